Context: an optimization exercise on an open-source flow, tuned for small area, a short achievable clock period and few clock cycles. The choices shown serve that exercise and are no tape-out recipe.
Only simulation tests tie the RTL to the original design; equivalence was not proved.
Runs are listed by start time; runs that overlapped did not see each other's results, and the first one shown may already differ from the original design.
Not every run is shown, and edits may drop behaviour that the tests do not exercise.
Power and IR drop assume default switching activity.

===== design/flow/config.mk =====
export PLATFORM = sky130hd
export DESIGN_NAME = gf_ref_alu
export DESIGN_NICKNAME = gf_ref_alu
export VERILOG_FILES = /design/flow/design.v
export SDC_FILE = /design/flow/constraint.sdc
export NUM_CORES = 4
export LEC_CHECK = 0
export CAP_MARGIN = 20
export CORE_MARGIN = 2
export CORE_UTILIZATION = 30
export PLACE_DENSITY = 0.5
export SLEW_MARGIN = 20

===== design/flow/constraint.sdc =====
create_clock -name core_clock -period 8.0 [get_ports {clk}]
set_input_delay 1.6000 -clock core_clock [delete_from_list [all_inputs] [get_ports {clk}]]
set_output_delay 1.6000 -clock core_clock [all_outputs]
set_load 0.01 [all_outputs]

===== design/flow/design.v =====
module gf_serial_mul (
    input  wire        clk,
    input  wire        rst,
    input  wire        start,
    input  wire        reduce,
    input  wire [1:0]  ksel,
    input  wire [31:0] poly,
    input  wire [31:0] a,
    input  wire [31:0] b,
    output reg         done,
    output wire [63:0] result
);
    reg [63:0] acc;
    reg [63:0] p;
    reg [31:0] bsh;
    reg [5:0]  cnt;
    reg        busy;
    reg [31:0] fmask;
    reg [5:0]  last;
    reg        top_bit;
    always @(*) begin
        case (ksel)
            2'd0: begin fmask = 32'h0000000F; last = 6'd3;  top_bit = p[3];  end
            2'd1: begin fmask = 32'h000000FF; last = 6'd7;  top_bit = p[7];  end
            2'd2: begin fmask = 32'h0000FFFF; last = 6'd15; top_bit = p[15]; end
            default: begin fmask = 32'hFFFFFFFF; last = 6'd31; top_bit = p[31]; end
        endcase
    end
    wire [63:0] p_shl = p << 1;
    wire [63:0] p_next = (reduce && top_bit) ? ((p_shl ^ {32'd0, poly}) & {32'd0, fmask})
                                             : p_shl;
    assign result = acc;
    always @(posedge clk) begin
        if (rst) begin
            busy <= 1'b0;
            done <= 1'b0;
            acc  <= 64'd0;
            p    <= 64'd0;
            bsh  <= 32'd0;
            cnt  <= 6'd0;
        end else begin
            done <= 1'b0;
            if (start) begin
                acc  <= 64'd0;
                p    <= {32'd0, a};
                bsh  <= b;
                cnt  <= 6'd0;
                busy <= 1'b1;
            end else if (busy) begin
                if (bsh[0])
                    acc <= acc ^ p;
                p   <= p_next;
                bsh <= bsh >> 1;
                cnt <= cnt + 6'd1;
                if (cnt == last) begin
                    busy <= 1'b0;
                    done <= 1'b1;
                end
            end
        end
    end
endmodule
module gf_inv_euclid (
    input  wire        clk,
    input  wire        rst,
    input  wire        start,
    input  wire [1:0]  ksel,
    input  wire [31:0] poly,
    input  wire [31:0] a,
    output reg         done,
    output reg         noinv,
    output wire [31:0] result
);
    reg [32:0] u, v, z, g;
    reg        busy;
    function [5:0] deg33;
        input [32:0] x;
        integer i;
        begin
            deg33 = 6'd0;
            for (i = 0; i < 33; i = i + 1)
                if (x[i]) deg33 = i[5:0];
        end
    endfunction
    reg [32:0] full_poly;
    always @(*) begin
        case (ksel)
            2'd0: full_poly = {1'b0, poly} | 33'h000000010;
            2'd1: full_poly = {1'b0, poly} | 33'h000000100;
            2'd2: full_poly = {1'b0, poly} | 33'h000010000;
            default: full_poly = {1'b0, poly} | 33'h100000000;
        endcase
    end
    wire [5:0]  du = deg33(u);
    wire [5:0]  dv = deg33(v);
    wire        swap = du < dv;
    wire [32:0] u_s = swap ? v : u;
    wire [32:0] z_s = swap ? g : z;
    wire [32:0] v_s = swap ? u : v;
    wire [32:0] g_s = swap ? z : g;
    wire [5:0]  sh  = swap ? (dv - du) : (du - dv);
    assign result = z[31:0];
    always @(posedge clk) begin
        if (rst) begin
            busy  <= 1'b0;
            done  <= 1'b0;
            noinv <= 1'b0;
            u <= 33'd0; v <= 33'd0; z <= 33'd0; g <= 33'd0;
        end else begin
            done <= 1'b0;
            if (start) begin
                u     <= full_poly;
                z     <= 33'd0;
                v     <= {1'b0, a};
                g     <= 33'd1;
                noinv <= 1'b0;
                busy  <= 1'b1;
            end else if (busy) begin
                if (u == 33'd1) begin
                    busy <= 1'b0;
                    done <= 1'b1;
                end else if (u == 33'd0) begin
                    busy  <= 1'b0;
                    done  <= 1'b1;
                    noinv <= 1'b1;
                end else begin
                    u <= u_s ^ (v_s << sh);
                    z <= z_s ^ (g_s << sh);
                    v <= v_s;
                    g <= g_s;
                end
            end
        end
    end
endmodule
module gf_ref_alu (
    input  wire        clk,
    input  wire        rst,
    input  wire        cmd_valid,
    output wire        cmd_ready,
    input  wire [7:0]  cmd_op,
    input  wire [1:0]  cmd_ksel,
    input  wire [31:0] cmd_poly,
    input  wire [63:0] cmd_a,
    input  wire [63:0] cmd_b,
    output wire        rsp_valid,
    input  wire        rsp_ready,
    output reg  [3:0]  rsp_cc,
    output reg  [63:0] rsp_result
);
    localparam OP_ADD  = 8'h10;
    localparam OP_MUL  = 8'h11;
    localparam OP_MULL = 8'h12;
    localparam OP_MODR = 8'h13;
    localparam OP_INV  = 8'h14;
    localparam OP_DIV  = 8'h15;
    localparam OP_POW  = 8'h16;
    localparam CC_OK       = 4'd0;
    localparam CC_ILLEGAL  = 4'd1;
    localparam CC_OPERAND  = 4'd4;
    localparam CC_NOTINV   = 4'd7;
    localparam S_IDLE  = 4'd0;
    localparam S_CHECK = 4'd1;
    localparam S_RESP  = 4'd2;
    localparam S_MUL   = 4'd3;    
    localparam S_INV   = 4'd4;    
    localparam S_MODR  = 4'd5;
    localparam S_FOLD  = 4'd6;    
    localparam S_PSKIP = 4'd7;    
    localparam S_PSQ   = 4'd8;    
    localparam S_PMA   = 4'd9;    
    reg [3:0]  state;
    reg [7:0]  op;
    reg [1:0]  ksel;
    reg [31:0] poly;
    reg [63:0] a;
    reg [63:0] b;
    reg [31:0] fmask;       
    reg [63:0] eemask;      
    reg [5:0]  kval;        
    reg [5:0]  ee_top;      
    reg [2:0]  nchunks;     
    always @(*) begin
        case (ksel)
            2'd0: begin fmask = 32'h0000000F; eemask = 64'h000000000000FFFF; kval = 6'd4;
                        ee_top = 6'd15; nchunks = 3'd4; end
            2'd1: begin fmask = 32'h000000FF; eemask = 64'h000000000000FFFF; kval = 6'd8;
                        ee_top = 6'd15; nchunks = 3'd2; end
            2'd2: begin fmask = 32'h0000FFFF; eemask = 64'h00000000FFFFFFFF; kval = 6'd16;
                        ee_top = 6'd31; nchunks = 3'd2; end
            default: begin fmask = 32'hFFFFFFFF; eemask = 64'hFFFFFFFFFFFFFFFF; kval = 6'd32;
                        ee_top = 6'd63; nchunks = 3'd2; end
        endcase
    end
    wire [64:0] full_poly = {33'd0, poly} | ({65'd1} << kval);
    wire a_el_bad = |(a & ~{32'd0, fmask});
    wire b_el_bad = |(b & ~{32'd0, fmask});
    wire a_ee_bad = |(a & ~eemask);
    wire b_ee_bad = |(b & ~eemask);
    wire poly_bad = |(poly & ~fmask);
    reg illegal;
    reg opnd_bad;
    always @(*) begin
        illegal  = 1'b0;
        opnd_bad = 1'b0;
        case (op)
            OP_ADD, OP_MUL, OP_MULL, OP_DIV: opnd_bad = a_el_bad | b_el_bad;
            OP_MODR:                         opnd_bad = a_ee_bad;
            OP_INV:                          opnd_bad = a_el_bad;
            OP_POW:                          opnd_bad = a_el_bad | b_ee_bad;
            default:                         illegal  = 1'b1;
        endcase
    end
    reg         mul_start;
    reg         mul_reduce;
    reg  [31:0] mul_a, mul_b;
    wire        mul_done;
    wire [63:0] mul_res;
    gf_serial_mul u_mul (
        .clk    (clk),
        .rst    (rst),
        .start  (mul_start),
        .reduce (mul_reduce),
        .ksel   (ksel),
        .poly   (poly),
        .a      (mul_a),
        .b      (mul_b),
        .done   (mul_done),
        .result (mul_res)
    );
    reg         inv_start;
    reg  [31:0] inv_a;
    wire        inv_done;
    wire        inv_noinv;
    wire [31:0] inv_res;
    gf_inv_euclid u_inv (
        .clk    (clk),
        .rst    (rst),
        .start  (inv_start),
        .ksel   (ksel),
        .poly   (poly),
        .a      (inv_a),
        .done   (inv_done),
        .noinv  (inv_noinv),
        .result (inv_res)
    );
    reg [63:0] x;
    reg [5:0]  bit_i;
    reg [63:0] bsh;         
    reg [32:0] facc;        
    reg [2:0]  fcnt;
    reg [31:0] e;
    reg [31:0] r;
    reg [5:0]  pi;
    wire [32:0] fsum  = facc + {1'b0, bsh[31:0] & fmask};
    wire [32:0] ffold = ({1'b0, fsum[31:0]} & {1'b0, fmask}) + {32'd0, fsum[kval]};
    wire [31:0] e_red = (facc[31:0] == fmask) ? 32'd0 : facc[31:0];
    assign cmd_ready = (state == S_IDLE);
    assign rsp_valid = (state == S_RESP);
    always @(posedge clk) begin
        if (rst) begin
            state      <= S_IDLE;
            op         <= 8'd0;
            ksel       <= 2'd0;
            poly       <= 32'd0;
            a          <= 64'd0;
            b          <= 64'd0;
            rsp_cc     <= CC_OK;
            rsp_result <= 64'd0;
            mul_start  <= 1'b0;
            mul_reduce <= 1'b0;
            mul_a      <= 32'd0;
            mul_b      <= 32'd0;
            inv_start  <= 1'b0;
            inv_a      <= 32'd0;
            x          <= 64'd0;
            bit_i      <= 6'd0;
            bsh        <= 64'd0;
            facc       <= 33'd0;
            fcnt       <= 3'd0;
            e          <= 32'd0;
            r          <= 32'd0;
            pi         <= 6'd0;
        end else begin
            mul_start <= 1'b0;
            inv_start <= 1'b0;
            case (state)
                S_IDLE: begin
                    if (cmd_valid) begin
                        op    <= cmd_op;
                        ksel  <= cmd_ksel;
                        poly  <= cmd_poly;
                        a     <= cmd_a;
                        b     <= cmd_b;
                        state <= S_CHECK;
                    end
                end
                S_CHECK: begin
                    rsp_cc     <= CC_OK;
                    rsp_result <= 64'd0;
                    if (illegal) begin
                        rsp_cc <= CC_ILLEGAL;
                        state  <= S_RESP;
                    end else if (poly_bad || opnd_bad) begin
                        rsp_cc <= CC_OPERAND;
                        state  <= S_RESP;
                    end else begin
                        case (op)
                            OP_ADD: begin
                                rsp_result <= a ^ b;
                                state      <= S_RESP;
                            end
                            OP_MUL, OP_MULL: begin
                                mul_start  <= 1'b1;
                                mul_reduce <= (op == OP_MUL);
                                mul_a      <= a[31:0];
                                mul_b      <= b[31:0];
                                state      <= S_MUL;
                            end
                            OP_MODR: begin
                                x     <= a;
                                bit_i <= ee_top;
                                state <= S_MODR;
                            end
                            OP_INV: begin
                                if (a[31:1] == 31'd0) begin
                                    rsp_result <= a;         
                                    state      <= S_RESP;
                                end else begin
                                    inv_start <= 1'b1;
                                    inv_a     <= a[31:0];
                                    state     <= S_INV;
                                end
                            end
                            OP_DIV: begin
                                if (b[31:1] == 31'd0) begin
                                    mul_start  <= 1'b1;
                                    mul_reduce <= 1'b1;
                                    mul_a      <= a[31:0];
                                    mul_b      <= b[31:0];
                                    state      <= S_MUL;
                                end else begin
                                    inv_start <= 1'b1;
                                    inv_a     <= b[31:0];
                                    state     <= S_INV;
                                end
                            end
                            default: begin  
                                bsh   <= b;
                                facc  <= 33'd0;
                                fcnt  <= 3'd0;
                                state <= S_FOLD;
                            end
                        endcase
                    end
                end
                S_MUL: begin
                    if (mul_done) begin
                        rsp_result <= mul_res;
                        state      <= S_RESP;
                    end
                end
                S_INV: begin
                    if (inv_done) begin
                        if (inv_noinv) begin
                            rsp_cc <= CC_NOTINV;
                            state  <= S_RESP;
                        end else if (op == OP_DIV) begin
                            mul_start  <= 1'b1;
                            mul_reduce <= 1'b1;
                            mul_a      <= a[31:0];
                            mul_b      <= inv_res;
                            state      <= S_MUL;
                        end else begin
                            rsp_result <= {32'd0, inv_res};
                            state      <= S_RESP;
                        end
                    end
                end
                S_MODR: begin
                    if (x[bit_i])
                        x <= x ^ (full_poly[63:0] << (bit_i - kval));
                    if (bit_i == kval) begin
                        state <= S_RESP;
                        if (x[bit_i])
                            rsp_result <= x ^ (full_poly[63:0] << (bit_i - kval));
                        else
                            rsp_result <= x;
                    end else begin
                        bit_i <= bit_i - 6'd1;
                    end
                end
                S_FOLD: begin
                    facc <= ffold;
                    bsh  <= bsh >> kval;
                    fcnt <= fcnt + 3'd1;
                    if (fcnt + 3'd1 == nchunks)
                        state <= S_PSKIP;
                end
                S_PSKIP: begin
                    if (fcnt != 3'd0) begin
                        fcnt <= 3'd0;
                        e    <= e_red;
                        r    <= 32'd1;
                        pi   <= kval - 6'd1;
                        if (e_red == 32'd0) begin
                            rsp_result <= 64'd1;      
                            state      <= S_RESP;
                        end
                    end else if (e[pi]) begin
                        mul_start  <= 1'b1;
                        mul_reduce <= 1'b1;
                        mul_a      <= r;
                        mul_b      <= r;
                        state      <= S_PSQ;
                    end else begin
                        pi <= pi - 6'd1;
                    end
                end
                S_PSQ: begin
                    if (mul_done) begin
                        if (e[pi]) begin
                            mul_start  <= 1'b1;
                            mul_reduce <= 1'b1;
                            mul_a      <= mul_res[31:0];
                            mul_b      <= a[31:0];
                            state      <= S_PMA;
                        end else if (pi == 6'd0) begin
                            rsp_result <= mul_res;
                            state      <= S_RESP;
                        end else begin
                            r          <= mul_res[31:0];
                            pi         <= pi - 6'd1;
                            mul_start  <= 1'b1;
                            mul_reduce <= 1'b1;
                            mul_a      <= mul_res[31:0];
                            mul_b      <= mul_res[31:0];
                        end
                    end
                end
                S_PMA: begin
                    if (mul_done) begin
                        if (pi == 6'd0) begin
                            rsp_result <= mul_res;
                            state      <= S_RESP;
                        end else begin
                            r          <= mul_res[31:0];
                            pi         <= pi - 6'd1;
                            mul_start  <= 1'b1;
                            mul_reduce <= 1'b1;
                            mul_a      <= mul_res[31:0];
                            mul_b      <= mul_res[31:0];
                            state      <= S_PSQ;
                        end
                    end
                end
                S_RESP: begin
                    if (rsp_ready)
                        state <= S_IDLE;
                end
                default: state <= S_IDLE;
            endcase
        end
    end
endmodule

===== design/flow/run.sh =====
#!/bin/bash
# synth_recipe.tcl (not shown) runs the flow's synth.tcl, then flattens the netlist and writes it again
# the make line also repeats each setting of config.mk as NAME=value (left out here)
make -C /OpenROAD-flow-scripts/flow DESIGN_CONFIG=/design/flow/config.mk WORK_HOME=/design/flow/orfs CLKGATE_MAP_FILE= SYNTH_SCRIPT=/design/flow/synth_recipe.tcl finish

==> impl_results.md, run 1 <==
* Run status: complete, no violations
* Mux contribution to synthesized area at 12.21%
* IO Port Bufs at 242
* Crit Path Category: reg2reg
* Htree depth at 3
* Max Freq at 137.7 MHz
* DR WL/cell at 26.94 um
* Hold WC Path Type: reg2reg
* Clk latency of the worst-skew pair at 0.77 ns
* CP endpoint kind: register
* Internal power at 0.01124 W
* R2r startpoint: ksel[0]$_SDFFE_PP0P_
* Max-slew violations at 0
* Initial antenna violation count at 22
* Syn_nets at 7,427
* EDFF count, synth at 0
* Starting density of the core at 30.15%
* Clock transition at path regs at 0.06 ns
* Synth Instances at 7,189
* CTS tree: done
* Clock Skews at 0.05572 ns
* Top FF cell, synth: dfxtp_1
* Area added between synthesis and finish at 15.31%
* Fin crit share at 90.80%
* Die height at 429.8 um
* Seq/Total Area, Yosys at 32.43%
* Avg Inst Size Synth at 7.564 um^2
* GRT Resource Usage Total at 26.65%
* WP depth at 28
* Maximum vdd drop at 0.0005542 V
* Worst setup path start: ksel[0]$_SDFFE_PP0P_
* Post-synthesis compound-gate area fraction at 22.30%
* DP Wirelength at 180,600 um
* Die width at 429.8 um
* Psw at 0.01002 W
* Critical path's slowest cell: nor4b_1
* Post-route ant nets at 0
* Ports at 244
* CTS sink count at 881
* Worst-margin pin slew at 1.248 ns
* Minimum clock period at 7.264 ns
* Setup violators final at 0
* Largest net degree at the start of global routing at 183
* CTS hold repair buffers at 0
* Die area at 0.1847 mm^2
* Tot Pwr at 0.02126 W
* Post-CTS Resized at 0
* Max_slew headroom at 16.48%
* FP Rows at 156
* FFs w/ async S/R, synth at 0%
* Final Hold Violating Endpoints at 0
* CP Max Fanout at 10
* Detailed Route Iter0 Violations at 6,540
* Via density at 5.872
* TritonCTS Buffers at 105
* Cell Pwr Density at 339.0 mW/mm^2
* Detailed Routing Iterations Pass 1 at 7
* Core area at 0.1804 mm^2
* # nets final at 7,272
* Max_cap viols at 0
* Reg power frac at 27.1%
* Synth unique cells at 91
* Simple-Gate Fraction of Synth Area at 22.82%
* Clock share of power at 25.1%
* Drc violations at 0
* Post-synthesis adder-cell area fraction at 1.528%
* Final GP Congestion at 0.9784
* Critical Path AT at 7.89 ns
* Setup tns final at 0 ns
* WP buf/inv at 2
* Grt total ovfl at 0
* Logic pwr share at 47.8%
* Number of warnings issued by yosys at 3
* Top Family by Delay on Critical Path: simple AND/OR/NAND/NOR gates
* Largest family of logic cells by synthesized area: simple AND/OR/NAND/NOR gates
* Xor/xnor share of the synthesized area at 3.511%
* Layout Cells excl Fill at 9,506
* Worst Min Path Start: e[17]$_SDFFE_PP0P_
* Net Sw Frac at 47.12%
* Share of layout cells above drive strength 1 at 8.882%
* Number of global-route vias before repair at 51.54k
* Global-route wire length before repair at 369,700 um
* DR vias at 55.82k
* Post-synthesis cell area at 0.05438 mm^2
* Reg2reg path depth at 28
* CTS root buffer: clkbuf_16
* RSZ-0062 raised after global routing: no
* Seq cells post-synth at 881
* Critical path startpoint category: register
* Post-CTS Setup Bufs at 0
* Hold Crit Depth at 2
* Max incr delay on CP at 0.57 ns
* Final wirelength at 256,100 um
* CP required at 8.63 ns
* Lkg Pwr at 21.76 nW
* Bufs on Longest Clock Path at 3
* DP Cell Count at 9,297
[cell usage in the layout, fill, tap and decap left out, types with 103 or more instances in the layout]
cell type	synthesis	final
clkbuf_16	0	106
nor3_1	169	167
nand3_1	214	211
mux2i_1	331	331
a211oi_1	151	150
o21ai_0	244	244
a21oi_1	775	772
a31oi_1	103	103
dfxtp_1	881	876
nand2_1	1233	1230
a221oi_1	135	134
nor2_1	887	875
xor2_1	134	132
buf_4	6	156
clkdlybuf4s50_1	0	241
mux4_2	119	119
[routing by layer]
| layer | share of wire, % | up-vias | wire length (um) | GRT usage [%] |
|---|---|---|---|---|
| li1 | - | 25520 | - | - |
| met1 | 43 | 27080 | 108900 | 35.92 |
| met2 | 43 | 2673 | 109400 | 39.99 |
| met3 | 8.2 | 529 | 20940 | 4.502 |
| met4 | 6.5 | 12 | 16770 | 15.48 |
| met5 | 0.037 | - | 96 | 0 |
[cells by family after synthesis]
group	after synthesis
adders and majority gates	64
other	1
xor gates and xnor gates	218
buffers and inverters	733
muxes	507
DFF	881
AOI/OAI and AO/OA	1899
and+or+nand+nor	2886
[power by group through the flow]
stage | clock network, W | registers (W) | logic, W
floorplan | 0 | 0.00533 | 0.00649
global placement | 0 | 0.00582 | 0.00992
detailed placement | 0 | 0.00582 | 0.00995
CTS | 0.00542 | 0.00573 | 0.00998
global route | 0.00559 | 0.00579 | 0.0108
finish | 0.00533 | 0.00577 | 0.0102
[through the flow]
stage | hold WS (ns) | utilization [%] | setup slack (ns) | instance area (um^2)
after floorplan | 0.4287 | - | 0.5756 | 54380
after global placement | 0.4368 | 32.62 | 0.9143 | 58840
after detailed placement | 0.4439 | 32.62 | 0.8586 | 58840
after CTS | 0.4519 | 34.75 | 0.8412 | 62680
after global routing | 0.4663 | 34.76 | 0.1791 | 62700
final | 0.4511 | 34.77 | 0.7356 | 62710
[worst min-delay path, delay by kind of cell, from the launching register on]
family	cells	cell delay [ns]
simple gates	1	0.05
flops	1	0.31
compound gates	1	0.05
[worst paths after layout]
| check | endpoint | slack, ns |
|---|---|---|
| worst max-delay path | facc[24]$_SDFFE_PP0P_ | 0.74 |
| worst min-delay path | e[17]$_SDFFE_PP0P_ | 0.45 |
| worst max register to register | facc[24]$_SDFFE_PP0P_ | 0.74 |
| worst min register to register | e[17]$_SDFFE_PP0P_ | 0.45 |
[final cells by class]
cell class	instances	area [um^2]
Antenna cell	9	22.52
Clock inverter	65	869.6
Multi-Input combinational cell	5575	34280
Timing Repair Buffer	403	3699
Fill cell	19180	117600
Inverter	68	255.2
Tap cell	2370	2965
Clock buffer	135	2972
Sequential cell	881	17650
[cells in the mapped netlist (41+ instances only)]
cell type,count,share of area (%)
inv_1,64,0.44
nand3_1,214,2.0
a221oi_1,135,2.2
nand4_1,41,0.47
clkbuf_1,540,3.7
a311oi_1,44,0.71
o211ai_1,56,0.77
a211oi_1,151,2.1
ha_1,60,1.4
mux2_2,56,1.2
nand2b_1,46,0.53
dfxtp_1,881,32
a31oi_1,103,1.2
mux4_2,119,4.9
nor2_1,887,6.1
nand2_1,1233,8.5
nor3_1,169,1.6
mux2i_1,331,6.1
o21ai_0,244,2.2
xor2_1,134,2.2
xnor2_1,84,1.4
and2_1,45,0.52
a22oi_1,58,0.80
buf_1,79,0.55
a21oi_1,775,7.1
nor4_1,71,0.82
[sequential cells by signal (all words and copies together) (netlist names), 33 cells and up, named ones only]
register and cells:
a 64, b 64, u_inv.u 33, u_inv.v 33
rsp_result 64, u_mul.acc 64, x 64, facc 33
bsh 64, u_mul.p 64
Testbench counts, summed over its fixed seeds: cycles 265,643.
==> run 2: changes to the inputs <==
==> design/flow/design.v (replaced) <==
module gf_serial_mul #(parameter D = 8) (
    input  wire         red,
    input  wire [31:0]  poly,
    input  wire [D-1:1] mt,
    input  wire [63:0]  r,
    input  wire [31:0]  x,
    input  wire [D-1:0] dg,
    output reg  [63:0]  rn
);
    integer i, j, l;
    reg [31+D:0] pp;
    always @(*) begin
        pp = {(32+D){1'b0}};
        for (j = 0; j < D; j = j + 1)
            if (dg[j]) pp = pp ^ ({{D{1'b0}}, x} << j);
    end
    wire [63:0] t = {r[63-D:0], {D{1'b0}}} ^ {{(32-D){1'b0}}, pp};
    reg [D-1:0] mm;
    reg [D-1:0] q;
    reg [D-1:0] n [0:D-1];
    reg [D-1:0] qr;
    always @(*) begin
        mm = {mt, 1'b1};
        for (i = 0; i < D; i = i + 1) begin
            n[i] = {D{1'b0}};
            for (l = i + 1; l < D; l = l + 1)
                for (j = i; j < l; j = j + 1)
                    n[i][l] = n[i][l] ^ (mm[j-i] & x[32+j-l]);
            qr[i] = 1'b0;
            for (j = i; j < D; j = j + 1)
                qr[i] = qr[i] ^ (mm[j-i] & r[32+j-D]);
        end
        for (i = 0; i < D; i = i + 1) begin
            q[i] = qr[i];
            for (l = i + 1; l < D; l = l + 1)
                q[i] = q[i] ^ (dg[l] & n[i][l]);
        end
    end
    reg [31+D:0] qp;
    always @(*) begin
        qp = {(32+D){1'b0}};
        for (j = 0; j < D; j = j + 1)
            if (q[j]) qp = qp ^ ({{D{1'b0}}, poly} << j);
        if (red) rn = {32'd0, t[31:0] ^ qp[31:0]};
        else     rn = t;
    end
endmodule
module gf_inv_euclid (
    input  wire [32:0] u,
    input  wire [32:0] v,
    input  wire [32:0] zn,
    input  wire [32:0] gn,
    input  wire [5:0]  du,
    input  wire [5:0]  dv,
    input  wire        fin,      
    output wire        finn,     
    input  wire [4:0]  fl,       
    output wire [4:0]  fln,      
    output wire        top,
    output wire        sw,
    output reg  [32:0] un,
    output reg  [32:0] znn,
    output wire [5:0]  dun
);
    assign top = u[32];
    wire xe = u[32] & ~fin;
    assign sw = xe & fl[4];
    wire [32:0] w  = u  ^ (xe ? v  : 33'd0);
    wire [32:0] wz = zn ^ (xe ? gn : 33'd0);
    wire ge2 = sw ? fl[1] : fl[3];
    wire ge3 = sw ? fl[0] : fl[2];
    wire s2 = ~w[31] & ge2;
    wire s3 = ~w[31] & ~w[30] & ge3;
    wire [5:0] du1 = du - 6'd1, du2 = du - 6'd2, du3 = du - 6'd3;
    wire [5:0] dv1 = dv - 6'd1, dv2 = dv - 6'd2, dv3 = dv - 6'd3;
    always @(*) begin
        if (s3) begin
            un  = {w[29:0], 3'b000};
            znn = {wz[29:0], wz[32:30]};
        end else if (s2) begin
            un  = {w[30:0], 2'b00};
            znn = {wz[30:0], wz[32:31]};
        end else begin
            un  = {w[31:0], 1'b0};
            znn = {wz[31:0], wz[32]};
        end
    end
    assign dun = sw ? (s3 ? dv3 : s2 ? dv2 : dv1)
                    : (s3 ? du3 : s2 ? du2 : du1);
    function pick;
        input a1, a2, a3, b1, b2, b3;
        begin
            pick = sw ? (s3 ? b3 : s2 ? b2 : b1) : (s3 ? a3 : s2 ? a2 : a1);
        end
    endfunction
    wire [6:0] du_e = {1'b0, du}, dv_e = {1'b0, dv};
    assign fln[4] = pick(du_e < dv_e + 7'd1, du_e < dv_e + 7'd2, du_e < dv_e + 7'd3,
                         dv_e < du_e + 7'd1, dv_e < du_e + 7'd2, dv_e < du_e + 7'd3);
    assign fln[3] = pick(du >= 6'd3, du >= 6'd4, du >= 6'd5, dv >= 6'd3, dv >= 6'd4, dv >= 6'd5);
    assign fln[2] = pick(du >= 6'd4, du >= 6'd5, du >= 6'd6, dv >= 6'd4, dv >= 6'd5, dv >= 6'd6);
    assign fln[1] = sw ? fl[3] : fl[1];
    assign fln[0] = sw ? fl[2] : fl[0];
    assign finn = sw ? (s3 ? (dv == 6'd3) : s2 ? (dv == 6'd2) : (dv == 6'd1))
                     : (s3 ? (du == 6'd3) : s2 ? (du == 6'd2) : (du == 6'd1));
endmodule
module gf_ref_alu (
    input  wire        clk,
    input  wire        rst,
    input  wire        cmd_valid,
    output wire        cmd_ready,
    input  wire [7:0]  cmd_op,
    input  wire [1:0]  cmd_ksel,
    input  wire [31:0] cmd_poly,
    input  wire [63:0] cmd_a,
    input  wire [63:0] cmd_b,
    output wire        rsp_valid,
    input  wire        rsp_ready,
    output wire [3:0]  rsp_cc,
    output wire [63:0] rsp_result
);
    localparam D = 8;             
    localparam CW = 3;            
    localparam S_IDLE = 3'd0, S_MUL = 3'd2, S_INV = 3'd3,
               S_FA = 3'd4, S_FC = 3'd5, S_PSCAN = 3'd6;
    localparam M_B  = 3'd0,       
               M_R  = 3'd1,       
               M_A  = 3'd2,       
               M_SQ = 3'd3,       
               M_MA = 3'd4;       
    reg [2:0]  state;
    reg        eflg;              
    reg        eill;              
    reg        z0;                
    reg        fz;                
    reg  [4:0] efl;               
    reg        resp;              
    reg        la;                
    reg        rdy;               
    reg [2:0]  op;                
    reg        k4, k8, k16, k32;  
    reg [63:0] A, B;
    reg [31:0] R, X;
    reg        ux, zx, gx;        
    reg [D-1:0] DG;
    reg [D-1:1] MT;
    reg [CW-1:0] cnt;             
    reg [1:0]  dt;                
    reg [2:0]  mode;
    reg        red;
    reg [2:0]  cc;
    reg [5:0]  ecnt;
    reg        pbit;
    reg        w4;                
    reg        fc;                
    reg [5:0]  du, dv;
    wire [31:0] P  = B[63:32];
    wire [32:0] U  = {ux, B[31:0]};
    wire [32:0] V  = {1'b1, A[63:32]};
    wire [32:0] Zn = {zx, X};
    wire [32:0] Gn = {gx, R};
    assign cmd_ready  = rdy;
    assign rsp_valid  = resp;
    assign rsp_result = {A[63:32],
                         ({32{~la | k32}} & R) | ({32{la & k16}} & {16'd0, R[31:16]}) |
                         ({32{la & k8}} & {24'd0, R[31:24]}) | ({32{la & k4}} & {28'd0, R[31:28]})};
    assign rsp_cc     = {1'b0, cc};
    function [31:0] align;        
        input [31:0] v;
        input [1:0]  k;
        begin
            case (k)
                2'd0: align = {v[3:0], 28'd0};
                2'd1: align = {v[7:0], 24'd0};
                2'd2: align = {v[15:0], 16'd0};
                default: align = v;
            endcase
        end
    endfunction
    reg [31:0] c_fm;
    reg [63:0] c_em;
    always @(*) begin
        case (cmd_ksel)
            2'd0: begin c_fm = 32'h0000000F; c_em = 64'h000000000000FFFF; end
            2'd1: begin c_fm = 32'h000000FF; c_em = 64'h000000000000FFFF; end
            2'd2: begin c_fm = 32'h0000FFFF; c_em = 64'h00000000FFFFFFFF; end
            default: begin c_fm = 32'hFFFFFFFF; c_em = 64'hFFFFFFFFFFFFFFFF; end
        endcase
    end
    wire c_a_el = |(cmd_a & ~{32'd0, c_fm});
    wire c_b_el = |(cmd_b & ~{32'd0, c_fm});
    wire c_a_ee = |(cmd_a & ~c_em);
    wire c_b_ee = |(cmd_b & ~c_em);
    wire c_p    = |(cmd_poly & ~c_fm);
    wire c_ill  = (cmd_op[7:3] != 5'b00010) || (cmd_op[2:0] == 3'd7);
    reg  c_opnd;
    always @(*) begin
        case (cmd_op[2:0])
            3'd3:    c_opnd = c_a_ee;
            3'd4:    c_opnd = c_a_el;
            3'd6:    c_opnd = c_a_el | c_b_ee;
            default: c_opnd = c_a_el | c_b_el;
        endcase
    end
    wire c_inv = (cmd_op[2:0] == 3'd4);
    wire c_ala = (cmd_op[2:0] == 3'd1) | c_inv | (cmd_op[2:0] == 3'd5) | (cmd_op[2:0] == 3'd6);
    wire c_alb = (cmd_op[2:0] == 3'd1) | (cmd_op[2:0] == 3'd2) | (cmd_op[2:0] == 3'd5);
    wire c_euc = c_inv | (cmd_op[2:0] == 3'd5);
    wire [31:0] c_al_a = align(cmd_a[31:0], cmd_ksel);
    wire [31:0] c_al_b = align(cmd_b[31:0], cmd_ksel);
    wire [31:0] c_al_p = align(cmd_poly, cmd_ksel);
    wire        c_pow  = (cmd_op[2:0] == 3'd6);
    wire [31:0] c_b_hi = (cmd_ksel == 2'd3) ? cmd_b[63:32] :
                         (cmd_ksel == 2'd2) ? {16'd0, cmd_b[31:16]} : {24'd0, cmd_b[15:8]};
    wire [31:0] c_b_lm = ~c_pow ? 32'hFFFFFFFF : (cmd_ksel == 2'd3) ? 32'hFFFFFFFF :
                         (cmd_ksel == 2'd2) ? 32'h0000FFFF : 32'h000000FF;
    wire        c_k4 = (cmd_ksel == 2'd0), c_k8 = (cmd_ksel == 2'd1),
                c_k16 = (cmd_ksel == 2'd2), c_k32 = (cmd_ksel == 2'd3);
    wire [2:0]  c_op = cmd_op[2:0];
    wire        c_err = c_ill | c_p | c_opnd;
    wire        c_z0  = (cmd_op[0] ? cmd_b[31:0] : cmd_a[31:0]) == 32'd0;
    wire [5:0]  kval  = {k32, k16, k8, k4, 2'b00};
    wire [CW-1:0] nde = {1'b0, k32, k32 | k16};                      
    wire [CW-1:0] ndw = {k32, k32 | k16, 1'b1};              
    wire [31:0] one_l = {3'd0, k4, 3'd0, k8, 7'd0, k16, 15'd0, k32};  
    wire [31:0] fmask = {{16{k32}}, {8{k32 | k16}}, {4{~k4}}, 4'hF};
    function [D-1:1] mt_of;
        input [31:0] pl;
        reg [D-1:0] m;
        integer i, l;
        begin
            m[0] = 1'b1;
            for (i = 1; i < D; i = i + 1) begin
                m[i] = 1'b0;
                for (l = 1; l <= i; l = l + 1)
                    m[i] = m[i] ^ (pl[32-l] & m[i-l]);
            end
            mt_of = m[D-1:1];
        end
    endfunction
    wire [D-1:1] c_mt = c_k4  ? mt_of({cmd_poly[3:0], 28'd0}) :
                        c_k8  ? mt_of({cmd_poly[7:0], 24'd0}) :
                        c_k16 ? mt_of({cmd_poly[15:0], 16'd0}) : mt_of(cmd_poly);
    function [D-1:0] dsel_l;
        input [31:0] v;
        input        q4;
        input [1:0]  t;
        begin
            if (q4) dsel_l = {4'd0, v[31:28]};
            else begin
                case (t)
                    2'd0: dsel_l = v[31:24];
                    2'd1: dsel_l = v[23:16];
                    2'd2: dsel_l = v[15:8];
                    default: dsel_l = v[7:0];
                endcase
            end
        end
    endfunction
    function [D-1:0] dsel_r;
        input [63:0] s;
        input [CW-1:0] c;
        begin
            dsel_r = s[c*D +: D];
        end
    endfunction
    wire [63:0] mul_rn;
    gf_serial_mul #(.D(D)) u_mul (
        .red(red), .poly(P), .mt(MT), .r({A[63:32], R}), .x(X), .dg(DG), .rn(mul_rn)
    );
    reg [D-1:0] dg_next;
    always @(*) begin
        case (mode)
            M_B:     dg_next = dsel_l(B[31:0], k4, dt + 1'b1);
            M_R:     dg_next = dsel_r(A, cnt - 1'b1);
            M_SQ:    dg_next = dsel_l(X, k4, dt + 1'b1);
            default: dg_next = dsel_l(A[31:0], k4, dt + 1'b1);
        endcase
    end
    wire [D-1:0] rn_top = dsel_l(mul_rn[31:0], k4, 2'd0);
    wire        e_fin = fz;
    wire        e_finn, e_top, e_sw;
    wire [4:0]  e_fln;
    wire [32:0] e_un, e_zn;
    wire [5:0]  e_du;
    gf_inv_euclid u_inv (
        .u(U), .v(V), .zn(Zn), .gn(Gn), .du(du), .dv(dv),
        .fin(e_fin), .finn(e_finn), .fl(efl), .fln(e_fln), .top(e_top), .sw(e_sw), .un(e_un), .znn(e_zn), .dun(e_du)
    );
    wire [31:0] zn_init = cmd_op[0] ? ({31'd0, c_k4} << 24 | {31'd0, c_k8} << 16 | {31'd0, c_k16} | {31'd0, c_k32} << 1)
                                    : ({31'd0, c_k4} << 29 | {31'd0, c_k8} << 25 | {31'd0, c_k16} << 17 | {31'd0, c_k32} << 1);
    wire [CW-1:0] c_nde = {1'b0, c_k32, c_k32 | c_k16};
    wire [CW-1:0] c_ndw = {c_k32, c_k32 | c_k16, 1'b1};
    wire [31:0]   c_one = {3'd0, c_k4, 3'd0, c_k8, 7'd0, c_k16, 15'd0, c_k32};
    wire [31:0] Ah = A[63:32];
    wire        f_carry = (state == S_FC);
    wire [31:0] f_m  = {{16{k32}}, {8{k32 | k16}}, 8'hFF};
    wire [4:0]  f4_sum = f_carry ? ({1'b0, Ah[3:0]} + {4'd0, Ah[4]})
                                 : ({1'b0, Ah[7:4]} + {1'b0, Ah[3:0]});
    function [32:0] padd;
        input [31:0] x, y;
        input        ci;
        reg [31:0] g, p, gg, pp, g2, p2;
        reg [32:0] c;
        integer lv, b, m;
        begin
            g = x & y;
            p = x ^ y;
            gg = g; pp = p;
            for (lv = 0; lv < 5; lv = lv + 1) begin
                g2 = gg; p2 = pp;
                for (b = 0; b < 32; b = b + 1)
                    if ((b >> lv) & 1) begin
                        m = ((b >> lv) << lv) - 1;    
                        g2[b] = gg[b] | (pp[b] & gg[m]);
                        p2[b] = pp[b] & pp[m];
                    end
                gg = g2; pp = p2;
            end
            c[0] = ci;
            for (b = 0; b < 32; b = b + 1)
                c[b+1] = gg[b] | (pp[b] & ci);
            padd = {c[32], p ^ c[31:0]};
        end
    endfunction
    wire [32:0] f_sum = padd(Ah, B[31:0], fc);
    wire        f_co  = k32 ? f_sum[32] : k16 ? f_sum[16] : f_sum[8];
    wire x_top  = |{k4 & Ah[3], k8 & Ah[7], k16 & Ah[15], k32 & Ah[31]};
    wire x_next = |{k4 & Ah[2], k8 & Ah[6], k16 & Ah[14], k32 & Ah[30]};
    wire [31:0] e_val  = Ah & fmask;
    wire        e_zero = (e_val == 32'd0) | (e_val == fmask);
    always @(posedge clk) begin
        if (rst) begin
            state <= S_IDLE;
            resp  <= 1'b0;
            rdy   <= 1'b1;
            eflg  <= 1'b0;
        end else if (resp) begin
            eflg <= 1'b0;
            if (rsp_ready) begin
                resp <= 1'b0;
                rdy  <= 1'b1;
            end
        end else if (eflg) begin
            eflg     <= 1'b0;
            cc       <= eill ? 3'd1 : 3'd4;
            R        <= 32'd0;
            A[63:32] <= 32'd0;
            resp     <= 1'b1;
            state    <= S_IDLE;
        end else begin
            case (state)
                S_IDLE: begin
                    if (cmd_valid) begin
                        rdy   <= 1'b0;
                        op    <= c_op;
                        k4    <= c_k4;
                        k8    <= c_k8;
                        k16   <= c_k16;
                        k32   <= c_k32;
                        MT    <= c_mt;
                        A     <= {c_euc ? c_al_p : c_pow ? c_b_hi : cmd_a[63:32],
                                  c_ala ? c_al_a : cmd_a[31:0]};
                        B     <= {c_al_p, c_inv ? c_al_a : c_alb ? c_al_b : (cmd_b[31:0] & c_b_lm)};
                        cc    <= 3'd0;
                        R     <= 32'd0;
                        eill  <= c_ill;
                        la    <= (c_op == 3'd1) | (c_op == 3'd3) | (c_op == 3'd5) | (c_op == 3'd6);
                        z0    <= c_z0;
                        fz    <= 1'b0;
                        efl   <= 5'b01111;
                        begin
                            case (c_op)
                                3'd0: begin                    
                                    R    <= cmd_a[31:0] ^ cmd_b[31:0];
                                    resp <= 1'b1;
                                end
                                3'd1, 3'd2: begin              
                                    X     <= c_op[1] ? cmd_a[31:0] : c_al_a;
                                    DG    <= dsel_l(c_al_b, c_k4, 2'd0);
                                    dt    <= 2'd0;
                                    cnt   <= c_nde;
                                    mode  <= M_B;
                                    red   <= ~c_op[1];
                                    state <= S_MUL;
                                end
                                3'd3: begin                    
                                    X     <= c_one;
                                    DG    <= dsel_r(cmd_a, c_ndw);
                                    cnt   <= c_ndw;
                                    mode  <= M_R;
                                    red   <= 1'b1;
                                    state <= S_MUL;
                                end
                                3'd4, 3'd5: begin              
                                    ux    <= 1'b0;
                                    du    <= {c_k32, c_k16, c_k8, c_k4, 2'b00};
                                    dv    <= {c_k32, c_k16, c_k8, c_k4, 2'b00};
                                    X     <= zn_init;
                                    zx    <= 1'b0;
                                    gx    <= 1'b0;
                                    state <= S_INV;
                                end
                                default: begin                 
                                    X     <= c_al_a;
                                    w4    <= 1'b0;
                                    fc    <= 1'b0;
                                    state <= S_FA;
                                end
                            endcase
                        end
                        eflg <= c_err;
                        if (c_err) resp <= 1'b0;
                    end
                end
                S_MUL: begin
                    R <= mul_rn[31:0];
                    if (!red) A[63:32] <= mul_rn[63:32];
                    if (cnt == {CW{1'b0}}) begin
                        case (mode)
                            M_B, M_R, M_A: begin
                                if (red) A[63:32] <= 32'd0;
                                resp  <= 1'b1;
                                state <= S_IDLE;
                            end
                            default: begin
                                X   <= mul_rn[31:0];
                                cnt <= nde;
                                dt  <= 2'd0;
                                if (mode == M_SQ && pbit) begin
                                    R    <= 32'd0;
                                    DG   <= dsel_l(A[31:0], k4, 2'd0);
                                    mode <= M_MA;
                                end else if (ecnt == 6'd0) begin
                                    A[63:32] <= 32'd0;
                                    resp     <= 1'b1;
                                    state    <= S_IDLE;
                                end else begin
                                    R        <= 32'd0;
                                    DG       <= rn_top;
                                    mode     <= M_SQ;
                                    pbit     <= x_top;
                                    A[63:32] <= Ah << 1;
                                    ecnt     <= ecnt - 1'b1;
                                end
                            end
                        endcase
                    end else begin
                        DG  <= dg_next;
                        cnt <= cnt - 1'b1;
                        dt  <= dt + 1'b1;
                    end
                end
                S_INV: begin
                    if (e_fin) begin
                        A[63:32] <= 32'd0;
                        if (!e_top) begin
                            cc    <= z0 ? 3'd0 : 3'd7;
                            R     <= 32'd0;
                            resp  <= 1'b1;
                            state <= S_IDLE;
                        end else if (op[0]) begin              
                            R     <= 32'd0;
                            DG    <= dsel_l(A[31:0], k4, 2'd0);
                            dt    <= 2'd0;
                            cnt   <= nde;
                            mode  <= M_A;
                            red   <= 1'b1;
                            state <= S_MUL;
                        end else begin
                            R     <= X;
                            resp  <= 1'b1;
                            state <= S_IDLE;
                        end
                    end else begin
                        {ux, B[31:0]} <= e_un;
                        {zx, X}       <= e_zn;
                        du            <= e_du;
                        fz            <= e_finn;
                        efl           <= e_fln;
                        if (e_sw) begin
                            A[63:32] <= B[31:0];
                            {gx, R}  <= Zn;
                            dv       <= du;
                        end
                    end
                end
                S_FA: begin
                    if (w4) A[63:32] <= {27'd0, f4_sum};
                    else begin
                        A[63:32] <= f_sum[31:0] & f_m;
                        fc       <= f_co;
                        B[31:0]  <= 32'd0;
                    end
                    state <= S_FC;
                end
                S_FC: begin
                    if (w4) A[63:32] <= {28'd0, f4_sum[3:0]};
                    else    A[63:32] <= f_sum[31:0];
                    ecnt <= kval - 1'b1;
                    if (k4 && !w4) begin
                        w4    <= 1'b1;
                        state <= S_FA;
                    end else begin
                        state <= S_PSCAN;
                    end
                end
                S_PSCAN: begin
                    A[63:32] <= Ah << 1;
                    if (e_zero) begin
                        R        <= 32'd1;
                        la       <= 1'b0;
                        A[63:32] <= 32'd0;
                        resp     <= 1'b1;
                        state    <= S_IDLE;
                    end else if (x_top) begin
                        if (ecnt == 6'd0) begin
                            R        <= X;
                            A[63:32] <= 32'd0;
                            resp     <= 1'b1;
                            state    <= S_IDLE;
                        end else begin
                            R        <= 32'd0;
                            DG       <= dsel_l(A[31:0], k4, 2'd0);
                            dt       <= 2'd0;
                            cnt      <= nde;
                            mode     <= M_SQ;
                            red      <= 1'b1;
                            pbit     <= x_next;
                            A[63:32] <= Ah << 2;
                            ecnt     <= ecnt - 1'b1;
                            state    <= S_MUL;
                        end
                    end else begin
                        ecnt <= ecnt - 1'b1;
                    end
                end
                default: state <= S_IDLE;
            endcase
        end
    end
endmodule
--- a/design/flow/config.mk
+++ b/design/flow/config.mk
@@ -7,6 +7,7 @@
 export LEC_CHECK = 0
 export CAP_MARGIN = 20
 export CORE_MARGIN = 2
-export CORE_UTILIZATION = 30
-export PLACE_DENSITY = 0.5
+export CORE_UTILIZATION = 50
+export PLACE_DENSITY = 0.65
+export SETUP_SLACK_MARGIN = 4
 export SLEW_MARGIN = 20
==> impl_results.md, run 2 <==
* Setup violators final at 0 (unchanged)
* FFs w/ async S/R, synth at 0% (unchanged)
* CP required at 8.43 ns (was 8.63 ns)
* Seq cells post-synth at 263 (was 881)
* Number of global-route vias before repair at 33.18k (was 51.54k)
* GRT Resource Usage Total at 48.43% (was 26.65%)
* DR WL/cell at 32.89 um (was 26.94 um)
* Run status: complete, no violations (unchanged)
* Clk latency of the worst-skew pair at 0.58 ns (was 0.77 ns)
* Fin crit share at 52.35% (was 90.80%)
* CP endpoint kind: register (unchanged)
* Max_cap viols at 0 (unchanged)
* Avg Inst Size Synth at 7.567 um^2 (was 7.564 um^2)
* Seq/Total Area, Yosys at 23.47% (was 32.43%)
* Fillers at 6,024 (was 19.18k)
* Top post-synthesis cells by count: nand2_1 (911), xnor2_1 (536), nor2_1 (359) (was nand2_1 (1,233), nor2_1 (887), dfxtp_1 (881))
* Htree depth at 2 (was 3)
* # nets final at 4,774 (was 7,272)
* CTS hold repair buffers at 0 (unchanged)
* TritonCTS Buffers at 36 (was 105)
* Max Freq at 238.8 MHz (was 137.7 MHz)
* Commonest non-fill, non-tap cell in the layout: nand2_1 (unchanged)
* Detailed Route Iter0 Violations at 6,969 (was 6,540)
* Post-synthesis adder-cell area fraction at 4.046% (was 1.528%)
* CTS sink count at 263 (was 881)
* Die width at 262.5 um (was 429.8 um)
* Worst-margin pin slew at 1.282 ns (was 1.248 ns)
* Crit Path Category: reg2reg (unchanged)
* Area added between synthesis and finish at 18.07% (was 15.31%)
* Post-synthesis cell area at 0.03340 mm^2 (was 0.05438 mm^2)
* Syn_nets at 4,694 (was 7,427)
* Final Hold Violating Endpoints at 0 (unchanged)
* Starting density of the core at 50.62% (was 30.15%)
* Setup tns final at 0 ns (unchanged)
* Critical path startpoint category: register (unchanged)
* Xor/xnor share of the synthesized area at 20.00% (was 3.511%)
* Die area at 0.06888 mm^2 (was 0.1847 mm^2)
* CP Max Fanout at 7 (was 10)
* Max_slew headroom at 13.75% (was 16.48%)
* Grt total ovfl at 0 (unchanged)
* Detailed Routing Iterations Pass 1 at 12 (was 7)
* Initial antenna violation count at 8 (was 22)
* Most numerous cell in the Yosys netlist: nand2_1 (unchanged)
* Post-synth top area cell: edfxtp_1 (was dfxtp_1)
* Commonest cells after routing, fill and taps aside: nand2_1 (890), xnor2_1 (517), nor2_1 (339), a21oi_1 (267), edfxtp_1 (257) (was nand2_1 (1,230), dfxtp_1 (876), nor2_1 (875), a21oi_1 (772), mux2i_1 (331))
* Critical Path AT at 4.61 ns (was 7.89 ns)
* Clock transition at path regs at 0.06 ns (about the same)
* Largest regs: A (64), B (64)
* Post-route ant nets at 0 (unchanged)
* Area after DPL at 0.03605 mm^2 (was 0.05884 mm^2)
* Drc violations at 0 (unchanged)
* Top FF cell, synth: edfxtp_1 (was dfxtp_1)
* Post-route cell area at 0.03943 mm^2 (was 0.06271 mm^2)
* Ports at 244 (unchanged)
* Yosys top cell area share at 23.11% (was 32.43%)
* FP Rows at 94 (was 156)
* Clock Skews at 0.04257 ns (was 0.05572 ns)
* Post-synthesis compound-gate area fraction at 20.44% (was 22.30%)
* Synth Instances at 4,414 (was 7,189)
* Max-slew violations at 0 (unchanged)
* Global-route wire length before repair at 244,900 um (was 369,700 um)
* Largest family of logic cells by synthesized area: simple AND/OR/NAND/NOR gates (unchanged)
* Register area at 0.007841 mm^2 (was 0.01765 mm^2)
* DR vias at 37.68k (was 55.82k)
* CTS root buffer: clkbuf_16 (unchanged)
* Simple-Gate Fraction of Synth Area at 21.07% (was 22.82%)
* Largest net degree at the start of global routing at 81 (was 183)
* Final GP Congestion at 1.060 (was 0.9784)
* Hold WC Path Type: reg2reg (unchanged)
* Core area at 0.06598 mm^2 (was 0.1804 mm^2)
* DP Wirelength at 126,300 um (was 180,600 um)
* Area of the multi-input gates at 0.02453 mm^2 (was 0.03428 mm^2)
* CTS tree: done (unchanged)
* Fin util at 59.77% (was 34.77%)
* Die height at 262.5 um (was 429.8 um)
* Share of layout cells above drive strength 1 at 11.77% (was 8.882%)
* Final wirelength at 177,200 um (was 256,100 um)
* Bufs on Longest Clock Path at 3 (unchanged)
* EDFF count, synth at 257 (was 0)
* Minimum clock period at 4.188 ns (was 7.264 ns)
* RSZ-0062 raised after global routing: yes (was no)
* Mux contribution to synthesized area at 4.874% (was 12.21%)
* Synth unique cells at 83 (was 91)
* Top cells by area, synth: edfxtp_1 (23%), xnor2_1 (14%), nand2_1 (10%), xor2_1 (4.4%), a21oi_1 (4.2%) (was dfxtp_1 (32%), nand2_1 (8.5%), a21oi_1 (7.1%), nor2_1 (6.1%), mux2i_1 (6.1%))
* Number of warnings issued by yosys at 4 (was 3)
* IO Port Bufs at 242 (unchanged)
* Via density at 6.991 (was 5.872)
[run 2: path summary, 6_finish.rpt]
kind                            slack [ns]                to              from  depth (start not counted)
worst max-delay path                  3.81   DG[2]$_DFFE_PP_   X[31]$_DFFE_PP_                         17
worst min-delay path                  0.48  rdy$_SDFFE_PP1P_  rdy$_SDFFE_PP1P_                          2
worst max register to register        3.81   DG[2]$_DFFE_PP_   X[31]$_DFFE_PP_                         17
worst min register to register        0.48  rdy$_SDFFE_PP1P_  rdy$_SDFFE_PP1P_                          2
[run 2: cell families (layout without fill, tap and decap cells)]
family / Yosys count / after routing
and+or+nand+nor: 1655 / 1659
AOI/OAI and AO/OA: 1046 / 1046
xor gates and xnor gates: 730 / 731
buffers and inverters: 490 / 592
DFF: 263 / 263
muxes: 122 / 122
adders and majority gates: 107 / 107
other: 1 / 5
[run 2: worst max-delay path, stage by stage, from the launching register on]
cell      delay [ns]
edfxtp_1        0.41
buf_6           0.14
buf_8           0.13
and3b_1         0.19
or2_4           0.27
nand2_4         0.10
xnor2_4         0.12
xor2_2          0.21
xnor3_4         0.50
buf_6           0.18
buf_6           0.11
nand2_2         0.06
xor2_1          0.15
xnor3_2         0.57
or3_4           0.42
a21boi_2        0.16
o221a_1         0.24
o21ai_1         0.07
[run 2: final cells by class]
cell class,instances,share of cell area [%]
clock inverters,26,0.7107
multi-input cells,3666,62.20
well taps,864,2.741
inverters,60,0.6028
repair buffers,467,11.46
flip-flops and latches,263,19.88
clock buffers,39,2.367
diodes,4,0.02538
[run 2: timing repair]
item | in CTS | in global routing
hold endpoints to repair | 0 | 0
setup endpoints to repair | 199 | 115
resized for setup | 155 | 156
pin swaps | 14 | 62
setup buffers | 57 | 50
gates cloned | 2 | 7
[run 2: metal layers]
metal,GRT usage [%],routed length [um]
met5,0,48
met4,29.37,15020
met1,62.45,63490
met3,20.61,30370
met2,66.59,68290
[run 2: metrics by stage]
stage | instances | hold WS (ns) | setup WS (ns)
global route | 5385 | 0.5133 | 3.769
CTS | 5328 | 0.4862 | 3.926
floorplan | 4414 | 0.5047 | 4.014
detailed placement | 5204 | 0.4728 | 2.510
finish | 5389 | 0.4826 | 3.812
global placement | 5204 | 0.4560 | 2.409
Testbench counts for the RTL of run 2, summed over its fixed seeds: cycles 46,572.
Power of run 2 is left out: the tool's default activity adds up to more than one toggle a clock period on the data nets, which glitch-free logic cannot reach.
==> run 3: changes to the inputs <==
--- a/design/flow/design.v
+++ b/design/flow/design.v
@@ -158,7 +158,7 @@
     wire [32:0] V  = {1'b1, A[63:32]};
     wire [32:0] Zn = {zx, X};
     wire [32:0] Gn = {gx, R};
-    assign cmd_ready  = rdy;
+    assign cmd_ready  = rdy & pv;
     assign rsp_valid  = resp;
     assign rsp_result = {A[63:32],
                          ({32{~la | k32}} & R) | ({32{la & k16}} & {16'd0, R[31:16]}) |
@@ -176,6 +176,13 @@
             endcase
         end
     endfunction
+    function [31:0] align_h;      
+        input [31:0] v;
+        begin
+            align_h = ({32{c_k4}}  & {v[3:0], 28'd0}) | ({32{c_k8}}  & {v[7:0], 24'd0}) |
+                      ({32{c_k16}} & {v[15:0], 16'd0}) | ({32{c_k32}} & v);
+        end
+    endfunction
     reg [31:0] c_fm;
     reg [63:0] c_em;
     always @(*) begin
@@ -191,7 +198,7 @@
     wire c_a_ee = |(cmd_a & ~c_em);
     wire c_b_ee = |(cmd_b & ~c_em);
     wire c_p    = |(cmd_poly & ~c_fm);
-    wire c_ill  = (cmd_op[7:3] != 5'b00010) || (cmd_op[2:0] == 3'd7);
+    wire d_ill  = (cmd_op[7:3] != 5'b00010) || (cmd_op[2:0] == 3'd7);
     reg  c_opnd;
     always @(*) begin
         case (cmd_op[2:0])
@@ -201,23 +208,39 @@
             default: c_opnd = c_a_el | c_b_el;
         endcase
     end
-    wire c_inv = (cmd_op[2:0] == 3'd4);
-    wire c_ala = (cmd_op[2:0] == 3'd1) | c_inv | (cmd_op[2:0] == 3'd5) | (cmd_op[2:0] == 3'd6);
-    wire c_alb = (cmd_op[2:0] == 3'd1) | (cmd_op[2:0] == 3'd2) | (cmd_op[2:0] == 3'd5);
-    wire c_euc = c_inv | (cmd_op[2:0] == 3'd5);
-    wire [31:0] c_al_a = align(cmd_a[31:0], cmd_ksel);
-    wire [31:0] c_al_b = align(cmd_b[31:0], cmd_ksel);
-    wire [31:0] c_al_p = align(cmd_poly, cmd_ksel);
-    wire        c_pow  = (cmd_op[2:0] == 3'd6);
-    wire [31:0] c_b_hi = (cmd_ksel == 2'd3) ? cmd_b[63:32] :
-                         (cmd_ksel == 2'd2) ? {16'd0, cmd_b[31:16]} : {24'd0, cmd_b[15:8]};
-    wire [31:0] c_b_lm = ~c_pow ? 32'hFFFFFFFF : (cmd_ksel == 2'd3) ? 32'hFFFFFFFF :
-                         (cmd_ksel == 2'd2) ? 32'h0000FFFF : 32'h000000FF;
-    wire        c_k4 = (cmd_ksel == 2'd0), c_k8 = (cmd_ksel == 2'd1),
-                c_k16 = (cmd_ksel == 2'd2), c_k32 = (cmd_ksel == 2'd3);
-    wire [2:0]  c_op = cmd_op[2:0];
-    wire        c_err = c_ill | c_p | c_opnd;
-    wire        c_z0  = (cmd_op[0] ? cmd_b[31:0] : cmd_a[31:0]) == 32'd0;
+    reg        pv;
+    reg [2:0]  p_op;
+    reg        p_k4, p_k8, p_k16, p_k32, p_ill, p_err, p_z0;
+    reg [D-1:1] p_mt;
+    wire [2:0] c_op = p_op;
+    wire c_k4 = p_k4, c_k8 = p_k8, c_k16 = p_k16, c_k32 = p_k32;
+    wire c_ill = p_ill, c_err = p_err, c_z0 = p_z0;
+    wire c_inv = (c_op == 3'd4);
+    wire c_ala = (c_op == 3'd1) | c_inv | (c_op == 3'd5) | (c_op == 3'd6);
+    wire c_alb = (c_op == 3'd1) | (c_op == 3'd2) | (c_op == 3'd5);
+    wire c_euc = c_inv | (c_op == 3'd5);
+    wire [31:0] c_al_a = align_h(cmd_a[31:0]);
+    wire [31:0] c_al_b = align_h(cmd_b[31:0]);
+    wire [31:0] c_al_p = align_h(cmd_poly);
+    wire        c_pow  = (c_op == 3'd6);
+    wire [31:0] c_b_hi = c_k32 ? cmd_b[63:32] : c_k16 ? {16'd0, cmd_b[31:16]} : {24'd0, cmd_b[15:8]};
+    wire [31:0] c_b_lm = ~c_pow ? 32'hFFFFFFFF : c_k32 ? 32'hFFFFFFFF :
+                         c_k16 ? 32'h0000FFFF : 32'h000000FF;
+    wire        d_k4 = (cmd_ksel == 2'd0), d_k8 = (cmd_ksel == 2'd1),
+                d_k16 = (cmd_ksel == 2'd2), d_k32 = (cmd_ksel == 2'd3);
+    wire        d_err = d_ill | c_p | c_opnd;
+    wire        d_z0  = (cmd_op[0] ? cmd_b[31:0] : cmd_a[31:0]) == 32'd0;
+    always @(posedge clk) begin
+        p_op  <= cmd_op[2:0];
+        p_k4  <= d_k4;
+        p_k8  <= d_k8;
+        p_k16 <= d_k16;
+        p_k32 <= d_k32;
+        p_ill <= d_ill;
+        p_err <= d_err;
+        p_z0  <= d_z0;
+        p_mt  <= d_mt;
+    end
     wire [5:0]  kval  = {k32, k16, k8, k4, 2'b00};
     wire [CW-1:0] nde = {1'b0, k32, k32 | k16};                      
     wire [CW-1:0] ndw = {k32, k32 | k16, 1'b1};              
@@ -237,9 +260,9 @@
             mt_of = m[D-1:1];
         end
     endfunction
-    wire [D-1:1] c_mt = c_k4  ? mt_of({cmd_poly[3:0], 28'd0}) :
-                        c_k8  ? mt_of({cmd_poly[7:0], 24'd0}) :
-                        c_k16 ? mt_of({cmd_poly[15:0], 16'd0}) : mt_of(cmd_poly);
+    wire [D-1:1] d_mt = d_k4  ? mt_of({cmd_poly[3:0], 28'd0}) :
+                        d_k8  ? mt_of({cmd_poly[7:0], 24'd0}) :
+                        d_k16 ? mt_of({cmd_poly[15:0], 16'd0}) : mt_of(cmd_poly);
     function [D-1:0] dsel_l;
         input [31:0] v;
         input        q4;
@@ -286,7 +309,7 @@
         .u(U), .v(V), .zn(Zn), .gn(Gn), .du(du), .dv(dv),
         .fin(e_fin), .finn(e_finn), .fl(efl), .fln(e_fln), .top(e_top), .sw(e_sw), .un(e_un), .znn(e_zn), .dun(e_du)
     );
-    wire [31:0] zn_init = cmd_op[0] ? ({31'd0, c_k4} << 24 | {31'd0, c_k8} << 16 | {31'd0, c_k16} | {31'd0, c_k32} << 1)
+    wire [31:0] zn_init = c_op[0] ? ({31'd0, c_k4} << 24 | {31'd0, c_k8} << 16 | {31'd0, c_k16} | {31'd0, c_k32} << 1)
                                     : ({31'd0, c_k4} << 29 | {31'd0, c_k8} << 25 | {31'd0, c_k16} << 17 | {31'd0, c_k32} << 1);
     wire [CW-1:0] c_nde = {1'b0, c_k32, c_k32 | c_k16};
     wire [CW-1:0] c_ndw = {c_k32, c_k32 | c_k16, 1'b1};
@@ -329,6 +352,7 @@
     wire [31:0] e_val  = Ah & fmask;
     wire        e_zero = (e_val == 32'd0) | (e_val == fmask);
     always @(posedge clk) begin
+        pv <= ~rst & cmd_valid & ~(rdy & pv);
         if (rst) begin
             state <= S_IDLE;
             resp  <= 1'b0;
@@ -350,14 +374,14 @@
         end else begin
             case (state)
                 S_IDLE: begin
-                    if (cmd_valid) begin
+                    if (pv) begin
                         rdy   <= 1'b0;
                         op    <= c_op;
                         k4    <= c_k4;
                         k8    <= c_k8;
                         k16   <= c_k16;
                         k32   <= c_k32;
-                        MT    <= c_mt;
+                        MT    <= p_mt;
                         A     <= {c_euc ? c_al_p : c_pow ? c_b_hi : cmd_a[63:32],
                                   c_ala ? c_al_a : cmd_a[31:0]};
                         B     <= {c_al_p, c_inv ? c_al_a : c_alb ? c_al_b : (cmd_b[31:0] & c_b_lm)};
--- a/design/flow/config.mk
+++ b/design/flow/config.mk
@@ -7,7 +7,7 @@
 export LEC_CHECK = 0
 export CAP_MARGIN = 20
 export CORE_MARGIN = 2
-export CORE_UTILIZATION = 50
-export PLACE_DENSITY = 0.65
+export CORE_UTILIZATION = 35
+export PLACE_DENSITY = 0.5
 export SETUP_SLACK_MARGIN = 4
 export SLEW_MARGIN = 20
==> impl_results.md, run 3 <==
* Top cells by area, synth: edfxtp_1 (22%), xnor2_1 (12%), nand2_1 (10%), a21oi_1 (5.0%), xor2_1 (4.8%) (was edfxtp_1 (23%), xnor2_1 (14%), nand2_1 (10%), xor2_1 (4.4%), a21oi_1 (4.2%))
* Max_slew headroom at 21.98% (was 13.75%)
* Final wirelength at 189,200 um (was 177,200 um)
* Htree depth at 2 (unchanged)
* Max_cap viols at 0 (unchanged)
* DR vias at 37.36k (was 37.68k)
* DR WL/cell at 32.27 um (was 32.89 um)
* Commonest cells after routing, fill and taps aside: nand2_1 (937), xnor2_1 (443), a21oi_1 (332), nor2_1 (268), edfxtp_1 (257) (was nand2_1 (890), xnor2_1 (517), nor2_1 (339), a21oi_1 (267), edfxtp_1 (257))
* Clock transition at path regs at 0.06 ns (about the same)
* Clock Skews at 0.04163 ns (was 0.04257 ns)
* Fin util at 40.94% (was 59.77%)
* Seq/Total Area, Yosys at 23.69% (was 23.47%)
* EDFF count, synth at 257 (unchanged)
* Post-route cell area at 0.04017 mm^2 (was 0.03943 mm^2)
* CP required at 8.41 ns (was 8.43 ns)
* Setup tns final at 0 ns (unchanged)
* Crit Path Category: in2reg (was reg2reg)
* # nets final at 4,825 (was 4,774)
* Avg Inst Size Synth at 7.625 um^2 (was 7.567 um^2)
* Global-route wire length before repair at 262,400 um (was 244,900 um)
* RSZ-0062 raised after global routing: yes (unchanged)
* Core area at 0.09813 mm^2 (was 0.06598 mm^2)
* Synth unique cells at 93 (was 83)
* CTS sink count at 281 (was 263)
* CTS root buffer: clkbuf_16 (unchanged)
* Yosys top cell area share at 22.30% (was 23.11%)
* Drc violations at 0 (unchanged)
* Largest net degree at the start of global routing at 69 (was 81)
* Run status: complete, no violations (unchanged)
* Via density at 6.374 (was 6.991)
* Initial antenna violation count at 13 (was 8)
* FP Rows at 115 (was 94)
* Synth Instances at 4,539 (was 4,414)
* CP endpoint kind: register (unchanged)
* Minimum clock period at 4.019 ns (was 4.188 ns)
* Max-slew violations at 0 (unchanged)
* Syn_nets at 4,821 (was 4,694)
* Share of layout cells above drive strength 1 at 8.884% (was 11.77%)
* Final GP Congestion at 0.9955 (was 1.060)
* Die width at 318.5 um (was 262.5 um)
* Post-synthesis cell area at 0.03461 mm^2 (was 0.03340 mm^2)
* Number of warnings issued by yosys at 4 (unchanged)
* Top FF cell, synth: edfxtp_1 (unchanged)
* Critical path startpoint category: input port (was register)
* Number of global-route vias before repair at 34.17k (was 33.18k)
* Die height at 318.5 um (was 262.5 um)
* Most numerous cell in the Yosys netlist: nand2_1 (unchanged)
* Worst-margin pin slew at 1.158 ns (was 1.282 ns)
* Setup violators final at 0 (unchanged)
* CP Max Fanout at 7 (unchanged)
* Die area at 0.1014 mm^2 (was 0.06888 mm^2)
* Detailed Routing Iterations Pass 1 at 10 (was 12)
* Fin crit share at 50.24% (was 52.35%)
* DP Wirelength at 136,700 um (was 126,300 um)
* Bufs on Longest Clock Path at 3 (unchanged)
* Post-route ant nets at 0 (unchanged)
* Hold WC Path Type: reg2reg (unchanged)
* Top post-synthesis cells by count: nand2_1 (939), xnor2_1 (464), a21oi_1 (343) (was nand2_1 (911), xnor2_1 (536), nor2_1 (359))
* Area after DPL at 0.03755 mm^2 (was 0.03605 mm^2)
* CTS tree: done (unchanged)
* Seq cells post-synth at 281 (was 263)
* Max Freq at 248.8 MHz (was 238.8 MHz)
* Grt total ovfl at 0 (unchanged)
* FFs w/ async S/R, synth at 0% (unchanged)
* Commonest non-fill, non-tap cell in the layout: nand2_1 (unchanged)
* Critical Path AT at 4.43 ns (was 4.61 ns)
* Starting density of the core at 35.27% (was 50.62%)
* TritonCTS Buffers at 36 (unchanged)
* GRT Resource Usage Total at 35.49% (was 48.43%)
* CTS hold repair buffers at 0 (unchanged)
* Final Hold Violating Endpoints at 0 (unchanged)
* Largest regs: A (64), B (64) (unchanged)
* Area added between synthesis and finish at 16.08% (was 18.07%)
* IO Port Bufs at 242 (unchanged)
* Flop-to-flop setup slack at 3.99 ns (was 3.81 ns)
* Ports at 244 (unchanged)
* Post-synth top area cell: edfxtp_1 (unchanged)
* Clk latency of the worst-skew pair at 0.60 ns (was 0.58 ns)
* Pre-CTS WS at 3.012 ns (was 2.510 ns)
* Worst Setup Slack, final at 3.981 ns (was 3.812 ns)
* Detailed Route Iter0 Violations at 5,925 (was 6,969)
## run 3: cell count changes after synthesis, sizes merged, moves of 20 or more
cell and delta:
xnor3 +25, o221ai -30, a21oi +63, o21ai +51, a221oi +30, xnor2 -74, a22o +26, nand2 +29
nor2b +39, nor2 -81, a22oi +28, mux2i -20
## run 3: worst max-delay path: stages
cell and delay (ns):
clkdlybuf4s50_1 0.92, a222oi_1 0.23, buf_4 0.22, nor2b_1 0.10
a21oi_1 0.04, a211oi_1 0.96, a211oi_1 0.18, o21ai_0 0.17
## run 3: what timing repair did
| action | 4_1_cts | 5_1_grt |
|---|---|---|
| gates resized for setup | 70 | 72 |
| gates cloned | 4 | 4 |
| setup buffers | 51 | 30 |
| setup endpoints to repair | 157 | 78 |
| pin swaps | 9 | 25 |
## run 3: final timing paths
check                                           start              end  depth (start not counted)
worst max-delay path                         cmd_a[9]  X[25]$_DFFE_PP_                          8
worst min-delay path                    p_ill$_DFF_P_   eill$_DFFE_PP_                          0
worst max register to register  state[0]$_SDFFE_PP0P_  DG[5]$_DFFE_PP_                          8
worst min register to register          p_ill$_DFF_P_   eill$_DFFE_PP_                          0
## run 3: layer usage
layer,up-vias,routed length [um],track usage [%]
li1,16080,-,-
met1,18090,73080,46.47
met2,2651,80950,53.45
met3,533,24300,10.79
met4,12,10790,16.23
met5,-,72,0
## run 3: cells by family after synthesis
kind of cell	Yosys count	synth area share, %
multiplexers	86	3.344
AND/OR/NAND/NOR	1620	20.14
other	1	0.01084
flip-flops	281	23.69
AO/OA/AOI/OAI	1206	22.65
adder cells (fa/ha/maj)	108	3.948
XOR/XNOR	701	19.54
buffers and inverters	536	6.670
## run 3: cell type report
cell class / count / area, um^2
Fill cell: 10200 / 57960
Multi-Input combinational cell: 3729 / 24880
Antenna cell: 5 / 12.51
Clock buffer: 50 / 1006
Tap cell: 1287 / 1610
Clock inverter: 15 / 193.9
Inverter: 75 / 285.3
Timing Repair Buffer: 420 / 3983
Sequential cell: 281 / 8207
## run 3: stage by stage
| stage | hold slack, ns | std cells |
|---|---|---|
| 6_report | 0.4020 | 5862 |
| 2_1_floorplan | 0.3855 | 4539 |
| 3_3_place_gp | 0.3881 | 5702 |
| 4_1_cts | 0.4030 | 5823 |
| 5_1_grt | 0.4095 | 5857 |
| 3_5_place_dp | 0.3896 | 5703 |
Testbench counts for the RTL of run 3, summed over its fixed seeds: cycles 46,580.
Power of run 3 is not shown: the default activity estimate is doubtful for this run.
==> run 4: changes to the inputs <==
--- a/design/flow/design.v
+++ b/design/flow/design.v
@@ -156,8 +156,8 @@
     wire [31:0] P  = B[63:32];
     wire [32:0] U  = {ux, B[31:0]};
     wire [32:0] V  = {1'b1, A[63:32]};
-    wire [32:0] Zn = {zx, X};
-    wire [32:0] Gn = {gx, R};
+    wire [32:0] Zn = {zx, R};
+    wire [32:0] Gn = {gx, X};
     assign cmd_ready  = rdy & pv;
     assign rsp_valid  = resp;
     assign rsp_result = {A[63:32],
@@ -419,7 +419,8 @@
                                     ux    <= 1'b0;
                                     du    <= {c_k32, c_k16, c_k8, c_k4, 2'b00};
                                     dv    <= {c_k32, c_k16, c_k8, c_k4, 2'b00};
-                                    X     <= zn_init;
+                                    R     <= zn_init;
+                                    X     <= 32'd0;
                                     zx    <= 1'b0;
                                     gx    <= 1'b0;
                                     state <= S_INV;
@@ -483,6 +484,7 @@
                             resp  <= 1'b1;
                             state <= S_IDLE;
                         end else if (op[0]) begin              
+                            X     <= R;
                             R     <= 32'd0;
                             DG    <= dsel_l(A[31:0], k4, 2'd0);
                             dt    <= 2'd0;
@@ -491,21 +493,25 @@
                             red   <= 1'b1;
                             state <= S_MUL;
                         end else begin
-                            R     <= X;
                             resp  <= 1'b1;
                             state <= S_IDLE;
                         end
                     end else begin
                         {ux, B[31:0]} <= e_un;
-                        {zx, X}       <= e_zn;
+                        {zx, R}       <= e_zn;
                         du            <= e_du;
                         fz            <= e_finn;
                         efl           <= e_fln;
                         if (e_sw) begin
                             A[63:32] <= B[31:0];
-                            {gx, R}  <= Zn;
+                            {gx, X}  <= Zn;
                             dv       <= du;
                         end
+                        if (e_finn && e_un[32] && !op[0]) begin
+                            A[63:32] <= 32'd0;
+                            resp     <= 1'b1;
+                            state    <= S_IDLE;
+                        end
                     end
                 end
                 S_FA: begin
==> impl_results.md, run 4 <==
* Detailed Route Iter0 Violations at 5,617 (was 5,925)
* Post-route ant nets at 0 (unchanged)
* Fin crit share at 52.68% (was 50.24%)
* Reg2reg path depth at 16 (was 8)
* DR vias at 37.94k (was 37.36k)
* Synth Instances at 4,585 (was 4,539)
* Critical path startpoint category: register (was input port)
* Initial antenna violation count at 21 (was 13)
* GRT Resource Usage Total at 36.05% (was 35.49%)
* Final wirelength at 191,900 um (was 189,200 um)
* Setup tns final at 0 ns (unchanged)
* Global-route wire length before repair at 266,500 um (was 262,400 um)
* Top post-synthesis cells by count: nand2_1 (868), xnor2_1 (465), a21oi_1 (345) (was nand2_1 (939), xnor2_1 (464), a21oi_1 (343))
* Minimum clock period at 4.215 ns (was 4.019 ns)
* Yosys top cell area share at 22.26% (was 22.30%)
* RSZ-0062 raised after global routing: yes (unchanged)
* Clock transition at path regs at 0.06 ns (about the same)
* Avg Inst Size Synth at 7.560 um^2 (was 7.625 um^2)
* CP endpoint kind: register (unchanged)
* Clk latency of the worst-skew pair at 0.61 ns (was 0.60 ns)
* Drc violations at 0 (unchanged)
* Syn_nets at 4,867 (was 4,821)
* Fillers at 10.04k (was 10.20k)
* Worst-margin pin slew at 1.166 ns (was 1.158 ns)
* Worst setup path start: X[31]$_DFFE_PP_ (was cmd_a[9])
* Htree depth at 2 (unchanged)
* DP Cell Count at 5,762 (was 5,703)
* DR WL/cell at 32.09 um (was 32.27 um)
* Max Freq at 237.3 MHz (was 248.8 MHz)
* Area after DPL at 0.03775 mm^2 (was 0.03755 mm^2)
* Hold Crit Depth at 0 (unchanged)
* Layout Cells excl Fill at 5,978 (was 5,862)
* Hold Crit Endpoint: z0$_DFFE_PP_ (was eill$_DFFE_PP_)
* Hold_ws at 0.4020 ns (about the same)
* Critical Path AT at 4.56 ns (was 4.43 ns)
* Largest regs: A (64), B (64) (unchanged)
* Max-slew violations at 0 (unchanged)
* Die area at 0.1016 mm^2 (was 0.1014 mm^2)
* Setup violators final at 0 (unchanged)
* Final GP Congestion at 1.023 (was 0.9955)
* CTS sink count at 281 (unchanged)
* Run status: complete, no violations (unchanged)
* Bufs on Longest Clock Path at 3 (unchanged)
* FP Rows at 115 (unchanged)
* Synth unique cells at 85 (was 93)
* TritonCTS Buffers at 37 (was 36)
* Largest net degree at the start of global routing at 76 (was 69)
* Flop-to-flop setup slack at 3.79 ns (was 3.99 ns)
* Grt total ovfl at 0 (unchanged)
* # nets final at 4,935 (was 4,825)
* Die width at 318.7 um (was 318.5 um)
* Seq/Total Area, Yosys at 23.65% (was 23.69%)
* Post-route cell area at 0.04148 mm^2 (was 0.04017 mm^2)
* Top Family by Delay on Critical Path: XOR/XNOR gates (was compound AO/OA/AOI/OAI gates)
* Post-synthesis cell area at 0.03466 mm^2 (was 0.03461 mm^2)
* Most numerous cell in the Yosys netlist: nand2_1 (unchanged)
* EDFF count, synth at 257 (unchanged)
* Max incr delay on CP at 0.51 ns (was 0.96 ns)
* Post-synth top area cell: edfxtp_1 (unchanged)
* Starting density of the core at 35.27% (about the same)
* Via density at 6.346 (was 6.374)
* CTS root buffer: clkbuf_16 (unchanged)
* CTS hold repair buffers at 0 (unchanged)
* Die height at 318.7 um (was 318.5 um)
* Clock Skews at 0.04733 ns (was 0.04163 ns)
* Worst R2R End: DG[1]$_DFFE_PP_ (was DG[5]$_DFFE_PP_)
* Area added between synthesis and finish at 19.66% (was 16.08%)
* CP most frequent cell: buf_6 (was a211oi_1)
* Crit-path cells: buf_6, buf_6, nand2_2, xor3_2, and3_4, o211a_4, o211ai_4, buf_4, nand3_1, xor2_1, xnor2_1, xnor2_2, nand2_1, xnor2_4, a221oi_1, a21oi_1 (was clkdlybuf4s50_1, a222oi_1, buf_4, nor2b_1, a21oi_1, a211oi_1, a211oi_1, o21ai_0)
* Commonest non-fill, non-tap cell in the layout: nand2_1 (unchanged)
* R2r startpoint: X[31]$_DFFE_PP_ (was state[0]$_SDFFE_PP0P_)
* DP Wirelength at 137,400 um (was 136,700 um)
* Max_slew headroom at 22.00% (was 21.98%)
* Max_cap viols at 0 (unchanged)
* IO Port Bufs at 242 (unchanged)
* Core area at 0.09828 mm^2 (was 0.09813 mm^2)
* WP buf/inv at 3 (was 2)
* Ports at 244 (unchanged)
* Detailed Routing Iterations Pass 1 at 10 (unchanged)
* Hold WC Path Type: reg2reg (unchanged)
* Top cells by area, synth: edfxtp_1 (22%), xnor2_1 (12%), nand2_1 (9.4%), xor2_1 (5.2%), a21oi_1 (5.0%) (was edfxtp_1 (22%), xnor2_1 (12%), nand2_1 (10%), a21oi_1 (5.0%), xor2_1 (4.8%))
* CTS tree: done (unchanged)
* CP Max Fanout at 6 (was 7)
* Top FF cell, synth: edfxtp_1 (unchanged)
* Number of global-route vias before repair at 34.61k (was 34.17k)
* CP required at 8.35 ns (was 8.41 ns)
* Number of warnings issued by yosys at 4 (unchanged)
* Seq cells post-synth at 281 (unchanged)
* FFs w/ async S/R, synth at 0% (unchanged)
* Critical path's slowest cell: xor3_2 (was a211oi_1)
* Worst Min Path Start: p_z0$_DFF_P_ (was p_ill$_DFF_P_)
* Crit Path Category: reg2reg (was in2reg)
* Share of layout cells above drive strength 1 at 11.81% (was 8.884%)
* Commonest cells after routing, fill and taps aside: nand2_1 (846), xnor2_1 (432), a21oi_1 (327), nor2_1 (326), edfxtp_1 (257) (was nand2_1 (937), xnor2_1 (443), a21oi_1 (332), nor2_1 (268), edfxtp_1 (257))
* Final Hold Violating Endpoints at 0 (unchanged)
## run 4: cell count changes after synthesis, moves of 16 or more
cell and delta:
a22oi_1 -31, nor2_1 +66, nand2_1 -71, o22ai_1 -25, a221oi_1 +33, nor3_1 +39
clkbuf_1 +16
## run 4: how the worst max path moves through the flow
stage / to / slack, ns / cells past startpoint
floorplan: p_mt[6]$_DFF_P_ / 4.08 / 12
global placement: A[53]$_SDFFCE_PP0P_ / 2.83 / 14
detailed placement: A[53]$_SDFFCE_PP0P_ / 2.85 / 14
CTS: R[15]$_SDFFCE_PP0P_ / 3.96 / 16
global route: DG[6]$_DFFE_PP_ / 3.70 / 16
finish: DG[1]$_DFFE_PP_ / 3.79 / 16
## run 4: final cells by class
class	instances	area (um^2)	area share, %
clock buffers	47	1016	2.449
clock inverters	20	207.7	0.5008
flip-flops and latches	281	8207	19.79
well taps	1287	1610	3.882
diodes	10	25.02	0.06033
inverters	69	262.8	0.6335
repair buffers	488	4614	11.13
multi-input cells	3776	25530	61.56
## run 4: per-stage QoR
stage               utilization (%)  worst slack [ns]
CTS                           40.99             3.956
finish                        42.21             3.786
global route                  42.19             3.699
detailed placement            38.41             2.846
global placement              38.41             2.834
floorplan                         -             4.078
## run 4: per-layer routing
| layer | part of all wire (%) | GRT usage (%) |
|---|---|---|
| met1 | 39 | 47.51 |
| met2 | 42 | 53.08 |
| met3 | 12 | 9.037 |
| met4 | 7.5 | 21.05 |
| met5 | 0.18 | 1.277 |
## run 4: cells by family after synthesis
family	count (synthesis)	share of synthesized area, %
buffers and inverters	539	6.468
XOR/XNOR	701	18.94
adder cells (fa/ha/maj)	108	3.942
AO/OA/AOI/OAI	1184	22.42
flip-flops	281	23.65
AND/OR/NAND/NOR	1677	20.99
other	1	0.01082
multiplexers	94	3.588
## run 4: repair_timing
| item | 4_1_cts | 5_1_grt |
|---|---|---|
| gates resized for setup | 153 | 121 |
| setup buffers | 61 | 63 |
| pin swaps | 34 | 75 |
| gates cloned | 9 | 5 |
| endpoints found under the setup margin | 222 | 184 |
Testbench counts for the RTL of run 4, summed over its fixed seeds: cycles 46,112.
Power of run 4 is not shown: the default activity estimate is doubtful for this run.
==> run 5: changes to the inputs <==
--- a/design/flow/design.v
+++ b/design/flow/design.v
@@ -134,7 +134,7 @@
     reg        fz;                
     reg  [4:0] efl;               
     reg        resp;              
-    reg        la;                
+    reg        o32, o16, o8, o4;  
     reg        rdy;               
     reg [2:0]  op;                
     reg        k4, k8, k16, k32;  
@@ -161,8 +161,8 @@
     assign cmd_ready  = rdy & pv;
     assign rsp_valid  = resp;
     assign rsp_result = {A[63:32],
-                         ({32{~la | k32}} & R) | ({32{la & k16}} & {16'd0, R[31:16]}) |
-                         ({32{la & k8}} & {24'd0, R[31:24]}) | ({32{la & k4}} & {28'd0, R[31:28]})};
+                         ({32{o32}} & R) | ({32{o16}} & {16'd0, R[31:16]}) |
+                         ({32{o8}} & {24'd0, R[31:24]}) | ({32{o4}} & {28'd0, R[31:28]})};
     assign rsp_cc     = {1'b0, cc};
     function [31:0] align;        
         input [31:0] v;
@@ -388,7 +388,10 @@
                         cc    <= 3'd0;
                         R     <= 32'd0;
                         eill  <= c_ill;
-                        la    <= (c_op == 3'd1) | (c_op == 3'd3) | (c_op == 3'd5) | (c_op == 3'd6);
+                        o32   <= ~((c_op == 3'd1) | (c_op == 3'd3) | (c_op == 3'd5) | (c_op == 3'd6)) | c_k32;
+                        o16   <= ((c_op == 3'd1) | (c_op == 3'd3) | (c_op == 3'd5) | (c_op == 3'd6)) & c_k16;
+                        o8    <= ((c_op == 3'd1) | (c_op == 3'd3) | (c_op == 3'd5) | (c_op == 3'd6)) & c_k8;
+                        o4    <= ((c_op == 3'd1) | (c_op == 3'd3) | (c_op == 3'd5) | (c_op == 3'd6)) & c_k4;
                         z0    <= c_z0;
                         fz    <= 1'b0;
                         efl   <= 5'b01111;
@@ -538,7 +541,7 @@
                     A[63:32] <= Ah << 1;
                     if (e_zero) begin
                         R        <= 32'd1;
-                        la       <= 1'b0;
+                        {o32, o16, o8, o4} <= 4'b1000;
                         A[63:32] <= 32'd0;
                         resp     <= 1'b1;
                         state    <= S_IDLE;
--- a/design/flow/config.mk
+++ b/design/flow/config.mk
@@ -7,7 +7,7 @@
 export LEC_CHECK = 0
 export CAP_MARGIN = 20
 export CORE_MARGIN = 2
-export CORE_UTILIZATION = 35
-export PLACE_DENSITY = 0.5
+export CORE_UTILIZATION = 45
+export PLACE_DENSITY = 0.6
 export SETUP_SLACK_MARGIN = 4
 export SLEW_MARGIN = 20
==> impl_results.md, run 5 <==
* Top post-synthesis cells by count: nand2_1 (920), xnor2_1 (452), clkbuf_1 (324) (was nand2_1 (868), xnor2_1 (465), a21oi_1 (345))
* Core area at 0.07620 mm^2 (was 0.09828 mm^2)
* Detailed Route Iter0 Violations at 6,987 (was 5,617)
* Via density at 6.729 (was 6.346)
* Crit-path cells: clkdlybuf4s50_1, a222oi_1, nor2_1, a21oi_1, o22ai_1, nand2_1, nand2_1 (was buf_6, buf_6, nand2_2, xor3_2, and3_4, o211a_4, o211ai_4, buf_4, nand3_1, xor2_1, xnor2_1, xnor2_2, nand2_1, xnor2_4, a221oi_1, a21oi_1)
* CP endpoint kind: register (unchanged)
* Area of the multi-input gates at 0.02457 mm^2 (was 0.02553 mm^2)
* Number of global-route vias before repair at 33.46k (was 34.61k)
* CTS tree: done (unchanged)
* FFs w/ async S/R, synth at 0% (unchanged)
* Top FF cell, synth: edfxtp_1 (unchanged)
* Largest regs: A (64), B (64) (unchanged)
* Drc violations at 0 (unchanged)
* Final GP Congestion at 1.057 (was 1.023)
* Fin crit share at 49.90% (was 52.68%)
* # nets final at 4,796 (was 4,935)
* Max incr delay on CP at 1.15 ns (was 0.51 ns)
* Largest net degree at the start of global routing at 72 (was 76)
* Clk latency of the worst-skew pair at 0.59 ns (was 0.61 ns)
* CTS sink count at 284 (was 281)
* Area added between synthesis and finish at 13.53% (was 19.66%)
* Critical Path AT at 4.30 ns (was 4.56 ns)
* Grt total ovfl at 0 (unchanged)
* Global-route wire length before repair at 248,700 um (was 266,500 um)
* DR WL/cell at 31.70 um (was 32.09 um)
* Number of warnings issued by yosys at 4 (unchanged)
* Starting density of the core at 45.58% (was 35.27%)
* CP Max Fanout at 7 (was 6)
* Die area at 0.07942 mm^2 (was 0.1016 mm^2)
* CTS root buffer: clkbuf_16 (unchanged)
* Avg Inst Size Synth at 7.649 um^2 (was 7.560 um^2)
* Setup violators final at 0 (unchanged)
* Initial antenna violation count at 14 (was 21)
* CP most frequent cell: nand2_1 (was buf_6)
* DR vias at 37.56k (was 37.94k)
* Detailed Routing Iterations Pass 1 at 11 (was 10)
* EDFF count, synth at 260 (was 257)
* IO Port Bufs at 242 (unchanged)
* Crit Path Category: in2reg (was reg2reg)
* Max-slew violations at 0 (unchanged)
* Worst setup path start: cmd_a[11] (was X[31]$_DFFE_PP_)
* Worst-margin pin slew at 1.225 ns (was 1.166 ns)
* Post-synthesis cell area at 0.03473 mm^2 (was 0.03466 mm^2)
* Ports at 244 (unchanged)
* Max_slew headroom at 18.35% (was 22.00%)
* Clock Skews at 0.02582 ns (was 0.04733 ns)
* Worst Min Path Start: p_mt[2]$_DFF_P_ (was p_z0$_DFF_P_)
* GRT Resource Usage Total at 43.12% (was 36.05%)
* Synth unique cells at 84 (was 85)
* CP required at 8.31 ns (was 8.35 ns)
* Seq cells post-synth at 284 (was 281)
* Reg2reg path depth at 7 (was 16)
* Synth Instances at 4,541 (was 4,585)
* Commonest non-fill, non-tap cell in the layout: nand2_1 (unchanged)
* Final wirelength at 176,900 um (was 191,900 um)
* Worst R2R End: DG[4]$_DFFE_PP_ (was DG[1]$_DFFE_PP_)
* Bufs on Longest Clock Path at 3 (unchanged)
* Fillers at 7,425 (was 10.04k)
* Max_cap viols at 0 (unchanged)
* Die width at 281.8 um (was 318.7 um)
* Register area at 0.008295 mm^2 (was 0.008207 mm^2)
* Flop-to-flop setup slack at 4.05 ns (was 3.79 ns)
* Post-route ant nets at 0 (unchanged)
* FP Rows at 101 (was 115)
* Hold WC Path Type: reg2reg (unchanged)
* Critical path startpoint category: input port (was register)
* Htree depth at 2 (unchanged)
* Syn_nets at 4,823 (was 4,867)
* RSZ-0062 raised after global routing: yes (unchanged)
* Hold Crit Depth at 0 (unchanged)
* Hold Crit Endpoint: MT[2]$_DFFE_PP_ (was z0$_DFFE_PP_)
* CTS hold repair buffers at 0 (unchanged)
* Top cells by area, synth: edfxtp_1 (22%), xnor2_1 (11%), nand2_1 (9.9%), xor2_1 (4.7%), a21oi_1 (4.3%) (was edfxtp_1 (22%), xnor2_1 (12%), nand2_1 (9.4%), xor2_1 (5.2%), a21oi_1 (5.0%))
* DP Wirelength at 127,600 um (was 137,400 um)
* Share of layout cells above drive strength 1 at 7.266% (was 11.81%)
* Max Freq at 250.5 MHz (was 237.3 MHz)
* Seq/Total Area, Yosys at 23.86% (was 23.65%)
* Die height at 281.8 um (was 318.7 um)
* Critical path's slowest cell: a222oi_1 (was xor3_2)
* Clock transition at path regs at 0.06 ns (about the same)
* Most numerous cell in the Yosys netlist: nand2_1 (unchanged)
* Post-synth top area cell: edfxtp_1 (unchanged)
* Final Hold Violating Endpoints at 0 (unchanged)
* TritonCTS Buffers at 39 (was 37)
* Setup tns final at 0 ns (unchanged)
* R2r startpoint: p_op[0]$_DFF_P_ (was X[31]$_DFFE_PP_)
* Run status: complete, no violations (unchanged)
* Yosys top cell area share at 22.48% (was 22.26%)
* Minimum clock period at 3.992 ns (was 4.215 ns)
* Commonest cells after routing, fill and taps aside: nand2_1 (917), xnor2_1 (441), a21oi_1 (292), nor2_1 (288), edfxtp_1 (260) (was nand2_1 (846), xnor2_1 (432), a21oi_1 (327), nor2_1 (326), edfxtp_1 (257))
## run 5: what timing repair did
action                                  CTS  global route
endpoints found under the setup margin  155           112
gates resized for setup                  20            55
cloned                                    2             2
pin swaps                                 2            13
setup buffers                            14            29
## run 5: area by class of cell
cell class	count	share of cell area (%)
multi-input combinational	3726	62.30
sequential	284	21.04
timing repair buffer	397	9.405
tap	1030	3.268
clock buffer	53	2.684
inverter	66	0.6283
clock inverter	16	0.6187
antenna	9	0.05711
## run 5: critical path: cells and delay by family
family,cells,cell delay [ns]
simple gates,3,0.38
compound gates,3,1.49
buf+inv,1,0.83
## run 5: worst max-delay path by stage
stage                               endpoint  slack [ns]  cells past startpoint
after global routing         p_mt[7]$_DFF_P_        3.85                     14
after global placement       p_mt[7]$_DFF_P_        3.12                     16
after detailed placement     p_mt[7]$_DFF_P_        3.18                     16
after CTS                    p_mt[7]$_DFF_P_        4.01                     14
after floorplan           R[0]$_SDFFCE_PP0P_        4.00                      4
final                        X[27]$_DFFE_PP_        4.01                      7
## run 5: logic make-up (layout without fill, tap and decap cells)
family,after synthesis,in the layout,synth area share [%]
buf+inv,535,532,6.564
flops,284,284,23.86
mux,89,89,3.412
simple gates,1686,1686,21.15
fa+ha+maj,108,108,3.934
compound gates,1151,1151,21.85
xor+xnor,687,691,19.22
other cells,1,10,0.01080
## run 5: layer usage
layer | global-route usage [%] | vias up | wire length (um)
li1 | - | 16080 | -
met1 | 55.86 | 17730 | 65340
met2 | 63.68 | 3119 | 74030
met3 | 14.14 | 621 | 25470
met4 | 22.60 | 14 | 11980
met5 | 0 | - | 102
## run 5: per-stage QoR
step                      util, %  instance area (um^2)  worst slack (ns)  instances  hold slack (ns)
after global routing        51.72                 39420             3.846       5574           0.4188
after floorplan                 -                 34750             3.998       4541           0.3855
final                       51.75                 39430             4.008       5581           0.4039
after global placement      49.05                 37380             3.123       5455           0.3889
after CTS                   51.05                 38900             4.007       5541           0.4034
after detailed placement    49.06                 37380             3.182       5456           0.3896
Testbench counts for the RTL of run 5, summed over its fixed seeds: cycles 46,112.
Power of run 5 is not shown: the default activity estimate is doubtful for this run.
==> run 6: changes to the inputs <==
--- a/design/flow/design.v
+++ b/design/flow/design.v
@@ -120,7 +120,7 @@
 );
     localparam D = 8;             
     localparam CW = 3;            
-    localparam S_IDLE = 3'd0, S_MUL = 3'd2, S_INV = 3'd3,
+    localparam S_IDLE = 3'd0, S_RDY = 3'd1, S_MUL = 3'd2, S_INV = 3'd3,
                S_FA = 3'd4, S_FC = 3'd5, S_PSCAN = 3'd6;
     localparam M_B  = 3'd0,       
                M_R  = 3'd1,       
@@ -158,7 +158,7 @@
     wire [32:0] V  = {1'b1, A[63:32]};
     wire [32:0] Zn = {zx, R};
     wire [32:0] Gn = {gx, X};
-    assign cmd_ready  = rdy & pv;
+    assign cmd_ready  = rdy;
     assign rsp_valid  = resp;
     assign rsp_result = {A[63:32],
                          ({32{o32}} & R) | ({32{o16}} & {16'd0, R[31:16]}) |
@@ -208,13 +208,11 @@
             default: c_opnd = c_a_el | c_b_el;
         endcase
     end
-    reg        pv;
-    reg [2:0]  p_op;
-    reg        p_k4, p_k8, p_k16, p_k32, p_ill, p_err, p_z0;
-    reg [D-1:1] p_mt;
-    wire [2:0] c_op = p_op;
-    wire c_k4 = p_k4, c_k8 = p_k8, c_k16 = p_k16, c_k32 = p_k32;
-    wire c_ill = p_ill, c_err = p_err, c_z0 = p_z0;
+    wire        d_k4 = (cmd_ksel == 2'd0), d_k8 = (cmd_ksel == 2'd1),
+                d_k16 = (cmd_ksel == 2'd2), d_k32 = (cmd_ksel == 2'd3);
+    wire [2:0] c_op = cmd_op[2:0];
+    wire c_k4 = d_k4, c_k8 = d_k8, c_k16 = d_k16, c_k32 = d_k32;
+    wire c_ill = d_ill, c_err = d_err, c_z0 = d_z0;
     wire c_inv = (c_op == 3'd4);
     wire c_ala = (c_op == 3'd1) | c_inv | (c_op == 3'd5) | (c_op == 3'd6);
     wire c_alb = (c_op == 3'd1) | (c_op == 3'd2) | (c_op == 3'd5);
@@ -226,21 +224,8 @@
     wire [31:0] c_b_hi = c_k32 ? cmd_b[63:32] : c_k16 ? {16'd0, cmd_b[31:16]} : {24'd0, cmd_b[15:8]};
     wire [31:0] c_b_lm = ~c_pow ? 32'hFFFFFFFF : c_k32 ? 32'hFFFFFFFF :
                          c_k16 ? 32'h0000FFFF : 32'h000000FF;
-    wire        d_k4 = (cmd_ksel == 2'd0), d_k8 = (cmd_ksel == 2'd1),
-                d_k16 = (cmd_ksel == 2'd2), d_k32 = (cmd_ksel == 2'd3);
     wire        d_err = d_ill | c_p | c_opnd;
     wire        d_z0  = (cmd_op[0] ? cmd_b[31:0] : cmd_a[31:0]) == 32'd0;
-    always @(posedge clk) begin
-        p_op  <= cmd_op[2:0];
-        p_k4  <= d_k4;
-        p_k8  <= d_k8;
-        p_k16 <= d_k16;
-        p_k32 <= d_k32;
-        p_ill <= d_ill;
-        p_err <= d_err;
-        p_z0  <= d_z0;
-        p_mt  <= d_mt;
-    end
     wire [5:0]  kval  = {k32, k16, k8, k4, 2'b00};
     wire [CW-1:0] nde = {1'b0, k32, k32 | k16};                      
     wire [CW-1:0] ndw = {k32, k32 | k16, 1'b1};              
@@ -352,36 +337,30 @@
     wire [31:0] e_val  = Ah & fmask;
     wire        e_zero = (e_val == 32'd0) | (e_val == fmask);
     always @(posedge clk) begin
-        pv <= ~rst & cmd_valid & ~(rdy & pv);
         if (rst) begin
             state <= S_IDLE;
             resp  <= 1'b0;
-            rdy   <= 1'b1;
+            rdy   <= 1'b0;
             eflg  <= 1'b0;
-        end else if (resp) begin
-            eflg <= 1'b0;
-            if (rsp_ready) begin
-                resp <= 1'b0;
-                rdy  <= 1'b1;
-            end
-        end else if (eflg) begin
+        end else begin
+          if (resp && rsp_ready) resp <= 1'b0;
+          if (eflg) begin
             eflg     <= 1'b0;
             cc       <= eill ? 3'd1 : 3'd4;
             R        <= 32'd0;
             A[63:32] <= 32'd0;
-            resp     <= 1'b1;
-            state    <= S_IDLE;
-        end else begin
+            rdy      <= 1'b1;
+            state    <= S_RDY;
+          end else begin
             case (state)
                 S_IDLE: begin
-                    if (pv) begin
-                        rdy   <= 1'b0;
+                    if (cmd_valid && (!resp || rsp_ready)) begin
                         op    <= c_op;
                         k4    <= c_k4;
                         k8    <= c_k8;
                         k16   <= c_k16;
                         k32   <= c_k32;
-                        MT    <= p_mt;
+                        MT    <= d_mt;
                         A     <= {c_euc ? c_al_p : c_pow ? c_b_hi : cmd_a[63:32],
                                   c_ala ? c_al_a : cmd_a[31:0]};
                         B     <= {c_al_p, c_inv ? c_al_a : c_alb ? c_al_b : (cmd_b[31:0] & c_b_lm)};
@@ -398,14 +377,16 @@
                         begin
                             case (c_op)
                                 3'd0: begin                    
-                                    R    <= cmd_a[31:0] ^ cmd_b[31:0];
-                                    resp <= 1'b1;
+                                    R     <= cmd_a[31:0] ^ cmd_b[31:0];
+                                    rdy   <= ~c_err;
+                                    state <= S_RDY;
                                 end
                                 3'd1, 3'd2: begin              
                                     X     <= c_op[1] ? cmd_a[31:0] : c_al_a;
                                     DG    <= dsel_l(c_al_b, c_k4, 2'd0);
                                     dt    <= 2'd0;
                                     cnt   <= c_nde;
+                                    rdy   <= (c_nde == {CW{1'b0}}) & ~c_err;
                                     mode  <= M_B;
                                     red   <= ~c_op[1];
                                     state <= S_MUL;
@@ -437,7 +418,6 @@
                             endcase
                         end
                         eflg <= c_err;
-                        if (c_err) resp <= 1'b0;
                     end
                 end
                 S_MUL: begin
@@ -447,8 +427,14 @@
                         case (mode)
                             M_B, M_R, M_A: begin
                                 if (red) A[63:32] <= 32'd0;
-                                resp  <= 1'b1;
-                                state <= S_IDLE;
+                                if (rdy) begin
+                                    rdy   <= 1'b0;
+                                    resp  <= 1'b1;
+                                    state <= S_IDLE;
+                                end else begin
+                                    rdy   <= 1'b1;
+                                    state <= S_RDY;
+                                end
                             end
                             default: begin
                                 X   <= mul_rn[31:0];
@@ -460,8 +446,8 @@
                                     mode <= M_MA;
                                 end else if (ecnt == 6'd0) begin
                                     A[63:32] <= 32'd0;
-                                    resp     <= 1'b1;
-                                    state    <= S_IDLE;
+                                    rdy      <= 1'b1;
+                                    state    <= S_RDY;
                                 end else begin
                                     R        <= 32'd0;
                                     DG       <= rn_top;
@@ -476,6 +462,7 @@
                         DG  <= dg_next;
                         cnt <= cnt - 1'b1;
                         dt  <= dt + 1'b1;
+                        if (cnt == {{(CW-1){1'b0}}, 1'b1} && mode < M_SQ) rdy <= 1'b1;
                     end
                 end
                 S_INV: begin
@@ -484,20 +471,21 @@
                         if (!e_top) begin
                             cc    <= z0 ? 3'd0 : 3'd7;
                             R     <= 32'd0;
-                            resp  <= 1'b1;
-                            state <= S_IDLE;
+                            rdy   <= 1'b1;
+                            state <= S_RDY;
                         end else if (op[0]) begin              
                             X     <= R;
                             R     <= 32'd0;
                             DG    <= dsel_l(A[31:0], k4, 2'd0);
                             dt    <= 2'd0;
                             cnt   <= nde;
+                            rdy   <= (nde == {CW{1'b0}});
                             mode  <= M_A;
                             red   <= 1'b1;
                             state <= S_MUL;
                         end else begin
-                            resp  <= 1'b1;
-                            state <= S_IDLE;
+                            rdy   <= 1'b1;
+                            state <= S_RDY;
                         end
                     end else begin
                         {ux, B[31:0]} <= e_un;
@@ -512,8 +500,8 @@
                         end
                         if (e_finn && e_un[32] && !op[0]) begin
                             A[63:32] <= 32'd0;
-                            resp     <= 1'b1;
-                            state    <= S_IDLE;
+                            rdy      <= 1'b1;
+                            state    <= S_RDY;
                         end
                     end
                 end
@@ -543,14 +531,14 @@
                         R        <= 32'd1;
                         {o32, o16, o8, o4} <= 4'b1000;
                         A[63:32] <= 32'd0;
-                        resp     <= 1'b1;
-                        state    <= S_IDLE;
+                        rdy      <= 1'b1;
+                        state    <= S_RDY;
                     end else if (x_top) begin
                         if (ecnt == 6'd0) begin
                             R        <= X;
                             A[63:32] <= 32'd0;
-                            resp     <= 1'b1;
-                            state    <= S_IDLE;
+                            rdy      <= 1'b1;
+                            state    <= S_RDY;
                         end else begin
                             R        <= 32'd0;
                             DG       <= dsel_l(A[31:0], k4, 2'd0);
@@ -567,8 +555,14 @@
                         ecnt <= ecnt - 1'b1;
                     end
                 end
+                S_RDY: begin
+                    rdy   <= 1'b0;
+                    resp  <= 1'b1;
+                    state <= S_IDLE;
+                end
                 default: state <= S_IDLE;
             endcase
+          end
         end
     end
 endmodule
==> impl_results.md, run 6 <==
* Largest net degree at the start of global routing at 75 (was 72)
* Number of warnings issued by yosys at 4 (unchanged)
* FFs w/ async S/R, synth at 0% (unchanged)
* TritonCTS Buffers at 36 (was 39)
* Bufs on Longest Clock Path at 3 (unchanged)
* Critical path startpoint category: register (was input port)
* Via density at 6.667 (was 6.729)
* Final GP Congestion at 1.061 (was 1.057)
* FP Rows at 101 (unchanged)
* Largest family of logic cells by synthesized area: simple AND/OR/NAND/NOR gates (was compound AO/OA/AOI/OAI gates)
* Post-route ant nets at 0 (unchanged)
* Avg Inst Size Synth at 7.473 um^2 (was 7.649 um^2)
* Max_cap viols at 0 (unchanged)
* RSZ-0062 raised after global routing: yes (unchanged)
* Worst-margin pin slew at 1.136 ns (was 1.225 ns)
* Seq cells post-synth at 266 (was 284)
* Setup tns final at 0 ns (unchanged)
* Top Family by Delay on Critical Path: compound AO/OA/AOI/OAI gates (unchanged)
* Commonest cells after routing, fill and taps aside: nand2_1 (903), xnor2_1 (460), nor2_1 (371), a21oi_1 (307), edfxtp_1 (260) (was nand2_1 (917), xnor2_1 (441), a21oi_1 (292), nor2_1 (288), edfxtp_1 (260))
* CTS hold repair buffers at 0 (unchanged)
* Ports at 244 (unchanged)
* Die height at 279.5 um (was 281.8 um)
* Starting density of the core at 45.18% (was 45.58%)
* Clock transition at path regs at 0.06 ns (about the same)
* Die area at 0.07810 mm^2 (was 0.07942 mm^2)
* CP Max Fanout at 5 (was 7)
* Run status: complete, no violations (unchanged)
* Area added between synthesis and finish at 17.80% (was 13.53%)
* CP required at 8.42 ns (was 8.31 ns)
* CP endpoint kind: register (unchanged)
* Max-slew violations at 0 (unchanged)
* Die width at 279.5 um (was 281.8 um)
* Critical path's slowest cell: xnor3_2 (was a222oi_1)
* Syn_nets at 4,852 (was 4,823)
* Post-synth top area cell: edfxtp_1 (unchanged)
* Post-synthesis adder-cell area fraction at 4.038% (was 3.934%)
* Max_slew headroom at 23.95% (was 18.35%)
* IO Port Bufs at 242 (unchanged)
* Drc violations at 0 (unchanged)
* Post-synthesis compound-gate area fraction at 20.32% (was 21.85%)
* Yosys top cell area share at 22.87% (was 22.48%)
* Crit Path Category: reg2reg (was in2reg)
* Top cells by area, synth: edfxtp_1 (23%), xnor2_1 (14%), nand2_1 (10%), xor2_1 (4.6%), a21oi_1 (4.6%) (was edfxtp_1 (22%), xnor2_1 (11%), nand2_1 (9.9%), xor2_1 (4.7%), a21oi_1 (4.3%))
* # nets final at 4,877 (was 4,796)
* DP Wirelength at 123,500 um (was 127,600 um)
* GRT Resource Usage Total at 42.30% (was 43.12%)
* Synth unique cells at 76 (was 84)
* Top post-synthesis cells by count: nand2_1 (927), xnor2_1 (533), nor2_1 (386) (was nand2_1 (920), xnor2_1 (452), clkbuf_1 (324))
* DR WL/cell at 30.81 um (was 31.70 um)
* Critical Path AT at 4.63 ns (was 4.30 ns)
* Top FF cell, synth: edfxtp_1 (unchanged)
* CP most frequent cell: o211a_1 (was nand2_1)
* CTS tree: done (unchanged)
* EDFF count, synth at 260 (unchanged)
* Hold WC Path Type: reg2reg (unchanged)
* Crit-path cells: buf_6, a21bo_4, a21boi_2, xnor3_2, buf_8, o211a_1, o211a_1, o2111a_1, a211o_1, a211oi_2, o21ai_2, xnor2_2, mux2i_1, a311o_1, a21oi_2 (was clkdlybuf4s50_1, a222oi_1, nor2_1, a21oi_1, o22ai_1, nand2_1, nand2_1)
* Detailed Route Iter0 Violations at 6,398 (was 6,987)
* Minimum clock period at 4.211 ns (was 3.992 ns)
* Initial antenna violation count at 10 (was 14)
* Max Freq at 237.5 MHz (was 250.5 MHz)
* Final wirelength at 172,500 um (was 176,900 um)
* Simple-Gate Fraction of Synth Area at 21.55% (was 21.15%)
* Most numerous cell in the Yosys netlist: nand2_1 (unchanged)
* WP buf/inv at 2 (was 1)
* Mux contribution to synthesized area at 5.064% (was 3.412%)
* Xor/xnor share of the synthesized area at 19.41% (was 19.22%)
* Detailed Routing Iterations Pass 1 at 13 (was 11)
* Largest regs: A (64), B (64) (unchanged)
* Global-route wire length before repair at 243,200 um (was 248,700 um)
* Htree depth at 2 (unchanged)
* CTS root buffer: clkbuf_16 (unchanged)
* Clock Skews at 0.03727 ns (was 0.02582 ns)
* Commonest non-fill, non-tap cell in the layout: nand2_1 (unchanged)
* CTS sink count at 266 (was 284)
* Number of global-route vias before repair at 33.76k (was 33.46k)
* Clk latency of the worst-skew pair at 0.58 ns (was 0.59 ns)
* Setup violators final at 0 (unchanged)
* Core area at 0.07557 mm^2 (was 0.07620 mm^2)
* Max incr delay on CP at 0.59 ns (was 1.15 ns)
* Final Hold Violating Endpoints at 0 (unchanged)
* Share of layout cells above drive strength 1 at 11.41% (was 7.266%)
* Fin crit share at 52.64% (was 49.90%)
* Seq/Total Area, Yosys at 23.22% (was 23.86%)
* DR vias at 37.34k (was 37.56k)
* Grt total ovfl at 0 (unchanged)
* Synth Instances at 4,569 (was 4,541)
* Post-synthesis cell area at 0.03415 mm^2 (was 0.03473 mm^2)
[run 6: changes by cell type after synthesis, sizes merged, moves of 17 or more]
cell,change
a21oi,+19
and2,-18
a222oi,-32
a211o,-17
xnor2,+76
o22ai,-24
nor2,+82
xnor3,-27
dfxtp,-18
mux2,+23
[run 6: cells by family after synthesis]
family,count (synthesis)
xor+xnor,731
other cells,1
flops,266
mux,128
simple gates,1732
fa+ha+maj,109
compound gates,1070
buf+inv,532
[run 6: through the flow]
stage	util (%)	hold slack, ns	setup WS [ns]	cell area, um^2	std cells
global route	53.22	0.5483	3.769	40210	5597
global placement	48.75	0.5062	2.577	36840	5438
floorplan	-	0.5084	3.211	34210	4569
finish	53.23	0.5209	3.789	40220	5600
detailed placement	48.77	0.5118	2.490	36860	5439
CTS	51.56	0.5231	3.906	38960	5554
[run 6: path summary, 6_finish.rpt]
kind                                      start              end  slack (ns)  cells past startpoint
worst max-delay path            X[31]$_DFFE_PP_  DG[1]$_DFFE_PP_        3.79                     15
worst min-delay path            resp$_SDFF_PP0_  resp$_SDFF_PP0_        0.52                      2
worst max register to register  X[31]$_DFFE_PP_  DG[1]$_DFFE_PP_        3.79                     15
worst min register to register  resp$_SDFF_PP0_  resp$_SDFF_PP0_        0.52                      2
[run 6: worst register-to-register path, delay by kind of cell (launching register included)]
kind | cells | cell delay [ns]
compound gates | 10 | 2.15
xor+xnor | 2 | 0.87
flops | 1 | 0.50
buf+inv | 2 | 0.40
mux | 1 | 0.14
[run 6: area by class of cell]
class	count	area, um^2
inverters	72	274.0
clock inverters	20	173.9
clock buffers	41	919.6
well taps	978	1224
repair buffers	445	4352
repair inverters	1	7.507
multi-input cells	3772	25330
fillers	7210	35350
flip-flops and latches	266	7930
diodes	5	12.51
[run 6: timing repair]
item,4_1_cts,5_1_grt
setup endpoints to repair,210,148
pin swaps,27,68
gates resized for setup,152,181
gates cloned,4,7
setup buffers,50,34
[run 6: layer usage]
| metal | GRT usage, % | vias up | wire [um] |
|---|---|---|---|
| met1 | 55.78 | 17780 | 64620 |
| met3 | 12.65 | 628 | 24910 |
| met4 | 22.19 | 4 | 11470 |
| li1 | - | 16050 | - |
| met5 | 0 | - | 23 |
| met2 | 62.27 | 2870 | 71500 |
Testbench counts for the RTL of run 6, summed over its fixed seeds: cycles 44,907.
Power of run 6 is not shown: default switching activity piles up to over one toggle a cycle in this logic, so the estimate is an artifact.
==> run 7: changes to the inputs <==
--- a/design/flow/design.v
+++ b/design/flow/design.v
@@ -444,10 +444,17 @@
                                     R    <= 32'd0;
                                     DG   <= dsel_l(A[31:0], k4, 2'd0);
                                     mode <= M_MA;
+                                    rdy  <= (nde == {CW{1'b0}}) && (ecnt == 6'd0);
                                 end else if (ecnt == 6'd0) begin
                                     A[63:32] <= 32'd0;
-                                    rdy      <= 1'b1;
-                                    state    <= S_RDY;
+                                    if (rdy) begin
+                                        rdy   <= 1'b0;
+                                        resp  <= 1'b1;
+                                        state <= S_IDLE;
+                                    end else begin
+                                        rdy   <= 1'b1;
+                                        state <= S_RDY;
+                                    end
                                 end else begin
                                     R        <= 32'd0;
                                     DG       <= rn_top;
@@ -455,6 +462,7 @@
                                     pbit     <= x_top;
                                     A[63:32] <= Ah << 1;
                                     ecnt     <= ecnt - 1'b1;
+                                    rdy      <= (nde == {CW{1'b0}}) && (ecnt == 6'd1) && !x_top;
                                 end
                             end
                         endcase
@@ -462,7 +470,9 @@
                         DG  <= dg_next;
                         cnt <= cnt - 1'b1;
                         dt  <= dt + 1'b1;
-                        if (cnt == {{(CW-1){1'b0}}, 1'b1} && mode < M_SQ) rdy <= 1'b1;
+                        if (cnt == {{(CW-1){1'b0}}, 1'b1} &&
+                            (mode < M_SQ || (ecnt == 6'd0 && (mode == M_MA || !pbit))))
+                            rdy <= 1'b1;
                     end
                 end
                 S_INV: begin
@@ -549,6 +559,7 @@
                             pbit     <= x_next;
                             A[63:32] <= Ah << 2;
                             ecnt     <= ecnt - 1'b1;
+                            rdy      <= (nde == {CW{1'b0}}) && (ecnt == 6'd1) && !x_next;
                             state    <= S_MUL;
                         end
                     end else begin
==> impl_results.md, run 7 <==
* Reg2reg path depth at 16 (was 15)
* DR WL/cell at 31.19 um (was 30.81 um)
* IO Port Bufs at 242 (unchanged)
* Hold Crit Depth at 2 (unchanged)
* Grt total ovfl at 0 (unchanged)
* Yosys top cell area share at 22.82% (was 22.87%)
* Final wirelength at 176,700 um (was 172,500 um)
* FP Rows at 101 (unchanged)
* WP buf/inv at 1 (was 2)
* Die area at 0.07825 mm^2 (was 0.07810 mm^2)
* CP endpoint kind: register (unchanged)
* FFs w/ async S/R, synth at 0% (unchanged)
* RSZ-0062 raised after global routing: yes (unchanged)
* Post-synthesis cell area at 0.03421 mm^2 (was 0.03415 mm^2)
* Drc violations at 0 (unchanged)
* Top cells by area, synth: edfxtp_1 (23%), xnor2_1 (14%), nand2_1 (11%), a21oi_1 (4.8%), xor2_1 (4.4%) (was edfxtp_1 (23%), xnor2_1 (14%), nand2_1 (10%), xor2_1 (4.6%), a21oi_1 (4.6%))
* Crit-path cells: clkdlybuf4s50_1, mux4_2, a22oi_1, nor2_1, a311oi_1, a21oi_1 (was buf_6, a21bo_4, a21boi_2, xnor3_2, buf_8, o211a_1, o211a_1, o2111a_1, a211o_1, a211oi_2, o21ai_2, xnor2_2, mux2i_1, a311o_1, a21oi_2)
* Minimum clock period at 4.116 ns (was 4.211 ns)
* Crit Path Category: in2reg (was reg2reg)
* GRT Resource Usage Total at 43.25% (was 42.30%)
* Commonest non-fill, non-tap cell in the layout: nand2_1 (unchanged)
* Max_slew headroom at 20.53% (was 23.95%)
* Top Family by Delay on Critical Path: buffers and inverters (was compound AO/OA/AOI/OAI gates)
* Most numerous cell in the Yosys netlist: nand2_1 (unchanged)
* Max-slew violations at 0 (unchanged)
* Hold WC Path Type: reg2reg (unchanged)
* Critical Path AT at 4.39 ns (was 4.63 ns)
* Global-route wire length before repair at 247,200 um (was 243,200 um)
* Area added between synthesis and finish at 18.75% (was 17.80%)
* Syn_nets at 4,862 (was 4,852)
* Area after DPL at 0.03685 mm^2 (was 0.03686 mm^2)
* Worst Setup Slack, final at 3.884 ns (was 3.789 ns)
* # nets final at 4,940 (was 4,877)
* Avg Inst Size Synth at 7.473 um^2 (about the same)
* Layout Cells excl Fill at 5,664 (was 5,600)
* Number of warnings issued by yosys at 4 (unchanged)
* Critical path's slowest cell: clkdlybuf4s50_1 (was xnor3_2)
* Synth Instances at 4,578 (was 4,569)
* Run status: complete, no violations (unchanged)
* Detailed Routing Iterations Pass 1 at 8 (was 13)
* CTS root buffer: clkbuf_16 (unchanged)
* Clock Skews at 0.02485 ns (was 0.03727 ns)
* Post-route cell area at 0.04063 mm^2 (was 0.04022 mm^2)
* Top post-synthesis cells by count: nand2_1 (962), xnor2_1 (549), nor2_1 (358) (was nand2_1 (927), xnor2_1 (533), nor2_1 (386))
* Worst-margin pin slew at 1.183 ns (was 1.136 ns)
* EDFF count, synth at 260 (unchanged)
* Detailed Route Iter0 Violations at 6,873 (was 6,398)
* Final GP Congestion at 1.074 (was 1.061)
* Starting density of the core at 45.27% (was 45.18%)
* Setup violators final at 0 (unchanged)
* Largest regs: A (64), B (64) (unchanged)
* CP required at 8.28 ns (was 8.42 ns)
* Fillers at 7,282 (was 7,210)
* WP depth at 6 (was 15)
* Pre-CTS WS at 2.639 ns (was 2.490 ns)
* Htree depth at 2 (unchanged)
* Clock transition at path regs at 0.06 ns (about the same)
* Max_cap viols at 0 (unchanged)
* Ports at 244 (unchanged)
* Bufs on Longest Clock Path at 3 (unchanged)
* Initial antenna violation count at 4 (was 10)
* Setup tns final at 0 ns (unchanged)
* Die height at 279.7 um (was 279.5 um)
* Synth unique cells at 82 (was 76)
* Commonest cells after routing, fill and taps aside: nand2_1 (934), xnor2_1 (519), nor2_1 (344), a21oi_1 (309), edfxtp_1 (260) (was nand2_1 (903), xnor2_1 (460), nor2_1 (371), a21oi_1 (307), edfxtp_1 (260))
* Fin crit share at 51.45% (was 52.64%)
* Final Hold Violating Endpoints at 0 (unchanged)
* DR vias at 37.92k (was 37.34k)
* Core area at 0.07557 mm^2 (unchanged)
* Die width at 279.7 um (was 279.5 um)
* Max incr delay on CP at 0.97 ns (was 0.59 ns)
* Clk latency of the worst-skew pair at 0.58 ns (about the same)
* CTS sink count at 266 (unchanged)
* Number of global-route vias before repair at 33.82k (was 33.76k)
* Largest net degree at the start of global routing at 83 (was 75)
* Max Freq at 243.0 MHz (was 237.5 MHz)
* Post-route ant nets at 0 (unchanged)
* Seq/Total Area, Yosys at 23.17% (was 23.22%)
* Share of layout cells above drive strength 1 at 11.91% (was 11.41%)
* DP Cell Count at 5,444 (was 5,439)
* TritonCTS Buffers at 36 (unchanged)
* CTS tree: done (unchanged)
* CP Max Fanout at 9 (was 5)
* Critical path startpoint category: input port (was register)
* Seq cells post-synth at 266 (unchanged)
* DP Wirelength at 125,300 um (was 123,500 um)
* Via density at 6.695 (was 6.667)
* Top FF cell, synth: edfxtp_1 (unchanged)
* Post-synth top area cell: edfxtp_1 (unchanged)
## run 7: cell count changes in the layout (fill, tap and decap cells not counted), sizes merged, moves of 17 or more
cell and delta:
buf +33, a31oi +20, a22oi -18, xnor2 +23, nor2 -24, o22ai +23
nand3 -31, a32o -17, nor3 -17, nand2 +36
## run 7: worst min-delay path, delay by kind of cell, from the launching register on
family        cells  cell delay [ns]
simple gates      2             0.11
flops             1             0.34
## run 7: cell type report
cell class / count / area, um^2 / area share (%)
multi-input combinational: 3791 / 25230 / 62.10
sequential: 266 / 7929 / 19.52
timing repair buffer: 479 / 4636 / 11.41
tap: 978 / 1224 / 3.012
clock buffer: 41 / 940.9 / 2.316
clock inverter: 25 / 347.8 / 0.8562
inverter: 82 / 315.3 / 0.7761
antenna: 2 / 5.005 / 0.01232
## run 7: path summary, 6_finish.rpt
kind | from | end | slack (ns)
setup / recovery | cmd_a[3] | X[31]$_DFFE_PP_ | 3.88
hold / removal | eill$_DFFE_PP_ | cc[0]$_DFFE_PP_ | 0.56
setup reg to reg | DG[2]$_DFFE_PP_ | DG[3]$_DFFE_PP_ | 3.91
hold reg to reg | eill$_DFFE_PP_ | cc[0]$_DFFE_PP_ | 0.56
## run 7: what timing repair did
item                       in CTS  in global routing
setup buffers                  66                 70
resized for setup              98                152
setup endpoints to repair     221                150
cloned                          9                  7
pin swaps                      17                106
hold buffers                    0                  0
## run 7: metal layers
| metal | vias to the layer above | part of all wire [%] | wire length (um) | global-route usage, % |
|---|---|---|---|---|
| met1 | 17970 | 37 | 66210 | 57.52 |
| met5 | - | 0.072 | 128 | 1.126 |
| met4 | 6 | 7.3 | 12880 | 24.42 |
| met2 | 3104 | 41 | 71860 | 62.48 |
| met3 | 642 | 14 | 25570 | 12.44 |
| li1 | 16200 | - | - | - |
## run 7: cell families after synthesis
logic type / count (synthesis) / synth area share (%)
adders and majority gates: 110 / 4.067
DFF: 266 / 23.17
xor gates and xnor gates: 742 / 19.64
buffers and inverters: 529 / 6.415
other: 1 / 0.01096
AOI/OAI and AO/OA: 1094 / 20.46
and+or+nand+nor: 1708 / 21.17
muxes: 128 / 5.069
## run 7: through the flow
stage / utilization, % / hold WS, ns
floorplan: - / 0.5079
global placement: 48.76 / 0.5370
detailed placement: 48.76 / 0.5343
CTS: 51.98 / 0.5605
global route: 53.75 / 0.5899
finish: 53.76 / 0.5552
Testbench counts for the RTL of run 7, summed over its fixed seeds: cycles 44,464.
Power of run 7 is left out for the same reason.
==> run 8: changes to the inputs <==
--- a/design/flow/design.v
+++ b/design/flow/design.v
@@ -138,7 +138,8 @@
     reg        rdy;               
     reg [2:0]  op;                
     reg        k4, k8, k16, k32;  
-    reg [63:0] A, B;
+    reg [63:0] B;
+    reg [63:32] A;               
     reg [31:0] R, X;
     reg        ux, zx, gx;        
     reg [D-1:0] DG;
@@ -275,13 +276,15 @@
     gf_serial_mul #(.D(D)) u_mul (
         .red(red), .poly(P), .mt(MT), .r({A[63:32], R}), .x(X), .dg(DG), .rn(mul_rn)
     );
+    wire [31:0] a_in = ({32{k4}}  & {cmd_a[3:0], 28'd0}) | ({32{k8}}  & {cmd_a[7:0], 24'd0}) |
+                       ({32{k16}} & {cmd_a[15:0], 16'd0}) | ({32{k32}} & cmd_a[31:0]);
     reg [D-1:0] dg_next;
     always @(*) begin
         case (mode)
             M_B:     dg_next = dsel_l(B[31:0], k4, dt + 1'b1);
-            M_R:     dg_next = dsel_r(A, cnt - 1'b1);
+            M_R:     dg_next = dsel_r(cmd_a, cnt - 1'b1);
             M_SQ:    dg_next = dsel_l(X, k4, dt + 1'b1);
-            default: dg_next = dsel_l(A[31:0], k4, dt + 1'b1);
+            default: dg_next = dsel_l(a_in, k4, dt + 1'b1);
         endcase
     end
     wire [D-1:0] rn_top = dsel_l(mul_rn[31:0], k4, 2'd0);
@@ -361,8 +364,7 @@
                         k16   <= c_k16;
                         k32   <= c_k32;
                         MT    <= d_mt;
-                        A     <= {c_euc ? c_al_p : c_pow ? c_b_hi : cmd_a[63:32],
-                                  c_ala ? c_al_a : cmd_a[31:0]};
+                        A[63:32] <= c_euc ? c_al_p : c_pow ? c_b_hi : cmd_a[63:32];
                         B     <= {c_al_p, c_inv ? c_al_a : c_alb ? c_al_b : (cmd_b[31:0] & c_b_lm)};
                         cc    <= 3'd0;
                         R     <= 32'd0;
@@ -442,7 +444,7 @@
                                 dt  <= 2'd0;
                                 if (mode == M_SQ && pbit) begin
                                     R    <= 32'd0;
-                                    DG   <= dsel_l(A[31:0], k4, 2'd0);
+                                    DG   <= dsel_l(a_in, k4, 2'd0);
                                     mode <= M_MA;
                                     rdy  <= (nde == {CW{1'b0}}) && (ecnt == 6'd0);
                                 end else if (ecnt == 6'd0) begin
@@ -486,7 +488,7 @@
                         end else if (op[0]) begin              
                             X     <= R;
                             R     <= 32'd0;
-                            DG    <= dsel_l(A[31:0], k4, 2'd0);
+                            DG    <= dsel_l(a_in, k4, 2'd0);
                             dt    <= 2'd0;
                             cnt   <= nde;
                             rdy   <= (nde == {CW{1'b0}});
@@ -551,7 +553,7 @@
                             state    <= S_RDY;
                         end else begin
                             R        <= 32'd0;
-                            DG       <= dsel_l(A[31:0], k4, 2'd0);
+                            DG       <= dsel_l(a_in, k4, 2'd0);
                             dt       <= 2'd0;
                             cnt      <= nde;
                             mode     <= M_SQ;
==> impl_results.md, run 8 <==
* Max_slew headroom at 13.67% (was 20.53%)
* Avg Inst Size Synth at 7.406 um^2 (was 7.473 um^2)
* CP required at 8.54 ns (was 8.28 ns)
* # nets final at 4,881 (was 4,940)
* Clock Skews at 0.01292 ns (was 0.02485 ns)
* R2r startpoint: X[28]$_DFFE_PP_ (was DG[2]$_DFFE_PP_)
* Flop-to-flop setup slack at 4.06 ns (was 3.91 ns)
* RSZ-0062 raised after global routing: yes (unchanged)
* Share of layout cells above drive strength 1 at 9.717% (was 11.91%)
* Final GP Congestion at 1.126 (was 1.074)
* Worst-margin pin slew at 1.291 ns (was 1.183 ns)
* Seq cells post-synth at 234 (was 266)
* CTS sink count at 234 (was 266)
* Area added between synthesis and finish at 15.81% (was 18.75%)
* Run status: complete, no violations (unchanged)
* Commonest cells after routing, fill and taps aside: nand2_1 (967), xnor2_1 (425), a21oi_1 (316), nor2_1 (280), o21ai_0 (271) (was nand2_1 (934), xnor2_1 (519), nor2_1 (344), a21oi_1 (309), edfxtp_1 (260))
* Die width at 277.9 um (was 279.7 um)
* Final Hold Violating Endpoints at 0 (unchanged)
* EDFF count, synth at 228 (was 260)
* DR vias at 38.05k (was 37.92k)
* Hold WC Path Type: reg2reg (unchanged)
* Detailed Route Iter0 Violations at 6,382 (was 6,873)
* Top post-synthesis cells by count: nand2_1 (976), xnor2_1 (436), a21oi_1 (324) (was nand2_1 (962), xnor2_1 (549), nor2_1 (358))
* Yosys top cell area share at 20.28% (was 22.82%)
* Clock transition at path regs at 0.06 ns (about the same)
* GRT Resource Usage Total at 43.39% (was 43.25%)
* Post-route ant nets at 0 (unchanged)
* Setup tns final at 0 ns (unchanged)
* Number of warnings issued by yosys at 4 (unchanged)
* Commonest non-fill, non-tap cell in the layout: nand2_1 (unchanged)
* Drc violations at 0 (unchanged)
* DR WL/cell at 31.23 um (was 31.19 um)
* Layout Cells excl Fill at 5,595 (was 5,664)
* Worst Setup Slack, final at 3.932 ns (was 3.884 ns)
* Post-synth top area cell: edfxtp_1 (unchanged)
* DP Wirelength at 124,400 um (was 125,300 um)
* Initial antenna violation count at 14 (was 4)
* Max Freq at 245.8 MHz (was 243.0 MHz)
* Most numerous cell in the Yosys netlist: nand2_1 (unchanged)
* CP Max Fanout at 6 (was 9)
* Syn_nets at 4,843 (was 4,862)
* Hold Crit Endpoint: cc[0]$_DFFE_PP_ (unchanged)
* Bufs on Longest Clock Path at 3 (unchanged)
* Max_cap viols at 0 (unchanged)
* Crit Path Category: in2reg (unchanged)
* Reg2reg path depth at 15 (was 16)
* Grt total ovfl at 0 (unchanged)
* CP endpoint kind: register (unchanged)
* DP Cell Count at 5,451 (was 5,444)
* FFs w/ async S/R, synth at 0% (unchanged)
* Pre-CTS WS at 2.843 ns (was 2.639 ns)
* Hold Crit Depth at 2 (unchanged)
* TritonCTS Buffers at 30 (was 36)
* CTS hold repair buffers at 0 (unchanged)
* Synth Instances at 4,559 (was 4,578)
* Ports at 244 (unchanged)
* Top cells by area, synth: edfxtp_1 (20%), xnor2_1 (11%), nand2_1 (11%), xor2_1 (5.9%), a21oi_1 (4.8%) (was edfxtp_1 (23%), xnor2_1 (14%), nand2_1 (11%), a21oi_1 (4.8%), xor2_1 (4.4%))
* Largest net degree at the start of global routing at 75 (was 83)
* Detailed Routing Iterations Pass 1 at 10 (was 8)
* Minimum clock period at 4.068 ns (was 4.116 ns)
* Synth unique cells at 87 (was 82)
* Max reg flops at 64
* Critical path startpoint category: input port (unchanged)
* IO Port Bufs at 242 (unchanged)
* Core area at 0.07432 mm^2 (was 0.07557 mm^2)
* Starting density of the core at 45.43% (was 45.27%)
* Largest Register: B
* Seq/Total Area, Yosys at 20.63% (was 23.17%)
* Number of global-route vias before repair at 34.27k (was 33.82k)
* Clk latency of the worst-skew pair at 0.62 ns (was 0.58 ns)
* Htree depth at 1 (was 2)
* Worst Min Path Start: eill$_DFFE_PP_ (unchanged)
* Critical Path AT at 4.61 ns (was 4.39 ns)
* CTS tree: done (unchanged)
* Worst R2R End: DG[5]$_DFFE_PP_ (was DG[3]$_DFFE_PP_)
* Post-synthesis cell area at 0.03376 mm^2 (was 0.03421 mm^2)
* Die height at 277.9 um (was 279.7 um)
* Setup violators final at 0 (unchanged)
* Final wirelength at 174,700 um (was 176,700 um)
* Die area at 0.07723 mm^2 (was 0.07825 mm^2)
* Global-route wire length before repair at 247,000 um (was 247,200 um)
* Top FF cell, synth: edfxtp_1 (unchanged)
* CTS root buffer: clkbuf_16 (unchanged)
* Fin crit share at 50.84% (was 51.45%)
* FP Rows at 100 (was 101)
* Max-slew violations at 0 (unchanged)
* Via density at 6.801 (was 6.695)
==> run 8: cell count changes after synthesis, sizes merged, moves of 32 or more <==
| cell | previous run | this run |
|---|---|---|
| nand3 | 73 | 107 |
| edfxtp | 260 | 228 |
| xnor2 | 557 | 446 |
| nor2 | 359 | 293 |
| o21ai | 241 | 285 |
| xor2 | 176 | 227 |
==> run 8: metrics by stage <==
step	hold slack, ns	utilization [%]	instance area [um^2]
final	0.5910	52.61	39100
after global routing	0.6322	52.59	39090
after detailed placement	0.5458	49.34	36670
after CTS	0.5851	51.62	38370
after floorplan	0.5079	-	33800
after global placement	0.5617	49.32	36660
==> run 8: layout make-up <==
class                   count  area [um^2]
clock inverters            16        202.7
diodes                      5        12.51
well taps                 969         1212
clock buffers              40        838.3
multi-input cells        3811        25260
repair buffers            442         4298
flip-flops and latches    234         6969
inverters                  78        301.5
fillers                  7340        35220
==> run 8: worst max path at each step <==
stage                     slack, ns                  end             start  depth (start not counted)
after floorplan                3.89      B[32]$_DFFE_PP_               rst                          2
after global placement         2.83      MT[7]$_DFFE_PP_       cmd_poly[6]                         13
after detailed placement       2.84      MT[7]$_DFFE_PP_       cmd_poly[6]                         13
after CTS                      3.94  A[48]$_SDFFCE_PP0P_  ux$_SDFFCE_PN0P_                         14
after global routing           3.94      X[15]$_DFFE_PP_   X[31]$_DFFE_PP_                         15
final                          3.93     rdy$_SDFFE_PP0P_         cmd_b[27]                         12
==> run 8: worst max-delay path, stage by stage <==
cell,delay [ns]
clkdlybuf4s50_1,0.80
nor4_1,0.40
and3_1,0.22
and2_1,0.16
o21ai_0,0.09
o31ai_1,0.09
a21oi_1,0.10
o41ai_1,0.24
and4b_2,0.50
a211oi_1,0.15
o21a_1,0.13
nor3_1,0.11
==> run 8: repair_timing <==
| action | in CTS | in global routing |
|---|---|---|
| setup buffers | 41 | 34 |
| gates cloned | 4 | 3 |
| pin swaps | 8 | 13 |
| setup endpoints to repair | 200 | 165 |
| resized for setup | 62 | 116 |
==> run 8: logic make-up after synthesis <==
logic type	synth area share, %
DFF	20.63
buffers and inverters	6.148
muxes	5.403
and+or+nand+nor	21.43
AOI/OAI and AO/OA	22.35
adders and majority gates	4.121
xor gates and xnor gates	19.91
other	0.01111
==> run 8: per-layer routing <==
layer,GRT usage (%),up-vias,share of wire (%)
li1,-,16240,-
met1,54.59,17970,36
met2,62.07,2997,40
met3,13.59,829,14
met4,32.18,18,9.6
met5,0.1251,-,0.10
Testbench counts for the RTL of run 8, summed over its fixed seeds: cycles 44,464.
Power of run 8 is left out for the same reason.
==> run 9: changes to the inputs <==
==> design/flow/design.v: back to that of run 7 <==
--- a/design/flow/config.mk
+++ b/design/flow/config.mk
@@ -11,3 +11,4 @@
 export PLACE_DENSITY = 0.6
 export SETUP_SLACK_MARGIN = 4
 export SLEW_MARGIN = 20
+export TNS_END_PERCENT = 20
==> impl_results.md, run 9 <==
* Run status: complete, no violations (unchanged)
* Critical path's slowest cell: nor2_1 (was clkdlybuf4s50_1)
* Syn_nets at 4,862 (was 4,843)
* Worst-margin pin slew at 1.264 ns (was 1.291 ns)
* End of the critical path: DG[7]$_DFFE_PP_ (was rdy$_SDFFE_PP0P_)
* Max_slew headroom at 15.42% (was 13.67%)
* Bufs on Longest Clock Path at 3 (unchanged)
* Largest regs: A (64), B (64)
* Setup tns final at 0 ns (unchanged)
* Commonest cells after routing, fill and taps aside: nand2_1 (935), xnor2_1 (524), nor2_1 (349), a21oi_1 (315), edfxtp_1 (260) (was nand2_1 (967), xnor2_1 (425), a21oi_1 (316), nor2_1 (280), o21ai_0 (271))
* RSZ-0062 raised after global routing: yes (unchanged)
* Hold_ws at 0.5388 ns (was 0.5910 ns)
* Post-synthesis adder-cell area fraction at 4.067% (was 4.121%)
* Yosys top cell area share at 22.82% (was 20.28%)
* Post-synthesis compound-gate area fraction at 20.46% (was 22.35%)
* Max-slew violations at 0 (unchanged)
* Number of warnings issued by yosys at 4 (unchanged)
* Final GP Congestion at 1.054 (was 1.126)
* Clock transition at path regs at 0.06 ns (about the same)
* Setup violators final at 0 (unchanged)
* FP Rows at 101 (was 100)
* Global-route wire length before repair at 249,500 um (was 247,000 um)
* Clk latency of the worst-skew pair at 0.59 ns (was 0.62 ns)
* Post-synthesis cell area at 0.03421 mm^2 (was 0.03376 mm^2)
* Die height at 279.7 um (was 277.9 um)
* CTS root buffer: clkbuf_16 (unchanged)
* Worst setup path start: cmd_ksel[1] (was cmd_b[27])
* Largest net degree at the start of global routing at 82 (was 75)
* Seq cells post-synth at 266 (was 234)
* DR WL/cell at 31.46 um (was 31.23 um)
* Detailed Routing Iterations Pass 1 at 10 (unchanged)
* Top cells by area, synth: edfxtp_1 (23%), xnor2_1 (14%), nand2_1 (11%), a21oi_1 (4.8%), xor2_1 (4.4%) (was edfxtp_1 (20%), xnor2_1 (11%), nand2_1 (11%), xor2_1 (5.9%), a21oi_1 (4.8%))
* Area added between synthesis and finish at 18.42% (was 15.81%)
* Ports at 244 (unchanged)
* Core area at 0.07557 mm^2 (was 0.07432 mm^2)
* Critical Path AT at 4.44 ns (was 4.61 ns)
* Critical path startpoint category: input port (unchanged)
* WP depth at 6 (was 12)
* EDFF count, synth at 260 (was 228)
* Clock Skews at 0.02530 ns (was 0.01292 ns)
* # nets final at 4,945 (was 4,881)
* Grt total ovfl at 0 (unchanged)
* TritonCTS Buffers at 37 (was 30)
* CP endpoint kind: register (unchanged)
* Flop-to-flop setup slack at 3.88 ns (was 4.06 ns)
* Die area at 0.07825 mm^2 (was 0.07723 mm^2)
* Starting density of the core at 45.27% (was 45.43%)
* Worst R2R End: DG[3]$_DFFE_PP_ (was DG[5]$_DFFE_PP_)
* Die width at 279.7 um (was 277.9 um)
* CTS tree: done (unchanged)
* Simple-Gate Fraction of Synth Area at 21.17% (was 21.43%)
* Top Family by Delay on Critical Path: simple AND/OR/NAND/NOR gates (unchanged)
* Largest family of logic cells by synthesized area: simple AND/OR/NAND/NOR gates (was compound AO/OA/AOI/OAI gates)
* Final Hold Violating Endpoints at 0 (unchanged)
* Top FF cell, synth: edfxtp_1 (unchanged)
* IO Port Bufs at 242 (unchanged)
* R2r startpoint: X[29]$_DFFE_PP_ (was X[28]$_DFFE_PP_)
* Number of global-route vias before repair at 33.91k (was 34.27k)
* Final wirelength at 178,400 um (was 174,700 um)
* Max incr delay on CP at 0.89 ns (was 0.80 ns)
* Synth unique cells at 82 (was 87)
* Share of layout cells above drive strength 1 at 11.24% (was 9.717%)
* Max Freq at 240.3 MHz (was 245.8 MHz)
* Fin crit share at 52.03% (was 50.84%)
* Post-route ant nets at 0 (unchanged)
* GRT Resource Usage Total at 43.59% (was 43.39%)
* DP Wirelength at 126,100 um (was 124,400 um)
* Hold WC Path Type: reg2reg (unchanged)
* Initial antenna violation count at 7 (was 14)
* CP required at 8.28 ns (was 8.54 ns)
* Minimum clock period at 4.162 ns (was 4.068 ns)
* Avg Inst Size Synth at 7.473 um^2 (was 7.406 um^2)
* Crit-path cells: buf_2, buf_6, nor2_1, nor3_1, a221oi_1, o31ai_1 (was clkdlybuf4s50_1, nor4_1, and3_1, and2_1, o21ai_0, o31ai_1, a21oi_1, o41ai_1, and4b_2, a211oi_1, o21a_1, nor3_1)
* Post-synth top area cell: edfxtp_1 (unchanged)
* Mux contribution to synthesized area at 5.069% (was 5.403%)
* Detailed Route Iter0 Violations at 6,532 (was 6,382)
* Reg2reg path depth at 17 (was 15)
* WP buf/inv at 2 (was 1)
* Commonest non-fill, non-tap cell in the layout: nand2_1 (unchanged)
* Xor/xnor share of the synthesized area at 19.64% (was 19.91%)
* CP Max Fanout at 61 (was 6)
* FFs w/ async S/R, synth at 0% (unchanged)
* Htree depth at 2 (was 1)
* Seq/Total Area, Yosys at 23.17% (was 20.63%)
* Crit Path Category: in2reg (unchanged)
* Drc violations at 0 (unchanged)
* Most numerous cell in the Yosys netlist: nand2_1 (unchanged)
* DR vias at 38.05k (unchanged)
* Via density at 6.710 (was 6.801)
* Synth Instances at 4,578 (was 4,559)
* CTS sink count at 266 (was 234)
* Top post-synthesis cells by count: nand2_1 (962), xnor2_1 (549), nor2_1 (358) (was nand2_1 (976), xnor2_1 (436), a21oi_1 (324))
* Max_cap viols at 0 (unchanged)
[run 9: logic make-up after synthesis]
kind of cell    count (synthesis)
compound gates               1094
xor+xnor                      742
fa+ha+maj                     110
buf+inv                       529
flops                         266
mux                           128
other cells                     1
simple gates                 1708
[run 9: what timing repair did]
item / CTS / global route
pin swaps: 17 / 57
endpoints found under the setup margin: 171 / 229
gates resized for setup: 91 / 148
gates cloned: 5 / 5
hold buffers: 0 / 0
setup buffers: 69 / 64
[run 9: area by class of cell]
type                       instances  area (um^2)
inverter                          82        311.5
timing repair buffer             487         4750
antenna                            4        10.01
sequential                       266         7930
fill                            7265        35060
tap                              978         1224
timing repair inverter             1        5.005
clock inverter                    20        190.2
multi-input combinational       3786        25090
clock buffer                      47         1006
[run 9: stage by stage]
| step | worst slack, ns | util [%] | std cells | cell area, um^2 |
|---|---|---|---|---|
| global route | 3.767 | 53.60 | 5667 | 40500 |
| detailed placement | 2.813 | 48.85 | 5457 | 36910 |
| finish | 3.838 | 53.61 | 5671 | 40510 |
| CTS | 3.748 | 51.94 | 5598 | 39250 |
| floorplan | 3.291 | - | 4578 | 34250 |
| global placement | 2.812 | 48.82 | 5456 | 36900 |
[run 9: how the worst min path moves through the flow]
stage	start	endpoint	slack, ns	cells after the start
global placement	efl[2]$_SDFFCE_PN1P_	efl[0]$_SDFFCE_PN1P_	0.52	1
detailed placement	efl[2]$_SDFFCE_PN1P_	efl[0]$_SDFFCE_PN1P_	0.54	1
global route	eill$_DFFE_PP_	cc[0]$_DFFE_PP_	0.55	2
floorplan	efl[2]$_SDFFCE_PN1P_	efl[0]$_SDFFCE_PN1P_	0.51	1
CTS	eill$_DFFE_PP_	cc[0]$_DFFE_PP_	0.54	2
finish	eill$_DFFE_PP_	cc[0]$_DFFE_PP_	0.54	2
[run 9: layer usage]
layer  GRT usage (%)  vias to the layer above  part of all wire [%]
met1           57.99                    17760                    37
met4           23.21                        4                   7.2
met2           62.80                     3351                    41
met3           13.68                      736                    15
li1                -                    16200                     -
met5               0                        -                 0.015
[run 9: worst min-delay path: cells and delay by family (launching register included)]
kind	cells	cell delay (ns)
and+or+nand+nor	2	0.11
DFF	1	0.33
Testbench counts for the RTL of run 9, summed over its fixed seeds: cycles 44,464.
Power of run 9 is left out for the same reason.
==> run 10: changes to the inputs <==
--- a/design/flow/config.mk
+++ b/design/flow/config.mk
@@ -7,8 +7,7 @@
 export LEC_CHECK = 0
 export CAP_MARGIN = 20
 export CORE_MARGIN = 2
-export CORE_UTILIZATION = 45
-export PLACE_DENSITY = 0.6
+export CORE_UTILIZATION = 40
+export PLACE_DENSITY = 0.55
 export SETUP_SLACK_MARGIN = 4
 export SLEW_MARGIN = 20
-export TNS_END_PERCENT = 20
==> impl_results.md, run 10 <==
* Post-route ant nets at 0 (unchanged)
* Fin crit share at 52.31% (was 52.03%)
* TritonCTS Buffers at 34 (was 37)
* DR vias at 37.51k (was 38.05k)
* Commonest non-fill, non-tap cell in the layout: nand2_1 (unchanged)
* Worst-margin pin slew at 1.153 ns (was 1.264 ns)
* Max_slew headroom at 22.84% (was 15.42%)
* Detailed Routing Iterations Pass 1 at 9 (was 10)
* Syn_nets at 4,862 (unchanged)
* Hold Crit Depth at 2 (unchanged)
* WP buf/inv at 4 (was 2)
* CP required at 8.30 ns (was 8.28 ns)
* Synth Instances at 4,578 (unchanged)
* Reg2reg path depth at 18 (was 17)
* CTS tree: done (unchanged)
* Share of layout cells above drive strength 1 at 11.05% (was 11.24%)
* Clock Skews at 0.02455 ns (was 0.02530 ns)
* Synth unique cells at 82 (unchanged)
* CP most frequent cell: xnor2_2
* Starting density of the core at 40.24% (was 45.27%)
* GRT Resource Usage Total at 39.44% (was 43.59%)
* DP Wirelength at 130,200 um (was 126,100 um)
* DR WL/cell at 31.16 um (was 31.46 um)
* Grt total ovfl at 0 (unchanged)
* Post-synthesis cell area at 0.03421 mm^2 (unchanged)
* Final wirelength at 180,900 um (was 178,400 um)
* Core area at 0.08501 mm^2 (was 0.07557 mm^2)
* CTS root buffer: clkbuf_16 (unchanged)
* Initial antenna violation count at 3 (was 7)
* CTS sink count at 266 (unchanged)
* IO Port Bufs at 242 (unchanged)
* FFs w/ async S/R, synth at 0% (unchanged)
* Max incr delay on CP at 0.47 ns (was 0.89 ns)
* Final GP Congestion at 1.041 (was 1.054)
* Critical Path AT at 4.49 ns (was 4.44 ns)
* Area added between synthesis and finish at 17.92% (was 18.42%)
* CTS hold repair buffers at 0 (unchanged)
* Via density at 6.461 (was 6.710)
* Flop-to-flop setup slack at 3.82 ns (was 3.88 ns)
* Largest net degree at the start of global routing at 83 (was 82)
* Detailed Route Iter0 Violations at 6,527 (was 6,532)
* CP Max Fanout at 7 (was 61)
* Most numerous cell in the Yosys netlist: nand2_1 (unchanged)
* Worst R2R End: X[30]$_DFFE_PP_ (was DG[3]$_DFFE_PP_)
* Setup violators final at 0 (unchanged)
* Avg Inst Size Synth at 7.473 um^2 (unchanged)
* Htree depth at 2 (unchanged)
* Hold_ws at 0.5291 ns (was 0.5388 ns)
* Yosys top cell area share at 22.82% (unchanged)
* Bufs on Longest Clock Path at 3 (unchanged)
* Max_cap viols at 0 (unchanged)
* Worst Min Path Start: resp$_SDFF_PP0_ (was eill$_DFFE_PP_)
* Top post-synthesis cells by count: nand2_1 (962), xnor2_1 (549), nor2_1 (358) (unchanged)
* Ports at 244 (unchanged)
* Hold WC Path Type: reg2reg (unchanged)
* Die width at 296.5 um (was 279.7 um)
* Commonest cells after routing, fill and taps aside: nand2_1 (944), xnor2_1 (518), nor2_1 (346), a21oi_1 (314), edfxtp_1 (260) (was nand2_1 (935), xnor2_1 (524), nor2_1 (349), a21oi_1 (315), edfxtp_1 (260))
* Number of global-route vias before repair at 33.14k (was 33.91k)
* Die area at 0.08789 mm^2 (was 0.07825 mm^2)
* Clk latency of the worst-skew pair at 0.58 ns (was 0.59 ns)
* RSZ-0062 raised after global routing: yes (unchanged)
* Post-synth top area cell: edfxtp_1 (unchanged)
* Crit-path cells: buf_12, nand2_4, xor3_2, nand2_1, xnor3_1, xor2_1, xnor3_4, buf_12, buf_8, buf_4, nand2_4, xor2_2, xnor2_2, xnor2_2, nand2_2, xnor2_2, mux2i_1, a21oi_2 (was buf_2, buf_6, nor2_1, nor3_1, a221oi_1, o31ai_1)
* R2r startpoint: MT[1]$_DFFE_PP_ (was X[29]$_DFFE_PP_)
* Top FF cell, synth: edfxtp_1 (unchanged)
* Hold Crit Endpoint: resp$_SDFF_PP0_ (was cc[0]$_DFFE_PP_)
* Crit Path Category: reg2reg (was in2reg)
* Largest regs: A (64), B (64) (unchanged)
* Max-slew violations at 0 (unchanged)
* Final Hold Violating Endpoints at 0 (unchanged)
* Minimum clock period at 4.185 ns (was 4.162 ns)
* Global-route wire length before repair at 250,800 um (was 249,500 um)
* # nets final at 4,921 (was 4,945)
* Critical path's slowest cell: xnor3_4 (was nor2_1)
* EDFF count, synth at 260 (unchanged)
* Drc violations at 0 (unchanged)
* FP Rows at 107 (was 101)
* Run status: complete, no violations (unchanged)
* Critical path startpoint category: register (was input port)
* Top cells by area, synth: edfxtp_1 (23%), xnor2_1 (14%), nand2_1 (11%), a21oi_1 (4.8%), xor2_1 (4.4%) (unchanged)
* Die height at 296.5 um (was 279.7 um)
* Seq cells post-synth at 266 (unchanged)
* Top Family by Delay on Critical Path: XOR/XNOR gates (was simple AND/OR/NAND/NOR gates)
* Setup tns final at 0 ns (unchanged)
* CP endpoint kind: register (unchanged)
* Seq/Total Area, Yosys at 23.17% (unchanged)
* Number of warnings issued by yosys at 4 (unchanged)
* Max Freq at 239.0 MHz (was 240.3 MHz)
* Clock transition at path regs at 0.06 ns (about the same)
[run 10: logic make-up after synthesis]
family | count (synthesis) | synth area share (%)
xor gates and xnor gates | 742 | 19.64
buffers and inverters | 529 | 6.415
adders and majority gates | 110 | 4.067
other | 1 | 0.01096
AOI/OAI and AO/OA | 1094 | 20.46
and+or+nand+nor | 1708 | 21.17
muxes | 128 | 5.069
DFF | 266 | 23.17
[run 10: worst max-delay path by stage]
stage                     depth (start not counted)                to  slack (ns)       startpoint
final                                            18   X[30]$_DFFE_PP_        3.82  MT[1]$_DFFE_PP_
after global placement                           13  rdy$_SDFFE_PP0P_        2.88        cmd_op[2]
after CTS                                        17   DG[3]$_DFFE_PP_        3.80  DG[5]$_DFFE_PP_
after detailed placement                         13  rdy$_SDFFE_PP0P_        2.80        cmd_op[2]
after floorplan                                   3    A[0]$_DFFE_PP_        3.29        rsp_ready
after global routing                             17   X[11]$_DFFE_PP_        3.71  MT[1]$_DFFE_PP_
[run 10: stage by stage]
stage | instance area, um^2 | util (%) | setup WS [ns] | std cells
3_3_place_gp | 37110 | 43.65 | 2.882 | 5615
3_5_place_dp | 37110 | 43.65 | 2.800 | 5615
5_1_grt | 40340 | 47.45 | 3.711 | 5805
4_1_cts | 39130 | 46.03 | 3.796 | 5745
6_report | 40340 | 47.46 | 3.815 | 5806
2_1_floorplan | 34320 | - | 3.291 | 4578
[run 10: layer usage]
metal | GRT usage (%) | part of all wire (%) | vias up
met3 | 9.795 | 14 | 557
li1 | - | - | 16130
met4 | 20.76 | 6.6 | 2
met2 | 56.78 | 41 | 2975
met1 | 54.18 | 38 | 17840
met5 | 0 | 0.0094 | -
[run 10: area by class of cell]
cell class              count  area, um^2
diodes                      1       2.502
clock buffers              40       937.1
clock inverters            20       132.6
fillers                  8494       44670
inverters                  82       322.8
multi-input cells        3784       25080
flip-flops and latches    266        7930
well taps                1144        1431
repair buffers            468        4508
repair inverters            1       5.005
[run 10: what timing repair did]
item                       4_1_cts  5_1_grt
cloned                           2        5
setup endpoints to repair      166      151
gates resized for setup         83      149
pin swaps                       10       87
setup buffers                   68       54
[run 10: worst register-to-register path, delay by kind of cell, from the launching register on]
| kind | cells | cell delay, ns |
|---|---|---|
| AO/OA/AOI/OAI | 1 | 0.09 |
| XOR/XNOR | 8 | 2.18 |
| buffers and inverters | 4 | 0.64 |
| flip-flops | 1 | 0.43 |
| multiplexers | 1 | 0.20 |
| AND/OR/NAND/NOR | 4 | 0.40 |
Power of run 10 is left out for the same reason.
==> run 11: changes to the inputs <==
==> design/flow/design.v: back to that of run 8 <==
==> impl_results.md, run 11 <==
* Synth unique cells at 87 (was 82)
* Max_slew headroom at 17.48% (was 22.84%)
* Synth Instances at 4,559 (was 4,578)
* FP Rows at 106 (was 107)
* Top FF cell, synth: edfxtp_1 (unchanged)
* Post-route ant nets at 0 (unchanged)
* Commonest non-fill, non-tap cell in the layout: nand2_1 (unchanged)
* Critical path startpoint category: input port (was register)
* Minimum clock period at 4.000 ns (was 4.185 ns)
* Seq cells post-synth at 234 (was 266)
* Area added between synthesis and finish at 17.44% (was 17.92%)
* Hold WC Path Type: reg2reg (unchanged)
* Detailed Route Iter0 Violations at 5,878 (was 6,527)
* DR WL/cell at 31.89 um (was 31.16 um)
* Number of warnings issued by yosys at 4 (unchanged)
* Max incr delay on CP at 0.66 ns (was 0.47 ns)
* Post-route cell area at 0.03965 mm^2 (was 0.04034 mm^2)
* DR vias at 37.72k (was 37.51k)
* Largest Register: B
* Critical Path AT at 4.33 ns (was 4.49 ns)
* Wire length on met1 at 69,600 um (was 69,400 um)
* Max layer used: met5 (unchanged)
* CP Max Fanout at 35 (was 7)
* Worst Setup Slack, final at 4.000 ns (was 3.815 ns)
* # nets final at 4,907 (was 4,921)
* Fillers at 8,414 (was 8,494)
* Detailed Routing Iterations Pass 1 at 10 (was 9)
* Die width at 294.5 um (was 296.5 um)
* Max-slew violations at 0 (unchanged)
* Setup violators final at 0 (unchanged)
* CTS sink count at 234 (was 266)
* Crit Path Category: in2reg (was reg2reg)
* TritonCTS Buffers at 31 (was 34)
* GRT Resource Usage Total at 40.42% (was 39.44%)
* EDFF count, synth at 228 (was 260)
* Core area at 0.08356 mm^2 (was 0.08501 mm^2)
* Grt total ovfl at 0 (unchanged)
* Post-synthesis cell area at 0.03376 mm^2 (was 0.03421 mm^2)
* Yosys top cell area share at 20.28% (was 22.82%)
* Final Hold Violating Endpoints at 0 (unchanged)
* Starting density of the core at 40.41% (was 40.24%)
* IO Port Bufs at 242 (unchanged)
* Critical path's slowest cell: mux4_2 (was xnor3_4)
* Top cells by area, synth: edfxtp_1 (20%), xnor2_1 (11%), nand2_1 (11%), xor2_1 (5.9%), a21oi_1 (4.8%) (was edfxtp_1 (23%), xnor2_1 (14%), nand2_1 (11%), a21oi_1 (4.8%), xor2_1 (4.4%))
* RSZ-0062 raised after global routing: yes (unchanged)
* Bufs on Longest Clock Path at 3 (unchanged)
* Max Freq at 250.0 MHz (was 239.0 MHz)
* Number of global-route vias before repair at 34.19k (was 33.14k)
* Ports at 244 (unchanged)
* CP endpoint kind: register (unchanged)
* Clock Skews at 0.03046 ns (was 0.02455 ns)
* CTS root buffer: clkbuf_16 (unchanged)
* Setup tns final at 0 ns (unchanged)
* Drc violations at 0 (unchanged)
* Met2 routed WL at 75,270 um (was 74,390 um)
* Clock transition at path regs at 0.06 ns (about the same)
* Via density at 6.584 (was 6.461)
* Post-synth top area cell: edfxtp_1 (unchanged)
* Fin util at 47.46% (about the same)
* FFs w/ async S/R, synth at 0% (unchanged)
* Clk latency of the worst-skew pair at 0.63 ns (was 0.58 ns)
* Metal3 WL at 22,520 um (was 25,210 um)
* Worst-margin pin slew at 1.232 ns (was 1.153 ns)
* CP required at 8.33 ns (was 8.30 ns)
* Syn_nets at 4,843 (was 4,862)
* CTS tree: done (unchanged)
* Global-route wire length before repair at 255,200 um (was 250,800 um)
* DP Wirelength at 131,000 um (was 130,200 um)
* Die height at 294.5 um (was 296.5 um)
* Commonest cells after routing, fill and taps aside: nand2_1 (964), xnor2_1 (420), a21oi_1 (316), nor2_1 (280), o21ai_0 (266) (was nand2_1 (944), xnor2_1 (518), nor2_1 (346), a21oi_1 (314), edfxtp_1 (260))
* Seq/Total Area, Yosys at 20.63% (was 23.17%)
* Pre-CTS WS at 2.746 ns (was 2.800 ns)
* Largest net degree at the start of global routing at 76 (was 83)
* Avg Inst Size Synth at 7.406 um^2 (was 7.473 um^2)
* Top post-synthesis cells by count: nand2_1 (976), xnor2_1 (436), a21oi_1 (324) (was nand2_1 (962), xnor2_1 (549), nor2_1 (358))
* Area after DPL at 0.03670 mm^2 (was 0.03711 mm^2)
* Final GP Congestion at 1.065 (was 1.041)
* Htree depth at 1 (was 2)
* Hold Crit Depth at 2 (unchanged)
* Final wirelength at 182,700 um (was 180,900 um)
* Run status: complete, no violations (unchanged)
* Initial antenna violation count at 11 (was 3)
* Most numerous cell in the Yosys netlist: nand2_1 (unchanged)
* Crit-path cells: clkdlybuf4s50_1, buf_6, nand2_1, or2_2, mux4_2, a21oi_1, o21a_1, o31ai_2 (was buf_12, nand2_4, xor3_2, nand2_1, xnor3_1, xor2_1, xnor3_4, buf_12, buf_8, buf_4, nand2_4, xor2_2, xnor2_2, xnor2_2, nand2_2, xnor2_2, mux2i_1, a21oi_2)
* Share of layout cells above drive strength 1 at 10.61% (was 11.05%)
* CTS hold repair buffers at 0 (unchanged)
* Fin crit share at 50.01% (was 52.31%)
* Die area at 0.08675 mm^2 (was 0.08789 mm^2)
* Max_cap viols at 0 (unchanged)
* Max reg flops at 64
* Reg2reg path depth at 16 (was 18)
run 11: final timing paths:
check	startpoint	endpoint	slack, ns
worst max-delay path	cmd_op[1]	DG[1]$_DFFE_PP_	4.00
worst max register to register	X[31]$_DFFE_PP_	DG[4]$_DFFE_PP_	4.03
worst min register to register	eill$_DFFE_PP_	cc[0]$_DFFE_PP_	0.60
worst min-delay path	eill$_DFFE_PP_	cc[0]$_DFFE_PP_	0.60
run 11: final cells by class:
type	count	area, um^2	area share [%]
multi-input combinational	3812	25390	64.04
sequential	234	6969	17.58
timing repair buffer	466	4619	11.65
tap	1080	1351	3.408
clock buffer	32	779.5	1.966
inverter	78	301.5	0.7605
clock inverter	25	232.7	0.5869
antenna	2	5.005	0.01262
run 11: logic make-up after synthesis:
family | Yosys count | synth area share [%]
and+or+nand+nor | 1693 | 21.43
AOI/OAI and AO/OA | 1165 | 22.35
xor gates and xnor gates | 705 | 19.91
buffers and inverters | 517 | 6.148
DFF | 234 | 20.63
muxes | 134 | 5.403
adders and majority gates | 110 | 4.121
other | 1 | 0.01111
run 11: through the flow:
step                      cells  hold slack [ns]
after floorplan            4559           0.5079
after global placement     5550           0.5336
after detailed placement   5550           0.5565
after CTS                  5670           0.5913
after global routing       5727           0.6152
final                      5729           0.5958
run 11: critical path: cells and delay by family:
kind,cells,cell delay [ns]
buffers and inverters,2,0.78
and+or+nand+nor,2,0.67
muxes,1,0.66
AOI/OAI and AO/OA,3,0.60
run 11: timing repair:
item                                    in CTS  in global routing
endpoints found under the setup margin     223                156
resized for setup                           76                138
pin swaps                                    7                 26
gates cloned                                 5                  5
setup buffers                               58                 51
run 11: routing by layer:
layer  GRT usage [%]  vias to the layer above
met5               0                        -
met4           26.03                       10
met3           10.63                      704
met2           59.28                     2782
met1           52.36                    17960
li1                -                    16270
Testbench counts for the RTL of run 11, summed over its fixed seeds: cycles 44,464.
Power of run 11 is left out for the same reason.

afterwards: timing with drivers on the ports:
How much do the figures lean on ideal ports? The routed layouts below were timed once more, with nothing changed but the port constraints.
Step 1, drivers: a clkbuf_16 drives clk and a buf_2 each remaining input, both assumed.
Step 2 also shifts input and output timing later by t, the mid clock arrival at the registers, as if the neighbouring blocks saw the same clock.
Slacks: no drivers / after step 1 / after step 2; pairs: no drivers / after step 1.
run	shift t [ns]	setup slack, ns	worst setup path after step 2	worst data-port slew with drivers (ns)	cell pins on the clock port's net
run 1	0.832	0.736 / 0.736 / 0.736	register to register	0.10	1
run 2	0.633	3.812 / 3.812 / 3.391	input to register	0.10	1
run 3	0.649	3.981 / 3.963 / 3.377	input to register	0.10	1
run 4	0.657	3.785 / 3.785 / 3.464	input to register	0.06	1
run 5	0.651	4.008 / 4.041 / 3.401	input to register	0.10	1
run 6	0.633	3.789 / 3.789 / 3.261	input to register	0.12	1
run 7	0.647	3.884 / 3.908 / 3.286	input to register	0.06	1
run 8	0.680	3.932 / 3.970 / 3.290	input to register	0.06	1
run 9	0.645	3.838 / 3.862 / 3.238	input to register	0.10	1
run 10	0.645	3.815 / 3.815 / 3.418	input to register	0.07	1
run 11	0.683	4.000 / 4.026 / 3.342	input to register	0.05	1
After both steps setup and hold are still met in every run listed. The setup slack of run 11, which loses most, moves by +0.026 ns with the drivers and by -0.658 ns with both steps.
